Source: an optimization exercise on an open RTL-to-GDS flow (aim: small area, a short achievable clock period and few clock cycles). Production flows keep margins and buffers that such runs may drop. At most, simulation tests tie the RTL to the original design; equivalence was not proved. The runs stand in the order in which they began. Some may have run side by side, so a run need not build on the results above it, and the first need not be the original design. Some runs may be left out. An edit can pass the tests and still lose a function that they never use. Only the layout flow was run in run 7; the RTL was not checked for function there. Power and IR drop assume default switching activity.

<file path="design/flow/design.v">
module yasp_rx (
    input             clk,
    input             rst,
    input             req_valid,
    output            req_ready,
    input      [63:0] req_word,
    output reg        resp_valid,
    output reg  [3:0] resp_status,
    output reg [15:0] resp_value,
    output            hinv_valid,
    output      [7:0] hinv_slot,
    output      [7:0] hinv_href,
    output     [15:0] hinv_id,
    output     [15:0] hinv_poff,
    output     [15:0] hinv_plen,
    output reg        ntc_valid,
    output reg  [2:0] ntc_code,
    input             rx_we,
    input       [3:0] rx_waddr,
    input      [31:0] rx_wdata
);
    localparam [7:0] SYNC_BYTE = 8'hA5;
    localparam [3:0] OP_REGISTER = 4'h1;
    localparam [3:0] OP_PROCESS  = 4'h2;
    localparam [3:0] OP_DISPATCH = 4'h5;
    localparam [3:0] OP_HDONE    = 4'h6;
    localparam [3:0] ST_OK       = 4'd0;
    localparam [3:0] ST_ILLEGAL  = 4'd1;
    localparam [3:0] ST_REG_FULL = 4'd2;
    localparam [3:0] ST_RANGE    = 4'd3;
    localparam [3:0] ST_BUSY     = 4'd4;
    localparam [3:0] ST_STATE    = 4'd5;
    localparam [2:0] OC_NONE    = 3'd0;
    localparam [2:0] OC_NOSYNC  = 3'd2;
    localparam [2:0] OC_CORRUPT = 3'd3;
    localparam [2:0] OC_UNREG   = 3'd4;
    function [31:0] crc4(input [31:0] s, input [31:0] w);
        reg [31:0] c;
        integer i;
        begin
            c = s ^ w;
            for (i = 0; i < 32; i = i + 1)
                c = c[0] ? ((c >> 1) ^ 32'hEDB88320) : (c >> 1);
            crc4 = c;
        end
    endfunction
    reg [31:0] rxw [0:15];
    always @(posedge clk)
        if (rx_we)
            rxw[rx_waddr] <= rx_wdata;
    reg  [5:0] ra;
    wire [1:0] ro  = ra[1:0];
    wire [3:0] wa0 = ra[5:2];
    wire [3:0] wa1 = ra[5:2] + 4'd1;
    wire [3:0] wa2 = ra[5:2] + 4'd2;
    reg [7:0] lane_lo [0:3];    
    reg [7:0] lane_hi [0:3];    
    integer   ln;
    always @(*) begin
        for (ln = 0; ln < 4; ln = ln + 1) begin
            if (ln < ro) begin
                lane_lo[ln] = rxw[wa1][8*ln +: 8];
                lane_hi[ln] = rxw[wa2][8*ln +: 8];
            end else begin
                lane_lo[ln] = rxw[wa0][8*ln +: 8];
                lane_hi[ln] = rxw[wa1][8*ln +: 8];
            end
        end
    end
    wire [7:0] B0 = lane_lo[ro];
    wire [7:0] B1 = lane_lo[ro + 2'd1];
    wire [7:0] B2 = lane_lo[ro + 2'd2];
    wire [7:0] B3 = lane_lo[ro + 2'd3];
    wire [7:0] B4 = lane_hi[ro];
    wire [7:0] B5 = lane_hi[ro + 2'd1];
    wire [7:0] B6 = lane_hi[ro + 2'd2];
    wire [7:0] B7 = lane_hi[ro + 2'd3];
    reg [15:0] reg_id   [0:7];
    reg  [7:0] reg_href [0:7];
    reg  [3:0] reg_count;
    wire [3:0]  op    = req_word[63:60];
    wire [15:0] op_a  = req_word[47:32];
    wire [15:0] op_b  = req_word[31:16];
    wire [15:0] op_c  = req_word[15:0];
    reg legal;
    always @(*) begin
        case (op)
            OP_REGISTER: legal = (op_b == 16'd0) && (op_c[15:8] == 8'd0);
            OP_PROCESS:  legal = (op_c == 16'd0);
            OP_DISPATCH: legal = 1'b1;
            OP_HDONE:    legal = (op_a == 16'd0) && (op_b == 16'd0) && (op_c == 16'd0);
            default:     legal = 1'b0;
        endcase
        if (req_word[59:48] != 12'd0)
            legal = 1'b0;
    end
    wire disp_rng = ({1'b0, op_c} + {1'b0, op_b}) > 17'd64;
    wire proc_rng = ({1'b0, op_a} + {1'b0, op_b}) > 17'd64;
    reg c_idle;       
    reg c_proc;       
    reg c_hinv;       
    reg c_ddone;      
    reg ctx_disp;     
    reg [2:0] hslot;
    reg [6:0] hpoff;
    reg [6:0] hplen;
    assign req_ready  = c_idle | c_hinv;
    wire   accept     = req_valid & req_ready;
    assign hinv_valid = c_hinv;
    assign hinv_slot  = {5'd0, hslot};
    assign hinv_href  = reg_href[hslot];
    assign hinv_id    = reg_id[hslot];
    assign hinv_poff  = {9'd0, hpoff};
    assign hinv_plen  = {9'd0, hplen};
    wire [15:0] lk_key = c_idle ? op_a : {B3, B4};
    reg       lk_found;
    reg [2:0] lk_slot;
    integer   li;
    always @(*) begin
        lk_found = 1'b0;
        lk_slot  = 3'd0;
        for (li = 7; li >= 0; li = li - 1)
            if (li < reg_count && reg_id[li] == lk_key) begin
                lk_found = 1'b1;
                lk_slot  = li[2:0];
            end
    end
    reg        d_hdr;     
    reg        d_crc;     
    reg        d_scan;    
    reg  [6:0] wlen;      
    reg  [6:0] fa;        
    reg  [6:0] rem;       
    reg  [5:0] flm4;      
    reg  [3:0] cnt;       
    reg [31:0] crc;
    reg        f_found;
    reg  [2:0] f_slot;
    wire [15:0] hl      = {B1, B2};
    wire        h_short = rem < 7'd9;
    wire        h_nosync = B0 != SYNC_BYTE;
    wire        h_incomp = {10'd0, rem} < ({1'b0, hl} + 17'd5);
    wire        h_bad    = hl < 16'd4;
    wire        h_four   = hl == 16'd4;
    reg [31:0] c0_w;
    reg [31:0] c0_s;
    always @(*) begin
        case (hl[1:0])
            2'd1: begin c0_w = {B1, 24'd0};     c0_s = 32'hA32E2681; end
            2'd2: begin c0_w = {B2, B1, 16'd0}; c0_s = 32'h9A1C9D90; end
            2'd3: begin c0_w = {B3, B2, B1, 8'd0}; c0_s = 32'hF0958FD9; end
            default: begin c0_w = {B4, B3, B2, B1}; c0_s = 32'hFFFFFFFF; end
        endcase
    end
    wire [2:0]  k0 = (hl[1:0] == 2'd0) ? 3'd4 : {1'b0, hl[1:0]};
    wire [31:0] cm_in   = d_hdr ? (c0_s ^ c0_w) : (crc ^ {B3, B2, B1, B0});
    wire [31:0] cm_next = crc4(cm_in, 32'd0);
    wire        c_last  = cnt == 4'd1;
    wire        c_ok    = ~cm_next == {B4, B5, B6, B7};
    reg        e_go;      
    reg        e_inv;
    reg  [2:0] e_code;
    always @(*) begin
        e_go   = 1'b0;
        e_inv  = 1'b0;
        e_code = OC_NONE;
        if (d_hdr) begin
            if (h_short) begin
                e_go = 1'b1;
            end else if (h_nosync) begin
                e_go = 1'b0;
            end else if (h_incomp) begin
                e_go = 1'b1;
            end else if (h_bad) begin
                e_go = 1'b1; e_code = OC_CORRUPT;
            end
        end else if (d_crc) begin
            if (c_last) begin
                e_go = 1'b1;
                if (!c_ok)
                    e_code = OC_CORRUPT;
                else if (!f_found)
                    e_code = OC_UNREG;
                else
                    e_inv = 1'b1;
            end
        end else if (d_scan) begin
            if (rem == 7'd0 || B0 == SYNC_BYTE) begin
                e_go = 1'b1; e_code = OC_NOSYNC;
            end
        end
    end
    wire stall  = e_go & ~c_proc;
    wire [6:0] f_next = fa + {1'b0, flm4} + 7'd9;
    always @(posedge clk) begin
        if (rst) begin
            d_hdr  <= 1'b0;
            d_crc  <= 1'b0;
            d_scan <= 1'b0;
        end else begin
            if (!stall) begin
                if (d_hdr) begin
                    if (h_short) begin
                        d_hdr <= 1'b0;
                    end else if (h_nosync) begin
                        d_hdr  <= 1'b0;
                        d_scan <= 1'b1;
                        ra     <= ra + 6'd1;
                        rem    <= rem - 7'd1;
                    end else if (h_incomp) begin
                        d_hdr <= 1'b0;
                    end else if (h_bad) begin
                        d_hdr <= 1'b0;
                        rem   <= 7'd0;
                    end else begin
                        d_hdr   <= 1'b0;
                        d_crc   <= 1'b1;
                        flm4    <= hl[5:0] - 6'd4;
                        f_found <= lk_found;
                        f_slot  <= lk_slot;
                        if (h_four) begin
                            crc <= 32'hFFFFFFFF;
                            ra  <= ra + 6'd1;
                            cnt <= 4'd1;
                        end else begin
                            crc <= cm_next;
                            ra  <= ra + 6'd1 + {3'd0, k0};
                            cnt <= hl[5:2] - {3'd0, hl[1:0] == 2'd0};
                        end
                    end
                end
                if (d_crc) begin
                    if (c_last) begin
                        d_crc <= 1'b0;
                        if (c_ok && f_found) begin
                            d_hdr <= 1'b1;
                            fa    <= f_next;
                            ra    <= f_next[5:0];
                            rem   <= rem - {1'b0, flm4} - 7'd9;
                        end else begin
                            rem   <= 7'd0;
                        end
                    end else begin
                        crc <= cm_next;
                        ra  <= ra + 6'd4;
                        cnt <= cnt - 4'd1;
                    end
                end
                if (d_scan) begin
                    if (rem == 7'd0 || B0 == SYNC_BYTE) begin
                        d_scan <= 1'b0;
                    end else begin
                        ra  <= ra + 6'd1;
                        rem <= rem - 7'd1;
                    end
                end
            end
            if (c_idle && accept && legal && op == OP_PROCESS && !proc_rng) begin
                d_hdr <= 1'b1;
                wlen  <= op_b[6:0];
                fa    <= op_a[6:0];
                ra    <= op_a[5:0];
                rem   <= op_b[6:0];
            end
        end
    end
    always @(posedge clk) begin
        if (rst) begin
            c_idle     <= 1'b1;
            c_proc     <= 1'b0;
            c_hinv     <= 1'b0;
            c_ddone    <= 1'b0;
            resp_valid <= 1'b0;
            ntc_valid  <= 1'b0;
            reg_count  <= 4'd0;
        end else begin
            resp_valid  <= 1'b0;
            ntc_valid   <= 1'b0;
            resp_status <= ST_OK;
            resp_value  <= 16'd0;
            if (c_idle) begin
                if (accept) begin
                    resp_valid <= 1'b1;
                    if (!legal) begin
                        resp_status <= ST_ILLEGAL;
                    end else begin
                        case (op)
                        OP_REGISTER:
                            if (reg_count[3]) begin
                                resp_status <= ST_REG_FULL;
                            end else begin
                                reg_id[reg_count[2:0]]   <= op_a;
                                reg_href[reg_count[2:0]] <= op_c[7:0];
                                reg_count  <= reg_count + 4'd1;
                                resp_value <= {12'd0, reg_count};
                            end
                        OP_PROCESS:
                            if (proc_rng) begin
                                resp_status <= ST_RANGE;
                            end else begin
                                resp_valid <= 1'b0;
                                ctx_disp   <= 1'b0;
                                c_idle     <= 1'b0;
                                c_proc     <= 1'b1;
                            end
                        OP_DISPATCH:
                            if (disp_rng) begin
                                resp_status <= ST_RANGE;
                            end else if (lk_found) begin
                                resp_valid <= 1'b0;
                                ctx_disp   <= 1'b1;
                                hslot      <= lk_slot;
                                hpoff      <= op_c[6:0];
                                hplen      <= op_b[6:0];
                                c_idle     <= 1'b0;
                                c_hinv     <= 1'b1;
                            end
                        default:
                            resp_status <= ST_STATE;
                        endcase
                    end
                end
            end
            if (c_hinv && accept) begin
                resp_valid <= 1'b1;
                if (!legal) begin
                    resp_status <= ST_ILLEGAL;
                end else if (op != OP_HDONE) begin
                    resp_status <= ST_BUSY;
                end else begin
                    c_hinv <= 1'b0;
                    if (ctx_disp)
                        c_ddone <= 1'b1;
                    else
                        c_proc  <= 1'b1;
                end
            end
            if (c_ddone) begin
                resp_valid <= 1'b1;
                resp_value <= 16'd1;
                ctx_disp   <= 1'b0;
                c_ddone    <= 1'b0;
                c_idle     <= 1'b1;
            end
            if (c_proc && e_go) begin
                c_proc <= 1'b0;
                if (e_inv) begin
                    hslot  <= f_slot;
                    hpoff  <= fa + 7'd5;
                    hplen  <= {1'b0, flm4};
                    c_hinv <= 1'b1;
                end else begin
                    resp_valid <= 1'b1;
                    resp_value <= {9'd0, (e_code == OC_CORRUPT || e_code == OC_UNREG) ?
                                         wlen : wlen - rem};
                    ntc_valid  <= e_code != OC_NONE;
                    ntc_code   <= e_code;
                    c_idle     <= 1'b1;
                end
            end
        end
    end
endmodule
</file>
<file path="design/flow/run.sh">
#!/bin/bash
# synth_recipe.tcl (not shown) runs the flow's synth.tcl, then flattens the netlist and writes it again
# the make line also repeats each setting of config.mk as NAME=value (left out here)
make -C /OpenROAD-flow-scripts/flow DESIGN_CONFIG=/design/flow/config.mk WORK_HOME=/design/flow/orfs CLKGATE_MAP_FILE= SYNTH_SCRIPT=/design/flow/synth_recipe.tcl finish
</file>
<file path="design/flow/config.mk">
export PLATFORM = sky130hd
export DESIGN_NAME = yasp_rx
export DESIGN_NICKNAME = yasp_rx
export VERILOG_FILES = /design/flow/design.v
export SDC_FILE = /design/flow/constraint.sdc
export NUM_CORES = 4
export LEC_CHECK = 0
export CAP_MARGIN = 40
export CORE_MARGIN = 2
export CORE_UTILIZATION = 40
export SLEW_MARGIN = 30
</file>
<file path="design/flow/constraint.sdc">
create_clock -name core_clock -period 10.0 [get_ports {clk}]
set_input_delay 2.0000 -clock core_clock [delete_from_list [all_inputs] [get_ports {clk}]]
set_output_delay 2.0000 -clock core_clock [all_outputs]
set_load 0.01 [all_outputs]
</file>
==> results of run 1 <==
[final timing paths]
kind	startpoint	endpoint	slack [ns]	cells after the start
max	ra[3]	resp_value[1]	0.53	30
min reg2reg	d_scan	d_scan	0.51	1
min	d_scan	d_scan	0.51	1
max reg2reg	ra[3]	resp_value[1]	0.53	30
[cell type report]
cell class | instances | area share [%]
antenna | 3 | 0.0122
clock inverter | 60 | 0.984
sequential | 828 | 40.2
tap | 1768 | 3.60
multi-input combinational | 2843 | 45.3
inverter | 92 | 0.563
timing repair buffer | 373 | 5.51
clock buffer | 106 | 3.85
[Yosys cell counts (12+ instances only)]
master    instances
or3_1            12
buf_4            78
a222oi_1         16
xnor2_1         249
edfxtp_1        808
nor3_1           51
clkbuf_1        101
o21ai_1          26
a221oi_1         16
a21oi_1         152
a22oi_1          68
mux4_1           14
o211ai_1         47
o21a_1           16
a31oi_1          32
mux4_2          355
a22o_1           22
nand3_1          62
inv_1            84
buf_1            21
and3_1           33
mux2i_1         193
nor4_1           46
xor2_1          144
nor2b_1          31
a221o_1          13
nand2_1         234
nand2b_1         29
a21o_1           19
a32oi_1          15
and2_1           35
mux2_2           67
o21ai_0          86
xnor3_1          48
dfxtp_1          20
ha_1             99
nand4_1          80
o22ai_1          24
a211oi_1         19
buf_6            28
buf_2            60
nor2_1          188
[logic make-up after synthesis]
| group | share of synthesized area (%) |
|---|---|
| adders and majority gates | 2.51 |
| AOI/OAI and AO/OA | 9.46 |
| muxes | 20.5 |
| DFF | 45.6 |
| and+or+nand+nor | 8.22 |
| other | 0.00693 |
| buffers and inverters | 3.76 |
| xor gates and xnor gates | 9.93 |
[worst reg2reg max path: cells and delay by family (launching register included)]
family                     cells  cell delay [ns]
adders and majority gates      2             0.70
xor gates and xnor gates       6             2.48
buffers and inverters          6             1.31
muxes                          2             0.92
and+or+nand+nor                4             1.58
DFF                            1             0.52
AOI/OAI and AO/OA             10             1.73
[per-layer routing]
metal	GRT usage (%)	vias up
met1	36.3	20000
met5	0	-
met2	43.7	2523
li1	-	16400
met4	12.5	4
met3	5.38	467
[through the flow]
step	util, %	setup WS [ns]	hold slack [ns]	instances
floorplan	-	1.23	0.459	4053
global placement	43.4	0.442	0.491	5874
detailed placement	43.6	0.415	0.500	5891
CTS	45.8	0.387	0.514	6057
global route	45.9	0.0371	0.541	6073
finish	45.9	0.535	0.514	6073
[timing repair]
item / 4_1_cts / 5_1_grt
setup buffers: 0 / 6
gates resized for setup: 0 / 6
setup endpoints to repair: 0 / 43
==> out/metrics.cfg, run 1 <==
[outcome]
status=timing/DRC/antenna clean

[global_routing]
grt_max_degree=60
antenna_found_initial=7
grt_overflow=0
grt_pass1_vias=37900
grt_first_pass_wirelength_um=275000
track_usage_pct=27.5

[clocking]
cts_sinks=828
ctsHoldBuffers=0
cts_buffer_depth=3
cts_tree=built
clk_pin_slew_ns=0.06
cts.htree.levels=3
root_buffer=clkbuf_16
clock_latency_ns=0.76
numCtsBuffers=92

[synth]
ys_ff_latch=828
synth-seq-area-share_pct=45.6
ys_warn_count=3
synthCells=4021
synth_area_per_cell_um2=13.5
netlist_area_um2=54100
synth_top_area_share_pct=44.9
yosys_most_used_dff=edfxtp_1
synthTopCellsByArea=edfxtp_1 (45%), mux4_2 (15%), xnor2_1 (4.0%), mux2i_1 (3.6%), xor2_1 (2.3%)
synth_edf_count=808
yosysUniqueCellTypes=120
ys_async_sr_fraction_pct=0
synth_top_area_cell=edfxtp_1

[timing]
setup_viol=0
slew_headroom_pct=39.4
grt_setup_unrepaired=no
finClkSkew_ns=0.0545
slew_viol_final=0
max_freq_ghz=0.106
tns_ns=0
period_needed_ns=9.47
worst_pin_slew_ns=0.909
min_period_over_period_pct=94.7
hold_violations=0

[detailed_routing]
met2_length_um=89600
avgRoutedWirePerCell_um=31.8
drc=0
viasPerCell=6.49
drt_iter0_drc=5635
wirelength_um=193000
detail-route-antenna-nets=0
wl_met1_um=74100
drtPass1Iterations=8
wl_met3_um=19400
vias=39400
highest_layer=met5

[cells_and_area]
multi_input_area_um2=27800
largest_reg_flops=512
final_nets=4439
area_delta_synth_final_pct=13.5
drive_above_1_share_pct=21.0
nFillCells=11900
mostFrequentLayoutCell=edfxtp_1
regArea_um2=24700
regMostFlops=rxw
design_area_um2=61400
final_cell_mix=edfxtp_1 (808), mux4_2 (355), xnor2_1 (247)

[setup_path]
critPathArrivalTime_ns=9.94
cpLargestDelayFamily=XOR/XNOR gates
setup.worst_path.start_class=flip-flop
critical_path.max_stage_delay_ns=0.62
crit_fanout=21
end_kind=flip-flop
crit_required_ns=10.48
critical_path_class=flip-flop to flip-flop
timing.critical_path.buf_inv=6
crit_top_cell=buf_4
cp_slowest_cell=xnor3_1

[floorplan]
die_h_um=372
core_um2=134000
die_w_um=372
io_pins=195
initial_utilization_pct=40.4
rows=134
die_area_um2=138000

[worst_hold_path]
hp-class=flip-flop to flip-flop

[placement]
gp_congestion=1.03
detailed_place.area_um2=58300
hpwl_um=137000
io_buffers=161

[run]
drv_cap=0

Testbench counts, summed over its fixed seeds: cycles 14,998.
Power of run 1 is not shown: the default activity estimate is doubtful for this run.
==> run 2: changes to the inputs <==
==> design/flow/design.v (replaced) <==
module yasp_rx (
    input             clk,
    input             rst,
    input             req_valid,
    output            req_ready,
    input      [63:0] req_word,
    output reg        resp_valid,
    output reg  [3:0] resp_status,
    output reg [15:0] resp_value,
    output            hinv_valid,
    output      [7:0] hinv_slot,
    output      [7:0] hinv_href,
    output     [15:0] hinv_id,
    output     [15:0] hinv_poff,
    output     [15:0] hinv_plen,
    output reg        ntc_valid,
    output reg  [2:0] ntc_code,
    input             rx_we,
    input       [3:0] rx_waddr,
    input      [31:0] rx_wdata
);
    localparam [7:0] SYNC_BYTE = 8'hA5;
    localparam [3:0] OP_REGISTER = 4'h1;
    localparam [3:0] OP_PROCESS  = 4'h2;
    localparam [3:0] OP_DISPATCH = 4'h5;
    localparam [3:0] OP_HDONE    = 4'h6;
    localparam [3:0] ST_OK       = 4'd0;
    localparam [3:0] ST_ILLEGAL  = 4'd1;
    localparam [3:0] ST_REG_FULL = 4'd2;
    localparam [3:0] ST_RANGE    = 4'd3;
    localparam [3:0] ST_BUSY     = 4'd4;
    localparam [3:0] ST_STATE    = 4'd5;
    localparam [2:0] OC_NONE    = 3'd0;
    localparam [2:0] OC_NOSYNC  = 3'd2;
    localparam [2:0] OC_CORRUPT = 3'd3;
    localparam [2:0] OC_UNREG   = 3'd4;
    localparam [2:0] K_NONE = 3'd0;
    localparam [2:0] K_HDR  = 3'd1;    
    localparam [2:0] K_CHK  = 3'd2;    
    localparam [2:0] K_CV   = 3'd3;    
    localparam [2:0] K_SCAN = 3'd4;    
    localparam [2:0] K_FIN  = 3'd5;    
    function [31:0] crc4(input [31:0] c);
        begin
            crc4[0] = ^(c & 32'h04D101DF);
            crc4[1] = ^(c & 32'h09A203BE);
            crc4[2] = ^(c & 32'h1344077D);
            crc4[3] = ^(c & 32'h26880EFA);
            crc4[4] = ^(c & 32'h4D101DF4);
            crc4[5] = ^(c & 32'h9A203BE9);
            crc4[6] = ^(c & 32'h3091760D);
            crc4[7] = ^(c & 32'h6122EC1A);
            crc4[8] = ^(c & 32'hC245D835);
            crc4[9] = ^(c & 32'h805AB1B5);
            crc4[10] = ^(c & 32'h046462B5);
            crc4[11] = ^(c & 32'h08C8C56A);
            crc4[12] = ^(c & 32'h11918AD4);
            crc4[13] = ^(c & 32'h232315A9);
            crc4[14] = ^(c & 32'h46462B53);
            crc4[15] = ^(c & 32'h8C8C56A6);
            crc4[16] = ^(c & 32'h1DC9AC92);
            crc4[17] = ^(c & 32'h3B935924);
            crc4[18] = ^(c & 32'h7726B249);
            crc4[19] = ^(c & 32'hEE4D6493);
            crc4[20] = ^(c & 32'hD84BC8F9);
            crc4[21] = ^(c & 32'hB446902D);
            crc4[22] = ^(c & 32'h6C5C2184);
            crc4[23] = ^(c & 32'hD8B84309);
            crc4[24] = ^(c & 32'hB5A187CC);
            crc4[25] = ^(c & 32'h6F920E46);
            crc4[26] = ^(c & 32'hDF241C8C);
            crc4[27] = ^(c & 32'hBA9938C7);
            crc4[28] = ^(c & 32'h71E37051);
            crc4[29] = ^(c & 32'hE3C6E0A3);
            crc4[30] = ^(c & 32'hC35CC098);
            crc4[31] = ^(c & 32'h826880EF);
        end
    endfunction
    reg [31:0] rxw [0:15];
    reg [15:0] reg_id   [0:7];
    reg  [7:0] reg_href [0:7];
    reg  [3:0] reg_count;
    reg c_idle;       
    reg c_proc;       
    reg c_hinv;       
    reg c_ddone;      
    reg c_dlook;      
    reg ctx_disp;     
    reg  [2:0] hslot;
    reg  [7:0] hhref;
    reg [15:0] hid;
    reg  [6:0] hpoff;
    reg  [6:0] hplen;
    reg  [5:0] ra;        
    reg  [2:0] rk;        
    reg [63:0] bq;        
    reg  [2:0] ek;        
    reg  [6:0] wlen;      
    reg  [6:0] fa;        
    reg  [6:0] rem;       
    reg  [5:0] flm4;      
    reg  [1:0] coff;      
    reg  [3:0] rcnt;      
    reg [31:0] crc;
    reg        f_found;
    reg  [2:0] f_slot;
    reg  [2:0] f_code;    
    reg        pv;
    reg        p_end;     
    reg  [2:0] p_code;
    reg  [2:0] p_slot;
    reg  [6:0] p_poff;
    reg  [5:0] p_plen;
    wire [7:0] B0 = bq[7:0];
    wire [7:0] B1 = bq[15:8];
    wire [7:0] B2 = bq[23:16];
    wire [7:0] B3 = bq[31:24];
    wire [7:0] B4 = bq[39:32];
    wire [15:0] hl       = {B1, B2};
    wire        h_short  = rem < 7'd9;
    wire        h_nosync = B0 != SYNC_BYTE;
    wire        h_incomp = (hl[15:7] != 9'd0) || ({1'b0, hl[6:0]} + 8'd5 > {1'b0, rem});
    wire        h_bad    = hl[6:2] == 5'd0;      
    wire        h_four   = hl[6:0] == 7'd4;
    wire [3:0]  h_nm2    = hl[5:2] - {3'd0, hl[1:0] == 2'd0} - 4'd1;    
    wire [1:0] ro  = ra[1:0];
    wire [3:0] wa0 = ra[5:2];
    wire [3:0] wa1 = ra[5:2] + 4'd1;
    wire [3:0] wa2 = ra[5:2] + 4'd2;
    reg [7:0] lane_lo [0:3];
    reg [7:0] lane_hi [0:3];
    integer   ln;
    always @(*) begin
        for (ln = 0; ln < 4; ln = ln + 1) begin
            if (ln < ro) begin
                lane_lo[ln] = rxw[wa1][8*ln +: 8];
                lane_hi[ln] = rxw[wa2][8*ln +: 8];
            end else begin
                lane_lo[ln] = rxw[wa0][8*ln +: 8];
                lane_hi[ln] = rxw[wa1][8*ln +: 8];
            end
        end
    end
    wire [63:0] r8 = {lane_hi[ro + 2'd3], lane_hi[ro + 2'd2],
                      lane_hi[ro + 2'd1], lane_hi[ro],
                      lane_lo[ro + 2'd3], lane_lo[ro + 2'd2],
                      lane_lo[ro + 2'd1], lane_lo[ro]};
    reg [31:0] c0_in;
    always @(*) begin
        case (hl[1:0])
            2'd1:    c0_in = 32'hA32E2681 ^ {B1, 24'd0};
            2'd2:    c0_in = 32'h9A1C9D90 ^ {B2, B1, 16'd0};
            2'd3:    c0_in = 32'hF0958FD9 ^ {B3, B2, B1, 8'd0};
            default: c0_in = ~{B4, B3, B2, B1};
        endcase
    end
    reg [31:0] cw;
    always @(*) begin
        case (coff)
            2'd0:    cw = bq[31:0];
            2'd1:    cw = bq[39:8];
            2'd2:    cw = bq[47:16];
            default: cw = bq[55:24];
        endcase
    end
    wire [31:0] crc_next = crc4((ek == K_HDR) ? c0_in : (crc ^ cw));
    wire        cv_ok    = ~crc == {B0, B1, B2, B3};
    reg       lk_found;
    reg [2:0] lk_slot;
    integer   li;
    always @(*) begin
        lk_found = 1'b0;
        lk_slot  = 3'd0;
        for (li = 7; li >= 0; li = li - 1)
            if (li < reg_count && reg_id[li] == {B3, B4}) begin
                lk_found = 1'b1;
                lk_slot  = li[2:0];
            end
    end
    wire       e_go    = (ek == K_CV) || (ek == K_FIN);
    wire       e_end   = (ek == K_FIN) || !cv_ok || !f_found;
    wire [2:0] e_code  = (ek == K_FIN) ? f_code :
                         !cv_ok        ? OC_CORRUPT :
                         !f_found      ? OC_UNREG : OC_NONE;
    wire       stall   = (ek == K_FIN) & pv & ~c_proc;
    wire       stall_r = (rk == K_CV) & pv & ~c_proc;
    wire       bypass  = (ek == K_CV) & cv_ok & f_found & c_proc & ~pv;
    wire [6:0] cv_addr = fa + {1'b0, flm4} + 7'd5;
    wire d_act = c_proc | (c_hinv & ~ctx_disp);
    wire [3:0]  op    = req_word[63:60];
    wire [15:0] op_a  = req_word[47:32];
    wire [15:0] op_b  = req_word[31:16];
    wire [15:0] op_c  = req_word[15:0];
    reg legal;
    always @(*) begin
        case (op)
            OP_REGISTER: legal = (op_b == 16'd0) && (op_c[15:8] == 8'd0);
            OP_PROCESS:  legal = (op_c == 16'd0);
            OP_DISPATCH: legal = 1'b1;
            OP_HDONE:    legal = (op_a == 16'd0) && (op_b == 16'd0) && (op_c == 16'd0);
            default:     legal = 1'b0;
        endcase
        if (req_word[59:48] != 12'd0)
            legal = 1'b0;
    end
    wire disp_rng = (op_c[15:7] != 9'd0) || (op_b[15:7] != 9'd0) ||
                    ({1'b0, op_c[6:0]} + {1'b0, op_b[6:0]} > 8'd64);
    wire proc_rng = (op_a[15:7] != 9'd0) || (op_b[15:7] != 9'd0) ||
                    ({1'b0, op_a[6:0]} + {1'b0, op_b[6:0]} > 8'd64);
    assign req_ready  = c_idle | c_hinv;
    wire   accept     = req_valid & req_ready;
    assign hinv_valid = c_hinv;
    assign hinv_slot  = {5'd0, hslot};
    assign hinv_href  = hhref;
    assign hinv_id    = hid;
    assign hinv_poff  = {9'd0, hpoff};
    assign hinv_plen  = {9'd0, hplen};
    wire       inv_go   = (c_proc & pv & ~p_end) | (c_proc & bypass) | (c_dlook & lk_found);
    wire [2:0] inv_slot = c_dlook ? lk_slot : pv ? p_slot : f_slot;
    always @(posedge clk) begin
        if (rx_we)
            rxw[rx_waddr] <= rx_wdata;
        if (c_idle && !reg_count[3]) begin
            reg_id[reg_count[2:0]]   <= op_a;
            reg_href[reg_count[2:0]] <= op_c[7:0];
        end
        bq <= r8;
        if (c_idle)
            bq[39:24] <= {op_a[7:0], op_a[15:8]};    
        if (inv_go) begin
            hid   <= reg_id[inv_slot];
            hhref <= reg_href[inv_slot];
        end
    end
    always @(posedge clk) begin
        if (c_proc && pv)
            pv <= 1'b0;
        if (e_go && !stall && !bypass) begin
            pv     <= 1'b1;
            p_end  <= e_end;
            p_code <= e_code;
            p_slot <= f_slot;
            p_poff <= fa + 7'd5;
            p_plen <= flm4;
        end
        if (!d_act) begin
            rk <= c_idle ? K_HDR : K_NONE;
            ek <= K_NONE;
        end else if (!stall) begin
            ek <= stall_r ? K_NONE : rk;
            if (!stall_r) case (rk)
            K_HDR:  begin rk <= K_CHK; ra <= ra + 6'd2; end
            K_CHK:  if (rcnt != 4'd0) begin
                        rk   <= K_CHK;
                        ra   <= ra + 6'd4;
                        rcnt <= rcnt - 4'd1;
                    end else begin
                        rk <= K_CV;
                        ra <= cv_addr[5:0];
                    end
            K_CV:   begin rk <= K_HDR; ra <= ra + 6'd4; end
            K_SCAN: begin rk <= K_SCAN; ra <= ra + 6'd1; end
            default: ;
            endcase
            case (ek)
            K_HDR: begin
                flm4    <= hl[5:0] - 6'd4;
                coff    <= hl[1:0] - 2'd1;
                crc     <= crc_next;
                f_found <= lk_found;
                f_slot  <= lk_slot;
                f_code  <= OC_NONE;
                if (h_short) begin
                    rk <= K_NONE; ek <= K_FIN;
                end else if (h_nosync) begin
                    rk  <= K_SCAN; ek <= K_NONE;
                    ra  <= fa[5:0] + 6'd1;
                    rem <= rem - 7'd1;
                end else if (h_incomp) begin
                    rk <= K_NONE; ek <= K_FIN;
                end else if (h_bad) begin
                    rk <= K_NONE; ek <= K_FIN;
                    f_code <= OC_CORRUPT;
                    rem <= 7'd0;
                end else if (h_four) begin
                    ek <= K_NONE;
                    rk <= K_CV;
                    ra <= fa[5:0] + 6'd5;
                end else if (h_nm2 == 4'd0) begin
                    rk <= K_CV;
                    ra <= fa[5:0] + hl[5:0] + 6'd1;
                end else begin
                    rk   <= K_CHK;
                    ra   <= ra + 6'd4;
                    rcnt <= h_nm2 - 4'd1;
                end
            end
            K_CHK:
                crc <= crc_next;
            K_FIN: begin
                rk <= K_NONE; ek <= K_NONE;
            end
            K_CV:
                if (cv_ok && f_found) begin
                    fa  <= fa + {1'b0, flm4} + 7'd9;
                    rem <= rem - {1'b0, flm4} - 7'd9;
                end else begin
                    rk  <= K_NONE; ek <= K_NONE;
                    rem <= 7'd0;
                end
            K_SCAN:
                if (rem == 7'd0 || B0 == SYNC_BYTE) begin
                    rk <= K_NONE; ek <= K_FIN;
                    f_code <= OC_NOSYNC;
                end else begin
                    rem <= rem - 7'd1;
                end
            default: ;
            endcase
        end
        if (c_idle) begin
            ra   <= op_a[5:0];
            wlen <= op_b[6:0];
            fa   <= op_a[6:0];
            rem  <= op_b[6:0];
        end
        if (rst) begin
            rk <= K_NONE;
            ek <= K_NONE;
            pv <= 1'b0;
        end
    end
    always @(posedge clk) begin
        resp_valid  <= 1'b0;
        ntc_valid   <= 1'b0;
        resp_status <= ST_OK;
        resp_value  <= 16'd0;
        if (c_idle) begin
            hpoff <= op_c[6:0];
            hplen <= op_b[6:0];
            if (accept) begin
                resp_valid <= 1'b1;
                if (!legal) begin
                    resp_status <= ST_ILLEGAL;
                end else begin
                    case (op)
                    OP_REGISTER:
                        if (reg_count[3]) begin
                            resp_status <= ST_REG_FULL;
                        end else begin
                            reg_count  <= reg_count + 4'd1;
                            resp_value <= {12'd0, reg_count};
                        end
                    OP_PROCESS:
                        if (proc_rng) begin
                            resp_status <= ST_RANGE;
                        end else begin
                            resp_valid <= 1'b0;
                            ctx_disp   <= 1'b0;
                            c_idle     <= 1'b0;
                            c_proc     <= 1'b1;
                        end
                    OP_DISPATCH:
                        if (disp_rng) begin
                            resp_status <= ST_RANGE;
                        end else begin
                            resp_valid <= 1'b0;
                            c_idle     <= 1'b0;
                            c_dlook    <= 1'b1;
                        end
                    default:
                        resp_status <= ST_STATE;
                    endcase
                end
            end
        end
        if (c_dlook) begin
            c_dlook <= 1'b0;
            if (lk_found) begin
                ctx_disp <= 1'b1;
                hslot    <= lk_slot;
                c_hinv   <= 1'b1;
            end else begin
                resp_valid <= 1'b1;
                c_idle     <= 1'b1;
            end
        end
        if (c_hinv && accept) begin
            resp_valid <= 1'b1;
            if (!legal) begin
                resp_status <= ST_ILLEGAL;
            end else if (op != OP_HDONE) begin
                resp_status <= ST_BUSY;
            end else begin
                c_hinv <= 1'b0;
                if (ctx_disp)
                    c_ddone <= 1'b1;
                else
                    c_proc  <= 1'b1;
            end
        end
        if (c_ddone) begin
            resp_valid <= 1'b1;
            resp_value <= 16'd1;
            ctx_disp   <= 1'b0;
            c_ddone    <= 1'b0;
            c_idle     <= 1'b1;
        end
        if (c_proc) begin
            if (pv) begin
                c_proc <= 1'b0;
                if (!p_end) begin
                    hslot  <= p_slot;
                    hpoff  <= p_poff;
                    hplen  <= {1'b0, p_plen};
                    c_hinv <= 1'b1;
                end else begin
                    resp_valid <= 1'b1;
                    resp_value <= {9'd0, wlen - rem};
                    ntc_valid  <= p_code != OC_NONE;
                    ntc_code   <= p_code;
                    c_idle     <= 1'b1;
                end
            end else if (bypass) begin
                c_proc <= 1'b0;
                hslot  <= f_slot;
                hpoff  <= fa + 7'd5;
                hplen  <= {1'b0, flm4};
                c_hinv <= 1'b1;
            end
        end
        if (rst) begin
            c_idle     <= 1'b1;
            c_proc     <= 1'b0;
            c_hinv     <= 1'b0;
            c_ddone    <= 1'b0;
            c_dlook    <= 1'b0;
            ctx_disp   <= 1'b0;
            resp_valid <= 1'b0;
            ntc_valid  <= 1'b0;
            reg_count  <= 4'd0;
        end
    end
endmodule
==> run 2 against run 1 <==
Against the previous run:
- still clean
- utilization fell by 0.24 points
- cell area fell by 0.65%
- synthesized cell count fell by 7.6%
- maximum frequency rose by 84%
- area after synthesis fell by 0.33%
- clock-buffer cell count rose by 33
- worst hold slack got worse by 0.068 ns
- setup slack improved by 4.3 ns
- register-to-register slack improved by 4.3 ns
- global-route usage fell by 3.3 points
- critical path type unchanged
- largest cell class is now registers
==> out/metrics.cfg, run 2 <==
[outcome]
status=timing/DRC/antenna clean

[detailed_routing]
wirelength_um=168000
drtPass1Iterations=6
vias=35300
viasPerCell=6.23
detail-route-antenna-nets=0
drt_iter0_drc=4438
drc=0
avgRoutedWirePerCell_um=29.6

[clocking]
cts.htree.levels=3
cts_sinks=934
post_cts_resized=0
root_buffer=clkbuf_16
clock_latency_ns=0.72
clk_pin_slew_ns=0.06
cts_buffer_depth=3
numCtsBuffers=102
post-cts-setup-buffer-count=0
cts_tree=built
ctsHoldBuffers=0

[cells_and_area]
largest_reg_flops=512
nFillCells=11700
drive_above_1_share_pct=23.1
final_nets=4003
post-route-util_pct=45.6
regArea_um2=27000
mostFrequentLayoutCell=edfxtp_1
area_delta_synth_final_pct=13.1
regMostFlops=rxw
multi_input_area_um2=25400
final_cell_mix=edfxtp_1 (828), mux4_2 (472), xnor2_1 (279)

[placement]
io_buffers=161
hpwl_um=111000
gp_congestion=0.944

[floorplan]
initial_utilization_pct=40.3
core_um2=134000
die_w_um=371
io_pins=195
rows=134
die_h_um=371
die_area_um2=138000

[synth]
yosys_most_used_dff=edfxtp_1
ys_ff_latch=934
synthCells=3717
yosysUniqueCellTypes=98
synth_area_per_cell_um2=14.5
synth_top_area_cell=edfxtp_1
ys_async_sr_fraction_pct=0
netlist_area_um2=53900
synth_commonest_cells=edfxtp_1 (828), mux4_2 (472), xnor2_1 (280)
yosysMostFrequentCell=edfxtp_1
synth_top_area_share_pct=46.1
synth-seq-area-share_pct=50.1
synthTopCellsByArea=edfxtp_1 (46%), mux4_2 (20%), xnor2_1 (4.5%), dfxtp_1 (3.9%), xor2_1 (2.8%)
ys_warn_count=3
synth_edf_count=828

[setup_path]
crit_fanout=18
crit_required_ns=10.43
critical_path_class=flip-flop to flip-flop
setup.worst_path.start_class=flip-flop
end_kind=flip-flop
critPathArrivalTime_ns=5.58
ff2ff_setup_slack_ns=4.85

[timing]
finClkSkew_ns=0.0367
fin_hold_ws_ns=0.446
slew_headroom_pct=30.4
hold_violations=0
tns_ns=0
max_freq_ghz=0.194
min_period_over_period_pct=51.5
setup_viol=0
worst_pin_slew_ns=1.04
period_needed_ns=5.15
grt_setup_unrepaired=no
slew_viol_final=0

[power]
pwr-share-comb_pct=19.8
clockPowerShare_pct=37.0
leakagePower_nw=19.9
p_seq_share_pct=43.2
switching_power_mw=2.86
p_sw_share_pct=27.3
p_int_mw=7.61
finalPower_mw=10.5
max-vdd-ir-drop_v=0.000161
powerDensity_nw_per_um2=172

[global_routing]
grt_overflow=0
use_met3_pct=4.13
grt_pass1_vias=35100
antenna_found_initial=9
track_usage_pct=24.1
grt_use_met1_pct=32.4
top_usage_layer=met2
grt_first_pass_wirelength_um=244000
grtUsageMet2_pct=39.4
grt_max_degree=120

[run]
drv_cap=0

[worst_hold_path]
hp-class=flip-flop to flip-flop

## run 2: logic make-up after synthesis
family / count (synthesis) / synth area share, %
flip-flops: 934 / 50.1
AND/OR/NAND/NOR: 661 / 6.27
AO/OA/AOI/OAI: 616 / 8.52
multiplexers: 553 / 21.3
XOR/XNOR: 479 / 8.17
buffers and inverters: 387 / 3.63
adder cells (fa/ha/maj): 86 / 2.08
other: 1 / 0.00696
## run 2: per-layer routing
layer  wire length [µm]  share of wire [%]
met2              80700                 48
met3              13100                7.8
met4               6330                3.8
met5                 47              0.028
met1              67400                 40
## run 2: power by group through the flow
stage | logic [mW] | registers [mW] | clock network [mW]
global route | 2.23 | 4.52 | 4.08
CTS | 2.07 | 4.51 | 3.93
finish | 2.08 | 4.52 | 3.87
floorplan | 1.54 | 4.53 | 0
detailed placement | 2.06 | 4.60 | 0
global placement | 2.04 | 4.60 | 0
## run 2: worst paths after layout
kind               end  cells past startpoint       from
max              ra[1]                     11     bq[17]
min          p_slot[1]                      0  f_slot[1]
max reg2reg      ra[1]                     11     bq[17]
min reg2reg  p_slot[1]                      0  f_slot[1]
## run 2: through the flow
stage | area, µm² | cells | setup slack, ns
floorplan | 54000 | 3749 | 4.82
global placement | 57100 | 5446 | 4.37
detailed placement | 57400 | 5467 | 4.45
CTS | 60900 | 5658 | 4.97
global route | 61000 | 5668 | 4.60
finish | 61000 | 5669 | 4.85
## run 2: critical path: stages (launching register included)
cell	delay (ns)
dfxtp_1	0.75
ha_1	0.83
ha_1	0.37
ha_1	0.29
a21o_1	0.16
a221o_1	0.34
a221o_1	0.36
a21oi_1	0.30
nand2_1	0.32
nor3_1	0.51
and3_1	0.42
o21ai_0	0.20
## run 2: cell type report
cell class                 count  area share (%)
multi-input combinational   2428            41.6
clock inverter                52           0.929
antenna                        1         0.00410
inverter                      83           0.511
clock buffer                 139            4.70
timing repair buffer         264            4.39
sequential                   934            44.3
tap                         1768            3.63
Testbench counts for the RTL of run 2, summed over its fixed seeds: cycles 17,944.
==> run 3: changes to the inputs <==
--- a/design/flow/config.mk
+++ b/design/flow/config.mk
@@ -9,3 +9,4 @@
 export CORE_MARGIN = 2
 export CORE_UTILIZATION = 40
+export SETUP_SLACK_MARGIN = 5
 export SLEW_MARGIN = 30
==> run 3 against run 2 <==
Against the previous run:
- still clean on timing, DRC and antenna
- first-iteration DRC count fell by 2.9%
- flip-flop and latch count did not move
- clock-buffer cell count fell by 3
- final cell count barely moved
- routed wire length fell by 0.34%
- non-clock buffer count fell by 1
- sequential share of layout area rose by 0.088 points
- critical endpoint unchanged
==> out/metrics.cfg, run 3 <==
[timing]
grt_setup_unrepaired=yes
setup_viol=0
slew_headroom_pct=22.2
worst_pin_slew_ns=1.17
finClkSkew_ns=0.0559
max_freq_ghz=0.204
fin_ws_ns=5.09
min_period_over_period_pct=49.1
fin_hold_ws_ns=0.450
hold_violations=0
tns_ns=0
period_needed_ns=4.91
slew_viol_final=0

[clocking]
cts.htree.levels=3
cts_buffer_depth=3
clk_pin_slew_ns=0.07
numCtsBuffers=100
clock_latency_ns=0.74
cts_tree=built
root_buffer=clkbuf_16
cts_sinks=934

[detailed_routing]
drt_iter0_drc=4309
vias=35400
wirelength_um=167000
drtPass1Iterations=8
avgRoutedWirePerCell_um=29.5
drc=0
detail-route-antenna-nets=0
viasPerCell=6.26

[floorplan]
rows=134
die_h_um=371
die_area_um2=138000
die_w_um=371
core_um2=134000
initial_utilization_pct=40.3
io_pins=195

[synth]
synth_area_per_cell_um2=14.5
synthCells=3717
synth_top_area_cell=edfxtp_1
yosysMostFrequentCell=edfxtp_1
synth-seq-area-share_pct=50.1
ys_ff_latch=934
netlist_area_um2=53900
yosys_most_used_dff=edfxtp_1
synth_commonest_cells=edfxtp_1 (828), mux4_2 (472), xnor2_1 (280)
ys_async_sr_fraction_pct=0
yosysUniqueCellTypes=98
synthTopCellsByArea=edfxtp_1 (46%), mux4_2 (20%), xnor2_1 (4.5%), dfxtp_1 (3.9%), xor2_1 (2.8%)
ys_warn_count=3
synth_edf_count=828
synth_top_area_share_pct=46.1

[cells_and_area]
final_nets=4000
largest_reg_flops=512
area_delta_synth_final_pct=12.9
regMostFlops=rxw
final_cell_mix=edfxtp_1 (828), mux4_2 (472), xnor2_1 (279)
drive_above_1_share_pct=22.9
mostFrequentLayoutCell=edfxtp_1

[setup_path]
critPathArrivalTime_ns=5.37
setup.worst_path.start_class=flip-flop
crit_fanout=11
crit_required_ns=10.46
critical_path_class=flip-flop to flip-flop
end_kind=flip-flop

[placement]
gp_congestion=0.966
hpwl_um=108000
pre_cts_slack_ns=4.49
io_buffers=161

[global_routing]
grt_overflow=0
track_usage_pct=23.9
grt_first_pass_wirelength_um=241000
grt_pass1_vias=34500
grt_max_degree=101
antenna_found_initial=6

[power]
max-vdd-ir-drop_v=0.000152
powerDensity_nw_per_um2=170
leakagePower_nw=19.9

[run]
drv_cap=0

[outcome]
status=timing/DRC/antenna clean

[worst_hold_path]
hp-class=flip-flop to flip-flop

-- run 3: cell types whose count changed in the layout (fill, tap and decap cells not counted), moves of 4 or more --
cell / before / now
buf_12: 3 / 8
clkinv_1: 17 / 13
clkbuf_1: 22 / 31
clkinv_2: 16 / 22
clkbuf_8: 13 / 1
-- run 3: through the flow --
step / cells / util, % / cell area, µm² / power, mW
floorplan: 3749 / - / 54000 / 6.07
global placement: 5449 / 42.7 / 57100 / 6.67
detailed placement: 5465 / 42.9 / 57400 / 6.69
CTS: 5654 / 45.4 / 60700 / 10.4
global route: 5665 / 45.5 / 60900 / 10.7
finish: 5666 / 45.6 / 60900 / 10.4
-- run 3: critical path, stage by stage, from the launching register on --
cell	delay (ns)
dfxtp_1	0.80
inv_1	0.39
ha_1	0.42
ha_1	0.28
and3_1	0.18
a221o_1	0.31
a221o_1	0.35
a21oi_1	0.30
nand2_1	0.35
nor3_1	0.59
and3_1	0.45
o21ai_0	0.20
-- run 3: cells by family after synthesis --
logic type,share of synthesized area (%)
buffers and inverters,3.63
AO/OA/AOI/OAI,8.52
multiplexers,21.3
flip-flops,50.1
other,0.00696
XOR/XNOR,8.17
AND/OR/NAND/NOR,6.27
adder cells (fa/ha/maj),2.08
-- run 3: layout make-up --
cell class	instances	area, µm²
clock inverters	53	537
repair buffers	263	2660
flip-flops and latches	934	27000
well taps	1768	2210
inverters	83	315
clock buffers	136	2750
fillers	11600	72800
diodes	1	2.50
multi-input cells	2428	25400
-- run 3: final timing paths --
kind             start   endpoint  slack [ns]  depth (start not counted)
min reg2reg  f_slot[2]  p_slot[2]        0.45                          0
min          f_slot[2]  p_slot[2]        0.45                          0
max             bq[16]      ra[1]        5.09                         11
max reg2reg     bq[16]      ra[1]        5.09                         11
-- run 3: power breakdown --
part	internal [mW]	leakage (nW)	switching, mW
combinational	0.965	9.81	1.15
clock	2.11	1.62	1.63
sequential	4.40	8.43	0.111
total	7.48	19.9	2.88
-- run 3: what timing repair did --
item | in CTS | in global routing
gates resized for setup | 0 | 4
hold buffers | 0 | 0
setup buffers | 0 | 0
endpoints found under the setup margin | 0 | 10
-- run 3: metal layers --
metal  GRT usage [%]  wire, µm
met1            32.1     66100
met2            39.6     81300
met3            3.79     13500
met4            7.93      6060
met5               0        39
==> run 4: changes to the inputs <==
==> design/flow/flow/run.sh (new file) <==
#!/bin/bash
set -euo pipefail
bash standard.sh SETUP_SLACK_MARGIN=6.5 finish > standard_flow.log 2>&1
==> design/flow/standard.sh (new file) <==
#!/bin/bash
# synth_recipe.tcl (not shown) runs the flow's synth.tcl, then flattens the netlist and writes it again
# the make line also repeats each setting of config.mk as NAME=value (left out here)
make -C /OpenROAD-flow-scripts/flow DESIGN_CONFIG=/design/flow/config.mk WORK_HOME=/design/flow/orfs CLKGATE_MAP_FILE= SYNTH_SCRIPT=/design/flow/synth_recipe.tcl "${@:-finish}"
--- a/design/flow/config.mk
+++ b/design/flow/config.mk
@@ -9,4 +9,3 @@
 export CORE_MARGIN = 2
 export CORE_UTILIZATION = 40
-export SETUP_SLACK_MARGIN = 5
 export SLEW_MARGIN = 30
removed: design/flow/run.sh
==> run 4 against run 3 <==
Against the previous run:
- still clean
- final cell count is 3.1% higher
- utilization is 2.7 points higher
- cell area is 5.9% higher
- area after synthesis stayed put
==> out/metrics.cfg, run 4 <==
[global_routing]
antenna_found_initial=7
track_usage_pct=25.0
grt_first_pass_wirelength_um=252000
grt_max_degree=74
grt_overflow=0
grt_pass1_vias=35300

[synth]
synth-simple-area-share_pct=6.27
synth_area_per_cell_um2=14.5
yosys_most_used_dff=edfxtp_1
yosysMostFrequentCell=edfxtp_1
netlist_area_um2=53900
synth_top_area_share_pct=46.1
synth_xor_area_share_pct=8.17
synthTopCellsByArea=edfxtp_1 (46%), mux4_2 (20%), xnor2_1 (4.5%), dfxtp_1 (3.9%), xor2_1 (2.8%)
synthMuxAreaShare_pct=21.3
synth-seq-area-share_pct=50.1
ys_async_sr_fraction_pct=0
synth_adder_area_share_pct=2.08
synthCells=3717
synth_compound_area_share_pct=8.52
ys_warn_count=3
ys_ff_latch=934
synth_comb_area_leader=multiplexers
yosysUniqueCellTypes=98
synth_top_area_cell=edfxtp_1
synth_edf_count=828
synth_commonest_cells=edfxtp_1 (828), mux4_2 (472), xnor2_1 (280)

[timing]
tns_ns=0
setup_viol=0
hold_violations=0
min_period_over_period_pct=37.0
grt_setup_unrepaired=yes
max_freq_ghz=0.271
fin_hold_ws_ns=0.451
finClkSkew_ns=0.0360
slew_headroom_pct=25.4
slew_viol_final=0
worst_pin_slew_ns=1.12
period_needed_ns=3.70

[placement]
dp_cells=5463
gp_congestion=0.961
io_buffers=161
hpwl_um=109000

[detailed_routing]
viasPerCell=6.27
drt_iter0_drc=4400
wirelength_um=176000
vias=36600
detail-route-antenna-nets=0
drc=0
drtPass1Iterations=6
avgRoutedWirePerCell_um=30.1

[outcome]
status=timing/DRC/antenna clean

[floorplan]
die_w_um=371
io_pins=195
die_h_um=371
rows=134
die_area_um2=138000
initial_utilization_pct=40.3
core_um2=134000

[cells_and_area]
fin_cells=5840
final_cell_mix=edfxtp_1 (828), mux4_2 (472), xnor2_1 (267)
mostFrequentLayoutCell=edfxtp_1
regMostFlops=rxw
post-route-util_pct=48.3
area_delta_synth_final_pct=19.6
largest_reg_flops=512
final_nets=4170
drive_above_1_share_pct=31.3
nFillCells=11400

[setup_path]
end_kind=flip-flop
crit_fanout=12
setup.worst_path.start_class=input pin
critical_path_class=input pin to flip-flop
critPathArrivalTime_ns=4.31
crit_required_ns=10.61

[clocking]
cts_buffer_depth=3
numCtsBuffers=102
clk_pin_slew_ns=0.06
cts_sinks=934
cts.htree.levels=3
clock_latency_ns=0.75
cts_tree=built
ctsHoldBuffers=0
root_buffer=clkbuf_16

[run]
drv_cap=0

[power]
powerDensity_nw_per_um2=167
leakagePower_nw=21.6
max-vdd-ir-drop_v=0.000149

[worst_hold_path]
hp-class=flip-flop to flip-flop

-- run 4: cell counts after synthesis --
No cell type changed its count.
-- run 4: worst max-delay path: stages --
cell and delay (ns):
buf_6 0.15, inv_1 0.08, fa_2 0.39, buf_4 0.14, xor2_1 0.19, nand3b_1 0.14
a211oi_2 0.20, o21ai_1 0.11, a311oi_2 0.20, buf_4 0.18, o2bb2ai_4 0.08, o41ai_2 0.33
nand3_1 0.11
-- run 4: what timing repair did --
action | in CTS | in global routing
gates cloned | 17 | 5
resized for setup | 458 | 162
pin swaps | 49 | 81
setup buffers | 81 | 76
endpoints found under the setup margin | 639 | 184
-- run 4: final cells by class --
| class | instances | area [µm²] | share of cell area, % |
|---|---|---|---|
| Clock buffer | 141 | 2850 | 4.41 |
| Tap cell | 1768 | 2210 | 3.43 |
| Inverter | 83 | 334 | 0.518 |
| Multi-Input combinational cell | 2434 | 26700 | 41.4 |
| Sequential cell | 934 | 27100 | 42.0 |
| Clock inverter | 53 | 617 | 0.957 |
| Antenna cell | 2 | 5.00 | 0.00776 |
| Timing Repair Buffer | 425 | 4710 | 7.31 |
-- run 4: worst paths after layout --
path | to | slack, ns | startpoint | cells past startpoint
setup reg to reg | hid[0] | 6.48 | reg_count[0] | 13
setup / recovery | c_idle | 6.30 | req_word[1] | 13
hold reg to reg | p_slot[2] | 0.45 | f_slot[2] | 0
hold / removal | p_slot[2] | 0.45 | f_slot[2] | 0
-- run 4: cells by family after synthesis --
| group | count (synthesis) |
|---|---|
| other | 1 |
| adder cells (fa/ha/maj) | 86 |
| AND/OR/NAND/NOR | 661 |
| multiplexers | 553 |
| flip-flops | 934 |
| XOR/XNOR | 479 |
| AO/OA/AOI/OAI | 616 |
| buffers and inverters | 387 |
-- run 4: layer usage --
metal	routed length [µm]	global-route usage (%)	part of all wire (%)	up-vias
li1	-	-	-	15300
met1	68400	33.2	39	18800
met2	84600	41.2	48	2162
met3	15600	4.74	8.9	373
met4	6960	8.60	4.0	10
met5	69	0	0.039	-
-- run 4: stage by stage --
step	power (mW)	setup WS [ns]	cell area, µm²
after floorplan	6.07	5.93	54200
after global placement	6.67	4.31	57200
after detailed placement	6.69	4.41	57500
after CTS	10.7	6.28	62900
after global routing	11.1	6.20	64500
final	10.7	6.30	64500
-- run 4: where the power goes --
part	leakage, nW	total [mW]	internal [mW]	switching [mW]
Combinational	11.5	2.34	1.10	1.24
Clock	1.67	3.89	2.24	1.64
Sequential	8.44	4.51	4.40	0.108
==> run 5: changes to the inputs <==
--- a/design/flow/design.v
+++ b/design/flow/design.v
@@ -86,5 +86,9 @@
     reg c_ddone;      
     reg c_dlook;      
+    reg c_pchk;       
     reg ctx_disp;     
+    reg a_hi;         
+    reg b_hi;         
+    reg c_hi;         
     reg  [2:0] hslot;
     reg  [7:0] hhref;
@@ -99,4 +103,6 @@
     reg  [6:0] fa;        
     reg  [6:0] rem;       
+    reg  [6:0] rem5;      
+    reg  [3:0] c0sel;     
     reg  [5:0] flm4;      
     reg  [1:0] coff;      
@@ -120,8 +126,18 @@
     wire        h_short  = rem < 7'd9;
     wire        h_nosync = B0 != SYNC_BYTE;
-    wire        h_incomp = (hl[15:7] != 9'd0) || ({1'b0, hl[6:0]} + 8'd5 > {1'b0, rem});
+    wire        h_incomp = (hl[15:7] != 9'd0) || (hl[6:0] > rem5);    
     wire        h_bad    = hl[6:2] == 5'd0;      
     wire        h_four   = hl[6:0] == 7'd4;
     wire [3:0]  h_nm2    = hl[5:2] - {3'd0, hl[1:0] == 2'd0} - 4'd1;    
+    wire        h_two    = (hl[6:0] > 7'd4) && (hl[6:0] < 7'd9);       
+    reg  [6:0]  h_cv2;
+    always @(*) begin
+        case (hl[1:0])
+            2'd1:    h_cv2 = fa + 7'd6;
+            2'd2:    h_cv2 = fa + 7'd7;
+            2'd3:    h_cv2 = fa + 7'd8;
+            default: h_cv2 = fa + 7'd9;
+        endcase
+    end
     wire [1:0] ro  = ra[1:0];
     wire [3:0] wa0 = ra[5:2];
@@ -146,13 +162,8 @@
                       lane_lo[ro + 2'd3], lane_lo[ro + 2'd2],
                       lane_lo[ro + 2'd1], lane_lo[ro]};
-    reg [31:0] c0_in;
-    always @(*) begin
-        case (hl[1:0])
-            2'd1:    c0_in = 32'hA32E2681 ^ {B1, 24'd0};
-            2'd2:    c0_in = 32'h9A1C9D90 ^ {B2, B1, 16'd0};
-            2'd3:    c0_in = 32'hF0958FD9 ^ {B3, B2, B1, 8'd0};
-            default: c0_in = ~{B4, B3, B2, B1};
-        endcase
-    end
+    wire [31:0] c0_in = ({32{c0sel[1]}} & (32'hA32E2681 ^ {B1, 24'd0})) |
+                        ({32{c0sel[2]}} & (32'h9A1C9D90 ^ {B2, B1, 16'd0})) |
+                        ({32{c0sel[3]}} & (32'hF0958FD9 ^ {B3, B2, B1, 8'd0})) |
+                        ({32{c0sel[0]}} & ~{B4, B3, B2, B1});
     reg [31:0] cw;
     always @(*) begin
@@ -204,8 +215,4 @@
             legal = 1'b0;
     end
-    wire disp_rng = (op_c[15:7] != 9'd0) || (op_b[15:7] != 9'd0) ||
-                    ({1'b0, op_c[6:0]} + {1'b0, op_b[6:0]} > 8'd64);
-    wire proc_rng = (op_a[15:7] != 9'd0) || (op_b[15:7] != 9'd0) ||
-                    ({1'b0, op_a[6:0]} + {1'b0, op_b[6:0]} > 8'd64);
     assign req_ready  = c_idle | c_hinv;
     wire   accept     = req_valid & req_ready;
@@ -226,4 +233,5 @@
         end
         bq <= r8;
+        c0sel <= 4'b0001 << r8[17:16];
         if (c_idle)
             bq[39:24] <= {op_a[7:0], op_a[15:8]};    
@@ -277,4 +285,5 @@
                     ra  <= fa[5:0] + 6'd1;
                     rem <= rem - 7'd1;
+                    rem5 <= rem5 - 7'd1;
                 end else if (h_incomp) begin
                     rk <= K_NONE; ek <= K_FIN;
@@ -287,7 +296,7 @@
                     rk <= K_CV;
                     ra <= fa[5:0] + 6'd5;
-                end else if (h_nm2 == 4'd0) begin
+                end else if (h_two) begin
                     rk <= K_CV;
-                    ra <= fa[5:0] + hl[5:0] + 6'd1;
+                    ra <= h_cv2[5:0];
                 end else begin
                     rk   <= K_CHK;
@@ -305,4 +314,5 @@
                     fa  <= fa + {1'b0, flm4} + 7'd9;
                     rem <= rem - {1'b0, flm4} - 7'd9;
+                    rem5 <= rem5 - {1'b0, flm4} - 7'd9;
                 end else begin
                     rk  <= K_NONE; ek <= K_NONE;
@@ -315,4 +325,5 @@
                 end else begin
                     rem <= rem - 7'd1;
+                    rem5 <= rem5 - 7'd1;
                 end
             default: ;
@@ -324,4 +335,5 @@
             fa   <= op_a[6:0];
             rem  <= op_b[6:0];
+            rem5 <= op_b[6:0] - 7'd5;
         end
         if (rst) begin
@@ -331,4 +343,6 @@
         end
     end
+    wire proc_bad = a_hi | b_hi | ({1'b0, fa} + {1'b0, wlen} > 8'd64);
+    wire disp_bad = c_hi | b_hi | ({1'b0, hpoff} + {1'b0, hplen} > 8'd64);
     always @(posedge clk) begin
         resp_valid  <= 1'b0;
@@ -339,4 +353,7 @@
             hpoff <= op_c[6:0];
             hplen <= op_b[6:0];
+            a_hi  <= op_a[15:7] != 9'd0;
+            b_hi  <= op_b[15:7] != 9'd0;
+            c_hi  <= op_c[15:7] != 9'd0;
             if (accept) begin
                 resp_valid <= 1'b1;
@@ -352,21 +369,16 @@
                             resp_value <= {12'd0, reg_count};
                         end
-                    OP_PROCESS:
-                        if (proc_rng) begin
-                            resp_status <= ST_RANGE;
-                        end else begin
-                            resp_valid <= 1'b0;
-                            ctx_disp   <= 1'b0;
-                            c_idle     <= 1'b0;
-                            c_proc     <= 1'b1;
-                        end
-                    OP_DISPATCH:
-                        if (disp_rng) begin
-                            resp_status <= ST_RANGE;
-                        end else begin
-                            resp_valid <= 1'b0;
-                            c_idle     <= 1'b0;
-                            c_dlook    <= 1'b1;
-                        end
+                    OP_PROCESS: begin
+                        resp_valid <= 1'b0;
+                        ctx_disp   <= 1'b0;
+                        c_idle     <= 1'b0;
+                        c_proc     <= 1'b1;
+                        c_pchk     <= 1'b1;
+                    end
+                    OP_DISPATCH: begin
+                        resp_valid <= 1'b0;
+                        c_idle     <= 1'b0;
+                        c_dlook    <= 1'b1;
+                    end
                     default:
                         resp_status <= ST_STATE;
@@ -375,7 +387,20 @@
             end
         end
+        if (c_pchk) begin
+            c_pchk <= 1'b0;
+            if (proc_bad) begin
+                resp_valid  <= 1'b1;
+                resp_status <= ST_RANGE;
+                c_proc      <= 1'b0;
+                c_idle      <= 1'b1;
+            end
+        end
         if (c_dlook) begin
             c_dlook <= 1'b0;
-            if (lk_found) begin
+            if (disp_bad) begin
+                resp_valid  <= 1'b1;
+                resp_status <= ST_RANGE;
+                c_idle      <= 1'b1;
+            end else if (lk_found) begin
                 ctx_disp <= 1'b1;
                 hslot    <= lk_slot;
@@ -407,5 +432,5 @@
             c_idle     <= 1'b1;
         end
-        if (c_proc) begin
+        if (c_proc && !c_pchk) begin
             if (pv) begin
                 c_proc <= 1'b0;
@@ -436,4 +461,5 @@
             c_ddone    <= 1'b0;
             c_dlook    <= 1'b0;
+            c_pchk     <= 1'b0;
             ctx_disp   <= 1'b0;
             resp_valid <= 1'b0;
==> design/flow/flow/run.sh (replaced) <==
#!/bin/bash
set -euo pipefail
bash standard.sh SETUP_SLACK_MARGIN=6.6 finish > standard_flow.log 2>&1
==> run 5 against run 4 <==
Against the previous run:
- clock power decreased by 3%
- non-clock buffer count decreased by 42
- clock skew decreased by 0.0051 ns
- clock-buffer cell count increased by 2
- area after synthesis increased by 1.2%
==> out/metrics.cfg, run 5 <==
[timing]
slew_viol_final=0
period_needed_ns=3.66
max_freq_ghz=0.273
setup_viol=0
slew_headroom_pct=16.7
finClkSkew_ns=0.0309
tns_ns=0
hold_violations=0
min_period_over_period_pct=36.6
worst_pin_slew_ns=1.25
grt_setup_unrepaired=yes

[synth]
synth-seq-area-share_pct=50.2
ys_ff_latch=949
synth_edf_count=838
yosys_most_used_dff=edfxtp_1
synthCells=3786
synth_commonest_cells=edfxtp_1 (838), mux4_2 (472), xnor2_1 (327)
ys_warn_count=3
synthTopCellsByArea=edfxtp_1 (46%), mux4_2 (19%), xnor2_1 (5.3%), dfxtp_1 (4.1%), xor2_1 (2.2%)
netlist_area_um2=54500
yosysMostFrequentCell=edfxtp_1
synth_top_area_share_pct=46.1
synth_area_per_cell_um2=14.4
synth_top_area_cell=edfxtp_1
ys_async_sr_fraction_pct=0
yosysUniqueCellTypes=95

[run]
drv_cap=0

[outcome]
status=timing/DRC/antenna clean

[detailed_routing]
avgRoutedWirePerCell_um=30.2
vias=36600
drt_iter0_drc=4205
drtPass1Iterations=8
viasPerCell=6.23
wirelength_um=178000
drc=0
detail-route-antenna-nets=0

[cells_and_area]
design_area_um2=64300
final_cell_mix=edfxtp_1 (838), mux4_2 (472), xnor2_1 (316)
drive_above_1_share_pct=29.7
mostFrequentLayoutCell=edfxtp_1
largest_reg_flops=512
nFillCells=11700
area_delta_synth_final_pct=17.9
fin_cells=5878
final_nets=4216
regMostFlops=rxw

[clocking]
ctsHoldBuffers=0
cts_sinks=949
cts.htree.levels=3
cts_tree=built
root_buffer=clkbuf_16
numCtsBuffers=102
clock_latency_ns=0.74
clk_pin_slew_ns=0.06
cts_buffer_depth=3

[setup_path]
critPathArrivalTime_ns=4.23
ff2ff_setup_slack_ns=6.58
setup.worst_path.start_class=input pin
startpoint=req_word[38]
reg2reg_from=ra[2]
r2r-end=bq[31]
crit_fanout=7
rr_worst_depth=11
critical_path_class=input pin to flip-flop
endpoint=c_hinv
crit_required_ns=10.57
end_kind=flip-flop

[worst_hold_path]
hold_start=f_slot[0]
hp-class=flip-flop to flip-flop

[global_routing]
grt_max_degree=67
grt_pass1_vias=35700
track_usage_pct=24.9
grt_overflow=0
antenna_found_initial=5
grt_first_pass_wirelength_um=255000

[placement]
dp_cells=5555
io_buffers=161
gp_congestion=0.940
hpwl_um=115000
detailed_place.area_um2=58200

[floorplan]
die_area_um2=139000
core_um2=135000
rows=135
die_w_um=373
io_pins=195
die_h_um=373
initial_utilization_pct=40.3

[power]
max-vdd-ir-drop_v=0.000140
leakagePower_nw=21.3
powerDensity_nw_per_um2=165

==> run 5: cell count changes after synthesis, sizes merged, moves of 18 or more <==
cell,previous run,this run
nor3b,75,11
o22ai,14,66
xnor2,301,348
a211oi,89,45
xor2,177,137
o21a,13,36
a2111oi,25,3
and2,13,35
nor2,165,143
mux2i,62,83
o21ai,80,98
==> run 5: final cells by class <==
| class | count | area (µm²) | share of cell area (%) |
|---|---|---|---|
| diodes | 2 | 5.00 | 0.00778 |
| clock buffers | 143 | 2890 | 4.50 |
| clock inverters | 45 | 397 | 0.617 |
| inverters | 94 | 357 | 0.554 |
| multi-input cells | 2481 | 26600 | 41.4 |
| flip-flops and latches | 949 | 27500 | 42.8 |
| well taps | 1781 | 2230 | 3.46 |
| repair buffers | 383 | 4300 | 6.68 |
==> run 5: cells by family (layout without fill, tap and decap cells) <==
group | count (synthesis) | count (layout) | synth area share, %
DFF | 949 | 949 | 50.2
adders and majority gates | 101 | 101 | 2.41
other | 1 | 35 | 0.00688
muxes | 581 | 581 | 21.6
and+or+nand+nor | 620 | 620 | 5.74
xor gates and xnor gates | 486 | 486 | 8.20
buffers and inverters | 388 | 665 | 3.37
AOI/OAI and AO/OA | 660 | 660 | 8.50
==> run 5: how the worst min path moves through the flow <==
| stage | to | slack (ns) | cells after the start |
|---|---|---|---|
| detailed placement | p_slot[0] | 0.42 | 0 |
| global route | p_slot[0] | 0.46 | 0 |
| finish | p_slot[0] | 0.44 | 0 |
| floorplan | p_slot[0] | 0.42 | 0 |
| global placement | p_slot[1] | 0.42 | 0 |
| CTS | p_slot[0] | 0.44 | 0 |
==> run 5: critical path, stage by stage <==
cell	delay [ns]
buf_12	0.12
nor4_4	0.31
nand4b_1	0.21
o31ai_4	0.28
a21oi_2	0.08
o21ai_1	0.13
nand4_1	0.24
buf_4	0.24
buf_6	0.12
or2_4	0.27
o2bb2ai_2	0.15
a21oi_1	0.09
==> run 5: report_power, final <==
| part | internal (mW) | switching, mW |
|---|---|---|
| Clock | 2.13 | 1.63 |
| Combinational | 1.06 | 1.20 |
| Sequential | 4.48 | 0.141 |
| Total | 7.67 | 2.98 |
==> run 5: metrics by stage <==
stage	hold WS (ns)	setup WS, ns	total power, mW	utilization, %
floorplan	0.418	6.22	6.17	-
global placement	0.423	4.40	6.77	42.8
detailed placement	0.424	4.37	6.78	43.0
CTS	0.438	6.36	10.6	46.7
global route	0.456	6.31	11.0	47.5
finish	0.437	6.34	10.6	47.5
==> run 5: what timing repair did <==
action / 4_1_cts / 5_1_grt
gates resized for setup: 506 / 155
setup buffers: 65 / 50
cloned: 13 / 4
pin swaps: 42 / 44
endpoints found under the setup margin: 700 / 398
==> run 5: layer usage <==
metal  wire length, µm  global-route usage [%]
met5                43                       0
met2             86100                    41.4
met3             15100                    4.74
met1             69000                    32.5
met4              7600                    9.32
Testbench counts for the RTL of run 5, summed over its fixed seeds: cycles 17,944.
==> run 6: changes to the inputs <==
==> design/flow/flow/run.sh (replaced) <==
#!/bin/bash
set -euo pipefail
bash standard.sh SETUP_SLACK_MARGIN=7.0 finish > standard_flow.log 2>&1
==> run 6 against run 5 <==
Against the previous run:
- worst hold slack better by 0.019 ns
- highest routed layer unchanged
- sequential power about the same
- non-clock buffer count grew 233
- power grew 8.7%
- final cell count increased by 4.3%
- still clean on timing, DRC and antenna
- combinational power is 23% higher
- sequential share of layout area is 3.2 points lower
- first-iteration DRC count increased by 11%
==> out/metrics.cfg, run 6 <==
[outcome]
status=timing/DRC/antenna clean

[synth]
synthCells=3786
synth_compound_area_share_pct=8.50
synth_xor_area_share_pct=8.20
yosysUniqueCellTypes=95
netlist_area_um2=54500
ys_warn_count=3
synthMuxAreaShare_pct=21.6
yosys_most_used_dff=edfxtp_1
synth_top_area_cell=edfxtp_1
synth_edf_count=838
synth_comb_area_leader=multiplexers
synth_area_per_cell_um2=14.4
synth_adder_area_share_pct=2.41
yosysMostFrequentCell=edfxtp_1
ys_async_sr_fraction_pct=0
ys_ff_latch=949
synthTopCellsByArea=edfxtp_1 (46%), mux4_2 (19%), xnor2_1 (5.3%), dfxtp_1 (4.1%), xor2_1 (2.2%)
synth_commonest_cells=edfxtp_1 (838), mux4_2 (472), xnor2_1 (327)
synth_top_area_share_pct=46.1
synth-seq-area-share_pct=50.2
synth-simple-area-share_pct=5.74

[cells_and_area]
final_nets=4456
final_cell_mix=edfxtp_1 (838), mux4_2 (472), xnor2_1 (247)
drive_above_1_share_pct=40.3
regMostFlops=rxw
area_delta_synth_final_pct=27.6
mostFrequentLayoutCell=edfxtp_1
largest_reg_flops=512
design_area_um2=69600
post-route-util_pct=51.4
fin_cells=6130

[global_routing]
grt_pass1_vias=37700
grt_overflow=0
grt_max_degree=70
grt_first_pass_wirelength_um=268000
track_usage_pct=26.2
antenna_found_initial=11

[setup_path]
reg2reg_from=ra[2]
critical_path_class=input pin to flip-flop
setup.worst_path.start_class=input pin
r2r-end=bq[39]
crit_chain=clkdlybuf4s15_2, or3_4, o31ai_4, a21oi_2, o21ai_1, nand4_1, buf_6, buf_6, o31a_1, o32a_1, nor2_1
cp_slowest_cell=or3_4
end_kind=flip-flop
critPathArrivalTime_ns=4.25
crit_top_cell=buf_6
crit_fanout=10
crit_required_ns=10.69
ff2ff_setup_slack_ns=6.49
endpoint=c_proc
startpoint=req_word[33]
critical_path.max_stage_delay_ns=0.39
rr_worst_depth=11

[timing]
fin_ws_ns=6.44
hold_violations=0
grt_setup_unrepaired=yes
finClkSkew_ns=0.0306
period_needed_ns=3.56
min_period_over_period_pct=35.6
max_freq_ghz=0.281
slew_viol_final=0
fin_hold_ws_ns=0.457
setup_viol=0
slew_headroom_pct=42.7
tns_ns=0
worst_pin_slew_ns=0.860

[power]
leakagePower_nw=23.8
powerDensity_nw_per_um2=166
max-vdd-ir-drop_v=0.000140
finalPower_mw=11.6

[placement]
gp_congestion=0.975
hpwl_um=115000
detailed_place.area_um2=58200
io_buffers=161
dp_cells=5556
pre_cts_slack_ns=4.48

[worst_hold_path]
hp-class=flip-flop to flip-flop

[run]
drv_cap=0

[floorplan]
die_w_um=373
die_area_um2=139000
rows=135
core_um2=135000
initial_utilization_pct=40.3
die_h_um=373
io_pins=195

[clocking]
cts.htree.levels=3
root_buffer=clkbuf_16
cts_sinks=949
clk_pin_slew_ns=0.06
clock_latency_ns=0.77
cts_tree=built
cts_buffer_depth=3
numCtsBuffers=108

[detailed_routing]
drc=0
drtPass1Iterations=6
detail-route-antenna-nets=0
wirelength_um=190000
drt_iter0_drc=4657
viasPerCell=6.32
vias=38800
avgRoutedWirePerCell_um=31.0

[run 6: cell counts after synthesis]
No cell type changed its count.
[run 6: cells by family after synthesis]
kind of cell,count (synthesis)
XOR/XNOR,486
AND/OR/NAND/NOR,620
other,1
buffers and inverters,388
multiplexers,581
adder cells (fa/ha/maj),101
AO/OA/AOI/OAI,660
flip-flops,949
[run 6: worst max-delay path: cells and delay by family]
kind,cells,cell delay (ns)
buf+inv,3,0.56
simple gates,3,0.61
compound gates,5,1.08
[run 6: worst min path at each step]
| stage | start | end | slack, ns | cells past startpoint |
|---|---|---|---|---|
| after floorplan | f_slot[0] | p_slot[0] | 0.42 | 0 |
| after global routing | f_slot[1] | p_slot[1] | 0.48 | 0 |
| final | f_slot[0] | p_slot[0] | 0.46 | 0 |
| after detailed placement | ctx_disp | c_ddone | 0.44 | 2 |
| after CTS | f_slot[1] | p_slot[1] | 0.46 | 0 |
| after global placement | f_slot[0] | p_slot[0] | 0.44 | 0 |
[run 6: per-layer routing]
metal / track usage (%) / share of wire, %
met5: 0 / 0.065
met1: 33.1 / 37
met2: 42.9 / 48
met3: 6.17 / 9.7
met4: 11.6 / 5.5
[run 6: what timing repair did]
item,4_1_cts,5_1_grt
gates resized for setup,998,272
cloned,30,8
hold buffers,0,0
setup endpoints to repair,780,381
pin swaps,135,157
setup buffers,198,126
[run 6: report_power, final]
| group | switching, mW | total, mW | internal (mW) |
|---|---|---|---|
| registers | 0.141 | 4.62 | 4.48 |
| logic | 1.41 | 2.79 | 1.38 |
| clock network | 1.76 | 4.16 | 2.40 |
[run 6: layout make-up]
class	instances	area, µm²
inverters	94	365
flip-flops and latches	949	27600
multi-input cells	2482	28500
clock inverters	75	764
repair buffers	616	7170
clock buffers	131	2960
well taps	1781	2230
diodes	2	5.00
fillers	11100	65900
==> run 7: changes to the inputs <==
--- a/design/flow/design.v
+++ b/design/flow/design.v
@@ -100,7 +100,6 @@
     reg [63:0] bq;        
     reg  [2:0] ek;        
-    reg  [6:0] wlen;      
+    reg  [6:0] pc;        
     reg  [6:0] fa;        
-    reg  [6:0] rem;       
     reg  [6:0] rem5;      
     reg  [3:0] c0sel;     
@@ -124,5 +123,5 @@
     wire [7:0] B4 = bq[39:32];
     wire [15:0] hl       = {B1, B2};
-    wire        h_short  = rem < 7'd9;
+    wire        h_short  = rem5[6] || rem5 < 7'd4;       
     wire        h_nosync = B0 != SYNC_BYTE;
     wire        h_incomp = (hl[15:7] != 9'd0) || (hl[6:0] > rem5);    
@@ -284,5 +283,5 @@
                     rk  <= K_SCAN; ek <= K_NONE;
                     ra  <= fa[5:0] + 6'd1;
-                    rem <= rem - 7'd1;
+                    pc   <= pc + 7'd1;
                     rem5 <= rem5 - 7'd1;
                 end else if (h_incomp) begin
@@ -291,5 +290,6 @@
                     rk <= K_NONE; ek <= K_FIN;
                     f_code <= OC_CORRUPT;
-                    rem <= 7'd0;
+                    pc   <= pc + rem5 + 7'd5;
+                    rem5 <= -7'd5;
                 end else if (h_four) begin
                     ek <= K_NONE;
@@ -312,17 +312,18 @@
             K_CV:
                 if (cv_ok && f_found) begin
-                    fa  <= fa + {1'b0, flm4} + 7'd9;
-                    rem <= rem - {1'b0, flm4} - 7'd9;
+                    fa   <= fa + {1'b0, flm4} + 7'd9;
+                    pc   <= pc + {1'b0, flm4} + 7'd9;
                     rem5 <= rem5 - {1'b0, flm4} - 7'd9;
                 end else begin
                     rk  <= K_NONE; ek <= K_NONE;
-                    rem <= 7'd0;
+                    pc   <= pc + rem5 + 7'd5;
+                    rem5 <= -7'd5;
                 end
             K_SCAN:
-                if (rem == 7'd0 || B0 == SYNC_BYTE) begin
+                if (rem5 == -7'd5 || B0 == SYNC_BYTE) begin
                     rk <= K_NONE; ek <= K_FIN;
                     f_code <= OC_NOSYNC;
                 end else begin
-                    rem <= rem - 7'd1;
+                    pc   <= pc + 7'd1;
                     rem5 <= rem5 - 7'd1;
                 end
@@ -332,7 +333,6 @@
         if (c_idle) begin
             ra   <= op_a[5:0];
-            wlen <= op_b[6:0];
+            pc   <= 7'd0;
             fa   <= op_a[6:0];
-            rem  <= op_b[6:0];
             rem5 <= op_b[6:0] - 7'd5;
         end
@@ -343,5 +343,5 @@
         end
     end
-    wire proc_bad = a_hi | b_hi | ({1'b0, fa} + {1'b0, wlen} > 8'd64);
+    wire proc_bad = a_hi | b_hi | ({1'b0, fa} + {1'b0, hplen} > 8'd64);
     wire disp_bad = c_hi | b_hi | ({1'b0, hpoff} + {1'b0, hplen} > 8'd64);
     always @(posedge clk) begin
@@ -442,5 +442,5 @@
                 end else begin
                     resp_valid <= 1'b1;
-                    resp_value <= {9'd0, wlen - rem};
+                    resp_value <= {9'd0, pc};
                     ntc_valid  <= p_code != OC_NONE;
                     ntc_code   <= p_code;
==> design/flow/flow/run.sh (replaced) <==
#!/bin/bash
set -euo pipefail
bash standard.sh SETUP_SLACK_MARGIN=6.3 finish > standard_flow.log 2>&1
--- a/design/flow/config.mk
+++ b/design/flow/config.mk
@@ -6,6 +6,6 @@
 export NUM_CORES = 4
 export LEC_CHECK = 0
-export CAP_MARGIN = 40
+export CAP_MARGIN = 20
 export CORE_MARGIN = 2
-export CORE_UTILIZATION = 40
-export SLEW_MARGIN = 30
+export CORE_UTILIZATION = 55
+export SLEW_MARGIN = 20
==> run 7 against run 6 <==
Against the previous run:
- still clean on timing, DRC and antenna
- sequential power is 1% lower
- final cell count is 16% lower
- cell area is 12% lower
- utilization is 12 points higher
- routed wire length is 12% lower
- power is 9.0% lower
- clock-buffer cell count is 6 lower
- flip-flop and latch count is 7 lower
- combinational power is 23% lower
- synthesized cell count is 2.4% lower
- global-route usage is 7.0 points higher
- critical endpoint unchanged
==> out/metrics.cfg, run 7 <==
[clocking]
cts_buffer_depth=3
numCtsBuffers=101
clock_latency_ns=0.70
cts.htree.levels=3
cts_tree=built
ctsHoldBuffers=0
root_buffer=clkbuf_16
cts_sinks=942
clk_pin_slew_ns=0.06

[floorplan]
die_w_um=317
die_area_um2=100000
die_h_um=317
rows=114
initial_utilization_pct=55.6
io_pins=195
core_um2=96900

[setup_path]
crit_chain=buf_12, nor4_4, nand2_1, or4_4, a221oi_4, o2111a_2, and3_4, and2_4, o21ai_2, a221oi_2
critical_path_class=input pin to flip-flop
critPathArrivalTime_ns=4.53
setup.worst_path.start_class=input pin
crit_fanout=6
end_kind=flip-flop
crit_required_ns=10.58
cp_slowest_cell=nor4_4
critical_path.max_stage_delay_ns=0.57

[synth]
synth_edf_count=824
ys_warn_count=3
netlist_area_um2=53800
synthTopCellsByArea=edfxtp_1 (46%), mux4_2 (20%), xnor2_1 (5.7%), dfxtp_1 (4.4%), mux2i_1 (3.6%)
synth_area_per_cell_um2=14.6
synth_commonest_cells=edfxtp_1 (824), mux4_2 (472), xnor2_1 (353)
synth_top_area_share_pct=46.0
synth-seq-area-share_pct=50.3
yosysUniqueCellTypes=81
ys_ff_latch=942
synthCells=3696
yosys_most_used_dff=edfxtp_1
synth_top_area_cell=edfxtp_1
ys_async_sr_fraction_pct=0
yosysMostFrequentCell=edfxtp_1

[detailed_routing]
drtPass1Iterations=6
avgRoutedWirePerCell_um=32.2
drt_iter0_drc=4222
vias=35400
drc=0
wirelength_um=167000
viasPerCell=6.84
detail-route-antenna-nets=0

[power]
leakagePower_nw=20.3
finalPower_mw=10.5
max-vdd-ir-drop_v=0.000207
powerDensity_nw_per_um2=172

[run]
drv_cap=0

[timing]
finClkSkew_ns=0.0423
tns_ns=0
worst_pin_slew_ns=1.03
max_freq_ghz=0.253
period_needed_ns=3.95
setup_viol=0
min_period_over_period_pct=39.5
grt_setup_unrepaired=yes
slew_viol_final=0
hold_violations=0
slew_headroom_pct=30.9

[cells_and_area]
area_delta_synth_final_pct=13.9
largest_reg_flops=512
mostFrequentLayoutCell=edfxtp_1
final_cell_mix=edfxtp_1 (824), mux4_2 (472), xnor2_1 (341)
drive_above_1_share_pct=25.6
regArea_um2=27200
nFillCells=6995
regMostFlops=rxw
final_nets=4027
multi_input_area_um2=25800
design_area_um2=61300

[placement]
detailed_place.area_um2=56700
io_buffers=161
hpwl_um=108000
gp_congestion=0.967

[outcome]
status=timing/DRC/antenna clean

[global_routing]
track_usage_pct=33.2
grt_max_degree=80
grt_first_pass_wirelength_um=241000
antenna_found_initial=6
grt_pass1_vias=35300
grt_overflow=0

[worst_hold_path]
hp-class=flip-flop to flip-flop

run 7: cells by family after synthesis:
kind of cell	Yosys count	share of synthesized area (%)
other	1	0.00696
buffers and inverters	385	3.24
XOR/XNOR	498	8.18
multiplexers	708	24.2
AO/OA/AOI/OAI	524	6.55
adder cells (fa/ha/maj)	106	2.56
flip-flops	942	50.3
AND/OR/NAND/NOR	532	4.89
run 7: area by class of cell:
class / count / share of cell area, %
clock buffers: 125 / 4.46
repair buffers: 273 / 4.84
inverters: 97 / 0.600
well taps: 1276 / 2.60
clock inverters: 62 / 1.02
multi-input cells: 2402 / 42.1
flip-flops and latches: 942 / 44.3
diodes: 1 / 0.00408
run 7: worst paths after layout:
kind	from	to	slack (ns)	depth (start not counted)
setup reg to reg	ra[2]	bq[39]	6.25	8
hold reg to reg	p_code[2]	ntc_code[2]	0.47	0
setup / recovery	req_word[38]	c_proc	6.05	10
hold / removal	p_code[2]	ntc_code[2]	0.47	0
run 7: per-stage QoR:
stage	instances	hold WS (ns)	worst slack [ns]	utilization [%]
final	5178	0.465	6.05	63.3
after global routing	5178	0.468	6.00	63.3
after CTS	5160	0.466	6.09	62.8
after detailed placement	4951	0.452	4.44	58.5
after global placement	4951	0.444	4.51	58.5
after floorplan	3728	0.427	5.59	-
run 7: what timing repair did:
action,CTS,global route
setup endpoints to repair,313,353
resized for setup,247,71
gates cloned,7,4
pin swaps,14,9
setup buffers,15,13
run 7: power breakdown:
part           switching, mW  leakage (nW)  internal (mW)
Combinational           1.18          10.2          0.985
Sequential             0.123          8.48           4.44
Clock                   1.60          1.63           2.20
Total                   2.90          20.3           7.63
run 7: layer usage:
layer,vias up,global-route usage (%),part of all wire [%]
met5,-,0,0.048
met4,10,15.3,4.9
met3,393,5.67,8.4
met2,2009,56.0,50
met1,18200,42.1,36
li1,14800,-,-
run 7: critical path: cells and delay by family:
family	cells	cell delay (ns)
and+or+nand+nor	5	1.63
AOI/OAI and AO/OA	4	0.78
buffers and inverters	1	0.10
==> run 8: changes to the inputs <==
--- a/design/flow/design.v
+++ b/design/flow/design.v
@@ -87,4 +87,8 @@
     reg c_dlook;      
     reg c_pchk;       
+    reg c_resp;       
+    reg c_rh;         
+    reg q_ill;        
+    reg q_reg;        
     reg ctx_disp;     
     reg a_hi;         
@@ -202,17 +206,12 @@
     wire [15:0] op_b  = req_word[31:16];
     wire [15:0] op_c  = req_word[15:0];
-    reg legal;
-    always @(*) begin
-        case (op)
-            OP_REGISTER: legal = (op_b == 16'd0) && (op_c[15:8] == 8'd0);
-            OP_PROCESS:  legal = (op_c == 16'd0);
-            OP_DISPATCH: legal = 1'b1;
-            OP_HDONE:    legal = (op_a == 16'd0) && (op_b == 16'd0) && (op_c == 16'd0);
-            default:     legal = 1'b0;
-        endcase
-        if (req_word[59:48] != 12'd0)
-            legal = 1'b0;
-    end
-    assign req_ready  = c_idle | c_hinv;
+    wire rsv0  = req_word[59:48] == 12'd0;
+    wire is_reg  = (op == OP_REGISTER) && rsv0 && (op_b == 16'd0) && (op_c[15:8] == 8'd0);
+    wire is_proc = (op == OP_PROCESS)  && rsv0 && (op_c == 16'd0);
+    wire is_disp = (op == OP_DISPATCH) && rsv0;
+    wire is_hd   = (op == OP_HDONE)    && rsv0 && (op_a == 16'd0) && (op_b == 16'd0) &&
+                   (op_c == 16'd0);
+    wire legal   = is_reg | is_proc | is_disp | is_hd;
+    assign req_ready  = c_idle | (c_hinv & ~c_rh);
     wire   accept     = req_valid & req_ready;
     assign hinv_valid = c_hinv;
@@ -350,4 +349,6 @@
         resp_status <= ST_OK;
         resp_value  <= 16'd0;
+        q_ill <= !legal;
+        q_reg <= is_reg;
         if (c_idle) begin
             hpoff <= op_c[6:0];
@@ -356,37 +357,41 @@
             b_hi  <= op_b[15:7] != 9'd0;
             c_hi  <= op_c[15:7] != 9'd0;
-            if (accept) begin
-                resp_valid <= 1'b1;
-                if (!legal) begin
-                    resp_status <= ST_ILLEGAL;
+            if (req_valid) begin
+                c_idle <= 1'b0;
+                if (is_proc) begin
+                    c_proc <= 1'b1;
+                    c_pchk <= 1'b1;
+                end else if (is_disp) begin
+                    c_dlook <= 1'b1;
                 end else begin
-                    case (op)
-                    OP_REGISTER:
-                        if (reg_count[3]) begin
-                            resp_status <= ST_REG_FULL;
-                        end else begin
-                            reg_count  <= reg_count + 4'd1;
-                            resp_value <= {12'd0, reg_count};
-                        end
-                    OP_PROCESS: begin
-                        resp_valid <= 1'b0;
-                        ctx_disp   <= 1'b0;
-                        c_idle     <= 1'b0;
-                        c_proc     <= 1'b1;
-                        c_pchk     <= 1'b1;
-                    end
-                    OP_DISPATCH: begin
-                        resp_valid <= 1'b0;
-                        c_idle     <= 1'b0;
-                        c_dlook    <= 1'b1;
-                    end
-                    default:
-                        resp_status <= ST_STATE;
-                    endcase
+                    c_resp <= 1'b1;
+                end
+            end
+        end
+        if (c_resp) begin
+            c_resp     <= 1'b0;
+            c_idle     <= 1'b1;
+            resp_valid <= 1'b1;
+            if (q_ill) begin
+                resp_status <= ST_ILLEGAL;
+            end else if (q_reg) begin
+                if (reg_count[3]) begin
+                    resp_status <= ST_REG_FULL;
+                end else begin
+                    reg_count  <= reg_count + 4'd1;
+                    resp_value <= {12'd0, reg_count};
                 end
+            end else begin
+                resp_status <= ST_STATE;
             end
         end
+        if (c_rh) begin
+            c_rh        <= 1'b0;
+            resp_valid  <= 1'b1;
+            resp_status <= q_ill ? ST_ILLEGAL : ST_BUSY;
+        end
         if (c_pchk) begin
-            c_pchk <= 1'b0;
+            c_pchk   <= 1'b0;
+            ctx_disp <= 1'b0;
             if (proc_bad) begin
                 resp_valid  <= 1'b1;
@@ -411,16 +416,14 @@
             end
         end
-        if (c_hinv && accept) begin
-            resp_valid <= 1'b1;
-            if (!legal) begin
-                resp_status <= ST_ILLEGAL;
-            end else if (op != OP_HDONE) begin
-                resp_status <= ST_BUSY;
-            end else begin
-                c_hinv <= 1'b0;
+        if (c_hinv && !c_rh && req_valid) begin
+            if (is_hd) begin
+                resp_valid <= 1'b1;
+                c_hinv     <= 1'b0;
                 if (ctx_disp)
                     c_ddone <= 1'b1;
                 else
                     c_proc  <= 1'b1;
+            end else begin
+                c_rh <= 1'b1;
             end
         end
@@ -462,4 +465,6 @@
             c_dlook    <= 1'b0;
             c_pchk     <= 1'b0;
+            c_resp     <= 1'b0;
+            c_rh       <= 1'b0;
             ctx_disp   <= 1'b0;
             resp_valid <= 1'b0;
==> design/flow/flow/run.sh (replaced) <==
#!/bin/bash
set -euo pipefail
bash standard.sh SETUP_SLACK_MARGIN=6.6 finish > standard_flow.log 2>&1
--- a/design/flow/config.mk
+++ b/design/flow/config.mk
@@ -6,6 +6,6 @@
 export NUM_CORES = 4
 export LEC_CHECK = 0
-export CAP_MARGIN = 20
+export CAP_MARGIN = 40
 export CORE_MARGIN = 2
-export CORE_UTILIZATION = 55
-export SLEW_MARGIN = 20
+export CORE_UTILIZATION = 40
+export SLEW_MARGIN = 30
==> run 8 against run 7 <==
Against the previous run:
- still clean on timing, DRC and antenna
- worst hold slack worse by 0.011 ns
- die area up 38%
- first-iteration DRC count grew 6.6%
- routed wire length up 4.8%
- sequential share of layout area is 1.3 points lower
- register-to-register slack improved by 0.41 ns
==> out/metrics.cfg, run 8 <==
[power]
p_sw_share_pct=33.7
powerDensity_nw_per_um2=217
leakagePower_nw=21.1
finalPower_mw=13.8
switching_power_mw=4.64
max-vdd-ir-drop_v=0.000169
pwr-share-comb_pct=36.8
clockPowerShare_pct=27.3
p_seq_share_pct=35.9
p_int_mw=9.15

[placement]
io_buffers=161
dp_cells=5492
gp_congestion=0.902
detailed_place.area_um2=57900
pre_cts_slack_ns=5.29
hpwl_um=109000

[floorplan]
core_um2=135000
io_pins=195
die_w_um=373
die_area_um2=139000
die_h_um=373
rows=135
initial_utilization_pct=40.2

[clocking]
clk_pin_slew_ns=0.06
clock_latency_ns=0.73
root_buffer=clkbuf_16
ctsHoldBuffers=0
cts_tree=built
numCtsBuffers=101
cts_buffer_depth=3
cts.htree.levels=3
cts_sinks=946

[setup_path]
critical_path_class=flip-flop to output pin
critPathArrivalTime_ns=1.55
crit_chain=nor2b_4, or2_4, buf_6
critical_path.max_stage_delay_ns=0.35
cpLargestDelayFamily=simple AND/OR/NAND/NOR gates
crit_required_ns=8.00
timing.critical_path.buf_inv=1
crit_fanout=2
end_kind=output pin
setup.worst_path.start_class=flip-flop
cp_slowest_cell=dfxtp_4

[timing]
worst_pin_slew_ns=0.874
tns_ns=0
setup_viol=0
max_freq_ghz=0.282
slew_headroom_pct=41.7
period_needed_ns=3.55
slew_viol_final=0
fin_hold_ws_ns=0.454
fin_ws_ns=6.45
grt_setup_unrepaired=yes
finClkSkew_ns=0.0414
hold_violations=0
min_period_over_period_pct=35.5

[global_routing]
grt_max_degree=75
grt_pass1_vias=34900
grt_overflow=0
antenna_found_initial=8
track_usage_pct=24.4
grt_first_pass_wirelength_um=247000

[synth]
yosys_most_used_dff=edfxtp_1
synth_top_area_share_pct=45.6
synth_commonest_cells=edfxtp_1 (824), mux4_2 (457), xnor2_1 (311)
netlist_area_um2=54300
synth_top_area_cell=edfxtp_1
ys_async_sr_fraction_pct=0
ys_warn_count=3
synthTopCellsByArea=edfxtp_1 (46%), mux4_2 (19%), xnor2_1 (5.0%), dfxtp_1 (4.5%), mux2i_1 (3.4%)
yosysMostFrequentCell=edfxtp_1
synth_edf_count=824
yosysUniqueCellTypes=90
synth-seq-area-share_pct=50.1
synthCells=3717
ys_ff_latch=946
synth_area_per_cell_um2=14.6

[cells_and_area]
multi_input_area_um2=26200
regMostFlops=rxw
mostFrequentLayoutCell=edfxtp_1
regArea_um2=27300
largest_reg_flops=512
nFillCells=11700
final_nets=4129
final_cell_mix=edfxtp_1 (824), mux4_2 (457), xnor2_1 (306)
post-route-util_pct=46.9
design_area_um2=63400
fin_cells=5784
drive_above_1_share_pct=27.3
area_delta_synth_final_pct=16.7

[worst_hold_path]
hp-class=flip-flop to flip-flop

[detailed_routing]
drc=0
avgRoutedWirePerCell_um=30.2
detail-route-antenna-nets=0
drt_iter0_drc=4500
viasPerCell=6.23
vias=36000
wirelength_um=175000
drtPass1Iterations=6

[outcome]
status=timing/DRC/antenna clean

[run]
drv_cap=0

==> run 8: changes by cell type after synthesis, moves of 15 or more <==
cell / before / now
xnor2_1: 353 / 311
nand2_1: 147 / 174
xnor2_2: 6 / 21
buf_1: 30 / 14
mux4_2: 472 / 457
mux4_1: 0 / 15
clkbuf_1: 132 / 111
buf_6: 3 / 20
==> run 8: path summary, 6_finish.rpt <==
path / slack, ns / cells after the start / end / startpoint
min reg2reg: 0.45 / 1 / resp_status[2] / q_ill
max reg2reg: 6.66 / 13 / bq[30] / ra[3]
min: 0.45 / 1 / resp_status[2] / q_ill
max: 6.45 / 3 / req_ready / c_hinv
==> run 8: repair_timing <==
item / 4_1_cts / 5_1_grt
setup buffers: 36 / 43
pin swaps: 24 / 34
gates resized for setup: 329 / 124
hold endpoints to repair: 0 / 0
gates cloned: 12 / 14
endpoints found under the setup margin: 683 / 486
==> run 8: layout make-up <==
class,count,share of cell area [%]
Antenna cell,1,0.00395
Inverter,104,0.635
Clock buffer,117,4.08
Clock inverter,69,1.10
Sequential cell,946,43.1
Multi-Input combinational cell,2419,41.4
Tap cell,1781,3.51
Timing Repair Buffer,346,6.23
Timing Repair inverter,1,0.0118
==> run 8: power groups by stage <==
stage | combinational [mW] | sequential [mW] | clock (mW)
after floorplan | 3.69 | 4.80 | 0
after global placement | 4.70 | 5.03 | 0
after detailed placement | 4.74 | 5.03 | 0
after CTS | 4.93 | 4.93 | 3.82
after global routing | 5.39 | 4.96 | 3.97
final | 5.07 | 4.95 | 3.77
==> run 8: cells by family (layout without fill, tap and decap cells) <==
logic type / after synthesis / after routing / share of synthesized area [%]
fa+ha+maj: 106 / 106 / 2.54
simple gates: 569 / 569 / 5.06
other cells: 1 / 34 / 0.00690
compound gates: 528 / 528 / 6.62
mux: 691 / 691 / 23.8
flops: 946 / 946 / 50.1
xor+xnor: 492 / 492 / 8.39
buf+inv: 384 / 637 / 3.54
==> run 8: routing by layer <==
| layer | share of wire [%] | GRT usage (%) | routed length, µm |
|---|---|---|---|
| met1 | 39 | 32.6 | 68700 |
| met2 | 48 | 40.5 | 84300 |
| met3 | 9.0 | 4.61 | 15700 |
| met4 | 3.5 | 7.29 | 6090 |
| met5 | 0.025 | 0 | 44 |
Testbench counts for the RTL of run 8, summed over its fixed seeds: cycles 17,944.
==> run 9: changes to the inputs <==
--- a/design/flow/design.v
+++ b/design/flow/design.v
@@ -213,5 +213,6 @@
                    (op_c == 16'd0);
     wire legal   = is_reg | is_proc | is_disp | is_hd;
-    assign req_ready  = c_idle | (c_hinv & ~c_rh);
+    reg rdy;          
+    assign req_ready  = rdy;
     wire   accept     = req_valid & req_ready;
     assign hinv_valid = c_hinv;
@@ -359,4 +360,5 @@
             if (req_valid) begin
                 c_idle <= 1'b0;
+                rdy <= 1'b0;
                 if (is_proc) begin
                     c_proc <= 1'b1;
@@ -372,4 +374,5 @@
             c_resp     <= 1'b0;
             c_idle     <= 1'b1;
+            rdy <= 1'b1;
             resp_valid <= 1'b1;
             if (q_ill) begin
@@ -388,4 +391,5 @@
         if (c_rh) begin
             c_rh        <= 1'b0;
+            rdy <= 1'b1;
             resp_valid  <= 1'b1;
             resp_status <= q_ill ? ST_ILLEGAL : ST_BUSY;
@@ -399,4 +403,5 @@
                 c_proc      <= 1'b0;
                 c_idle      <= 1'b1;
+                rdy <= 1'b1;
             end
         end
@@ -407,11 +412,14 @@
                 resp_status <= ST_RANGE;
                 c_idle      <= 1'b1;
+                rdy <= 1'b1;
             end else if (lk_found) begin
                 ctx_disp <= 1'b1;
                 hslot    <= lk_slot;
                 c_hinv   <= 1'b1;
+                rdy <= 1'b1;
             end else begin
                 resp_valid <= 1'b1;
                 c_idle     <= 1'b1;
+                rdy <= 1'b1;
             end
         end
@@ -420,4 +428,5 @@
                 resp_valid <= 1'b1;
                 c_hinv     <= 1'b0;
+                rdy <= 1'b0;
                 if (ctx_disp)
                     c_ddone <= 1'b1;
@@ -426,4 +435,5 @@
             end else begin
                 c_rh <= 1'b1;
+                rdy <= 1'b0;
             end
         end
@@ -434,4 +444,5 @@
             c_ddone    <= 1'b0;
             c_idle     <= 1'b1;
+            rdy <= 1'b1;
         end
         if (c_proc && !c_pchk) begin
@@ -443,4 +454,5 @@
                     hplen  <= {1'b0, p_plen};
                     c_hinv <= 1'b1;
+                    rdy <= 1'b1;
                 end else begin
                     resp_valid <= 1'b1;
@@ -449,4 +461,5 @@
                     ntc_code   <= p_code;
                     c_idle     <= 1'b1;
+                    rdy <= 1'b1;
                 end
             end else if (bypass) begin
@@ -456,10 +469,13 @@
                 hplen  <= {1'b0, flm4};
                 c_hinv <= 1'b1;
+                rdy <= 1'b1;
             end
         end
         if (rst) begin
             c_idle     <= 1'b1;
+            rdy <= 1'b1;
             c_proc     <= 1'b0;
             c_hinv     <= 1'b0;
+            rdy <= 1'b0;
             c_ddone    <= 1'b0;
             c_dlook    <= 1'b0;
@@ -467,4 +483,5 @@
             c_resp     <= 1'b0;
             c_rh       <= 1'b0;
+            rdy <= 1'b1;
             ctx_disp   <= 1'b0;
             resp_valid <= 1'b0;
==> run 9 against run 8 <==
Against the previous run:
- routed wire length shrank 0.97%
- worst hold slack gained 0.020 ns
- flip-flop and latch count grew 1
- combinational power grew 6.1%
- utilization grew 0.34 points
- via count grew 0.95%
- sequential power shrank 2%
==> out/metrics.cfg, run 9 <==
[floorplan]
initial_utilization_pct=40.2
die_w_um=373
die_area_um2=139000
die_h_um=373
io_pins=195
core_um2=135000
rows=135

[timing]
slew_viol_final=0
slew_headroom_pct=41.5
worst_pin_slew_ns=0.877
max_freq_ghz=0.290
fin_ws_ns=6.56
setup_viol=0
grt_setup_unrepaired=yes
tns_ns=0
period_needed_ns=3.44
hold_violations=0
finClkSkew_ns=0.0489
min_period_over_period_pct=34.4

[global_routing]
grt_overflow=0
grt_first_pass_wirelength_um=249000
antenna_found_initial=2
track_usage_pct=24.2
grt_max_degree=83
grt_pass1_vias=35700

[cells_and_area]
design_area_um2=64000
final_cell_mix=edfxtp_1 (824), mux4_2 (472), xnor2_1 (339)
largest_reg_flops=512
regMostFlops=rxw
nFillCells=11700
antenna_cells=0
drive_above_1_share_pct=28.3
final_nets=4196
area_delta_synth_final_pct=17.6
mostFrequentLayoutCell=edfxtp_1

[synth]
synth_edf_count=824
ys_ff_latch=947
yosysMostFrequentCell=edfxtp_1
synth_top_area_share_pct=45.5
synth_area_per_cell_um2=14.4
synth-seq-area-share_pct=50.0
synthTopCellsByArea=edfxtp_1 (45%), mux4_2 (20%), xnor2_1 (5.6%), dfxtp_1 (4.5%), ha_1 (2.3%)
synth_commonest_cells=edfxtp_1 (824), mux4_2 (472), xnor2_1 (348)
synthCells=3771
yosysUniqueCellTypes=99
synth_top_area_cell=edfxtp_1
netlist_area_um2=54400
yosys_most_used_dff=edfxtp_1
ys_warn_count=3
ys_async_sr_fraction_pct=0

[run]
drv_cap=0

[power]
leakagePower_nw=21.4
powerDensity_nw_per_um2=220
max-vdd-ir-drop_v=0.000144

[placement]
io_buffers=161
detailed_place.area_um2=58200
gp_congestion=0.945
pre_cts_slack_ns=5.39
hpwl_um=110000

[detailed_routing]
wirelength_um=173000
viasPerCell=6.21
avgRoutedWirePerCell_um=29.6
drc=0
drtPass1Iterations=7
drt_iter0_drc=4306
vias=36400
detail-route-antenna-nets=0

[worst_hold_path]
hp-class=flip-flop to flip-flop

[setup_path]
critical_path.max_stage_delay_ns=0.53
setup.worst_path.start_class=flip-flop
end_kind=flip-flop
crit_required_ns=10.55
crit_chain=buf_6, xnor2_1, nand2_1, nor4b_1, a211oi_2, o311ai_1, a21o_1, o31a_4, o22ai_2, a221oi_2
critPathArrivalTime_ns=3.99
cp_slowest_cell=o311ai_1
critical_path_class=flip-flop to flip-flop
crit_fanout=24

[clocking]
numCtsBuffers=102
cts_sinks=947
clock_latency_ns=0.75
cts_tree=built
root_buffer=clkbuf_16
clk_pin_slew_ns=0.06
cts_buffer_depth=3
ctsHoldBuffers=0
cts.htree.levels=3

[outcome]
status=timing/DRC/antenna clean

==> run 9: cell types whose count changed after synthesis, sizes merged, moves of 25 or more <==
cell    change
nor2       +29
mux2i      -91
xor2       -29
xnor2      +34
mux2       +31
a221oi     +25
==> run 9: logic make-up (layout without fill, tap and decap cells) <==
group                    after synthesis  count (layout)  share of synthesized area [%]
AO/OA/AOI/OAI                        577             577                           7.53
XOR/XNOR                             497             497                           8.32
adder cells (fa/ha/maj)              106             106                           2.53
buffers and inverters                382             653                           3.27
flip-flops                           947             947                           50.0
multiplexers                         631             631                           22.6
other                                  1              33                        0.00689
AND/OR/NAND/NOR                      630             630                           5.70
==> run 9: worst paths after layout <==
path / startpoint / end / slack (ns) / cells past startpoint
worst min register to register: f_slot[2] / p_slot[2] / 0.47 / 0
worst max-delay path: bq[26] / hid[3] / 6.56 / 10
worst min-delay path: f_slot[2] / p_slot[2] / 0.47 / 0
worst max register to register: bq[26] / hid[3] / 6.56 / 10
==> run 9: timing repair <==
action,CTS,global route
endpoints found under the setup margin,694,187
gates resized for setup,303,142
pin swaps,15,23
cloned,13,9
setup buffers,34,48
==> run 9: routing by layer <==
layer  global-route usage [%]  vias up  routed length [µm]
met4                     9.06        4                7300
met3                     4.52      374               13900
met1                     32.3    18700               69400
met2                     39.4     1874               82500
li1                         -    15400                   -
met5                        0        -                  22
==> run 9: layout make-up <==
class	instances	area, µm²	share of cell area (%)
flip-flops and latches	947	27300	42.7
multi-input cells	2474	26500	41.5
repair buffers	358	4090	6.40
clock buffers	143	2880	4.50
well taps	1781	2230	3.48
clock inverters	49	554	0.867
inverters	103	392	0.612
==> run 9: worst max-delay path: cells and delay by family (launching register included) <==
kind | cells | cell delay, ns
simple gates | 2 | 0.53
flops | 1 | 0.31
compound gates | 6 | 1.87
buf+inv | 1 | 0.17
xor+xnor | 1 | 0.36
==> run 9: stage by stage <==
stage	cells	util [%]	power [mW]	hold slack [ns]
floorplan	3803	-	8.45	0.413
global placement	5546	42.8	9.91	0.468
detailed placement	5558	43.0	9.93	0.477
CTS	5797	46.4	13.9	0.481
global route	5855	47.3	14.6	0.496
finish	5855	47.3	14.1	0.475
==> run 9: report_power, final <==
part | internal [mW] | total [mW] | leakage [nW] | switching (mW)
combinational | 2.44 | 5.38 | 11.2 | 2.94
clock | 2.21 | 3.86 | 1.67 | 1.65
sequential | 4.64 | 4.86 | 8.51 | 0.217
total | 9.29 | 14.1 | 21.4 | 4.81
Testbench counts for the RTL of run 9, summed over its fixed seeds: cycles 17,944.
==> run 10: changes to the inputs <==
--- a/design/flow/config.mk
+++ b/design/flow/config.mk
@@ -6,6 +6,6 @@
 export NUM_CORES = 4
 export LEC_CHECK = 0
-export CAP_MARGIN = 40
+export CAP_MARGIN = 20
 export CORE_MARGIN = 2
 export CORE_UTILIZATION = 40
-export SLEW_MARGIN = 30
+export SLEW_MARGIN = 20
==> run 10 against run 9 <==
Against the previous run:
- setup slack better by 0.042 ns
- via count is 0.94% lower
- synthesized cell count stayed put
- combinational power is 1% lower
- routed wire length is 0.17% lower
- critical path depth is 1 higher
- power is 0.70% lower
- clock skew is 0.040 ns higher
- worst hold slack better by 0.013 ns
- register-to-register slack better by 0.04 ns
- critical path type unchanged
==> out/metrics.cfg, run 10 <==
[timing]
grt_setup_unrepaired=yes
setup_viol=0
hold_violations=0
tns_ns=0
period_needed_ns=3.40
min_period_over_period_pct=34.0
finClkSkew_ns=0.0891
max_freq_ghz=0.294
fin_ws_ns=6.60
slew_headroom_pct=29.6
worst_pin_slew_ns=1.06
slew_viol_final=0

[outcome]
status=timing/DRC/antenna clean

[clocking]
clk_pin_slew_ns=0.06
cts_tree=built
cts_buffer_depth=3
ctsHoldBuffers=0
cts.htree.levels=3
numCtsBuffers=105
cts_sinks=947
clock_latency_ns=0.78
root_buffer=clkbuf_16

[placement]
io_buffers=161
hpwl_um=109000
pre_cts_slack_ns=5.24
gp_congestion=0.945

[detailed_routing]
drc=0
vias=36000
viasPerCell=6.18
avgRoutedWirePerCell_um=29.7
drt_iter0_drc=4318
wirelength_um=173000
detail-route-antenna-nets=0
drtPass1Iterations=6

[synth]
yosysMostFrequentCell=edfxtp_1
synth-seq-area-share_pct=50.0
netlist_area_um2=54400
synth_top_area_share_pct=45.5
ys_ff_latch=947
synthCells=3771
ys_warn_count=3
ys_async_sr_fraction_pct=0
synthTopCellsByArea=edfxtp_1 (45%), mux4_2 (20%), xnor2_1 (5.6%), dfxtp_1 (4.5%), ha_1 (2.3%)
yosysUniqueCellTypes=99
synth_top_area_cell=edfxtp_1
synth_commonest_cells=edfxtp_1 (824), mux4_2 (472), xnor2_1 (348)
yosys_most_used_dff=edfxtp_1
synth_edf_count=824
synth_area_per_cell_um2=14.4

[cells_and_area]
antenna_cells=0
final_cell_mix=edfxtp_1 (824), mux4_2 (472), xnor2_1 (339)
drive_above_1_share_pct=27.2
area_delta_synth_final_pct=16.7
regMostFlops=rxw
nFillCells=11700
largest_reg_flops=512
mostFrequentLayoutCell=edfxtp_1
final_nets=4166

[setup_path]
end_kind=flip-flop
setup.worst_path.start_class=flip-flop
critPathArrivalTime_ns=3.83
timing.critical_path.buf_inv=3
cp_slowest_cell=or4_4
crit_top_cell=or4_4
critical_path.max_stage_delay_ns=0.55
crit_chain=buf_8, xor2_2, or4_4, or4_4, nand4_1, a41oi_4, buf_12, buf_4, mux2_1, o22ai_4, a221oi_2
cpLargestDelayFamily=simple AND/OR/NAND/NOR gates
crit_fanout=15
crit_required_ns=10.43
critical_path_class=flip-flop to flip-flop

[floorplan]
die_h_um=373
io_pins=195
core_um2=135000
rows=135
initial_utilization_pct=40.2
die_area_um2=139000
die_w_um=373

[global_routing]
grt_first_pass_wirelength_um=248000
grt_pass1_vias=35300
antenna_found_initial=4
track_usage_pct=24.2
grt_overflow=0
grt_max_degree=83

[run]
drv_cap=0

[power]
powerDensity_nw_per_um2=220
leakagePower_nw=21.2
max-vdd-ir-drop_v=0.000146

[worst_hold_path]
hp-class=flip-flop to flip-flop

==> run 10: cell count changes in the layout (fill, tap and decap cells not counted), sizes merged, moves of 3 or more <==
cell,previous run,this run
buf,195,166
clkinvlp,5,9
inv,105,102
clkinv,35,45
bufbuf,8,5
clkbuf,159,153
==> run 10: where the power goes <==
group | leakage, nW | total, mW | switching [mW] | internal (mW)
combinational | 11.0 | 5.30 | 2.92 | 2.38
clock | 1.66 | 3.84 | 1.68 | 2.16
sequential | 8.51 | 4.86 | 0.219 | 4.64
==> run 10: logic make-up (layout without fill, tap and decap cells) <==
logic type	Yosys count	count (layout)	share of synthesized area, %
compound gates	577	578	7.53
mux	631	631	22.6
buf+inv	382	624	3.27
flops	947	947	50.0
fa+ha+maj	106	106	2.53
simple gates	630	630	5.70
xor+xnor	497	497	8.32
other cells	1	33	0.00689
==> run 10: final timing paths <==
| kind | from | to | slack (ns) | depth (start not counted) |
|---|---|---|---|---|
| worst min-delay path | f_slot[2] | p_slot[2] | 0.49 | 0 |
| worst max-delay path | bq[30] | hid[13] | 6.60 | 11 |
| worst max register to register | bq[30] | hid[13] | 6.60 | 11 |
| worst min register to register | f_slot[2] | p_slot[2] | 0.49 | 0 |
==> run 10: per-layer routing <==
metal / wire [µm] / up-vias / GRT usage [%] / share of wire, %
li1: - / 15300 / - / -
met1: 69100 / 18500 / 32.8 / 40
met2: 83300 / 1896 / 39.8 / 48
met3: 14200 / 324 / 3.99 / 8.2
met4: 6240 / 6 / 7.83 / 3.6
met5: 39 / - / 0 / 0.023
==> run 10: metrics by stage <==
stage / utilization (%) / cells / instance area (µm²) / power, mW / hold WS [ns]
detailed placement: 42.8 / 5546 / 58000 / 9.91 / 0.470
finish: 46.9 / 5827 / 63500 / 14.0 / 0.488
floorplan: - / 3803 / 54700 / 8.45 / 0.413
global route: 46.9 / 5827 / 63500 / 14.5 / 0.510
CTS: 46.3 / 5786 / 62600 / 13.9 / 0.484
global placement: 42.8 / 5546 / 58000 / 9.91 / 0.468
==> run 10: repair_timing <==
action	in CTS	in global routing
setup buffers	31	33
pin swaps	12	21
gates resized for setup	306	134
endpoints found under the setup margin	679	350
gates cloned	12	8
==> run 10: worst register-to-register path: stages (launching register included) <==
cell	delay [ns]
dfxtp_1	0.32
buf_8	0.16
xor2_2	0.23
or4_4	0.56
or4_4	0.46
nand4_1	0.16
a41oi_4	0.20
buf_12	0.24
buf_4	0.14
mux2_1	0.34
o22ai_4	0.22
a221oi_2	0.06
==> run 10: cell type report <==
| cell class | instances | area, µm² | area share (%) |
|---|---|---|---|
| tap | 1781 | 2230 | 3.51 |
| clock buffer | 139 | 2860 | 4.50 |
| clock inverter | 58 | 603 | 0.950 |
| timing repair buffer | 324 | 3650 | 5.74 |
| sequential | 947 | 27300 | 43.0 |
| inverter | 103 | 393 | 0.619 |
| multi-input combinational | 2475 | 26500 | 41.7 |
==> run 11: changes to the inputs <==
--- a/design/flow/config.mk
+++ b/design/flow/config.mk
@@ -8,4 +8,4 @@
 export CAP_MARGIN = 20
 export CORE_MARGIN = 2
-export CORE_UTILIZATION = 40
+export CORE_UTILIZATION = 50
 export SLEW_MARGIN = 20
==> run 11 against run 10 <==
Against the previous run:
- flip-flop and latch count is the same
- critical endpoint is now bq[29]
- cell area shrank 0.33%
- clock skew shrank 0.053 ns
- utilization grew 11 points
- area after synthesis is the same
- synthesized cell count is the same
- routed wire length grew 3.6%
- critical path depth is the same
- combinational power is essentially flat
==> out/metrics.cfg, run 11 <==
[power]
p_int_mw=9.28
leakagePower_nw=21.3
p_seq_share_pct=34.6
switching_power_mw=4.78
clockPowerShare_pct=27.8
max-vdd-ir-drop_v=0.000148
pwr-share-comb_pct=37.6
p_sw_share_pct=34.0
powerDensity_nw_per_um2=222

[floorplan]
die_h_um=334
initial_utilization_pct=50.2
die_w_um=334
core_um2=108000
rows=121
io_pins=195
die_area_um2=111000

[setup_path]
end_kind=flip-flop
critical_path_class=flip-flop to flip-flop
setup.worst_path.start_class=flip-flop
crit_required_ns=10.61
reg2reg_from=ra[2]
crit_fanout=12
critPathArrivalTime_ns=4.02
startpoint=ra[2]

[synth]
synth_top_area_share_pct=45.5
synth_commonest_cells=edfxtp_1 (824), mux4_2 (472), xnor2_1 (348)
ys_ff_latch=947
ys_warn_count=3
yosys_most_used_dff=edfxtp_1
synthTopCellsByArea=edfxtp_1 (45%), mux4_2 (20%), xnor2_1 (5.6%), dfxtp_1 (4.5%), ha_1 (2.3%)
synthCells=3771
yosysMostFrequentCell=edfxtp_1
synth_area_per_cell_um2=14.4
ys_async_sr_fraction_pct=0
synth_edf_count=824
yosysUniqueCellTypes=99
synth_top_area_cell=edfxtp_1
synth-seq-area-share_pct=50.0
netlist_area_um2=54400

[detailed_routing]
drc=0
drtPass1Iterations=6
avgRoutedWirePerCell_um=32.7
viasPerCell=6.77
wirelength_um=179000
vias=37000
drt_iter0_drc=4746
detail-route-antenna-nets=0

[timing]
slew_headroom_pct=31.1
min_period_over_period_pct=34.1
fin_ws_ns=6.59
period_needed_ns=3.41
setup_viol=0
finClkSkew_ns=0.0360
grt_setup_unrepaired=yes
max_freq_ghz=0.293
slew_viol_final=0
tns_ns=0
worst_pin_slew_ns=1.03
hold_violations=0

[cells_and_area]
drive_above_1_share_pct=27.0
area_delta_synth_final_pct=16.4
mostFrequentLayoutCell=edfxtp_1
multi_input_area_um2=26600
regArea_um2=27300
nFillCells=8342
largest_reg_flops=512
final_cell_mix=edfxtp_1 (824), mux4_2 (472), xnor2_1 (336)
regMostFlops=rxw
final_nets=4177

[global_routing]
track_usage_pct=31.6
grt_first_pass_wirelength_um=257000
grt_max_degree=84
grt_pass1_vias=36900
grt_overflow=0
antenna_found_initial=4

[outcome]
status=timing/DRC/antenna clean

[clocking]
cts_sinks=947
cts_tree=built
ctsHoldBuffers=0
clock_latency_ns=0.73
root_buffer=clkbuf_16
cts_buffer_depth=3
clk_pin_slew_ns=0.07
numCtsBuffers=104
cts.htree.levels=3

[placement]
gp_congestion=0.976
pre_cts_slack_ns=4.56
hpwl_um=115000
io_buffers=161

[worst_hold_path]
hold_start=q_ill
hp-class=flip-flop to flip-flop

[run]
drv_cap=0

run 11: cell counts after synthesis:
Identical to the previous run, type by type.
run 11: critical path, cell delays in order, from the launching register on:
cell	delay (ns)
edfxtp_1	0.49
ha_4	0.36
buf_6	0.17
buf_12	0.17
mux4_2	0.32
mux4_2	0.60
buf_4	0.20
mux2i_1	0.18
inv_1	0.11
a221oi_1	0.31
a221oi_1	0.14
a21o_1	0.21
run 11: kinds of logic after synthesis:
logic type               after synthesis  share of synthesized area (%)
flip-flops                           947                           50.0
multiplexers                         631                           22.6
AND/OR/NAND/NOR                      630                           5.70
AO/OA/AOI/OAI                        577                           7.53
XOR/XNOR                             497                           8.32
buffers and inverters                382                           3.27
adder cells (fa/ha/maj)              106                           2.53
other                                  1                        0.00689
run 11: final cells by class:
cell class	instances	share of cell area [%]
antenna	1	0.00395
clock buffer	130	4.36
clock inverter	66	1.11
inverter	103	0.617
multi-input combinational	2476	42.1
sequential	947	43.1
tap	1414	2.80
timing repair buffer	335	6.00
run 11: repair_timing:
| item | in CTS | in global routing |
|---|---|---|
| pin swaps | 16 | 28 |
| resized for setup | 304 | 118 |
| endpoints found under the setup margin | 706 | 229 |
| gates cloned | 12 | 7 |
| setup buffers | 29 | 40 |
run 11: path summary, 6_finish.rpt:
kind | to | slack [ns] | depth (start not counted)
worst max-delay path | bq[29] | 6.59 | 11
worst min-delay path | resp_status[2] | 0.48 | 1
worst max register to register | bq[29] | 6.59 | 11
worst min register to register | resp_status[2] | 0.48 | 1
run 11: power groups by stage:
stage,Clock (mW),Combinational (mW),Sequential (mW)
final,3.91,5.29,4.87
after global routing,4.11,5.59,4.88
after CTS,3.96,5.14,4.87
after detailed placement,0,4.90,4.96
after global placement,0,4.86,4.96
after floorplan,0,3.66,4.80
run 11: layer usage:
layer | wire (µm) | vias up | track usage [%] | share of wire [%]
li1 | - | 15300 | - | -
met1 | 65500 | 19000 | 39.6 | 37
met2 | 89200 | 2263 | 53.3 | 50
met3 | 14600 | 455 | 5.46 | 8.2
met4 | 9690 | 2 | 15.8 | 5.4
met5 | 12 | - | 0 | 0.0067
run 11: through the flow:
step	std cells	util, %	hold WS (ns)	instance area (µm²)	total power, mW
after global routing	5472	58.4	0.497	63300	14.6
after CTS	5424	57.5	0.454	62300	14.0
final	5472	58.4	0.476	63300	14.1
after detailed placement	5187	53.1	0.433	57500	9.86
after floorplan	3803	-	0.413	54700	8.45
after global placement	5187	53.1	0.436	57500	9.81
==> run 12: changes to the inputs <==
--- a/design/flow/config.mk
+++ b/design/flow/config.mk
@@ -8,4 +8,6 @@
 export CAP_MARGIN = 20
 export CORE_MARGIN = 2
-export CORE_UTILIZATION = 50
+export CORE_UTILIZATION = 40
+export CTS_CLUSTER_DIAMETER = 120
+export CTS_CLUSTER_SIZE = 20
 export SLEW_MARGIN = 20
==> run 12 against run 11 <==
Against the previous run:
- register-to-register slack is essentially flat
- synthesized cell count is the same
- global-route usage shrank 7.8 points
- utilization shrank 13 points
- non-clock buffer count shrank 12
- first-iteration DRC count shrank 6.1%
- routed wire length shrank 4.1%
- worst hold slack gained 0.0090 ns
- via count shrank 3.5%
- final cell count grew 4.8%
- cell area shrank 2.6%
- power shrank 11%
- critical path type unchanged
- critical endpoint is now hid[1]
==> out/metrics.cfg, run 12 <==
[detailed_routing]
drtPass1Iterations=7
wirelength_um=172000
drt_iter0_drc=4455
vias=35800
viasPerCell=6.24
detail-route-antenna-nets=0
drc=0
avgRoutedWirePerCell_um=29.9

[synth]
yosys_most_used_dff=edfxtp_1
synth_area_per_cell_um2=14.4
ys_ff_latch=947
ys_async_sr_fraction_pct=0
synth_commonest_cells=edfxtp_1 (824), mux4_2 (472), xnor2_1 (348)
synthTopCellsByArea=edfxtp_1 (45%), mux4_2 (20%), xnor2_1 (5.6%), dfxtp_1 (4.5%), ha_1 (2.3%)
synth-seq-area-share_pct=50.0
yosysUniqueCellTypes=99
yosysMostFrequentCell=edfxtp_1
ys_warn_count=3
synthCells=3771
synth_top_area_share_pct=45.5
netlist_area_um2=54400
synth_edf_count=824
synth_top_area_cell=edfxtp_1

[floorplan]
rows=135
core_um2=135000
die_w_um=373
io_pins=195
die_area_um2=139000
die_h_um=373
initial_utilization_pct=40.2

[timing]
slew_viol_final=0
setup_viol=0
grt_setup_unrepaired=yes
max_freq_ghz=0.294
fin_ws_ns=6.59
min_period_over_period_pct=34.1
period_needed_ns=3.41
fin_hold_ws_ns=0.485
worst_pin_slew_ns=1.09
hold_violations=0
finClkSkew_ns=0.0592
tns_ns=0
slew_headroom_pct=27.0

[global_routing]
grt_first_pass_wirelength_um=246000
grt_pass1_vias=34700
track_usage_pct=23.9
grt_overflow=0
antenna_found_initial=4
grt_max_degree=83

[power]
finalPower_mw=12.5
switching_power_mw=4.48
max-vdd-ir-drop_v=0.000146
powerDensity_nw_per_um2=203
clockPowerShare_pct=19.2
leakagePower_nw=20.3
pwr-share-comb_pct=42.0
p_int_mw=8.05
p_sw_share_pct=35.8
p_seq_share_pct=38.7

[setup_path]
crit_chain=buf_4, xnor2_2, nand4bb_1, or4_1, a211oi_2, o311ai_2, a21oi_2, o31a_1, buf_8, o22ai_2, a221oi_1
crit_required_ns=10.49
crit_fanout=24
critical_path_class=flip-flop to flip-flop
critical_path.max_stage_delay_ns=0.54
critPathArrivalTime_ns=3.90
setup.worst_path.start_class=flip-flop
cp_slowest_cell=or4_1
end_kind=flip-flop

[clocking]
clock_latency_ns=0.72
root_buffer=clkbuf_16
cts.htree.levels=2
cts_buffer_depth=3
clk_pin_slew_ns=0.10
cts_sinks=947
cts_tree=built
numCtsBuffers=54

[cells_and_area]
design_area_um2=61600
mostFrequentLayoutCell=edfxtp_1
largest_reg_flops=512
area_delta_synth_final_pct=13.3
final_cell_mix=edfxtp_1 (824), mux4_2 (472), xnor2_1 (339)
post-route-util_pct=45.6
fin_cells=5732
drive_above_1_share_pct=24.7
final_nets=4114
regMostFlops=rxw

[worst_hold_path]
hp-class=flip-flop to flip-flop

[placement]
gp_congestion=0.945
pre_cts_slack_ns=5.24
detailed_place.area_um2=58000
dp_cells=5546
io_buffers=161
hpwl_um=109000

[run]
drv_cap=0

[outcome]
status=timing/DRC/antenna clean

-- run 12: cell counts after synthesis --
No cell type changed its count.
-- run 12: power by group through the flow --
stage          Clock [mW]  Sequential (mW)  Combinational [mW]
3_5_place_dp            0             4.94                4.97
5_1_grt              2.59             4.87                5.55
4_1_cts              2.46             4.85                5.13
6_report             2.41             4.85                5.27
3_3_place_gp            0             4.94                4.97
2_1_floorplan           0             4.80                3.66
-- run 12: layout make-up --
type,count,area [µm²]
Clock inverter,9,136
Tap cell,1781,2230
Inverter,103,389
Timing Repair Buffer,323,3660
Sequential cell,947,27300
Antenna cell,1,2.50
Fill cell,11900,73700
Clock buffer,93,1500
Multi-Input combinational cell,2475,26400
-- run 12: final timing paths --
path | from | end | slack (ns) | cells past startpoint
min reg2reg | q_ill | resp_status[2] | 0.49 | 1
max reg2reg | bq[29] | hid[1] | 6.59 | 11
min | q_ill | resp_status[2] | 0.49 | 1
max | bq[29] | hid[1] | 6.59 | 11
-- run 12: kinds of logic (layout without fill, tap and decap cells) --
logic type,after synthesis,in the layout,synth area share (%)
flip-flops,947,947,50.0
multiplexers,631,631,22.6
buffers and inverters,382,528,3.27
AND/OR/NAND/NOR,630,630,5.70
XOR/XNOR,497,497,8.32
AO/OA/AOI/OAI,577,578,7.53
other,1,34,0.00689
adder cells (fa/ha/maj),106,106,2.53
-- run 12: critical path, delay by kind of cell (launching register included) --
kind | cells | cell delay [ns]
AOI/OAI and AO/OA | 6 | 1.40
xor gates and xnor gates | 1 | 0.29
buffers and inverters | 2 | 0.49
DFF | 1 | 0.31
and+or+nand+nor | 2 | 0.67
-- run 12: per-layer routing --
metal	GRT usage (%)	vias up	wire length, µm
li1	-	15100	-
met1	33.0	18500	69900
met2	39.4	1819	83100
met3	2.94	267	12900
met4	7.49	2	5680
met5	0	-	11
-- run 12: timing repair --
action | in CTS | in global routing
resized for setup | 271 | 109
pin swaps | 12 | 17
hold buffers | 0 | 0
cloned | 12 | 7
setup endpoints to repair | 722 | 407
endpoints found under the hold margin | 0 | 0
setup buffers | 37 | 27
==> run 13: changes to the inputs <==
==> design/flow/config.mk (replaced) <==
export PLATFORM = sky130hd
export DESIGN_NAME = yasp_rx
export DESIGN_NICKNAME = yasp_rx
export VERILOG_FILES = /design/flow/design.v
export SDC_FILE = /design/flow/constraint.sdc
export NUM_CORES = 4
export LEC_CHECK = 0
export CAP_MARGIN = 10
export CORE_MARGIN = 2
export CORE_UTILIZATION = 40
export SLEW_MARGIN = 10
==> run 13 against run 12 <==
Against the previous run:
- clock power increased by 59%
- sequential power about the same
- critical path depth unchanged
- maximum frequency about the same
- flip-flop and latch count unchanged
- synthesized cell count unchanged
- setup slack improved by 0.0033 ns
- largest power group unchanged
- final cell count increased by 1.7%
- still clean on timing, DRC and antenna
- critical endpoint is now hid[13]
- highest routed layer unchanged
- via count increased by 0.75%
==> out/metrics.cfg, run 13 <==
[synth]
ys_warn_count=3
synthTopCellsByArea=edfxtp_1 (45%), mux4_2 (20%), xnor2_1 (5.6%), dfxtp_1 (4.5%), ha_1 (2.3%)
synth_edf_count=824
ys_ff_latch=947
netlist_area_um2=54400
yosysUniqueCellTypes=99
synth_top_area_share_pct=45.5
synthCells=3771
synth_area_per_cell_um2=14.4
synth_top_area_cell=edfxtp_1
ys_async_sr_fraction_pct=0
yosys_most_used_dff=edfxtp_1
yosysMostFrequentCell=edfxtp_1
synth-seq-area-share_pct=50.0
synth_commonest_cells=edfxtp_1 (824), mux4_2 (472), xnor2_1 (348)

[power]
finalPower_mw=14.0
leakagePower_nw=21.2
max-vdd-ir-drop_v=0.000146
powerDensity_nw_per_um2=220

[timing]
period_needed_ns=3.40
setup_viol=0
tns_ns=0
hold_violations=0
fin_ws_ns=6.60
worst_pin_slew_ns=1.06
slew_viol_final=0
max_freq_ghz=0.294
grt_setup_unrepaired=yes
min_period_over_period_pct=34.0
finClkSkew_ns=0.0891
slew_headroom_pct=29.6

[cells_and_area]
drive_above_1_share_pct=27.2
regMostFlops=rxw
multi_input_area_um2=26500
post-route-util_pct=46.9
fin_cells=5827
area_delta_synth_final_pct=16.7
mostFrequentLayoutCell=edfxtp_1
regArea_um2=27300
antenna_cells=0
nFillCells=11700
final_nets=4166
final_cell_mix=edfxtp_1 (824), mux4_2 (472), xnor2_1 (339)
largest_reg_flops=512

[detailed_routing]
wirelength_um=173000
avgRoutedWirePerCell_um=29.7
vias=36000
drc=0
viasPerCell=6.18
detail-route-antenna-nets=0
drtPass1Iterations=6
drt_iter0_drc=4318

[global_routing]
grt_max_degree=83
grt_pass1_vias=35300
track_usage_pct=24.2
grt_overflow=0
grt_first_pass_wirelength_um=248000
antenna_found_initial=4

[clocking]
root_buffer=clkbuf_16
numCtsBuffers=105
ctsHoldBuffers=0
clk_pin_slew_ns=0.06
cts_buffer_depth=3
cts.htree.levels=3
cts_tree=built
cts_sinks=947
clock_latency_ns=0.78

[floorplan]
die_h_um=373
die_area_um2=139000
core_um2=135000
die_w_um=373
rows=135
io_pins=195
initial_utilization_pct=40.2

[placement]
io_buffers=161
gp_congestion=0.945
hpwl_um=109000
pre_cts_slack_ns=5.24
dp_cells=5546

[setup_path]
setup.worst_path.start_class=flip-flop
critPathArrivalTime_ns=3.83
critical_path_class=flip-flop to flip-flop
crit_fanout=15
end_kind=flip-flop
crit_required_ns=10.43
ff2ff_setup_slack_ns=6.60

[run]
drv_cap=0

[outcome]
status=timing/DRC/antenna clean

[worst_hold_path]
hp-class=flip-flop to flip-flop

## run 13: kinds of logic (layout without fill, tap and decap cells)
family	Yosys count	in the layout	synth area share, %
buffers and inverters	382	624	3.27
xor gates and xnor gates	497	497	8.32
and+or+nand+nor	630	630	5.70
muxes	631	631	22.6
other	1	33	0.00689
adders and majority gates	106	106	2.53
AOI/OAI and AO/OA	577	578	7.53
DFF	947	947	50.0
## run 13: final timing paths
check            start         to  depth (start not counted)
max             bq[30]    hid[13]                         11
min          f_slot[2]  p_slot[2]                          0
max reg2reg     bq[30]    hid[13]                         11
min reg2reg  f_slot[2]  p_slot[2]                          0
## run 13: area by class of cell
| cell class | count | area share, % |
|---|---|---|
| timing repair buffer | 324 | 5.74 |
| multi-input combinational | 2475 | 41.7 |
| clock buffer | 139 | 4.50 |
| sequential | 947 | 43.0 |
| clock inverter | 58 | 0.950 |
| inverter | 103 | 0.619 |
| tap | 1781 | 3.51 |
## run 13: layer usage
layer,share of wire (%),track usage (%),up-vias
li1,-,-,15300
met1,40,32.8,18500
met2,48,39.8,1896
met3,8.2,3.99,324
met4,3.6,7.83,6
met5,0.023,0,-
## run 13: through the flow
stage                     hold slack [ns]  instance area, µm²
after floorplan                     0.413               54700
after global placement              0.468               58000
after detailed placement            0.470               58000
after CTS                           0.484               62600
after global routing                0.510               63500
final                               0.488               63500
## run 13: critical path, cell delays in order, from the launching register on
cell	delay, ns
dfxtp_1	0.32
buf_8	0.16
xor2_2	0.21
or4_4	0.55
or4_4	0.46
nand4_1	0.16
a41oi_4	0.20
buf_12	0.24
buf_4	0.14
mux2_1	0.34
o22ai_4	0.21
a221oi_2	0.05
## run 13: where the power goes
group	leakage [nW]	total (mW)	switching [mW]	internal [mW]
sequential	8.51	4.86	0.219	4.64
clock	1.66	3.84	1.68	2.16
combinational	11.0	5.30	2.92	2.38
## run 13: timing repair
action	4_1_cts	5_1_grt
cloned	12	8
gates resized for setup	306	134
setup buffers	31	33
setup endpoints to repair	679	350
pin swaps	12	21
==> run 14: changes to the inputs <==
--- a/design/flow/config.mk
+++ b/design/flow/config.mk
@@ -6,6 +6,8 @@
 export NUM_CORES = 4
 export LEC_CHECK = 0
-export CAP_MARGIN = 10
+export CAP_MARGIN = 20
 export CORE_MARGIN = 2
 export CORE_UTILIZATION = 40
-export SLEW_MARGIN = 10
+export CTS_CLUSTER_DIAMETER = 120
+export CTS_CLUSTER_SIZE = 24
+export SLEW_MARGIN = 20
==> run 14 against run 13 <==
Against the previous run:
- global-route usage fell by 0.21 points
- clock skew fell by 0.054 ns
- cell area fell by 3.0%
- synthesized cell count did not move
- clock power fell by 41%
- non-clock buffer count did not move
- critical path depth rose by 5
- area after synthesis did not move
- routed wire length fell by 1.1%
- via count fell by 0.73%
- critical path type unchanged
==> out/metrics.cfg, run 14 <==
[detailed_routing]
detail-route-antenna-nets=0
drt_iter0_drc=4462
vias=35800
wirelength_um=171000
drtPass1Iterations=6
viasPerCell=6.25
drc=0
avgRoutedWirePerCell_um=29.9

[synth]
synth_commonest_cells=edfxtp_1 (824), mux4_2 (472), xnor2_1 (348)
synth_top_area_share_pct=45.5
synth_area_per_cell_um2=14.4
ys_warn_count=3
synthCells=3771
synth-seq-area-share_pct=50.0
ys_async_sr_fraction_pct=0
netlist_area_um2=54400
yosysUniqueCellTypes=99
synthTopCellsByArea=edfxtp_1 (45%), mux4_2 (20%), xnor2_1 (5.6%), dfxtp_1 (4.5%), ha_1 (2.3%)
yosys_most_used_dff=edfxtp_1
yosysMostFrequentCell=edfxtp_1
ys_ff_latch=947
synth_top_area_cell=edfxtp_1
synth_edf_count=824

[setup_path]
crit_chain=buf_6, buf_16, ha_4, buf_6, buf_12, buf_16, buf_12, buf_4, mux4_2, mux4_2, nand2_2, nand2_2, a222oi_1, nor2_1, a21oi_2, o21ai_1
rr_worst_depth=16
critical_path.max_stage_delay_ns=0.50
r2r-end=bq[37]
ff2ff_setup_slack_ns=6.54
end_kind=flip-flop
crit_required_ns=10.56
reg2reg_from=ra[2]
critPathArrivalTime_ns=4.02
cp_slowest_cell=mux4_2
crit_fanout=6
critical_path_class=flip-flop to flip-flop
setup.worst_path.start_class=flip-flop

[cells_and_area]
regArea_um2=27300
multi_input_area_um2=26500
regMostFlops=rxw
nFillCells=11900
largest_reg_flops=512
area_delta_synth_final_pct=13.3
mostFrequentLayoutCell=edfxtp_1
final_nets=4108
final_cell_mix=edfxtp_1 (824), mux4_2 (472), xnor2_1 (338)
drive_above_1_share_pct=25.1

[placement]
gp_congestion=0.945
io_buffers=161
pre_cts_slack_ns=5.24
hpwl_um=109000

[power]
max-vdd-ir-drop_v=0.000189
leakagePower_nw=20.2
finalPower_mw=12.5
powerDensity_nw_per_um2=202

[clocking]
ctsHoldBuffers=0
cts_sinks=947
cts_buffer_depth=3
numCtsBuffers=47
cts_tree=built
clock_latency_ns=0.69
root_buffer=clkbuf_16
clk_pin_slew_ns=0.10
cts.htree.levels=2

[worst_hold_path]
hp-class=flip-flop to flip-flop
min_to=p_slot[2]
hold_depth=0
hold_start=f_slot[2]

[timing]
tns_ns=0
slew_headroom_pct=27.4
finClkSkew_ns=0.0353
min_period_over_period_pct=34.6
slew_viol_final=0
fin_ws_ns=6.54
grt_setup_unrepaired=yes
max_freq_ghz=0.289
worst_pin_slew_ns=1.09
setup_viol=0
hold_violations=0
period_needed_ns=3.46

[global_routing]
grt_max_degree=83
grt_first_pass_wirelength_um=247000
antenna_found_initial=4
grt_overflow=0
track_usage_pct=24.0
grt_pass1_vias=34700

[floorplan]
io_pins=195
core_um2=135000
die_h_um=373
die_area_um2=139000
die_w_um=373
initial_utilization_pct=40.2
rows=135

[run]
drv_cap=0

[outcome]
status=timing/DRC/antenna clean

-- run 14: cell counts after synthesis --
No cell type changed its count.
-- run 14: cell type report --
class                   count  share of cell area (%)
multi-input cells        2475                    43.0
clock buffers              78                    2.11
repair buffers            324                    6.12
well taps                1781                    3.62
flip-flops and latches    947                    44.3
inverters                 103                   0.632
clock inverters            10                   0.244
diodes                      1                 0.00406
-- run 14: worst max path at each step --
stage	startpoint	end	slack (ns)	cells past startpoint
global route	ra[2]	bq[39]	6.45	14
finish	ra[2]	bq[37]	6.54	16
global placement	ra[2]	bq[39]	5.28	11
floorplan	rx_waddr[2]	rxw[0][0]	6.29	2
CTS	ra[2]	bq[36]	6.59	13
detailed placement	ra[2]	bq[37]	5.24	11
-- run 14: logic make-up (layout without fill, tap and decap cells) --
group,count (synthesis),in the layout,synth area share (%)
multiplexers,631,631,22.6
other,1,34,0.00689
adder cells (fa/ha/maj),106,106,2.53
AO/OA/AOI/OAI,577,578,7.53
flip-flops,947,947,50.0
XOR/XNOR,497,497,8.32
buffers and inverters,382,515,3.27
AND/OR/NAND/NOR,630,630,5.70
-- run 14: through the flow --
stage          cell area [µm²]  hold slack, ns  instances  utilization (%)
3_5_place_dp             58000           0.470       5546             42.8
4_1_cts                  60900           0.493       5694             45.0
6_report                 61600           0.501       5719             45.5
2_1_floorplan            54700           0.413       3803                -
3_3_place_gp             58000           0.468       5546             42.8
5_1_grt                  61600           0.519       5718             45.5
-- run 14: critical path: cells and delay by family (launching register included) --
kind	cells	cell delay, ns
compound gates	3	0.58
flops	1	0.44
mux	2	0.79
buf+inv	7	0.95
simple gates	3	0.28
fa+ha+maj	1	0.27
-- run 14: report_power, final --
part / leakage [nW] / total, mW / internal, mW / switching (mW)
logic: 11.0 / 5.33 / 2.41 / 2.92
registers: 8.51 / 4.86 / 4.63 / 0.222
clock network: 0.693 / 2.28 / 0.948 / 1.33
total: 20.2 / 12.5 / 7.99 / 4.47
-- run 14: metal layers --
layer	track usage [%]	part of all wire, %
met2	39.4	48
met1	32.9	40
met4	7.95	3.7
met3	3.23	7.7
met5	0	0.016
-- run 14: timing repair --
action / CTS / global route
pin swaps: 14 / 26
setup endpoints to repair: 722 / 422
resized for setup: 273 / 127
setup buffers: 45 / 20
gates cloned: 15 / 4
==> run 15: changes to the inputs <==
==> design/flow/flow/run.sh (replaced) <==
#!/bin/bash
set -euo pipefail
bash standard.sh SETUP_SLACK_MARGIN=6.7 finish > standard_flow.log 2>&1
--- a/design/flow/config.mk
+++ b/design/flow/config.mk
@@ -10,4 +10,4 @@
 export CORE_UTILIZATION = 40
 export CTS_CLUSTER_DIAMETER = 120
-export CTS_CLUSTER_SIZE = 24
+export CTS_CLUSTER_SIZE = 20
 export SLEW_MARGIN = 20
==> run 15 against run 14 <==
Against the previous run:
- maximum frequency rose by 2.9%
- first-iteration DRC count rose by 1.9%
- via count rose by 3.3%
- flip-flop and latch count did not move
- area after synthesis did not move
- combinational power rose by 2%
- sequential share of layout area fell by 1.3 points
- utilization rose by 1.4 points
- worst hold slack got worse by 0.023 ns
- sequential power barely moved
- setup slack improved by 0.097 ns
- highest routed layer unchanged
==> out/metrics.cfg, run 15 <==
[outcome]
status=timing/DRC/antenna clean

[clocking]
cts_tree=built
cts.htree.levels=2
cts_sinks=947
clock_latency_ns=0.73
ctsHoldBuffers=0
cts_buffer_depth=3
numCtsBuffers=54
root_buffer=clkbuf_16
clk_pin_slew_ns=0.09

[setup_path]
startpoint=bq[34]
crit_chain=buf_4, xor2_1, nand4bb_1, or4_1, a211oi_2, o311ai_2, a21o_2, o31a_2, o22ai_4, a221oi_4
critical_path.max_stage_delay_ns=0.51
critPathArrivalTime_ns=3.75
crit_required_ns=10.38
crit_fanout=12
rr_worst_depth=10
ff2ff_setup_slack_ns=6.64
setup.worst_path.start_class=flip-flop
cp_slowest_cell=o31a_2
r2r-end=hid[2]
critical_path_class=flip-flop to flip-flop
reg2reg_from=bq[34]
end_kind=flip-flop
timing.critical_path.buf_inv=1
cpLargestDelayFamily=compound AO/OA/AOI/OAI gates

[timing]
fin_ws_ns=6.64
tns_ns=0
period_needed_ns=3.36
slew_viol_final=0
slew_headroom_pct=29.9
worst_pin_slew_ns=1.05
setup_viol=0
hold_violations=0
finClkSkew_ns=0.0774
max_freq_ghz=0.297
min_period_over_period_pct=33.6
grt_setup_unrepaired=yes

[synth]
synth_adder_area_share_pct=2.53
ys_warn_count=3
ys_ff_latch=947
synth_top_area_share_pct=45.5
ys_async_sr_fraction_pct=0
yosysUniqueCellTypes=99
synth_area_per_cell_um2=14.4
synth_commonest_cells=edfxtp_1 (824), mux4_2 (472), xnor2_1 (348)
synth-seq-area-share_pct=50.0
synthTopCellsByArea=edfxtp_1 (45%), mux4_2 (20%), xnor2_1 (5.6%), dfxtp_1 (4.5%), ha_1 (2.3%)
yosys_most_used_dff=edfxtp_1
synth_edf_count=824
yosysMostFrequentCell=edfxtp_1
synth_comb_area_leader=multiplexers
synthMuxAreaShare_pct=22.6
synth_xor_area_share_pct=8.32
netlist_area_um2=54400
synth_compound_area_share_pct=7.53
synth-simple-area-share_pct=5.70
synth_top_area_cell=edfxtp_1
synthCells=3771

[placement]
hpwl_um=110000
gp_congestion=0.970
dp_cells=5552
io_buffers=161
pre_cts_slack_ns=5.03

[global_routing]
grt_max_degree=66
grt_overflow=0
antenna_found_initial=7
grt_pass1_vias=35300
track_usage_pct=24.2
grt_first_pass_wirelength_um=249000

[detailed_routing]
viasPerCell=6.32
vias=36900
drt_iter0_drc=4547
avgRoutedWirePerCell_um=30.1
drc=0
drtPass1Iterations=6
wirelength_um=176000
detail-route-antenna-nets=0

[cells_and_area]
regArea_um2=27300
nFillCells=11700
final_nets=4225
fin_cells=5844
mostFrequentLayoutCell=edfxtp_1
drive_above_1_share_pct=29.8
final_cell_mix=edfxtp_1 (824), mux4_2 (472), xnor2_1 (331)
largest_reg_flops=512
regMostFlops=rxw
multi_input_area_um2=27000
area_delta_synth_final_pct=16.6

[worst_hold_path]
hp-class=flip-flop to flip-flop
hold_depth=1
min_to=resp_status[2]
hold_start=q_ill

[floorplan]
die_h_um=373
die_area_um2=139000
core_um2=135000
initial_utilization_pct=40.2
io_pins=195
die_w_um=373
rows=135

[power]
max-vdd-ir-drop_v=0.000147
finalPower_mw=12.8
leakagePower_nw=21.1
powerDensity_nw_per_um2=201

[run]
drv_cap=0

run 15: cell counts after synthesis:
No cell type changed its count.
run 15: per-stage QoR:
stage	util, %	instance area (µm²)	hold WS (ns)
finish	46.9	63400	0.478
global route	46.9	63400	0.485
CTS	45.7	61800	0.476
detailed placement	42.9	58000	0.467
global placement	42.9	58000	0.463
floorplan	-	54700	0.413
run 15: layout make-up:
| class | count | share of cell area [%] |
|---|---|---|
| inverter | 103 | 0.621 |
| timing repair buffer | 433 | 7.62 |
| tap | 1781 | 3.51 |
| antenna | 2 | 0.00789 |
| multi-input combinational | 2476 | 42.6 |
| sequential | 947 | 43.0 |
| clock inverter | 8 | 0.203 |
| clock buffer | 94 | 2.37 |
run 15: where the power goes:
group | leakage, nW | switching, mW | internal, mW
Clock | 0.773 | 1.36 | 1.05
Combinational | 11.8 | 2.93 | 2.53
Sequential | 8.51 | 0.245 | 4.63
Total | 21.1 | 4.53 | 8.22
run 15: worst reg2reg max path, cell delays in order (launching register included):
cell and delay (ns):
dfxtp_1 0.32, buf_4 0.26, xor2_1 0.16, nand4bb_1 0.18
or4_1 0.49, a211oi_2 0.32, o311ai_2 0.20, a21o_2 0.33
o31a_2 0.51, o22ai_4 0.19, a221oi_4 0.06
run 15: logic make-up after synthesis:
| family | after synthesis |
|---|---|
| xor gates and xnor gates | 497 |
| buffers and inverters | 382 |
| and+or+nand+nor | 630 |
| DFF | 947 |
| muxes | 631 |
| other | 1 |
| adders and majority gates | 106 |
| AOI/OAI and AO/OA | 577 |
run 15: worst max path at each step:
stage,depth (start not counted),end,slack [ns]
2_1_floorplan,2,rxw[0][0],6.29
3_3_place_gp,9,bq[36],5.03
3_5_place_dp,9,bq[36],5.03
4_1_cts,1,hinv_poff[1],6.60
5_1_grt,13,hhref[0],6.56
6_report,10,hid[2],6.64
run 15: per-layer routing:
metal	wire [µm]	vias to the layer above	GRT usage (%)
met3	14400	357	3.38
met1	69600	19100	32.8
met2	84500	2096	39.6
met5	46	-	0
met4	7250	4	8.97
li1	-	15400	-
run 15: repair_timing:
action / in CTS / in global routing
setup buffers: 72 / 81
gates resized for setup: 513 / 167
gates cloned: 21 / 14
endpoints found under the setup margin: 717 / 345
pin swaps: 39 / 52
==> run 16: changes to the inputs <==
==> design/flow/flow/run.sh (replaced) <==
#!/bin/bash
set -euo pipefail
bash standard.sh SETUP_SLACK_MARGIN=6.6 finish > standard_flow.log 2>&1
--- a/design/flow/config.mk
+++ b/design/flow/config.mk
@@ -9,5 +9,5 @@
 export CORE_MARGIN = 2
 export CORE_UTILIZATION = 40
-export CTS_CLUSTER_DIAMETER = 120
-export CTS_CLUSTER_SIZE = 20
+export CTS_CLUSTER_DIAMETER = 100
+export CTS_CLUSTER_SIZE = 16
 export SLEW_MARGIN = 20
==> run 16 against run 15 <==
Against the previous run:
- still clean on timing, DRC and antenna
- critical path depth unchanged
- setup slack got worse by 0.088 ns
- synthesized cell count stayed put
- cell area is 1.7% lower
- clock skew is 0.025 ns lower
- register-to-register slack got worse by 0.09 ns
- global-route usage about the same
- combinational power decreased by 3%
- final cell count shrank 1.7%
- critical path type unchanged
- largest cell class unchanged
==> out/metrics.cfg, run 16 <==
[outcome]
status=timing/DRC/antenna clean

[detailed_routing]
drt_iter0_drc=4529
detail-route-antenna-nets=0
wirelength_um=173000
viasPerCell=6.26
vias=35900
drtPass1Iterations=6
avgRoutedWirePerCell_um=30.1
drc=0

[timing]
fin_hold_ws_ns=0.486
min_period_over_period_pct=34.5
period_needed_ns=3.45
hold_violations=0
slew_viol_final=0
fin_ws_ns=6.55
grt_setup_unrepaired=yes
slew_headroom_pct=28.8
finClkSkew_ns=0.0521
tns_ns=0
max_freq_ghz=0.290
setup_viol=0
worst_pin_slew_ns=1.07

[global_routing]
grt_use_met1_pct=32.8
grt_first_pass_wirelength_um=248000
track_usage_pct=24.2
grtUsageMet2_pct=39.5
grt_overflow=0
grt_max_degree=83
grt_pass1_vias=35100
antenna_found_initial=3
top_usage_layer=met2
use_met3_pct=4.18

[synth]
synth_commonest_cells=edfxtp_1 (824), mux4_2 (472), xnor2_1 (348)
ys_ff_latch=947
yosysMostFrequentCell=edfxtp_1
synth_top_area_share_pct=45.5
synth_top_area_cell=edfxtp_1
yosys_most_used_dff=edfxtp_1
synthCells=3771
synthMuxAreaShare_pct=22.6
ys_warn_count=3
synth-seq-area-share_pct=50.0
synth_comb_area_leader=multiplexers
synth_compound_area_share_pct=7.53
synth_area_per_cell_um2=14.4
yosysUniqueCellTypes=99
synth_edf_count=824
synth_xor_area_share_pct=8.32
netlist_area_um2=54400
synthTopCellsByArea=edfxtp_1 (45%), mux4_2 (20%), xnor2_1 (5.6%), dfxtp_1 (4.5%), ha_1 (2.3%)
ys_async_sr_fraction_pct=0
synth-simple-area-share_pct=5.70
synth_adder_area_share_pct=2.53

[clocking]
cts_sinks=947
cts.htree.levels=3
numCtsBuffers=71
clk_pin_slew_ns=0.08
clock_latency_ns=0.73
cts_buffer_depth=3
root_buffer=clkbuf_16
cts_tree=built

[setup_path]
timing.critical_path.buf_inv=1
r2r-end=crc[16]
crit_chain=buf_6, mux4_2, xnor2_1, nand2_1, o31a_2, xnor2_1, xnor2_1, xnor2_1, xnor2_1, xnor2_1
startpoint=coff[1]
setup.worst_path.start_class=flip-flop
cpLargestDelayFamily=XOR/XNOR gates
end_kind=flip-flop
critical_path.max_stage_delay_ns=0.63
cp_slowest_cell=mux4_2
crit_top_cell=xnor2_1
crit_required_ns=10.48
reg2reg_from=coff[1]
critPathArrivalTime_ns=3.93
critical_path_class=flip-flop to flip-flop
rr_worst_depth=10
ff2ff_setup_slack_ns=6.55
crit_fanout=32

[placement]
pre_cts_slack_ns=5.24
detailed_place.area_um2=58000
io_buffers=161
gp_congestion=0.945
dp_cells=5546
hpwl_um=109000

[cells_and_area]
final_cell_mix=edfxtp_1 (824), mux4_2 (472), xnor2_1 (340)
largest_reg_flops=512
drive_above_1_share_pct=26.0
mostFrequentLayoutCell=edfxtp_1
antenna_cells=0
area_delta_synth_final_pct=14.7
regMostFlops=rxw
final_nets=4135
design_area_um2=62400
post-route-util_pct=46.1
fin_cells=5743

[worst_hold_path]
hold_depth=1
min_to=resp_status[2]
hold_start=q_ill
hp-class=flip-flop to flip-flop

[floorplan]
initial_utilization_pct=40.2
core_um2=135000
io_pins=195
die_w_um=373
rows=135
die_area_um2=139000
die_h_um=373

[power]
powerDensity_nw_per_um2=209
finalPower_mw=13.0
max-vdd-ir-drop_v=0.000160
leakagePower_nw=20.7

[run]
drv_cap=0

## run 16: cells by family after synthesis
logic type,after synthesis
DFF,947
muxes,631
and+or+nand+nor,630
AOI/OAI and AO/OA,577
xor gates and xnor gates,497
buffers and inverters,382
adders and majority gates,106
other,1
## run 16: worst register-to-register path: stages, from the launching register on
cell and delay [ns]:
edfxtp_1 0.34, buf_6 0.32, mux4_2 0.67, xnor2_1 0.17
nand2_1 0.07, o31a_2 0.23, xnor2_1 0.39, xnor2_1 0.19
xnor2_1 0.37, xnor2_1 0.17, xnor2_1 0.30
## run 16: how the worst max path moves through the flow
stage / endpoint / slack (ns) / cells after the start
after detailed placement: bq[37] / 5.24 / 11
after global placement: bq[39] / 5.28 / 11
after floorplan: rxw[0][0] / 6.29 / 2
after global routing: crc[16] / 6.54 / 10
after CTS: bq[37] / 6.47 / 10
final: crc[16] / 6.55 / 10
## run 16: power by group
group | internal [mW] | switching [mW]
clock | 1.37 | 1.47
combinational | 2.40 | 2.92
sequential | 4.63 | 0.227
## run 16: layout make-up
| type | instances | area, µm² |
|---|---|---|
| tap | 1781 | 2230 |
| fill | 11800 | 72900 |
| clock inverter | 11 | 219 |
| clock buffer | 99 | 1920 |
| timing repair buffer | 327 | 3840 |
| multi-input combinational | 2475 | 26500 |
| inverter | 103 | 389 |
| sequential | 947 | 27300 |
## run 16: layer usage
layer	routed length, µm	part of all wire (%)
met4	6490	3.7
met3	13700	7.9
met5	24	0.014
met2	83600	48
met1	69300	40
## run 16: what timing repair did
item / CTS / global route
hold buffers: 0 / 0
setup endpoints to repair: 716 / 333
pin swaps: 12 / 22
endpoints found under the hold margin: 0 / 0
gates resized for setup: 299 / 132
setup buffers: 24 / 38
cloned: 14 / 11

[port drivers added, routing unchanged]
How much do the figures lean on ideal ports? The routed layouts below were timed once more, with nothing changed but the port constraints. Step 1 (the two cells are an assumption about what drives the block):
set clk [get_ports {clk}]
set_driving_cell -lib_cell sky130_fd_sc_hd__clkbuf_16 $clk
set_driving_cell -lib_cell sky130_fd_sc_hd__buf_2 [delete_from_list [all_inputs] $clk]
Step 2 times the ports against the registers' clock, not the clock port: input delays grow and output delays shrink by t, the midpoint of the rising clock arrivals with the driver on. Slacks: ideal ports / drivers / drivers and shift; pairs: ideal ports / drivers.
run | t, ns | setup WS [ns] | worst data-port slew with drivers (ns)
run 1 | 0.811 | 0.535 / 0.535 / 0.535 | 0.28
run 2 | 0.782 | 4.847 / 4.847 / 4.463 | 0.11
run 3 | 0.786 | 5.087 / 5.087 / 4.444 | 0.13
run 4 | 0.803 | 6.303 / 6.284 / 5.481 | 0.14
run 5 | 0.794 | 6.336 / 6.360 / 5.567 | 0.11
run 6 | 0.826 | 6.436 / 6.457 / 5.632 | 0.15
run 7 | 0.749 | 6.050 / 6.066 / 5.317 | 0.10
run 8 | 0.787 | 6.448 / 6.374 / 5.815 | 0.13
run 9 | 0.810 | 6.555 / 6.555 / 5.845 | 0.10
run 10 | 0.822 | 6.597 / 6.577 / 5.863 | 0.11
run 11 | 0.788 | 6.592 / 6.557 / 5.898 | 0.16
run 12 | 0.779 | 6.594 / 6.562 / 5.911 | 0.12
run 13 | 0.822 | 6.597 / 6.577 / 5.863 | 0.11
run 14 | 0.755 | 6.539 / 6.539 / 5.939 | 0.11
run 15 | 0.776 | 6.637 / 6.637 / 5.998 | 0.18
run 16 | 0.784 | 6.549 / 6.549 / 5.907 | 0.11
After both steps every run listed still meets setup and hold. The setup slack of run 4, which loses most, moves by -0.019 ns with the drivers and by -0.822 ns with both steps.
